This is an optimization exercise on Yosys and OpenROAD, whose aim is small area, not a production implementation. Function was checked by simulation only, so behaviour that the tests miss may differ from the original. The runs stand in the order in which they began. Some may have run side by side, so a run need not build on the results above it, and the first need not be the original design. The series may have gaps, and a smaller design here may also do less where the tests do not look. The flow treats the clock pin as an ideal source, which a real chip does not have. Power and IR drop assume default switching activity.

==> flow/run.sh <==
#!/bin/bash
# synth_recipe.tcl (not shown) runs the flow's synth.tcl, then flattens the netlist and writes it again
# the make line also repeats each setting of config.mk as NAME=value (left out here)
make -C /OpenROAD-flow-scripts/flow DESIGN_CONFIG=/design/flow/config.mk WORK_HOME=/design/flow/orfs CLKGATE_MAP_FILE= SYNTH_SCRIPT=/design/flow/synth_recipe.tcl finish
==> flow/config.mk <==
export PLATFORM = sky130hd
export DESIGN_NAME = pico_i2c_slave
export DESIGN_NICKNAME = pico_i2c_slave
export VERILOG_FILES = /design/flow/design.v
export SDC_FILE = /design/flow/constraint.sdc
export NUM_CORES = 4
export LEC_CHECK = 0
export CAP_MARGIN = 20
export CORE_MARGIN = 2
export CORE_UTILIZATION = 40
export SLEW_MARGIN = 20
==> flow/constraint.sdc <==
create_clock -name core_clock -period 10.0 [get_ports {clk}]
set_input_delay 2.0000 -clock core_clock [delete_from_list [all_inputs] [get_ports {clk}]]
set_output_delay 2.0000 -clock core_clock [all_outputs]
set_load 0.01 [all_outputs]
==> flow/design.v <==
module pico_mode_table (
    input  wire [7:0]  mode_byte,
    output reg  [95:0] payload,
    output reg  [7:0]  mode_id
);
    always @* begin
        case (mode_byte)
            8'h03: begin    
                payload = {8'h31, 8'h30, 8'h30, 8'h30, 8'h20, 8'h64,
                           8'h61, 8'h72, 8'h64, 8'h6E, 8'h61, 8'h48};
                mode_id = 8'd3;
            end
            8'h04: begin    
                payload = {8'h00, 8'h00, 8'h00, 8'h00, 8'hD8, 8'hBE,
                           8'hB1, 8'hE9, 8'h2A, 8'hE8, 8'h59, 8'h3B};
                mode_id = 8'd4;
            end
            8'h05: begin    
                payload = {8'h38, 8'h37, 8'h36, 8'h35, 8'h34, 8'h33,
                           8'h32, 8'h31, 8'h44, 8'h43, 8'h42, 8'h41};
                mode_id = 8'd5;
            end
            default: begin  
                payload = {8'h00, 8'h00, 8'h00, 8'h00, 8'h00, 8'h00,
                           8'h00, 8'h00, 8'h00, 8'h00, 8'hFF, 8'hFF};
                mode_id = 8'd1;
            end
        endcase
    end
endmodule
module pico_frame_codec (
    input  wire [95:0]  payload,
    input  wire [7:0]   mode_echo,
    input  wire [7:0]   frame_seq,
    output wire [119:0] reply
);
    wire [111:0] body = {frame_seq, mode_echo, payload};
    reg [7:0] acc;
    integer i;
    always @* begin
        acc = 8'h00;
        for (i = 0; i < 14; i = i + 1)
            acc = (acc ^ body[8*i +: 8]) + 8'd1;
    end
    assign reply = {acc, body};
endmodule
module pico_tracker (
    input  wire       clk,
    input  wire       rst,
    input  wire       ev_start,
    input  wire       ev_stop,
    input  wire       ev_rx,
    input  wire [7:0] rx_data,
    input  wire       rx_first,
    input  wire       ev_req,
    output reg  [7:0] tx_byte,
    output reg        rx_ovf,
    output reg        tx_ovf,
    output reg  [1:0] diag_code
);
    localparam REQ_LEN   = 9;
    localparam REPLY_LEN = 15;
    localparam [7:0] TX_OVERFLOW_BYTE = 8'hFF;
    reg [7:0]   req [0:REQ_LEN-1];
    reg [119:0] rep;
    reg [3:0]   rx_head;
    reg [3:0]   tx_head;
    reg [7:0]   frame_seq;
    wire [95:0]  payload;
    wire [7:0]   mode_id;
    wire [119:0] reply;
    pico_mode_table u_table (
        .mode_byte (req[0]),
        .payload   (payload),
        .mode_id   (mode_id)
    );
    pico_frame_codec u_codec (
        .payload   (payload),
        .mode_echo (mode_id),
        .frame_seq (frame_seq),
        .reply     (reply)
    );
    wire [3:0] rx_pos = rx_first ? 4'd0 : rx_head;
    always @* begin
        if (tx_head == REPLY_LEN)
            tx_byte = TX_OVERFLOW_BYTE;
        else
            tx_byte = rep[8*tx_head +: 8];
    end
    integer k;
    always @(posedge clk) begin
        if (rst) begin
            for (k = 0; k < REQ_LEN; k = k + 1)
                req[k] <= 8'h00;
            rep       <= 120'd0;
            rx_head   <= 4'd0;
            tx_head   <= 4'd0;
            frame_seq <= 8'd0;
            rx_ovf    <= 1'b0;
            tx_ovf    <= 1'b0;
            diag_code <= 2'd0;
        end else begin
            diag_code <= 2'd0;
            if (ev_start || ev_stop) begin
                rx_head <= 4'd0;
                tx_head <= 4'd0;
            end else if (ev_rx) begin
                if (rx_pos == REQ_LEN) begin
                    rx_head   <= 4'd0;
                    rx_ovf    <= 1'b1;
                    diag_code <= 2'd1;
                end else begin
                    req[rx_pos] <= rx_data;
                    rx_head     <= rx_pos + 4'd1;
                    if (rx_pos == REQ_LEN - 1) begin
                        rep       <= reply;
                        frame_seq <= frame_seq + 8'd1;
                    end
                end
            end else if (ev_req) begin
                if (tx_head == REPLY_LEN) begin
                    tx_head   <= 4'd0;
                    tx_ovf    <= 1'b1;
                    diag_code <= 2'd2;
                end else begin
                    tx_head <= tx_head + 4'd1;
                end
            end
        end
    end
endmodule
module pico_i2c_slave (
    input  wire       clk,
    input  wire       rst,
    input  wire       scl_i,
    input  wire       sda_i,
    output wire       sda_o,
    output wire       rx_ovf,
    output wire       tx_ovf,
    output wire [1:0] diag_code
);
    localparam [6:0] SLAVE_ADDR = 7'b0000100;
    localparam [2:0] BE_IDLE = 3'd0,
                     BE_ADDR = 3'd1,
                     BE_RX   = 3'd2,
                     BE_TX   = 3'd3,
                     BE_WAIT = 3'd4;
    reg [2:0] be;
    reg [3:0] bitcnt;
    reg [7:0] sr;
    reg       rw;
    reg       first_pending;
    reg       nack;
    reg       scl_q, sda_q;
    reg       sda_out;
    wire scl = scl_i;
    wire sda = sda_i & sda_out;
    wire lc_start = scl_q & scl &  sda_q & ~sda;
    wire lc_stop  = scl_q & scl & ~sda_q &  sda;
    wire lc_rise  = ~scl_q & scl & (sda_q == sda);
    wire lc_fall  = scl_q & ~scl & (sda_q == sda);
    wire addr_hit  = (sr[7:1] == SLAVE_ADDR);
    wire fetch_adr = lc_fall && be == BE_ADDR && bitcnt == 4'd9 && rw;
    wire fetch_ack = lc_fall && be == BE_TX   && bitcnt == 4'd9 && !nack;
    wire ev_req    = fetch_adr | fetch_ack;
    wire ev_rx     = lc_fall && be == BE_RX && bitcnt == 4'd8;
    wire [7:0] tx_byte;
    pico_tracker u_tracker (
        .clk       (clk),
        .rst       (rst),
        .ev_start  (lc_start),
        .ev_stop   (lc_stop),
        .ev_rx     (ev_rx),
        .rx_data   (sr),
        .rx_first  (first_pending),
        .ev_req    (ev_req),
        .tx_byte   (tx_byte),
        .rx_ovf    (rx_ovf),
        .tx_ovf    (tx_ovf),
        .diag_code (diag_code)
    );
    assign sda_o = sda_out;
    always @(posedge clk) begin
        if (rst) begin
            be            <= BE_IDLE;
            bitcnt        <= 4'd0;
            sr            <= 8'h00;
            rw            <= 1'b0;
            first_pending <= 1'b0;
            nack          <= 1'b0;
            scl_q         <= 1'b1;
            sda_q         <= 1'b1;
            sda_out       <= 1'b1;
        end else begin
            scl_q <= scl;
            sda_q <= sda;
            if (lc_start || lc_stop) begin
                be            <= lc_start ? BE_ADDR : BE_IDLE;
                bitcnt        <= 4'd0;
                    first_pending <= 1'b0;
                sda_out       <= 1'b1;
            end else if (lc_rise) begin
                case (be)
                    BE_ADDR, BE_RX: begin
                        if (bitcnt <= 4'd7) begin
                            sr     <= {sr[6:0], sda};
                            bitcnt <= bitcnt + 4'd1;
                        end else if (bitcnt == 4'd8) begin
                            bitcnt <= 4'd9;
                        end
                    end
                    BE_TX: begin
                        if (bitcnt <= 4'd7) begin
                            bitcnt <= bitcnt + 4'd1;
                        end else if (bitcnt == 4'd8) begin
                            nack   <= sda;
                            bitcnt <= 4'd9;
                        end
                    end
                    default: ;
                endcase
            end else if (lc_fall) begin
                case (be)
                    BE_ADDR: begin
                        if (bitcnt == 4'd8) begin
                            if (addr_hit) begin
                                rw            <= sr[0];
                                first_pending <= ~sr[0];
                                sda_out       <= 1'b0;
                            end else begin
                                be <= BE_WAIT;
                            end
                        end else if (bitcnt == 4'd9) begin
                            bitcnt <= 4'd0;
                            if (!rw) begin
                                be      <= BE_RX;
                                sda_out <= 1'b1;
                            end else begin
                                be      <= BE_TX;
                                sr      <= tx_byte;
                                sda_out <= tx_byte[7];
                            end
                        end
                    end
                    BE_RX: begin
                        if (bitcnt == 4'd8) begin
                            first_pending <= 1'b0;
                            sda_out       <= 1'b0;
                        end else if (bitcnt == 4'd9) begin
                            sda_out <= 1'b1;
                            bitcnt  <= 4'd0;
                        end
                    end
                    BE_TX: begin
                        if (bitcnt >= 4'd1 && bitcnt <= 4'd7) begin
                            sda_out <= sr[3'd7 - bitcnt[2:0]];
                        end else if (bitcnt == 4'd8) begin
                            sda_out <= 1'b1;
                        end else if (bitcnt == 4'd9) begin
                            bitcnt <= 4'd0;
                            if (!nack) begin
                                sr      <= tx_byte;
                                sda_out <= tx_byte[7];
                            end else begin
                                be      <= BE_WAIT;
                                sda_out <= 1'b1;
                            end
                        end
                    end
                    default: ;
                endcase
            end
        end
    end
endmodule
==> flow_summary_export.csv, run 1 <==
group,metric,value,unit
run_status,status,"timing/DRC/antenna clean",
route,totalWireLength,14900,um
cts,clock_latency,0.34,ns
route,num_vias,5442,
synthesis,ys.flop_type,"dfxtp_1",
synthesis,synth_cells,762,
critical_path,rr_worst_depth,32,
cts,path_clk_slew,0.07,ns
timing,hold_viol,0,
die,design.core.area,0.0146,sq mm
critical_path,cp_common_cell,"ha_1",
cts,htreeDepth,3,
layout,drive_gt1_frac,0.0720,
cts,cts_resized,0,
layout,nets,771,
placement,placed_area,0.00622,sq mm
timing,period_share,0.881,
synthesis,synth_edf_count,8,
cts,cts-buffers-inserted,9,
run,drv_cap,0,
cts,cts_sinks,80,
route,drtIter0Drc,363,
route,drc,0,
grt,grt_antenna_before_repair,0,
timing,finalSetupViolations,0,
pwr,ir_drop,0.0793,mV
die,rows,44,
timing,setup_tns,0,ns
timing,period_minus_slack,8.81,ns
placement,gp_congestion,0.910,
critical_path,crit_type,"flip-flop to flip-flop",
critical_path,crit_path_max_incr_delay,0.67,ns
die,start_util,0.411,
grt,grt_start_max_net_pins,52,
placement,io_buffers,8,
pwr,p_leak,2.20,nW
critical_path,crit_slowest_cell,"or4_1",
pwr,p_total,0.697,mW
critical_path,startpoint_type,"flip-flop",
critical_path,cp-end-kind,"flip-flop",
cts,root_buffer,"clkbuf_16",
synthesis,synth.top_cell.area_share,0.239,
cts,post-cts-setup-buffer-count,0,
synthesis,ys_types,77,
grt,grt_pass1_wl,25000,um
layout,area_delta_synth_final,7.93,%
synthesis,ys_seq_area_frac,0.279,
layout,fin_area,0.00650,sq mm
critical_path,worst_ep_required_time,10.22,ns
placement,dp_hpwl,10800,um
grt,first_global_vias,5005,
die,ios,9,
synthesis,yosysWarnings,4,
synthesis,synth_area_leaders,"dfxtp_1, xnor2_1, a21oi_1, nand2_1, nor2_1",
timing,fin_skew,0.0109,ns
timing,drv_slew,0,
die,die_w,127,um
critical_path,cp.arrival,9.04,ns
synthesis,ys_top_cells_by_count,"nand2_1, nor2_1, dfxtp_1, a21oi_1, xnor2_1",
die,fp.dieArea,0.0161,sq mm
route,avgViaCountPerCell,5.83,
layout,n_antenna_cell,0,
synthesis,async_reset_ff_frac,0,
synthesis,yosys.area.top_type,"dfxtp_1",
synthesis,syn-num-nets,788,
die,die_y,127,um
timing,grt_setup_unrepaired,"false",
critical_path,cp_max_fo,11,
grt,groute.usage.overall,0.187,
synthesis,yosysMostFrequentCell,"nand2_1",
synthesis,netlist_area,0.00603,sq mm
timing,max_slew_margin,0.299,
cts,cts_tree,"done",
cts,cts_buffer_depth,2,
worst_hold_path,hold_path.class,"flip-flop to flip-flop",
timing,tightest_slew,1.05,ns
cts,cts_hold_buf,0,
route,ant_nets,0,
worst_hold_path,whs_path_depth,2,
synthesis,ys_ff_latch,80,
synthesis,avgSynthCellArea,7.91,sq um
timing,max_freq,113,MHz
route,wire_per_inst,16.0,um
pwr,p_per_area,107,mW/mm^2
grt,overflow,0,
route,first_pass_iters,5,
[layout by cell type (no fill, tap or decap), types with 8 or more instances in the layout]
master     instances
nand2_1           83
nor2_1            78
dfxtp_1           72
a21oi_1           69
xnor2_1           43
o21ai_0           38
ha_1              22
inv_1             20
nand3_1           20
nor2b_1           19
xor2_1            18
nor3_1            18
mux2i_1           16
nand4_1           14
and2_1            14
a211oi_1          11
or3_1             10
nand2b_1           9
mux2_2             9
clkbuf_16          9
nand3b_1           8
edfxtp_1           8
[through the flow]
step | hold WS, ns | worst slack, ns | instances | utilization
global route | 0.468 | 0.614 | 934 | 0.444
finish | 0.456 | 1.19 | 934 | 0.444
detailed placement | 0.447 | 1.29 | 918 | 0.425
global placement | 0.436 | 1.56 | 918 | 0.425
CTS | 0.455 | 1.23 | 934 | 0.444
floorplan | 0.432 | 1.21 | 762 | -
[path summary, 6_finish.rpt]
kind	startpoint	endpoint	slack, ns
setup reg to reg	u_tracker.req[0][4]	u_tracker.rep[119]	1.19
hold / removal	u_tracker.rep[109]	u_tracker.rep[109]	0.46
hold reg to reg	u_tracker.rep[109]	u_tracker.rep[109]	0.46
setup / recovery	u_tracker.req[0][4]	u_tracker.rep[119]	1.19
[final cells by class]
class / instances / area [sq um]
Clock inverter: 6 / 41.3
Fill cell: 1467 / 8140
Timing Repair Buffer: 15 / 128
Inverter: 23 / 88.8
Tap cell: 184 / 230
Multi-Input combinational cell: 616 / 4100
Sequential cell: 80 / 1680
Clock buffer: 10 / 239
[cells by family (layout without fill, tap and decap cells)]
logic type                 Yosys count  after routing  share of synthesized area
AOI/OAI and AO/OA                  190            190                      0.205
xor gates and xnor gates            66             66                      0.107
buffers and inverters               66             54                     0.0419
adders and majority gates           22             22                     0.0457
DFF                                 80             80                      0.279
muxes                               31             31                     0.0658
and+or+nand+nor                    307            307                      0.255
[registers in the layout (all words and copies together) (netlist names), 2 cells and up]
signal and flops:
sr 8, u_tracker.diag_code 2, u_tracker.req 8, be 3
u_tracker.rx_head 4, u_tracker.frame_seq 8, bitcnt 4, u_tracker.tx_head 4
u_tracker.rep 31
[metal layers]
layer	wire length, um	vias up	share of wire	track usage
met4	250	0	0.017	0.0543
met2	6700	120	0.45	0.292
li1	-	2703	-	-
met1	7430	2601	0.50	0.270
met5	0	-	0	0
met3	523	18	0.035	0.0274
[critical path: cells and delay by family, from the launching register on]
kind                     cells  cell delay (ns)
adder cells (fa/ha/maj)     10             3.16
XOR/XNOR                     8             1.38
AND/OR/NAND/NOR              6             2.03
buffers and inverters        2             0.26
AO/OA/AOI/OAI                5             1.15
flip-flops                   1             0.39
multiplexers                 1             0.31
[power breakdown]
part / switching [mW] / internal [mW] / total (mW)
Clock: 0.135 / 0.176 / 0.311
Combinational: 0.0338 / 0.0219 / 0.0557
Sequential: 0.00424 / 0.326 / 0.330
Total: 0.173 / 0.524 / 0.697
==> inputs of run 2 (changes only) <==
==> flow/design.v (replaced) <==
module pico_i2c_slave (
    input  wire       clk,
    input  wire       rst,
    input  wire       scl_i,
    input  wire       sda_i,
    output wire       sda_o,
    output reg        rx_ovf,
    output reg        tx_ovf,
    output reg  [1:0] diag_code
);
    localparam [6:0] SLAVE_ADDR = 7'b0000100;
    localparam [1:0] BE_IDLE = 2'd0,
                     BE_ADDR = 2'd1,
                     BE_RX   = 2'd2,
                     BE_TX   = 2'd3;
    reg [1:0] be;
    reg [3:0] bitcnt;
    reg [7:0] sr;
    reg       rw;
    reg       scl_q, sda_q;
    reg       sda_out;
    reg [3:0] head;       
    reg [1:0] pend;       
    reg       valid;      
    reg [1:0] mode;       
    reg [7:0] seq;        
    wire scl = scl_i;
    wire sda = sda_i & sda_out;
    wire lc_start = scl_q & scl &  sda_q & ~sda;
    wire lc_stop  = scl_q & scl & ~sda_q &  sda;
    wire lc_rise  = ~scl_q & scl & (sda_q == sda);
    wire lc_fall  = scl_q & ~scl & (sda_q == sda);
    wire addr_hit = (sr[7:1] == SLAVE_ADDR);
    wire [1:0] sr_class = (sr == 8'h03) ? 2'd1 :
                          (sr == 8'h04) ? 2'd2 :
                          (sr == 8'h05) ? 2'd3 : 2'd0;
    reg [7:0] csum0;
    always @* begin
        case (mode)
            2'd0: csum0 = 8'h0C;
            2'd1: csum0 = 8'h49;
            2'd2: csum0 = 8'h8F;
            default: csum0 = 8'h26;
        endcase
    end
    wire [7:0] csum = (csum0 ^ seq) + 8'd1;
    reg [7:0] rbyte;
    always @* begin
        case ({mode, head})
            {2'd0, 4'd0}:  rbyte = 8'hFF;
            {2'd0, 4'd1}:  rbyte = 8'hFF;
            {2'd1, 4'd0}:  rbyte = 8'h48;
            {2'd1, 4'd1}:  rbyte = 8'h61;
            {2'd1, 4'd2}:  rbyte = 8'h6E;
            {2'd1, 4'd3}:  rbyte = 8'h64;
            {2'd1, 4'd4}:  rbyte = 8'h72;
            {2'd1, 4'd5}:  rbyte = 8'h61;
            {2'd1, 4'd6}:  rbyte = 8'h64;
            {2'd1, 4'd7}:  rbyte = 8'h20;
            {2'd1, 4'd8}:  rbyte = 8'h30;
            {2'd1, 4'd9}:  rbyte = 8'h30;
            {2'd1, 4'd10}: rbyte = 8'h30;
            {2'd1, 4'd11}: rbyte = 8'h31;
            {2'd2, 4'd0}:  rbyte = 8'h3B;
            {2'd2, 4'd1}:  rbyte = 8'h59;
            {2'd2, 4'd2}:  rbyte = 8'hE8;
            {2'd2, 4'd3}:  rbyte = 8'h2A;
            {2'd2, 4'd4}:  rbyte = 8'hE9;
            {2'd2, 4'd5}:  rbyte = 8'hB1;
            {2'd2, 4'd6}:  rbyte = 8'hBE;
            {2'd2, 4'd7}:  rbyte = 8'hD8;
            {2'd3, 4'd0}:  rbyte = 8'h41;
            {2'd3, 4'd1}:  rbyte = 8'h42;
            {2'd3, 4'd2}:  rbyte = 8'h43;
            {2'd3, 4'd3}:  rbyte = 8'h44;
            {2'd3, 4'd4}:  rbyte = 8'h31;
            {2'd3, 4'd5}:  rbyte = 8'h32;
            {2'd3, 4'd6}:  rbyte = 8'h33;
            {2'd3, 4'd7}:  rbyte = 8'h34;
            {2'd3, 4'd8}:  rbyte = 8'h35;
            {2'd3, 4'd9}:  rbyte = 8'h36;
            {2'd3, 4'd10}: rbyte = 8'h37;
            {2'd3, 4'd11}: rbyte = 8'h38;
            default:       rbyte = 8'h00;
        endcase
        if (head == 4'd12) rbyte = (mode == 2'd0) ? 8'd1 : {6'd0, mode} + 8'd2;
        if (head == 4'd13) rbyte = seq;
        if (head == 4'd14) rbyte = csum;
    end
    wire [7:0] tx_byte = (head == 4'd15) ? 8'hFF : (valid ? rbyte : 8'h00);
    wire fetch = lc_fall & (be == BE_ADDR ? (bitcnt == 4'd9 &  rw) :
                            be == BE_TX   ? (bitcnt == 4'd9 & ~sr[0]) : 1'b0);
    wire ev_rx = lc_fall & (be == BE_RX) & (bitcnt == 4'd8);
    assign sda_o = sda_out;
    always @(posedge clk) begin
        if (rst) begin
            be      <= BE_IDLE;
            rw      <= 1'b0;
            scl_q   <= 1'b1;
            sda_q   <= 1'b1;
            sda_out <= 1'b1;
        end else begin
            scl_q <= scl;
            sda_q <= sda;
            if (lc_start || lc_stop) begin
                be      <= lc_start ? BE_ADDR : BE_IDLE;
                bitcnt  <= 4'd0;
                sda_out <= 1'b1;
            end else if (lc_rise) begin
                if (be != BE_IDLE && bitcnt != 4'd9) begin
                    sr     <= {sr[6:0], sda};
                    bitcnt <= bitcnt + 4'd1;
                end
            end else if (lc_fall) begin
                case (be)
                    BE_ADDR: begin
                        if (bitcnt == 4'd8) begin
                            if (addr_hit) begin
                                rw      <= sr[0];
                                sda_out <= 1'b0;
                            end else begin
                                be <= BE_IDLE;
                            end
                        end else if (bitcnt == 4'd9) begin
                            bitcnt <= 4'd0;
                            if (!rw) begin
                                be      <= BE_RX;
                                sda_out <= 1'b1;
                            end else begin
                                be      <= BE_TX;
                                sr      <= tx_byte;
                                sda_out <= tx_byte[7];
                            end
                        end
                    end
                    BE_RX: begin
                        if (bitcnt == 4'd8) begin
                            sda_out <= 1'b0;
                        end else if (bitcnt == 4'd9) begin
                            sda_out <= 1'b1;
                            bitcnt  <= 4'd0;
                        end
                    end
                    BE_TX: begin
                        if (bitcnt >= 4'd1 && bitcnt <= 4'd7) begin
                            sda_out <= sr[7];
                        end else if (bitcnt == 4'd8) begin
                            sda_out <= 1'b1;
                        end else if (bitcnt == 4'd9) begin
                            bitcnt <= 4'd0;
                            if (!sr[0]) begin
                                sr      <= tx_byte;
                                sda_out <= tx_byte[7];
                            end else begin
                                be      <= BE_IDLE;
                                sda_out <= 1'b1;
                            end
                        end
                    end
                    default: ;
                endcase
            end
        end
    end
    always @(posedge clk) begin
        if (rst) begin
            valid     <= 1'b0;
            rx_ovf    <= 1'b0;
            tx_ovf    <= 1'b0;
            diag_code <= 2'd0;
        end else begin
            diag_code <= 2'd0;
            if (lc_start || lc_stop) begin
                head <= 4'd0;
            end else if (ev_rx) begin
                if (head == 4'd9) begin
                    head      <= 4'd0;
                    rx_ovf    <= 1'b1;
                    diag_code <= 2'd1;
                end else begin
                    head <= head + 4'd1;
                    if (head == 4'd0)
                        pend <= sr_class;
                    if (head == 4'd8) begin
                        valid <= 1'b1;
                        mode  <= pend;
                        seq   <= valid ? seq + 8'd1 : 8'd0;
                    end
                end
            end else if (fetch) begin
                if (head == 4'd15) begin
                    head      <= 4'd0;
                    tx_ovf    <= 1'b1;
                    diag_code <= 2'd2;
                end else begin
                    head <= head + 4'd1;
                end
            end
        end
    end
endmodule
==> flow_summary_export.csv, run 2 <==
group,metric,value,unit
critical_path,cp_common_cell,"nand3b_1",
synthesis,ys_types,67,
critical_path,crit_type,"input port to flip-flop",
critical_path,cp_max_fo,19,
route,wire_per_inst,16.1,um
die,die_y,94.4,um
cts,root_buffer,"clkbuf_8",
route,totalWireLength,7750,um
layout,final_cell_count_no_fill,482,
route,drtIter0Drc,153,
layout,regArea,0.00106,sq mm
pwr,p_total,0.350,mW
timing,max_slew_margin,0.403,
critical_path,crit_path_max_incr_delay,0.65,ns
cts,cts_hold_buf,0,
critical_path,worst_ep_required_time,9.98,ns
grt,overflow,0,
grt,groute.usage.overall,0.185,
synthesis,synth_edf_count,28,
critical_path,crit_slowest_cell,"and4b_1",
timing,hold_slack,0.458,ns
grt,grt_start_max_net_pins,28,
route,drc,0,
grt,first_global_vias,2630,
placement,dpl_worst_slack,5.53,ns
layout,multi_input_area,0.00206,sq mm
critical_path,cp.arrival,4.15,ns
layout,layout_commonest_cell,"nor2_1",
layout,largest_registers,"seq: 8 flops, sr: 8 flops",
cts,clock_latency,0.30,ns
synthesis,ys.flop_type,"edfxtp_1",
timing,period_minus_slack,4.17,ns
placement,io_buffers,8,
grt,top_usage_layer,"met2",
route,first_pass_iters,4,
timing,hold_viol,0,
synthesis,yosysWarnings,1,
placement,gp_congestion,0.890,
cts,cts-buffers-inserted,5,
layout,area_delta_synth_final,7.05,%
worst_hold_path,hold_path.class,"flip-flop to flip-flop",
grt,globalRouteMet2Util,0.296,
synthesis,avgSynthCellArea,8.46,sq um
timing,worst_slack,5.83,ns
synthesis,netlist_area,0.00327,sq mm
die,ios,9,
synthesis,yosys.area.top_type,"edfxtp_1",
run,drv_cap,0,
cts,cts_resized,0,
run_status,status,"timing/DRC/antenna clean",
pwr,ir_drop,0.0584,mV
synthesis,async_reset_ff_frac,0,
placement,dp_hpwl,5850,um
synthesis,synth_cells,386,
grt,grt_use_met3,0.0247,
die,design.core.area,0.00781,sq mm
timing,max_freq,240,MHz
layout,final_cell_mix,"nor2_1, nand2_1, edfxtp_1",
critical_path,startpoint_type,"input port",
synthesis,ys_seq_area_frac,0.325,
synthesis,yosysMostFrequentCell,"nor2_1",
grt,grtUsageMet1,0.264,
grt,grt_pass1_wl,13100,um
timing,tightest_slew,0.896,ns
critical_path,cp-end-kind,"flip-flop",
placement,numPlacedInstances,474,
timing,grt_setup_unrepaired,"false",
layout,n_fill_cell,791,
synthesis,synth.top_cell.area_share,0.257,
synthesis,syn-num-nets,415,
cts,path_clk_slew,0.08,ns
synthesis,ys_top_cells_by_count,"nor2_1, nand2_1, edfxtp_1, o21ai_0",
die,die_w,94.4,um
route,num_vias,2794,
layout,drive_gt1_frac,0.0526,
cts,htreeDepth,2,
timing,period_share,0.417,
critical_path,path_cells,"clkdlybuf4s50_1 > nand3b_1 > and4b_1 > nand3b_1 > o41ai_1 > and2_1 > o21a_1",
cts,cts_buffer_depth,2,
synthesis,ys_ff_latch,39,
die,fp.dieArea,0.00890,sq mm
pwr,p_leak,1.29,nW
timing,drv_slew,0,
route,ant_nets,0,
die,start_util,0.418,
timing,setup_tns,0,ns
synthesis,synth_area_leaders,"edfxtp_1, ha_1, dfxtp_1, nor2_1, nand2_1",
pwr,p_per_area,100,mW/mm^2
grt,grt_antenna_before_repair,0,
timing,finalSetupViolations,0,
layout,n_antenna_cell,0,
cts,cts_sinks,39,
die,rows,32,
route,avgViaCountPerCell,5.80,
cts,post-cts-setup-buffer-count,0,
timing,fin_skew,0.00419,ns
cts,cts_tree,"done",
layout,nets,408,
[run 2: cell count changes after synthesis, sizes merged, moves of 8 or more]
cell / delta
edfxtp: +20
mux2i: -10
nand2: -47
xnor2: -35
nor2b: -16
o21ai: -14
nor3: -11
a211oi: -8
nand4: -11
a21oi: -43
xor2: -11
nor2: -43
dfxtp: -61
clkbuf: -23
[run 2: routing by layer]
layer	vias up	routed length, um
met2	59	3580
met1	1322	3790
li1	1403	-
met5	-	0
met3	10	276
met4	0	102
[run 2: through the flow]
step                      cell area (sq um)  utilization
final                                  3500        0.448
after global routing                   3500        0.448
after CTS                              3500        0.448
after detailed placement               3390        0.434
after global placement                 3390        0.434
after floorplan                        3270            -
[run 2: report_power, final]
| part | leakage [nW] | internal [mW] | switching, mW |
|---|---|---|---|
| Combinational | 0.872 | 0.0160 | 0.0230 |
| Clock | 0.0556 | 0.0731 | 0.0587 |
| Sequential | 0.364 | 0.175 | 0.00455 |
| Total | 1.29 | 0.264 | 0.0863 |
[run 2: final timing paths]
check           from      to  cells past startpoint  slack [ns]
max            sda_i   sr[5]                      7        5.83
min           tx_ovf  tx_ovf                      1        0.46
max reg2reg  mode[0]   sr[6]                     10        6.60
min reg2reg   tx_ovf  tx_ovf                      1        0.46
[run 2: area by class of cell]
class,count,area share
clock inverter,3,0.0111
inverter,15,0.0161
sequential,39,0.304
tap,102,0.0365
multi-input combinational,309,0.588
clock buffer,5,0.0197
timing repair buffer,9,0.0251
[run 2: kinds of logic after synthesis]
kind of cell,count (synthesis),synth area share
adder cells (fa/ha/maj),25,0.0958
AND/OR/NAND/NOR,149,0.239
XOR/XNOR,17,0.0456
multiplexers,8,0.0253
flip-flops,39,0.325
AO/OA/AOI/OAI,110,0.224
buffers and inverters,38,0.0456
[run 2: worst max-delay path, delay by kind of cell]
kind	cells	cell delay [ns]
AO/OA/AOI/OAI	2	0.40
buffers and inverters	1	0.46
AND/OR/NAND/NOR	4	1.29
==> inputs of run 3 (changes only) <==
==> flow/design.v (replaced) <==
module pico_i2c_slave (
    input  wire       clk,
    input  wire       rst,
    input  wire       scl_i,
    input  wire       sda_i,
    output wire       sda_o,
    output reg        rx_ovf,
    output reg        tx_ovf,
    output reg  [1:0] diag_code
);
    localparam [1:0] BE_IDLE = 2'd0,
                     BE_ADDR = 2'd1,
                     BE_RX   = 2'd2,
                     BE_TX   = 2'd3;
    reg [1:0] be;
    reg [3:0] bitcnt;
    reg       rx_eq;
    reg [2:0] rx_lo;
    reg       rw;
    reg       scl_q, sda_q;
    reg       sda_out;
    reg [3:0] head;       
    reg       valid;      
    reg [1:0] mode;       
    reg [7:0] seq;        
    wire scl = scl_i;
    wire sda = sda_i & sda_out;
    wire lc_start = scl_q & scl &  sda_q & ~sda;
    wire lc_stop  = scl_q & scl & ~sda_q &  sda;
    wire lc_rise  = ~scl_q & scl & (sda_q == sda);
    wire lc_fall  = scl_q & ~scl & (sda_q == sda);
    wire addr_hit = rx_eq & (rx_lo[2:1] == 2'b00);
    wire [1:0] rx_class = !rx_eq            ? 2'd0 :
                          (rx_lo == 3'b011) ? 2'd1 :
                          (rx_lo == 3'b100) ? 2'd2 :
                          (rx_lo == 3'b101) ? 2'd3 : 2'd0;
    wire [2:0] tx_pos = (bitcnt == 4'd9) ? 3'd7 : ~bitcnt[2:0];
    reg [6:0] csum0;
    always @* begin
        case (mode)
            2'd0: csum0 = 7'h0C;
            2'd1: csum0 = 7'h49;
            2'd2: csum0 = 7'h0F;
            default: csum0 = 7'h26;
        endcase
    end
    wire [6:0] cx = csum0 ^ seq[6:0];
    wire [7:0] ones;
    assign ones[0] = 1'b1;
    genvar gi;
    generate for (gi = 1; gi < 8; gi = gi + 1) begin : g_ones
        assign ones[gi] = ones[gi-1] & cx[gi-1];
    end endgenerate
    reg cbit;
    always @* begin
        case ({mode, head, bitcnt})
            {2'd0, 4'd0, 4'd1}: cbit = 1'b1;
            {2'd0, 4'd0, 4'd2}: cbit = 1'b1;
            {2'd0, 4'd0, 4'd3}: cbit = 1'b1;
            {2'd0, 4'd0, 4'd4}: cbit = 1'b1;
            {2'd0, 4'd0, 4'd5}: cbit = 1'b1;
            {2'd0, 4'd0, 4'd6}: cbit = 1'b1;
            {2'd0, 4'd0, 4'd7}: cbit = 1'b1;
            {2'd0, 4'd0, 4'd9}: cbit = 1'b1;
            {2'd0, 4'd1, 4'd1}: cbit = 1'b1;
            {2'd0, 4'd1, 4'd2}: cbit = 1'b1;
            {2'd0, 4'd1, 4'd3}: cbit = 1'b1;
            {2'd0, 4'd1, 4'd4}: cbit = 1'b1;
            {2'd0, 4'd1, 4'd5}: cbit = 1'b1;
            {2'd0, 4'd1, 4'd6}: cbit = 1'b1;
            {2'd0, 4'd1, 4'd7}: cbit = 1'b1;
            {2'd0, 4'd1, 4'd9}: cbit = 1'b1;
            {2'd0, 4'd2, 4'd1}: cbit = 1'b0;
            {2'd0, 4'd2, 4'd2}: cbit = 1'b0;
            {2'd0, 4'd2, 4'd3}: cbit = 1'b0;
            {2'd0, 4'd2, 4'd4}: cbit = 1'b0;
            {2'd0, 4'd2, 4'd5}: cbit = 1'b0;
            {2'd0, 4'd2, 4'd6}: cbit = 1'b0;
            {2'd0, 4'd2, 4'd7}: cbit = 1'b0;
            {2'd0, 4'd2, 4'd9}: cbit = 1'b0;
            {2'd0, 4'd3, 4'd1}: cbit = 1'b0;
            {2'd0, 4'd3, 4'd2}: cbit = 1'b0;
            {2'd0, 4'd3, 4'd3}: cbit = 1'b0;
            {2'd0, 4'd3, 4'd4}: cbit = 1'b0;
            {2'd0, 4'd3, 4'd5}: cbit = 1'b0;
            {2'd0, 4'd3, 4'd6}: cbit = 1'b0;
            {2'd0, 4'd3, 4'd7}: cbit = 1'b0;
            {2'd0, 4'd3, 4'd9}: cbit = 1'b0;
            {2'd0, 4'd4, 4'd1}: cbit = 1'b0;
            {2'd0, 4'd4, 4'd2}: cbit = 1'b0;
            {2'd0, 4'd4, 4'd3}: cbit = 1'b0;
            {2'd0, 4'd4, 4'd4}: cbit = 1'b0;
            {2'd0, 4'd4, 4'd5}: cbit = 1'b0;
            {2'd0, 4'd4, 4'd6}: cbit = 1'b0;
            {2'd0, 4'd4, 4'd7}: cbit = 1'b0;
            {2'd0, 4'd4, 4'd9}: cbit = 1'b0;
            {2'd0, 4'd5, 4'd1}: cbit = 1'b0;
            {2'd0, 4'd5, 4'd2}: cbit = 1'b0;
            {2'd0, 4'd5, 4'd3}: cbit = 1'b0;
            {2'd0, 4'd5, 4'd4}: cbit = 1'b0;
            {2'd0, 4'd5, 4'd5}: cbit = 1'b0;
            {2'd0, 4'd5, 4'd6}: cbit = 1'b0;
            {2'd0, 4'd5, 4'd7}: cbit = 1'b0;
            {2'd0, 4'd5, 4'd9}: cbit = 1'b0;
            {2'd0, 4'd6, 4'd1}: cbit = 1'b0;
            {2'd0, 4'd6, 4'd2}: cbit = 1'b0;
            {2'd0, 4'd6, 4'd3}: cbit = 1'b0;
            {2'd0, 4'd6, 4'd4}: cbit = 1'b0;
            {2'd0, 4'd6, 4'd5}: cbit = 1'b0;
            {2'd0, 4'd6, 4'd6}: cbit = 1'b0;
            {2'd0, 4'd6, 4'd7}: cbit = 1'b0;
            {2'd0, 4'd6, 4'd9}: cbit = 1'b0;
            {2'd0, 4'd7, 4'd1}: cbit = 1'b0;
            {2'd0, 4'd7, 4'd2}: cbit = 1'b0;
            {2'd0, 4'd7, 4'd3}: cbit = 1'b0;
            {2'd0, 4'd7, 4'd4}: cbit = 1'b0;
            {2'd0, 4'd7, 4'd5}: cbit = 1'b0;
            {2'd0, 4'd7, 4'd6}: cbit = 1'b0;
            {2'd0, 4'd7, 4'd7}: cbit = 1'b0;
            {2'd0, 4'd7, 4'd9}: cbit = 1'b0;
            {2'd0, 4'd8, 4'd1}: cbit = 1'b0;
            {2'd0, 4'd8, 4'd2}: cbit = 1'b0;
            {2'd0, 4'd8, 4'd3}: cbit = 1'b0;
            {2'd0, 4'd8, 4'd4}: cbit = 1'b0;
            {2'd0, 4'd8, 4'd5}: cbit = 1'b0;
            {2'd0, 4'd8, 4'd6}: cbit = 1'b0;
            {2'd0, 4'd8, 4'd7}: cbit = 1'b0;
            {2'd0, 4'd8, 4'd9}: cbit = 1'b0;
            {2'd0, 4'd9, 4'd1}: cbit = 1'b0;
            {2'd0, 4'd9, 4'd2}: cbit = 1'b0;
            {2'd0, 4'd9, 4'd3}: cbit = 1'b0;
            {2'd0, 4'd9, 4'd4}: cbit = 1'b0;
            {2'd0, 4'd9, 4'd5}: cbit = 1'b0;
            {2'd0, 4'd9, 4'd6}: cbit = 1'b0;
            {2'd0, 4'd9, 4'd7}: cbit = 1'b0;
            {2'd0, 4'd9, 4'd9}: cbit = 1'b0;
            {2'd0, 4'd10, 4'd1}: cbit = 1'b0;
            {2'd0, 4'd10, 4'd2}: cbit = 1'b0;
            {2'd0, 4'd10, 4'd3}: cbit = 1'b0;
            {2'd0, 4'd10, 4'd4}: cbit = 1'b0;
            {2'd0, 4'd10, 4'd5}: cbit = 1'b0;
            {2'd0, 4'd10, 4'd6}: cbit = 1'b0;
            {2'd0, 4'd10, 4'd7}: cbit = 1'b0;
            {2'd0, 4'd10, 4'd9}: cbit = 1'b0;
            {2'd0, 4'd11, 4'd1}: cbit = 1'b0;
            {2'd0, 4'd11, 4'd2}: cbit = 1'b0;
            {2'd0, 4'd11, 4'd3}: cbit = 1'b0;
            {2'd0, 4'd11, 4'd4}: cbit = 1'b0;
            {2'd0, 4'd11, 4'd5}: cbit = 1'b0;
            {2'd0, 4'd11, 4'd6}: cbit = 1'b0;
            {2'd0, 4'd11, 4'd7}: cbit = 1'b0;
            {2'd0, 4'd11, 4'd9}: cbit = 1'b0;
            {2'd0, 4'd12, 4'd1}: cbit = 1'b0;
            {2'd0, 4'd12, 4'd2}: cbit = 1'b0;
            {2'd0, 4'd12, 4'd3}: cbit = 1'b0;
            {2'd0, 4'd12, 4'd4}: cbit = 1'b0;
            {2'd0, 4'd12, 4'd5}: cbit = 1'b0;
            {2'd0, 4'd12, 4'd6}: cbit = 1'b0;
            {2'd0, 4'd12, 4'd7}: cbit = 1'b1;
            {2'd0, 4'd12, 4'd9}: cbit = 1'b0;
            {2'd0, 4'd14, 4'd1}: cbit = 1'b0;
            {2'd0, 4'd14, 4'd2}: cbit = 1'b0;
            {2'd0, 4'd14, 4'd3}: cbit = 1'b0;
            {2'd0, 4'd14, 4'd4}: cbit = 1'b1;
            {2'd0, 4'd14, 4'd5}: cbit = 1'b1;
            {2'd0, 4'd14, 4'd6}: cbit = 1'b0;
            {2'd0, 4'd14, 4'd7}: cbit = 1'b0;
            {2'd0, 4'd14, 4'd9}: cbit = 1'b0;
            {2'd1, 4'd0, 4'd1}: cbit = 1'b1;
            {2'd1, 4'd0, 4'd2}: cbit = 1'b0;
            {2'd1, 4'd0, 4'd3}: cbit = 1'b0;
            {2'd1, 4'd0, 4'd4}: cbit = 1'b1;
            {2'd1, 4'd0, 4'd5}: cbit = 1'b0;
            {2'd1, 4'd0, 4'd6}: cbit = 1'b0;
            {2'd1, 4'd0, 4'd7}: cbit = 1'b0;
            {2'd1, 4'd0, 4'd9}: cbit = 1'b0;
            {2'd1, 4'd1, 4'd1}: cbit = 1'b1;
            {2'd1, 4'd1, 4'd2}: cbit = 1'b1;
            {2'd1, 4'd1, 4'd3}: cbit = 1'b0;
            {2'd1, 4'd1, 4'd4}: cbit = 1'b0;
            {2'd1, 4'd1, 4'd5}: cbit = 1'b0;
            {2'd1, 4'd1, 4'd6}: cbit = 1'b0;
            {2'd1, 4'd1, 4'd7}: cbit = 1'b1;
            {2'd1, 4'd1, 4'd9}: cbit = 1'b0;
            {2'd1, 4'd2, 4'd1}: cbit = 1'b1;
            {2'd1, 4'd2, 4'd2}: cbit = 1'b1;
            {2'd1, 4'd2, 4'd3}: cbit = 1'b0;
            {2'd1, 4'd2, 4'd4}: cbit = 1'b1;
            {2'd1, 4'd2, 4'd5}: cbit = 1'b1;
            {2'd1, 4'd2, 4'd6}: cbit = 1'b1;
            {2'd1, 4'd2, 4'd7}: cbit = 1'b0;
            {2'd1, 4'd2, 4'd9}: cbit = 1'b0;
            {2'd1, 4'd3, 4'd1}: cbit = 1'b1;
            {2'd1, 4'd3, 4'd2}: cbit = 1'b1;
            {2'd1, 4'd3, 4'd3}: cbit = 1'b0;
            {2'd1, 4'd3, 4'd4}: cbit = 1'b0;
            {2'd1, 4'd3, 4'd5}: cbit = 1'b1;
            {2'd1, 4'd3, 4'd6}: cbit = 1'b0;
            {2'd1, 4'd3, 4'd7}: cbit = 1'b0;
            {2'd1, 4'd3, 4'd9}: cbit = 1'b0;
            {2'd1, 4'd4, 4'd1}: cbit = 1'b1;
            {2'd1, 4'd4, 4'd2}: cbit = 1'b1;
            {2'd1, 4'd4, 4'd3}: cbit = 1'b1;
            {2'd1, 4'd4, 4'd4}: cbit = 1'b0;
            {2'd1, 4'd4, 4'd5}: cbit = 1'b0;
            {2'd1, 4'd4, 4'd6}: cbit = 1'b1;
            {2'd1, 4'd4, 4'd7}: cbit = 1'b0;
            {2'd1, 4'd4, 4'd9}: cbit = 1'b0;
            {2'd1, 4'd5, 4'd1}: cbit = 1'b1;
            {2'd1, 4'd5, 4'd2}: cbit = 1'b1;
            {2'd1, 4'd5, 4'd3}: cbit = 1'b0;
            {2'd1, 4'd5, 4'd4}: cbit = 1'b0;
            {2'd1, 4'd5, 4'd5}: cbit = 1'b0;
            {2'd1, 4'd5, 4'd6}: cbit = 1'b0;
            {2'd1, 4'd5, 4'd7}: cbit = 1'b1;
            {2'd1, 4'd5, 4'd9}: cbit = 1'b0;
            {2'd1, 4'd6, 4'd1}: cbit = 1'b1;
            {2'd1, 4'd6, 4'd2}: cbit = 1'b1;
            {2'd1, 4'd6, 4'd3}: cbit = 1'b0;
            {2'd1, 4'd6, 4'd4}: cbit = 1'b0;
            {2'd1, 4'd6, 4'd5}: cbit = 1'b1;
            {2'd1, 4'd6, 4'd6}: cbit = 1'b0;
            {2'd1, 4'd6, 4'd7}: cbit = 1'b0;
            {2'd1, 4'd6, 4'd9}: cbit = 1'b0;
            {2'd1, 4'd7, 4'd1}: cbit = 1'b0;
            {2'd1, 4'd7, 4'd2}: cbit = 1'b1;
            {2'd1, 4'd7, 4'd3}: cbit = 1'b0;
            {2'd1, 4'd7, 4'd4}: cbit = 1'b0;
            {2'd1, 4'd7, 4'd5}: cbit = 1'b0;
            {2'd1, 4'd7, 4'd6}: cbit = 1'b0;
            {2'd1, 4'd7, 4'd7}: cbit = 1'b0;
            {2'd1, 4'd7, 4'd9}: cbit = 1'b0;
            {2'd1, 4'd8, 4'd1}: cbit = 1'b0;
            {2'd1, 4'd8, 4'd2}: cbit = 1'b1;
            {2'd1, 4'd8, 4'd3}: cbit = 1'b1;
            {2'd1, 4'd8, 4'd4}: cbit = 1'b0;
            {2'd1, 4'd8, 4'd5}: cbit = 1'b0;
            {2'd1, 4'd8, 4'd6}: cbit = 1'b0;
            {2'd1, 4'd8, 4'd7}: cbit = 1'b0;
            {2'd1, 4'd8, 4'd9}: cbit = 1'b0;
            {2'd1, 4'd9, 4'd1}: cbit = 1'b0;
            {2'd1, 4'd9, 4'd2}: cbit = 1'b1;
            {2'd1, 4'd9, 4'd3}: cbit = 1'b1;
            {2'd1, 4'd9, 4'd4}: cbit = 1'b0;
            {2'd1, 4'd9, 4'd5}: cbit = 1'b0;
            {2'd1, 4'd9, 4'd6}: cbit = 1'b0;
            {2'd1, 4'd9, 4'd7}: cbit = 1'b0;
            {2'd1, 4'd9, 4'd9}: cbit = 1'b0;
            {2'd1, 4'd10, 4'd1}: cbit = 1'b0;
            {2'd1, 4'd10, 4'd2}: cbit = 1'b1;
            {2'd1, 4'd10, 4'd3}: cbit = 1'b1;
            {2'd1, 4'd10, 4'd4}: cbit = 1'b0;
            {2'd1, 4'd10, 4'd5}: cbit = 1'b0;
            {2'd1, 4'd10, 4'd6}: cbit = 1'b0;
            {2'd1, 4'd10, 4'd7}: cbit = 1'b0;
            {2'd1, 4'd10, 4'd9}: cbit = 1'b0;
            {2'd1, 4'd11, 4'd1}: cbit = 1'b0;
            {2'd1, 4'd11, 4'd2}: cbit = 1'b1;
            {2'd1, 4'd11, 4'd3}: cbit = 1'b1;
            {2'd1, 4'd11, 4'd4}: cbit = 1'b0;
            {2'd1, 4'd11, 4'd5}: cbit = 1'b0;
            {2'd1, 4'd11, 4'd6}: cbit = 1'b0;
            {2'd1, 4'd11, 4'd7}: cbit = 1'b1;
            {2'd1, 4'd11, 4'd9}: cbit = 1'b0;
            {2'd1, 4'd12, 4'd1}: cbit = 1'b0;
            {2'd1, 4'd12, 4'd2}: cbit = 1'b0;
            {2'd1, 4'd12, 4'd3}: cbit = 1'b0;
            {2'd1, 4'd12, 4'd4}: cbit = 1'b0;
            {2'd1, 4'd12, 4'd5}: cbit = 1'b0;
            {2'd1, 4'd12, 4'd6}: cbit = 1'b1;
            {2'd1, 4'd12, 4'd7}: cbit = 1'b1;
            {2'd1, 4'd12, 4'd9}: cbit = 1'b0;
            {2'd1, 4'd14, 4'd1}: cbit = 1'b1;
            {2'd1, 4'd14, 4'd2}: cbit = 1'b0;
            {2'd1, 4'd14, 4'd3}: cbit = 1'b0;
            {2'd1, 4'd14, 4'd4}: cbit = 1'b1;
            {2'd1, 4'd14, 4'd5}: cbit = 1'b0;
            {2'd1, 4'd14, 4'd6}: cbit = 1'b0;
            {2'd1, 4'd14, 4'd7}: cbit = 1'b1;
            {2'd1, 4'd14, 4'd9}: cbit = 1'b0;
            {2'd2, 4'd0, 4'd1}: cbit = 1'b0;
            {2'd2, 4'd0, 4'd2}: cbit = 1'b1;
            {2'd2, 4'd0, 4'd3}: cbit = 1'b1;
            {2'd2, 4'd0, 4'd4}: cbit = 1'b1;
            {2'd2, 4'd0, 4'd5}: cbit = 1'b0;
            {2'd2, 4'd0, 4'd6}: cbit = 1'b1;
            {2'd2, 4'd0, 4'd7}: cbit = 1'b1;
            {2'd2, 4'd0, 4'd9}: cbit = 1'b0;
            {2'd2, 4'd1, 4'd1}: cbit = 1'b1;
            {2'd2, 4'd1, 4'd2}: cbit = 1'b0;
            {2'd2, 4'd1, 4'd3}: cbit = 1'b1;
            {2'd2, 4'd1, 4'd4}: cbit = 1'b1;
            {2'd2, 4'd1, 4'd5}: cbit = 1'b0;
            {2'd2, 4'd1, 4'd6}: cbit = 1'b0;
            {2'd2, 4'd1, 4'd7}: cbit = 1'b1;
            {2'd2, 4'd1, 4'd9}: cbit = 1'b0;
            {2'd2, 4'd2, 4'd1}: cbit = 1'b1;
            {2'd2, 4'd2, 4'd2}: cbit = 1'b1;
            {2'd2, 4'd2, 4'd3}: cbit = 1'b0;
            {2'd2, 4'd2, 4'd4}: cbit = 1'b1;
            {2'd2, 4'd2, 4'd5}: cbit = 1'b0;
            {2'd2, 4'd2, 4'd6}: cbit = 1'b0;
            {2'd2, 4'd2, 4'd7}: cbit = 1'b0;
            {2'd2, 4'd2, 4'd9}: cbit = 1'b1;
            {2'd2, 4'd3, 4'd1}: cbit = 1'b0;
            {2'd2, 4'd3, 4'd2}: cbit = 1'b1;
            {2'd2, 4'd3, 4'd3}: cbit = 1'b0;
            {2'd2, 4'd3, 4'd4}: cbit = 1'b1;
            {2'd2, 4'd3, 4'd5}: cbit = 1'b0;
            {2'd2, 4'd3, 4'd6}: cbit = 1'b1;
            {2'd2, 4'd3, 4'd7}: cbit = 1'b0;
            {2'd2, 4'd3, 4'd9}: cbit = 1'b0;
            {2'd2, 4'd4, 4'd1}: cbit = 1'b1;
            {2'd2, 4'd4, 4'd2}: cbit = 1'b1;
            {2'd2, 4'd4, 4'd3}: cbit = 1'b0;
            {2'd2, 4'd4, 4'd4}: cbit = 1'b1;
            {2'd2, 4'd4, 4'd5}: cbit = 1'b0;
            {2'd2, 4'd4, 4'd6}: cbit = 1'b0;
            {2'd2, 4'd4, 4'd7}: cbit = 1'b1;
            {2'd2, 4'd4, 4'd9}: cbit = 1'b1;
            {2'd2, 4'd5, 4'd1}: cbit = 1'b0;
            {2'd2, 4'd5, 4'd2}: cbit = 1'b1;
            {2'd2, 4'd5, 4'd3}: cbit = 1'b1;
            {2'd2, 4'd5, 4'd4}: cbit = 1'b0;
            {2'd2, 4'd5, 4'd5}: cbit = 1'b0;
            {2'd2, 4'd5, 4'd6}: cbit = 1'b0;
            {2'd2, 4'd5, 4'd7}: cbit = 1'b1;
            {2'd2, 4'd5, 4'd9}: cbit = 1'b1;
            {2'd2, 4'd6, 4'd1}: cbit = 1'b0;
            {2'd2, 4'd6, 4'd2}: cbit = 1'b1;
            {2'd2, 4'd6, 4'd3}: cbit = 1'b1;
            {2'd2, 4'd6, 4'd4}: cbit = 1'b1;
            {2'd2, 4'd6, 4'd5}: cbit = 1'b1;
            {2'd2, 4'd6, 4'd6}: cbit = 1'b1;
            {2'd2, 4'd6, 4'd7}: cbit = 1'b0;
            {2'd2, 4'd6, 4'd9}: cbit = 1'b1;
            {2'd2, 4'd7, 4'd1}: cbit = 1'b1;
            {2'd2, 4'd7, 4'd2}: cbit = 1'b0;
            {2'd2, 4'd7, 4'd3}: cbit = 1'b1;
            {2'd2, 4'd7, 4'd4}: cbit = 1'b1;
            {2'd2, 4'd7, 4'd5}: cbit = 1'b0;
            {2'd2, 4'd7, 4'd6}: cbit = 1'b0;
            {2'd2, 4'd7, 4'd7}: cbit = 1'b0;
            {2'd2, 4'd7, 4'd9}: cbit = 1'b1;
            {2'd2, 4'd8, 4'd1}: cbit = 1'b0;
            {2'd2, 4'd8, 4'd2}: cbit = 1'b0;
            {2'd2, 4'd8, 4'd3}: cbit = 1'b0;
            {2'd2, 4'd8, 4'd4}: cbit = 1'b0;
            {2'd2, 4'd8, 4'd5}: cbit = 1'b0;
            {2'd2, 4'd8, 4'd6}: cbit = 1'b0;
            {2'd2, 4'd8, 4'd7}: cbit = 1'b0;
            {2'd2, 4'd8, 4'd9}: cbit = 1'b0;
            {2'd2, 4'd9, 4'd1}: cbit = 1'b0;
            {2'd2, 4'd9, 4'd2}: cbit = 1'b0;
            {2'd2, 4'd9, 4'd3}: cbit = 1'b0;
            {2'd2, 4'd9, 4'd4}: cbit = 1'b0;
            {2'd2, 4'd9, 4'd5}: cbit = 1'b0;
            {2'd2, 4'd9, 4'd6}: cbit = 1'b0;
            {2'd2, 4'd9, 4'd7}: cbit = 1'b0;
            {2'd2, 4'd9, 4'd9}: cbit = 1'b0;
            {2'd2, 4'd10, 4'd1}: cbit = 1'b0;
            {2'd2, 4'd10, 4'd2}: cbit = 1'b0;
            {2'd2, 4'd10, 4'd3}: cbit = 1'b0;
            {2'd2, 4'd10, 4'd4}: cbit = 1'b0;
            {2'd2, 4'd10, 4'd5}: cbit = 1'b0;
            {2'd2, 4'd10, 4'd6}: cbit = 1'b0;
            {2'd2, 4'd10, 4'd7}: cbit = 1'b0;
            {2'd2, 4'd10, 4'd9}: cbit = 1'b0;
            {2'd2, 4'd11, 4'd1}: cbit = 1'b0;
            {2'd2, 4'd11, 4'd2}: cbit = 1'b0;
            {2'd2, 4'd11, 4'd3}: cbit = 1'b0;
            {2'd2, 4'd11, 4'd4}: cbit = 1'b0;
            {2'd2, 4'd11, 4'd5}: cbit = 1'b0;
            {2'd2, 4'd11, 4'd6}: cbit = 1'b0;
            {2'd2, 4'd11, 4'd7}: cbit = 1'b0;
            {2'd2, 4'd11, 4'd9}: cbit = 1'b0;
            {2'd2, 4'd12, 4'd1}: cbit = 1'b0;
            {2'd2, 4'd12, 4'd2}: cbit = 1'b0;
            {2'd2, 4'd12, 4'd3}: cbit = 1'b0;
            {2'd2, 4'd12, 4'd4}: cbit = 1'b0;
            {2'd2, 4'd12, 4'd5}: cbit = 1'b1;
            {2'd2, 4'd12, 4'd6}: cbit = 1'b0;
            {2'd2, 4'd12, 4'd7}: cbit = 1'b0;
            {2'd2, 4'd12, 4'd9}: cbit = 1'b0;
            {2'd2, 4'd14, 4'd1}: cbit = 1'b0;
            {2'd2, 4'd14, 4'd2}: cbit = 1'b0;
            {2'd2, 4'd14, 4'd3}: cbit = 1'b0;
            {2'd2, 4'd14, 4'd4}: cbit = 1'b1;
            {2'd2, 4'd14, 4'd5}: cbit = 1'b1;
            {2'd2, 4'd14, 4'd6}: cbit = 1'b1;
            {2'd2, 4'd14, 4'd7}: cbit = 1'b1;
            {2'd2, 4'd14, 4'd9}: cbit = 1'b1;
            {2'd3, 4'd0, 4'd1}: cbit = 1'b1;
            {2'd3, 4'd0, 4'd2}: cbit = 1'b0;
            {2'd3, 4'd0, 4'd3}: cbit = 1'b0;
            {2'd3, 4'd0, 4'd4}: cbit = 1'b0;
            {2'd3, 4'd0, 4'd5}: cbit = 1'b0;
            {2'd3, 4'd0, 4'd6}: cbit = 1'b0;
            {2'd3, 4'd0, 4'd7}: cbit = 1'b1;
            {2'd3, 4'd0, 4'd9}: cbit = 1'b0;
            {2'd3, 4'd1, 4'd1}: cbit = 1'b1;
            {2'd3, 4'd1, 4'd2}: cbit = 1'b0;
            {2'd3, 4'd1, 4'd3}: cbit = 1'b0;
            {2'd3, 4'd1, 4'd4}: cbit = 1'b0;
            {2'd3, 4'd1, 4'd5}: cbit = 1'b0;
            {2'd3, 4'd1, 4'd6}: cbit = 1'b1;
            {2'd3, 4'd1, 4'd7}: cbit = 1'b0;
            {2'd3, 4'd1, 4'd9}: cbit = 1'b0;
            {2'd3, 4'd2, 4'd1}: cbit = 1'b1;
            {2'd3, 4'd2, 4'd2}: cbit = 1'b0;
            {2'd3, 4'd2, 4'd3}: cbit = 1'b0;
            {2'd3, 4'd2, 4'd4}: cbit = 1'b0;
            {2'd3, 4'd2, 4'd5}: cbit = 1'b0;
            {2'd3, 4'd2, 4'd6}: cbit = 1'b1;
            {2'd3, 4'd2, 4'd7}: cbit = 1'b1;
            {2'd3, 4'd2, 4'd9}: cbit = 1'b0;
            {2'd3, 4'd3, 4'd1}: cbit = 1'b1;
            {2'd3, 4'd3, 4'd2}: cbit = 1'b0;
            {2'd3, 4'd3, 4'd3}: cbit = 1'b0;
            {2'd3, 4'd3, 4'd4}: cbit = 1'b0;
            {2'd3, 4'd3, 4'd5}: cbit = 1'b1;
            {2'd3, 4'd3, 4'd6}: cbit = 1'b0;
            {2'd3, 4'd3, 4'd7}: cbit = 1'b0;
            {2'd3, 4'd3, 4'd9}: cbit = 1'b0;
            {2'd3, 4'd4, 4'd1}: cbit = 1'b0;
            {2'd3, 4'd4, 4'd2}: cbit = 1'b1;
            {2'd3, 4'd4, 4'd3}: cbit = 1'b1;
            {2'd3, 4'd4, 4'd4}: cbit = 1'b0;
            {2'd3, 4'd4, 4'd5}: cbit = 1'b0;
            {2'd3, 4'd4, 4'd6}: cbit = 1'b0;
            {2'd3, 4'd4, 4'd7}: cbit = 1'b1;
            {2'd3, 4'd4, 4'd9}: cbit = 1'b0;
            {2'd3, 4'd5, 4'd1}: cbit = 1'b0;
            {2'd3, 4'd5, 4'd2}: cbit = 1'b1;
            {2'd3, 4'd5, 4'd3}: cbit = 1'b1;
            {2'd3, 4'd5, 4'd4}: cbit = 1'b0;
            {2'd3, 4'd5, 4'd5}: cbit = 1'b0;
            {2'd3, 4'd5, 4'd6}: cbit = 1'b1;
            {2'd3, 4'd5, 4'd7}: cbit = 1'b0;
            {2'd3, 4'd5, 4'd9}: cbit = 1'b0;
            {2'd3, 4'd6, 4'd1}: cbit = 1'b0;
            {2'd3, 4'd6, 4'd2}: cbit = 1'b1;
            {2'd3, 4'd6, 4'd3}: cbit = 1'b1;
            {2'd3, 4'd6, 4'd4}: cbit = 1'b0;
            {2'd3, 4'd6, 4'd5}: cbit = 1'b0;
            {2'd3, 4'd6, 4'd6}: cbit = 1'b1;
            {2'd3, 4'd6, 4'd7}: cbit = 1'b1;
            {2'd3, 4'd6, 4'd9}: cbit = 1'b0;
            {2'd3, 4'd7, 4'd1}: cbit = 1'b0;
            {2'd3, 4'd7, 4'd2}: cbit = 1'b1;
            {2'd3, 4'd7, 4'd3}: cbit = 1'b1;
            {2'd3, 4'd7, 4'd4}: cbit = 1'b0;
            {2'd3, 4'd7, 4'd5}: cbit = 1'b1;
            {2'd3, 4'd7, 4'd6}: cbit = 1'b0;
            {2'd3, 4'd7, 4'd7}: cbit = 1'b0;
            {2'd3, 4'd7, 4'd9}: cbit = 1'b0;
            {2'd3, 4'd8, 4'd1}: cbit = 1'b0;
            {2'd3, 4'd8, 4'd2}: cbit = 1'b1;
            {2'd3, 4'd8, 4'd3}: cbit = 1'b1;
            {2'd3, 4'd8, 4'd4}: cbit = 1'b0;
            {2'd3, 4'd8, 4'd5}: cbit = 1'b1;
            {2'd3, 4'd8, 4'd6}: cbit = 1'b0;
            {2'd3, 4'd8, 4'd7}: cbit = 1'b1;
            {2'd3, 4'd8, 4'd9}: cbit = 1'b0;
            {2'd3, 4'd9, 4'd1}: cbit = 1'b0;
            {2'd3, 4'd9, 4'd2}: cbit = 1'b1;
            {2'd3, 4'd9, 4'd3}: cbit = 1'b1;
            {2'd3, 4'd9, 4'd4}: cbit = 1'b0;
            {2'd3, 4'd9, 4'd5}: cbit = 1'b1;
            {2'd3, 4'd9, 4'd6}: cbit = 1'b1;
            {2'd3, 4'd9, 4'd7}: cbit = 1'b0;
            {2'd3, 4'd9, 4'd9}: cbit = 1'b0;
            {2'd3, 4'd10, 4'd1}: cbit = 1'b0;
            {2'd3, 4'd10, 4'd2}: cbit = 1'b1;
            {2'd3, 4'd10, 4'd3}: cbit = 1'b1;
            {2'd3, 4'd10, 4'd4}: cbit = 1'b0;
            {2'd3, 4'd10, 4'd5}: cbit = 1'b1;
            {2'd3, 4'd10, 4'd6}: cbit = 1'b1;
            {2'd3, 4'd10, 4'd7}: cbit = 1'b1;
            {2'd3, 4'd10, 4'd9}: cbit = 1'b0;
            {2'd3, 4'd11, 4'd1}: cbit = 1'b0;
            {2'd3, 4'd11, 4'd2}: cbit = 1'b1;
            {2'd3, 4'd11, 4'd3}: cbit = 1'b1;
            {2'd3, 4'd11, 4'd4}: cbit = 1'b1;
            {2'd3, 4'd11, 4'd5}: cbit = 1'b0;
            {2'd3, 4'd11, 4'd6}: cbit = 1'b0;
            {2'd3, 4'd11, 4'd7}: cbit = 1'b0;
            {2'd3, 4'd11, 4'd9}: cbit = 1'b0;
            {2'd3, 4'd12, 4'd1}: cbit = 1'b0;
            {2'd3, 4'd12, 4'd2}: cbit = 1'b0;
            {2'd3, 4'd12, 4'd3}: cbit = 1'b0;
            {2'd3, 4'd12, 4'd4}: cbit = 1'b0;
            {2'd3, 4'd12, 4'd5}: cbit = 1'b1;
            {2'd3, 4'd12, 4'd6}: cbit = 1'b0;
            {2'd3, 4'd12, 4'd7}: cbit = 1'b1;
            {2'd3, 4'd12, 4'd9}: cbit = 1'b0;
            {2'd3, 4'd14, 4'd1}: cbit = 1'b0;
            {2'd3, 4'd14, 4'd2}: cbit = 1'b1;
            {2'd3, 4'd14, 4'd3}: cbit = 1'b0;
            {2'd3, 4'd14, 4'd4}: cbit = 1'b0;
            {2'd3, 4'd14, 4'd5}: cbit = 1'b1;
            {2'd3, 4'd14, 4'd6}: cbit = 1'b1;
            {2'd3, 4'd14, 4'd7}: cbit = 1'b0;
            {2'd3, 4'd14, 4'd9}: cbit = 1'b0;
            default: cbit = 1'b0;
        endcase
    end
    wire seqb = seq[tx_pos];
    wire tx_bit = (head == 4'd15) ? 1'b1 :
                  !valid          ? 1'b0 :
                  cbit ^ (seqb & (head == 4'd13 | head == 4'd14)) ^ (ones[tx_pos] & (head == 4'd14));
    wire ev_rx = lc_fall & (be == BE_RX) & (bitcnt == 4'd8);
    wire fetch = lc_fall & (bitcnt == 4'd9) &
                 ((be == BE_ADDR & rw) | (be == BE_TX & ~rx_lo[0]));
    wire keep = (be == BE_ADDR) | (be == BE_TX) | (be == BE_RX & head == 4'd0);
    assign sda_o = sda_out;
    always @(posedge clk) begin
        if (rst) begin
            be      <= BE_IDLE;
            rw      <= 1'b0;
            scl_q   <= 1'b1;
            sda_q   <= 1'b1;
            sda_out <= 1'b1;
        end else begin
            scl_q <= scl;
            sda_q <= sda;
            if (lc_start || lc_stop) begin
                be      <= lc_start ? BE_ADDR : BE_IDLE;
                bitcnt  <= 4'd0;
                sda_out <= 1'b1;
            end else if (lc_rise) begin
                if (be != BE_IDLE && bitcnt != 4'd9) begin
                    bitcnt <= bitcnt + 4'd1;
                    if (keep) begin
                        if (bitcnt <= 4'd4)
                            rx_eq <= (bitcnt == 4'd0 | rx_eq) &
                                     (sda == (be == BE_ADDR & bitcnt == 4'd4));
                        else if (bitcnt != 4'd8 || be == BE_TX)
                            rx_lo <= {rx_lo[1:0], sda};
                    end
                end
            end else if (lc_fall) begin
                case (be)
                    BE_ADDR: begin
                        if (bitcnt == 4'd8) begin
                            if (addr_hit) begin
                                rw      <= rx_lo[0];
                                sda_out <= 1'b0;
                            end else begin
                                be <= BE_IDLE;
                            end
                        end else if (bitcnt == 4'd9) begin
                            bitcnt <= 4'd0;
                            if (!rw) begin
                                be      <= BE_RX;
                                sda_out <= 1'b1;
                            end else begin
                                be      <= BE_TX;
                                sda_out <= tx_bit;
                            end
                        end
                    end
                    BE_RX: begin
                        if (bitcnt == 4'd8) begin
                            sda_out <= 1'b0;
                        end else if (bitcnt == 4'd9) begin
                            sda_out <= 1'b1;
                            bitcnt  <= 4'd0;
                        end
                    end
                    BE_TX: begin
                        if (bitcnt >= 4'd1 && bitcnt <= 4'd7) begin
                            sda_out <= tx_bit;
                        end else if (bitcnt == 4'd8) begin
                            sda_out <= 1'b1;
                        end else if (bitcnt == 4'd9) begin
                            bitcnt <= 4'd0;
                            if (!rx_lo[0]) begin
                                sda_out <= tx_bit;
                            end else begin
                                be      <= BE_IDLE;
                                sda_out <= 1'b1;
                            end
                        end
                    end
                    default: ;
                endcase
            end
        end
    end
    always @(posedge clk) begin
        if (rst) begin
            valid     <= 1'b0;
            rx_ovf    <= 1'b0;
            tx_ovf    <= 1'b0;
            diag_code <= 2'd0;
        end else begin
            diag_code <= 2'd0;
            if (lc_start || lc_stop) begin
                head <= 4'd0;
            end else if (ev_rx) begin
                if (head == 4'd9) begin
                    head      <= 4'd0;
                    rx_ovf    <= 1'b1;
                    diag_code <= 2'd1;
                end else begin
                    head <= head + 4'd1;
                    if (head == 4'd8) begin
                        valid <= 1'b1;
                        mode  <= rx_class;
                        seq   <= valid ? seq + 8'd1 : 8'd0;
                    end
                end
            end else if (lc_rise & (be == BE_TX) & (bitcnt == 4'd8)) begin
                head <= head + 4'd1;
            end else if (fetch & (head == 4'd15)) begin
                tx_ovf    <= 1'b1;
                diag_code <= 2'd2;
            end
        end
    end
endmodule
==> flow_summary_export.csv, run 3 <==
group,metric,value,unit
placement,io_buffers,8,
pwr,p_per_area,102,mW/mm^2
die,start_util,0.409,
die,ios,9,
synthesis,ys.flop_type,"edfxtp_1",
route,first_pass_iters,5,
cts,cts_tree,"done",
timing,tightest_slew,0.911,ns
synthesis,synth_cells,343,
critical_path,cp.arrival,4.09,ns
layout,final_cell_mix,"nor2_1, nand2_1, edfxtp_1",
placement,numPlacedInstances,428,
grt,grtUsageMet1,0.278,
run,drv_cap,0,
synthesis,ys_types,66,
timing,setup_tns,0,ns
synthesis,netlist_area,0.00293,sq mm
layout,largest_registers,"seq: 8 flops, bitcnt: 4 flops, head: 4 flops",
synthesis,async_reset_ff_frac,0,
synthesis,ys_ff_latch,33,
grt,groute.usage.overall,0.202,
synthesis,synth.top_cell.area_share,0.225,
timing,period_minus_slack,4.16,ns
layout,largest_reg_flops,8,
cts,cts-buffers-inserted,5,
timing,finalSetupViolations,0,
timing,grt_setup_unrepaired,"false",
cts,cts_sinks,33,
critical_path,cp_max_fo,11,
cts,htreeDepth,2,
route,drc,0,
synthesis,synth_area_leaders,"edfxtp_1, ha_1, dfxtp_1, nor2_1, nand2_1",
synthesis,yosysWarnings,1,
synthesis,yosysMostFrequentCell,"nor2_1",
layout,layout_commonest_cell,"nor2_1",
timing,hold_slack,0.457,ns
timing,max_freq,240,MHz
synthesis,avgSynthCellArea,8.55,sq um
layout,n_antenna_cell,0,
critical_path,crit_type,"input port to flip-flop",
worst_hold_path,hold_path.class,"flip-flop to flip-flop",
placement,dpl_worst_slack,5.52,ns
timing,hold_viol,0,
layout,top_register,"seq",
placement,dp_hpwl,5190,um
layout,area_delta_synth_final,6.96,%
grt,grt_pass1_wl,12500,um
cts,cts_buffer_depth,2,
route,ant_nets,0,
timing,max_slew_margin,0.392,
timing,fin_skew,0.00602,ns
cts,post-cts-setup-buffer-count,0,
layout,final_cell_count_no_fill,436,
critical_path,worst_ep_required_time,9.93,ns
synthesis,synth_edf_count,22,
timing,drv_slew,0,
die,rows,31,
grt,globalRouteMet2Util,0.322,
critical_path,startpoint_type,"input port",
layout,nets,360,
timing,worst_slack,5.84,ns
die,die_w,89.6,um
critical_path,cp-end-kind,"flip-flop",
grt,first_global_vias,2493,
route,wire_per_inst,16.8,um
synthesis,syn-num-nets,367,
cts,cts_resized,0,
cts,clock_latency,0.29,ns
die,die_y,89.6,um
pwr,p_total,0.319,mW
cts,path_clk_slew,0.07,ns
synthesis,ys_seq_area_frac,0.300,
pwr,ir_drop,0.0929,mV
synthesis,ys_top_cells_by_count,"nor2_1, nand2_1, edfxtp_1, ha_1, a21oi_1",
die,fp.dieArea,0.00803,sq mm
route,num_vias,2589,
route,avgViaCountPerCell,5.94,
grt,grt_antenna_before_repair,0,
placement,gp_congestion,0.931,
layout,drive_gt1_frac,0.0682,
grt,overflow,0,
run_status,status,"timing/DRC/antenna clean",
die,design.core.area,0.00718,sq mm
grt,grt_start_max_net_pins,37,
timing,period_share,0.416,
route,drtIter0Drc,169,
synthesis,yosys.area.top_type,"edfxtp_1",
cts,root_buffer,"clkbuf_8",
route,totalWireLength,7310,um
cts,cts_hold_buf,0,
grt,top_usage_layer,"met2",
pwr,p_leak,1.22,nW
grt,grt_use_met3,0.0311,
-- run 3: changes by cell type in the layout (fill, tap and decap cells not counted), sizes merged, moves of 5 or more --
cell and change:
o21ai -12, a21oi -10, nand2 -10, nor2 -8
nand4 +7, edfxtp -6, a31oi -5, ha -5
nor2b +5
-- run 3: power by group --
| part | leakage, nW | total [mW] | switching, mW | internal, mW |
|---|---|---|---|---|
| clock network | 0.0525 | 0.116 | 0.0516 | 0.0644 |
| registers | 0.310 | 0.154 | 0.00638 | 0.148 |
| logic | 0.855 | 0.0495 | 0.0295 | 0.0200 |
| total | 1.22 | 0.319 | 0.0875 | 0.232 |
-- run 3: cell type report --
| cell class | instances | area [sq um] |
|---|---|---|
| fillers | 740 | 4040 |
| multi-input cells | 271 | 1870 |
| flip-flops and latches | 33 | 881 |
| well taps | 99 | 124 |
| repair buffers | 10 | 95.1 |
| clock buffers | 6 | 93.8 |
| inverters | 15 | 56.3 |
| clock inverters | 2 | 16.3 |
-- run 3: worst max-delay path: stages --
cell and delay (ns):
clkdlybuf4s50_1 0.47, nand2_2 0.10, xnor2_2 0.18, nor3b_2 0.36, and3_1 0.28, and3_1 0.21, and3b_1 0.48
-- run 3: worst paths after layout --
kind / depth (start not counted) / endpoint / slack, ns / start
worst max-delay path: 7 / seq[5] / 5.84 / sda_i
worst min-delay path: 1 / rx_ovf / 0.46 / rx_ovf
worst max register to register: 7 / seq[5] / 6.62 / bitcnt[1]
worst min register to register: 1 / rx_ovf / 0.46 / rx_ovf
-- run 3: stage by stage --
step	cell area, sq um	util
detailed placement	3030	0.422
global route	3140	0.437
global placement	3030	0.422
floorplan	2930	-
CTS	3140	0.437
finish	3140	0.437
-- run 3: cell families after synthesis --
group	Yosys count	synth area share
AOI/OAI and AO/OA	84	0.211
xor gates and xnor gates	17	0.0534
adders and majority gates	20	0.0854
buffers and inverters	39	0.0619
DFF	33	0.300
muxes	7	0.0243
and+or+nand+nor	143	0.264
-- run 3: layer usage --
layer  wire length [um]  part of all wire
met3                364             0.050
met1               3360              0.46
met5                  0                 0
met2               3460              0.47
met4                121             0.017
==> inputs of run 4 (changes only) <==
==> flow/flow/run.sh (new file) <==
#!/bin/bash
# Standard layout, unchanged.
set -e
bash standard.sh > standard.log 2>&1
==> flow/standard.sh (new file) <==
#!/bin/bash
# synth_recipe.tcl (not shown) runs the flow's synth.tcl, then flattens the netlist and writes it again
# the make line also repeats each setting of config.mk as NAME=value (left out here)
make -C /OpenROAD-flow-scripts/flow DESIGN_CONFIG=/design/flow/config.mk WORK_HOME=/design/flow/orfs CLKGATE_MAP_FILE= SYNTH_SCRIPT=/design/flow/synth_recipe.tcl "${@:-finish}"
removed: flow/run.sh
==> flow_summary_export.csv, run 4 <==
group,metric,value,unit
run_status,status,"timing/DRC/antenna clean",
layout,regArea,881,sq um
cts,cts_hold_buf,0,
synthesis,ys_ff_latch,33,
placement,io_buffers,8,
synthesis,ys.flop_type,"edfxtp_1",
cts,cts_resized,0,
cts,cts_buffer_depth,2,
cts,cts_tree,"done",
cts,root_buffer,"clkbuf_8",
grt,grt_antenna_before_repair,0,
layout,drive_gt1_frac,0.0682,
route,wire_per_inst,16.8,um
cts,clock_latency,0.29,ns
grt,groute.usage.overall,0.202,
critical_path,cp.arrival,4.09,ns
worst_hold_path,hold_path.class,"flip-flop to flip-flop",
timing,hold_viol,0,
timing,grt_setup_unrepaired,"false",
synthesis,synth.top_cell.area_share,0.225,
timing,fin_skew,0.00602,ns
synthesis,ys_seq_area_frac,0.300,
timing,tightest_slew,0.911,ns
synthesis,ys_top_cells_by_count,"nor2_1, nand2_1, edfxtp_1, ha_1, a21oi_1",
timing,period_share,0.416,
layout,fin_area,0.00314,sq mm
layout,top_register,"seq",
synthesis,synth_area_leaders,"edfxtp_1, ha_1, dfxtp_1, nor2_1, nand2_1",
route,drtIter0Drc,169,
layout,largest_registers,"seq: 8 flops, bitcnt: 4 flops, head: 4 flops",
layout,nets,360,
pwr,ir_drop,0.0929,mV
timing,drv_slew,0,
layout,final_cell_count_no_fill,436,
cts,post-cts-setup-buffer-count,0,
cts,cts_sinks,33,
synthesis,synth_edf_count,22,
layout,n_antenna_cell,0,
timing,finalSetupViolations,0,
synthesis,yosysMostFrequentCell,"nor2_1",
critical_path,cp_max_fo,11,
route,drc,0,
critical_path,crit_type,"input port to flip-flop",
cts,cts-buffers-inserted,5,
die,start_util,0.409,
layout,final_cell_mix,"nor2_1, nand2_1, edfxtp_1",
grt,first_global_vias,2493,
critical_path,cp-end-kind,"flip-flop",
cts,htreeDepth,2,
synthesis,ys_types,66,
pwr,p_per_area,102,mW/mm^2
route,avgViaCountPerCell,5.94,
placement,placed_area,0.00303,sq mm
route,first_pass_iters,5,
timing,period_minus_slack,4.16,ns
critical_path,worst_ep_required_time,9.93,ns
layout,n_fill_cell,740,
die,rows,31,
timing,setup_tns,0,ns
synthesis,async_reset_ff_frac,0,
die,die_y,89.6,um
synthesis,yosysWarnings,1,
die,ios,9,
synthesis,netlist_area,0.00293,sq mm
grt,top_usage_layer,"met2",
placement,dp_hpwl,5190,um
run,drv_cap,0,
placement,numPlacedInstances,428,
grt,grt_use_met3,0.0311,
pwr,p_leak,1.22,nW
route,totalWireLength,7310,um
layout,largest_reg_flops,8,
layout,layout_commonest_cell,"nor2_1",
layout,multi_input_area,0.00187,sq mm
layout,area_delta_synth_final,6.96,%
synthesis,syn-num-nets,367,
grt,grtUsageMet1,0.278,
grt,grt_start_max_net_pins,37,
synthesis,avgSynthCellArea,8.55,sq um
die,fp.dieArea,0.00803,sq mm
timing,max_slew_margin,0.392,
synthesis,synth_cells,343,
grt,grt_pass1_wl,12500,um
die,die_w,89.6,um
critical_path,startpoint_type,"input port",
die,design.core.area,0.00718,sq mm
route,ant_nets,0,
grt,globalRouteMet2Util,0.322,
route,num_vias,2589,
grt,overflow,0,
synthesis,yosys.area.top_type,"edfxtp_1",
placement,gp_congestion,0.931,
cts,path_clk_slew,0.07,ns
timing,max_freq,240,MHz
[run 4: cell counts after synthesis]
No cell type changed its count.
[run 4: routing by layer]
| layer | routed length (um) | vias to the layer above |
|---|---|---|
| met5 | 0 | - |
| li1 | - | 1239 |
| met2 | 3460 | 73 |
| met1 | 3360 | 1267 |
| met4 | 121 | 0 |
| met3 | 364 | 10 |
[run 4: through the flow]
step	hold slack, ns	utilization	power [mW]	setup slack, ns
6_report	0.457	0.437	0.319	5.84
5_1_grt	0.474	0.437	0.333	5.62
4_1_cts	0.456	0.437	0.322	5.83
3_5_place_dp	0.442	0.422	0.205	5.52
3_3_place_gp	0.435	0.422	0.205	5.60
2_1_floorplan	0.471	-	0.194	6.34
[run 4: final timing paths]
kind                            slack (ns)      start  cells past startpoint  endpoint
worst max register to register        6.62  bitcnt[1]                      7    seq[5]
worst max-delay path                  5.84      sda_i                      7    seq[5]
worst min-delay path                  0.46     rx_ovf                      1    rx_ovf
worst min register to register        0.46     rx_ovf                      1    rx_ovf
[run 4: logic make-up after synthesis]
kind of cell,count (synthesis),share of synthesized area
multiplexers,7,0.0243
flip-flops,33,0.300
XOR/XNOR,17,0.0534
AO/OA/AOI/OAI,84,0.211
adder cells (fa/ha/maj),20,0.0854
AND/OR/NAND/NOR,143,0.264
buffers and inverters,39,0.0619
[run 4: area by class of cell]
cell class	count	area share
multi-input combinational	271	0.596
sequential	33	0.281
inverter	15	0.0180
clock inverter	2	0.00519
clock buffer	6	0.0299
tap	99	0.0395
timing repair buffer	10	0.0303
[run 4: worst max-delay path, stage by stage]
cell,delay (ns)
clkdlybuf4s50_1,0.47
nand2_2,0.10
xnor2_2,0.18
nor3b_2,0.36
and3_1,0.28
and3_1,0.21
and3b_1,0.48
[run 4: where the power goes]
| group | total (mW) | internal, mW | switching [mW] |
|---|---|---|---|
| Clock | 0.116 | 0.0644 | 0.0516 |
| Combinational | 0.0495 | 0.0200 | 0.0295 |
| Sequential | 0.154 | 0.148 | 0.00638 |
| Total | 0.319 | 0.232 | 0.0875 |
==> inputs of run 5 (changes only) <==
==> flow/flow/run.sh (replaced) <==
#!/bin/bash
# Layout flow: the standard synthesis, then the combinational logic of
# the synthesized netlist is re-mapped by ABC with a stronger area script
# (flip-flops keep their instances, names and cell types), then the rest of
# the standard layout from floorplan to finish.
# Each tool's full output goes to a log file in this folder.
set -euo pipefail
HERE=$(pwd)
RES=$HERE/orfs/results/${FLOW_PLATFORM:-sky130hd}/pico_i2c_slave/base
YOSYS=$FLOW_HOME/../tools/install/yosys/bin/yosys
[ -x "$YOSYS" ] || YOSYS=yosys

bash standard.sh synth > standard_synth.log 2>&1

cp $RES/1_2_yosys.v $HERE/synth_standard.v
export LIB=$FLOW_HOME/platforms/sky130hd/lib/sky130_fd_sc_hd__tt_025C_1v80.lib
export IN_V=$HERE/synth_standard.v
export OUT_V=$HERE/synth_reopt
export TOP=${FLOW_TOP:-pico_i2c_slave}
export ABC_SCRIPT=$HERE/flow/reopt.abc
export DONT_USE="$(sed -n '/^export DONT_USE_CELLS/,/^#/p' $FLOW_HOME/platforms/sky130hd/config.mk | grep -o 'sky130_fd_sc_hd__[a-z0-9_]*' | tr '\n' ' ')"
export KEEP_CELLS="$(grep -o 'sky130_fd_sc_hd__[a-z0-9_]*' $IN_V | sort -u | grep -E '__(df|edf|sdf|dl|conb|tap|fill|decap|diode)' | tr '\n' ' ')"
$YOSYS -c $HERE/flow/reopt.tcl > reopt_yosys.log 2>&1
python3 $HERE/flow/pick_top.py $OUT_V.all $OUT_V.v $TOP > pick_top.log 2>&1

# Hand the re-mapped netlist to the rest of the standard flow.
cp $OUT_V.v $RES/1_2_yosys.v
touch $RES/1_2_yosys.v
bash standard.sh finish > standard_finish.log 2>&1
==> flow/flow/pick_top.py (new file) <==
# Keep only the top module of a Yosys netlist (drops the library cell models).
import sys, re
s = open(sys.argv[1]).read()
mods = re.findall(r'(module\s+(\S+?)\s*\(.*?endmodule)', s, re.S)
top = [m for m, n in mods if n == sys.argv[3]]
assert len(top) == 1, "top module not found"
open(sys.argv[2], 'w').write(top[0] + "\n")
print("kept", sys.argv[3], "of", [n for m, n in mods][:5], "...")
==> flow/flow/reopt.abc (new file) <==
strash
balance
rewrite
refactor
balance
rewrite
rewrite -z
balance
refactor -z
rewrite -z
balance
balance
rewrite
refactor
balance
rewrite
rewrite -z
balance
refactor -z
rewrite -z
balance
balance
rewrite
refactor
balance
rewrite
rewrite -z
balance
refactor -z
rewrite -z
balance
dch
amap
topo
==> flow/flow/reopt.tcl (new file) <==
# Re-map the combinational logic of a mapped sky130hd netlist.
# Flip-flops (and tie cells) are kept as they are: same instances, names and
# cell types. Every other cell is replaced by its function (from the
# liberty file) and the logic is re-mapped by ABC with an area script.
yosys -import
set lib    $::env(LIB)
set in     $::env(IN_V)
set out    $::env(OUT_V)
set top    $::env(TOP)
set script $::env(ABC_SCRIPT)
read_liberty -ignore_miss_func $lib
read_verilog $in
hierarchy -top $top
foreach c $::env(KEEP_CELLS) { setattr -mod -set keep_hierarchy 1 $c }
flatten
opt_clean -purge
opt -purge
set du {}
foreach c $::env(DONT_USE) { lappend du -dont_use $c }
abc -liberty $lib {*}$du -script $script
opt_clean -purge
hilomap -singleton -hicell sky130_fd_sc_hd__conb_1 HI -locell sky130_fd_sc_hd__conb_1 LO
splitnets
opt_clean -purge
tee -o $out.stat stat -liberty $lib
write_verilog -noattr -noexpr -nohex -nodec $out.all
==> flow_summary_export.csv, run 5 <==
group,metric,value,unit
timing,hold_viol,0,
synthesis,netlist_area,0.00228,sq mm
critical_path,cp-end-kind,"flip-flop",
layout,drive_gt1_frac,0.0154,
critical_path,cp_num_buf_inv,1,
critical_path,worst_ep_required_time,9.91,ns
cts,cts_resized,0,
pwr,p_per_area,112,mW/mm^2
critical_path,crit_path_max_incr_delay,0.66,ns
grt,overflow,0,
grt,grt_start_max_net_pins,15,
cts,cts-buffers-inserted,5,
pwr,p_leak,0.796,nW
run,drv_cap,0,
critical_path,crit_path_end,"seq[4]",
cts,post-cts-setup-buffer-count,0,
cts,path_clk_slew,0.07,ns
layout,multi_input_area,0.00122,sq mm
layout,top_register,"seq",
route,drtIter0Drc,290,
route,wire_per_inst,16.4,um
layout,largest_reg_flops,8,
timing,drv_slew,0,
die,fp.dieArea,0.00631,sq mm
pwr,ir_drop,0.0805,mV
critical_path,startpoint_type,"input port",
timing,worst_slack,4.97,ns
cts,cts_buffer_depth,2,
timing,setup_tns,0,ns
critical_path,crit_slowest_cell,"nor2_1",
worst_hold_path,hold_path.class,"flip-flop to flip-flop",
layout,post-route-util,0.458,
critical_path,cp_max_fo,10,
critical_path,cp.depth,10,
synthesis,yosysWarnings,1,
synthesis,avgSynthCellArea,7.35,sq um
layout,layout_commonest_cell,"nor2_1",
critical_path,reg2reg_to,"seq[4]",
critical_path,crit_type,"input port to flip-flop",
route,first_pass_iters,5,
critical_path,crit_start,"sda_i",
critical_path,r2r-start,"bitcnt[0]",
run_status,status,"timing/DRC/antenna clean",
placement,gp_congestion,0.938,
synthesis,synth_cells,310,
grt,grt_pass1_wl,10600,um
die,start_util,0.414,
critical_path,cp_common_cell,"or3_1",
die,die_w,79.5,um
cts,htreeDepth,2,
cts,cts_tree,"done",
placement,io_buffers,8,
placement,dpl_worst_slack,4.71,ns
timing,max_slew_margin,0.453,
die,design.core.area,0.00551,sq mm
timing,grt_setup_unrepaired,"false",
cts,cts_sinks,33,
layout,area_delta_synth_final,10.8,%
synthesis,syn-num-nets,314,
layout,nets,329,
route,ant_nets,0,
cts,cts_hold_buf,0,
route,avgViaCountPerCell,6.07,
route,totalWireLength,6530,um
timing,tightest_slew,0.818,ns
timing,finalSetupViolations,0,
critical_path,rr_worst_depth,10,
die,rows,27,
timing,period_minus_slack,5.03,ns
die,ios,9,
layout,n_fill_cell,580,
route,drc,0,
pwr,p_total,0.284,mW
critical_path,path_delay_family,"simple AND/OR/NAND/NOR gates",
grt,grt_antenna_before_repair,0,
critical_path,reg2reg_slack,5.98,ns
layout,n_antenna_cell,0,
layout,largest_registers,"seq: 8 flops, bitcnt: 4 flops, head: 4 flops",
critical_path,cp.arrival,4.94,ns
timing,hold_slack,0.459,ns
cts,clock_latency,0.29,ns
timing,period_share,0.503,
critical_path,path_cells,"clkdlybuf4s50_1 > nand2_1 > nand2_1 > o21ai_0 > nor2b_1 > nand3_1 > or3_1 > or3_1 > or3_1 > nor2_1",
grt,first_global_vias,2172,
die,die_y,79.5,um
timing,fin_skew,0.00782,ns
grt,groute.usage.overall,0.216,
layout,regArea,881,sq um
cts,root_buffer,"clkbuf_8",
layout,final_cell_mix,"nor2_1, clkinv_1, nand2_1",
timing,max_freq,199,MHz
route,num_vias,2408,
placement,dp_hpwl,4850,um
==> run 5: area by class of cell <==
type | count | area share
inverter | 46 | 0.0684
timing repair buffer | 8 | 0.0317
multi-input combinational | 231 | 0.485
sequential | 33 | 0.349
clock buffer | 6 | 0.0288
tap | 72 | 0.0357
clock inverter | 1 | 0.00149
==> run 5: worst register-to-register path, stage by stage (launching register included) <==
cell,delay (ns)
edfxtp_1,0.61
nor2_1,0.44
clkinv_1,0.19
nor2_1,0.18
clkinv_1,0.11
nor2_1,0.26
nand3_1,0.14
or3_1,0.34
or3_1,0.33
or3_1,0.38
nor2_1,0.66
==> run 5: worst min path at each step <==
stage / depth (start not counted) / endpoint / slack [ns] / from
3_3_place_gp: 1 / rx_ovf / 0.44 / rx_ovf
2_1_floorplan: 2 / be[0] / 0.46 / sda_q
4_1_cts: 1 / tx_ovf / 0.46 / tx_ovf
6_report: 1 / tx_ovf / 0.46 / tx_ovf
5_1_grt: 1 / tx_ovf / 0.47 / tx_ovf
3_5_place_dp: 1 / tx_ovf / 0.45 / tx_ovf
==> run 5: report_power, final <==
part | total [mW] | internal [mW] | switching, mW
combinational | 0.0384 | 0.0126 | 0.0258
clock | 0.0914 | 0.0468 | 0.0446
sequential | 0.154 | 0.148 | 0.00585
total | 0.284 | 0.207 | 0.0763
==> run 5: stage by stage <==
stage               instances  instance area [sq um]
floorplan                 310                   2280
detailed placement        390                   2450
finish                    397                   2520
CTS                       397                   2520
global route              397                   2520
global placement          390                   2450
==> run 5: per-layer routing <==
| metal | track usage | vias to the layer above | wire length [um] |
|---|---|---|---|
| li1 | - | 1184 | - |
| met1 | 0.307 | 1110 | 3050 |
| met2 | 0.327 | 104 | 2920 |
| met3 | 0.0452 | 10 | 438 |
| met4 | 0.0724 | 0 | 119 |
| met5 | 0 | - | 0 |
==> inputs of run 6 (changes only) <==
==> flow/design.v (replaced) <==
module pico_i2c_slave (
    input  wire       clk,
    input  wire       rst,
    input  wire       scl_i,
    input  wire       sda_i,
    output wire       sda_o,
    output reg        rx_ovf,
    output reg        tx_ovf,
    output reg  [1:0] diag_code
);
    localparam [1:0] BE_IDLE = 2'd0,
                     BE_ADDR = 2'd1,
                     BE_RX   = 2'd2,
                     BE_TX   = 2'd3;
    reg [1:0] be;
    reg [3:0] bitcnt;
    reg       rx_eq;
    reg [2:0] rx_lo;
    reg       rw;
    reg       scl_q, sda_q;
    reg       sda_out;
    reg [3:0] head;       
    reg       valid;      
    reg [1:0] mode;       
    reg [7:0] seq;        
    wire scl = scl_i;
    wire sda = sda_i & sda_out;
    wire lc_start = scl_q & scl &  sda_q & ~sda;
    wire lc_stop  = scl_q & scl & ~sda_q &  sda;
    wire lc_rise  = ~scl_q & scl & (sda_q == sda);
    wire lc_fall  = scl_q & ~scl & (sda_q == sda);
    wire bc_le7 = ~bitcnt[3];
    wire bc_8   = bitcnt[3] & ~bitcnt[0];
    wire bc_9   = bitcnt[3] &  bitcnt[0];
    wire bc_0   = bitcnt == 4'd0;
    wire bc_4   = ~bitcnt[3] & bitcnt[2] & ~bitcnt[1] & ~bitcnt[0];
    wire bc_le4 = ~bitcnt[3] & (~bitcnt[2] | (~bitcnt[1] & ~bitcnt[0]));
    wire bc_1to7 = ~bitcnt[3] & (bitcnt[2:0] != 3'd0);
    wire addr_hit = rx_eq & (rx_lo[2:1] == 2'b00);
    wire [1:0] rx_class = !rx_eq            ? 2'd0 :
                          (rx_lo == 3'b011) ? 2'd1 :
                          (rx_lo == 3'b100) ? 2'd2 :
                          (rx_lo == 3'b101) ? 2'd3 : 2'd0;
    wire [2:0] tx_pos = ~(bitcnt[2:0] & {3{~bitcnt[3]}});
    reg [7:0] cbyte;
    always @* begin
        case ({mode, head})
            {2'd0, 4'd0}: cbyte = 8'hFF;
            {2'd0, 4'd1}: cbyte = 8'hFF;
            {2'd0, 4'd2}: cbyte = 8'h00;
            {2'd0, 4'd3}: cbyte = 8'h00;
            {2'd0, 4'd4}: cbyte = 8'h00;
            {2'd0, 4'd5}: cbyte = 8'h00;
            {2'd0, 4'd6}: cbyte = 8'h00;
            {2'd0, 4'd7}: cbyte = 8'h00;
            {2'd0, 4'd8}: cbyte = 8'h00;
            {2'd0, 4'd9}: cbyte = 8'h00;
            {2'd0, 4'd10}: cbyte = 8'h00;
            {2'd0, 4'd11}: cbyte = 8'h00;
            {2'd0, 4'd12}: cbyte = 8'h01;
            {2'd0, 4'd14}: cbyte = 8'h0C;
            {2'd1, 4'd0}: cbyte = 8'h48;
            {2'd1, 4'd1}: cbyte = 8'h61;
            {2'd1, 4'd2}: cbyte = 8'h6E;
            {2'd1, 4'd3}: cbyte = 8'h64;
            {2'd1, 4'd4}: cbyte = 8'h72;
            {2'd1, 4'd5}: cbyte = 8'h61;
            {2'd1, 4'd6}: cbyte = 8'h64;
            {2'd1, 4'd7}: cbyte = 8'h20;
            {2'd1, 4'd8}: cbyte = 8'h30;
            {2'd1, 4'd9}: cbyte = 8'h30;
            {2'd1, 4'd10}: cbyte = 8'h30;
            {2'd1, 4'd11}: cbyte = 8'h31;
            {2'd1, 4'd12}: cbyte = 8'h03;
            {2'd1, 4'd14}: cbyte = 8'h49;
            {2'd2, 4'd0}: cbyte = 8'h3B;
            {2'd2, 4'd1}: cbyte = 8'h59;
            {2'd2, 4'd2}: cbyte = 8'hE8;
            {2'd2, 4'd3}: cbyte = 8'h2A;
            {2'd2, 4'd4}: cbyte = 8'hE9;
            {2'd2, 4'd5}: cbyte = 8'hB1;
            {2'd2, 4'd6}: cbyte = 8'hBE;
            {2'd2, 4'd7}: cbyte = 8'hD8;
            {2'd2, 4'd8}: cbyte = 8'h00;
            {2'd2, 4'd9}: cbyte = 8'h00;
            {2'd2, 4'd10}: cbyte = 8'h00;
            {2'd2, 4'd11}: cbyte = 8'h00;
            {2'd2, 4'd12}: cbyte = 8'h04;
            {2'd2, 4'd14}: cbyte = 8'h8F;
            {2'd3, 4'd0}: cbyte = 8'h41;
            {2'd3, 4'd1}: cbyte = 8'h42;
            {2'd3, 4'd2}: cbyte = 8'h43;
            {2'd3, 4'd3}: cbyte = 8'h44;
            {2'd3, 4'd4}: cbyte = 8'h31;
            {2'd3, 4'd5}: cbyte = 8'h32;
            {2'd3, 4'd6}: cbyte = 8'h33;
            {2'd3, 4'd7}: cbyte = 8'h34;
            {2'd3, 4'd8}: cbyte = 8'h35;
            {2'd3, 4'd9}: cbyte = 8'h36;
            {2'd3, 4'd10}: cbyte = 8'h37;
            {2'd3, 4'd11}: cbyte = 8'h38;
            {2'd3, 4'd12}: cbyte = 8'h05;
            {2'd3, 4'd14}: cbyte = 8'h26;
            default: cbyte = 8'h00;
        endcase
    end
    wire [6:0] cx = cbyte[6:0] ^ seq[6:0];
    wire [7:0] ones;
    assign ones[0] = 1'b1;
    genvar gi;
    generate for (gi = 1; gi < 8; gi = gi + 1) begin : g_ones
        assign ones[gi] = ones[gi-1] & cx[gi-1];
    end endgenerate
    wire cbit = cbyte[tx_pos];
    wire seqb = seq[tx_pos];
    wire tx_bit = (head == 4'd15) ? 1'b1 :
                  !valid          ? 1'b0 :
                  cbit ^ (seqb & (head == 4'd13 | head == 4'd14)) ^ (ones[tx_pos] & (head == 4'd14));
    wire ev_rx = lc_fall & (be == BE_RX) & bc_8;
    wire fetch = lc_fall & bc_9 &
                 ((be == BE_ADDR & rw) | (be == BE_TX & ~rx_lo[0]));
    wire keep = (be == BE_ADDR) | (be == BE_TX) | (be == BE_RX & head == 4'd0);
    assign sda_o = sda_out;
    always @(posedge clk) begin
        if (rst) begin
            be      <= BE_IDLE;
            rw      <= 1'b0;
            scl_q   <= 1'b1;
            sda_q   <= 1'b1;
            sda_out <= 1'b1;
        end else begin
            scl_q <= scl;
            sda_q <= sda;
            if (lc_start || lc_stop) begin
                be      <= lc_start ? BE_ADDR : BE_IDLE;
                bitcnt  <= 4'd0;
                sda_out <= 1'b1;
            end else if (lc_rise) begin
                if (be != BE_IDLE && !bc_9) begin
                    bitcnt <= bitcnt + 4'd1;
                    if (keep) begin
                        if (bc_le4)
                            rx_eq <= (bc_0 | rx_eq) &
                                     (sda == (be == BE_ADDR & bc_4));
                        else if (!bc_8 || be == BE_TX)
                            rx_lo <= {rx_lo[1:0], sda};
                    end
                end
            end else if (lc_fall) begin
                case (be)
                    BE_ADDR: begin
                        if (bc_8) begin
                            if (addr_hit) begin
                                rw      <= rx_lo[0];
                                sda_out <= 1'b0;
                            end else begin
                                be <= BE_IDLE;
                            end
                        end else if (bc_9) begin
                            bitcnt <= 4'd0;
                            if (!rw) begin
                                be      <= BE_RX;
                                sda_out <= 1'b1;
                            end else begin
                                be      <= BE_TX;
                                sda_out <= tx_bit;
                            end
                        end
                    end
                    BE_RX: begin
                        if (bc_8) begin
                            sda_out <= 1'b0;
                        end else if (bc_9) begin
                            sda_out <= 1'b1;
                            bitcnt  <= 4'd0;
                        end
                    end
                    BE_TX: begin
                        if (bc_1to7) begin
                            sda_out <= tx_bit;
                        end else if (bc_8) begin
                            sda_out <= 1'b1;
                        end else if (bc_9) begin
                            bitcnt <= 4'd0;
                            if (!rx_lo[0]) begin
                                sda_out <= tx_bit;
                            end else begin
                                be      <= BE_IDLE;
                                sda_out <= 1'b1;
                            end
                        end
                    end
                    default: ;
                endcase
            end
        end
    end
    always @(posedge clk) begin
        if (rst) begin
            valid     <= 1'b0;
            rx_ovf    <= 1'b0;
            tx_ovf    <= 1'b0;
            diag_code <= 2'd0;
        end else begin
            diag_code <= 2'd0;
            if (lc_start || lc_stop) begin
                head <= 4'd0;
            end else if (ev_rx) begin
                if (head == 4'd9) begin
                    head      <= 4'd0;
                    rx_ovf    <= 1'b1;
                    diag_code <= 2'd1;
                end else begin
                    head <= head + 4'd1;
                    if (head == 4'd8) begin
                        valid <= 1'b1;
                        mode  <= rx_class;
                        seq   <= valid ? seq + 8'd1 : 8'd0;
                    end
                end
            end else if (lc_rise & (be == BE_TX) & bc_8) begin
                head <= head + 4'd1;
            end else if (fetch & (head == 4'd15)) begin
                tx_ovf    <= 1'b1;
                diag_code <= 2'd2;
            end
        end
    end
endmodule
==> flow_summary_export.csv, run 6 <==
group,metric,value,unit
run_status,status,"timing/DRC/antenna clean",
die,design.core.area,0.00547,sq mm
critical_path,startpoint_type,"input port",
cts,cts_hold_buf,0,
cts,post-cts-setup-buffer-count,0,
timing,period_minus_slack,4.09,ns
route,ant_nets,0,
layout,n_fill_cell,576,
layout,drive_gt1_frac,0.0291,
layout,nets,312,
timing,grt_setup_unrepaired,"false",
cts,cts_tree,"done",
synthesis,yosysWarnings,1,
cts,path_clk_slew,0.07,ns
timing,drv_slew,0,
route,totalWireLength,6280,um
timing,tightest_slew,0.547,ns
critical_path,cp.arrival,4.08,ns
pwr,p_per_area,111,mW/mm^2
timing,fin_skew,0.00591,ns
placement,io_buffers,8,
die,ios,9,
placement,numPlacedInstances,373,
layout,n_antenna_cell,0,
cts,cts-buffers-inserted,5,
run,drv_cap,0,
timing,period_share,0.409,
timing,hold_slack,0.460,ns
grt,first_global_vias,2016,
layout,area_delta_synth_final,11.4,%
layout,layout_commonest_cell,"nor2_1",
timing,setup_tns,0,ns
layout,largest_reg_flops,8,
critical_path,crit_type,"input port to flip-flop",
layout,multi_input_area,0.00120,sq mm
cts,clock_latency,0.29,ns
grt,grt_pass1_wl,10000,um
placement,placed_area,0.00242,sq mm
timing,finalSetupViolations,0,
grt,grt_start_max_net_pins,15,
die,die_y,79.0,um
route,drc,0,
route,num_vias,2310,
pwr,p_leak,0.786,nW
grt,groute.usage.overall,0.205,
synthesis,synth_cells,293,
layout,largest_registers,"seq: 8 flops, bitcnt: 4 flops, head: 4 flops",
die,fp.dieArea,0.00624,sq mm
cts,cts_resized,0,
critical_path,worst_ep_required_time,9.99,ns
route,avgViaCountPerCell,6.06,
placement,gp_congestion,0.924,
timing,max_freq,245,MHz
grt,overflow,0,
route,wire_per_inst,16.5,um
layout,regArea,881,sq um
placement,dp_hpwl,4770,um
timing,hold_viol,0,
synthesis,avgSynthCellArea,7.67,sq um
critical_path,cp_max_fo,11,
synthesis,syn-num-nets,297,
cts,htreeDepth,2,
worst_hold_path,hold_path.class,"flip-flop to flip-flop",
grt,grt_antenna_before_repair,0,
synthesis,netlist_area,0.00225,sq mm
layout,final_cell_mix,"nor2_1, clkinv_1, nand2_1",
layout,final_cell_count_no_fill,381,
cts,root_buffer,"clkbuf_8",
layout,fin_area,0.00250,sq mm
pwr,ir_drop,0.0876,mV
layout,top_register,"seq",
timing,max_slew_margin,0.626,
route,drtIter0Drc,159,
route,first_pass_iters,5,
cts,cts_sinks,33,
die,rows,27,
die,start_util,0.411,
die,die_w,79.0,um
critical_path,cp-end-kind,"flip-flop",
cts,cts_buffer_depth,2,
[run 6: cell count changes in the layout (fill, tap and decap cells not counted), moves of 4 or more]
cell / change
a21oi_1: -11
clkinv_1: -5
nand2_1: -4
nor4_1: -5
o311a_1: +6
or3_1: -4
[run 6: layout make-up]
| class | count | share of cell area |
|---|---|---|
| clock buffer | 5 | 0.0275 |
| clock inverter | 3 | 0.00700 |
| inverter | 42 | 0.0630 |
| multi-input combinational | 217 | 0.480 |
| sequential | 33 | 0.352 |
| tap | 72 | 0.0360 |
| timing repair buffer | 9 | 0.0350 |
[run 6: final timing paths]
check,to,cells past startpoint,slack [ns],from
worst min-delay path,rx_ovf,1,0.46,rx_ovf
worst max-delay path,seq[2],11,5.91,sda_i
worst max register to register,sda_out,13,5.93,head[2]
worst min register to register,rx_ovf,1,0.46,rx_ovf
[run 6: where the power goes]
group | total, mW | switching, mW | leakage (nW) | internal (mW)
logic | 0.0300 | 0.0198 | 0.435 | 0.0101
registers | 0.151 | 0.00404 | 0.307 | 0.147
clock network | 0.0981 | 0.0501 | 0.0439 | 0.0479
total | 0.279 | 0.0740 | 0.786 | 0.205
[run 6: worst max-delay path, cell delays in order]
cell and delay [ns]:
clkdlybuf4s50_1 0.45, nand2_1 0.13, nand2_1 0.10, o21ai_0 0.13, nor2_1 0.11, nand2_1 0.13, clkinv_1 0.09, nand3_1 0.11
or3_1 0.39, nor3_1 0.19, buf_4 0.23
[run 6: metal layers]
metal / track usage / vias to the layer above / share of wire
li1: - / 1141 / -
met1: 0.295 / 1072 / 0.47
met3: 0.0341 / 9 / 0.063
met5: 0 / - / 0
met4: 0.0534 / 0 / 0.013
met2: 0.321 / 88 / 0.46
[run 6: through the flow]
step | power [mW] | setup WS [ns] | util
floorplan | 0.174 | 5.78 | -
global placement | 0.184 | 5.70 | 0.442
detailed placement | 0.183 | 5.62 | 0.442
CTS | 0.281 | 5.93 | 0.457
global route | 0.291 | 5.69 | 0.457
finish | 0.279 | 5.91 | 0.457
==> inputs of run 7 (changes only) <==
--- a/flow/config.mk
+++ b/flow/config.mk
@@ -8,4 +8,5 @@
 export CAP_MARGIN = 20
 export CORE_MARGIN = 2
 export CORE_UTILIZATION = 40
+export CTS_BUF_LIST = sky130_fd_sc_hd__clkbuf_4
 export SLEW_MARGIN = 20
==> flow_summary_export.csv, run 7 <==
group,metric,value,unit
route,wire_per_inst,16.5,um
layout,largest_reg_flops,8,
critical_path,cp.arrival,4.33,ns
layout,nets,312,
timing,period_minus_slack,4.06,ns
critical_path,cp-end-kind,"flip-flop",
layout,layout_commonest_cell,"nor2_1",
grt,first_global_vias,2035,
grt,grt_pass1_wl,10000,um
pwr,intPower,0.184,mW
cts,cts_tree,"done",
pwr,p_leak,0.773,nW
critical_path,cp_max_fo,11,
worst_hold_path,hold_path.class,"flip-flop to flip-flop",
grt,grt_antenna_before_repair,0,
grt,grt_start_max_net_pins,15,
cts,cts_sinks,33,
cts,htreeDepth,2,
layout,final_cell_mix,"nor2_1, clkinv_1, nand2_1",
critical_path,cp_common_cell,"clkinv_1",
layout,n_fill_cell,578,
layout,top_register,"seq",
run_status,status,"timing/DRC/antenna clean",
timing,period_share,0.406,
die,design.core.area,0.00547,sq mm
grt,overflow,0,
layout,area_delta_synth_final,9.96,%
critical_path,crit_path_max_incr_delay,0.60,ns
route,avgViaCountPerCell,6.11,
synthesis,syn-num-nets,297,
run,drv_cap,0,
pwr,p_per_area,103,mW/mm^2
die,rows,27,
layout,largest_registers,"seq: 8 flops, bitcnt: 4 flops, head: 4 flops",
timing,max_freq,246,MHz
grt,groute.usage.overall,0.204,
cts,cts_buffer_depth,2,
synthesis,yosysWarnings,1,
cts,path_clk_slew,0.11,ns
cts,post-cts-setup-buffer-count,0,
timing,drv_slew,0,
synthesis,synth_cells,293,
timing,grt_setup_unrepaired,"false",
timing,fin_skew,0.00987,ns
placement,dpl_worst_slack,5.62,ns
route,totalWireLength,6280,um
route,first_pass_iters,5,
layout,drive_gt1_frac,0.0291,
timing,max_slew_margin,0.619,
layout,n_antenna_cell,0,
pwr,swShare,0.276,
critical_path,path_delay_family,"compound AO/OA/AOI/OAI gates",
placement,dp_hpwl,4770,um
cts,clock_latency,0.34,ns
synthesis,netlist_area,0.00225,sq mm
timing,worst_slack,5.94,ns
timing,tightest_slew,0.558,ns
die,die_w,79.0,um
synthesis,avgSynthCellArea,7.67,sq um
cts,root_buffer,"clkbuf_4",
cts,cts_hold_buf,0,
die,die_y,79.0,um
pwr,seqPwrFrac,0.596,
pwr,combinationalPowerShare,0.119,
timing,setup_tns,0,ns
critical_path,worst_ep_required_time,10.27,ns
die,fp.dieArea,0.00624,sq mm
pwr,clkPwrFrac,0.285,
layout,post-route-util,0.452,
cts,cts_resized,0,
timing,hold_viol,0,
placement,gp_congestion,0.924,
die,ios,9,
critical_path,crit_type,"flip-flop to flip-flop",
route,drtIter0Drc,225,
pwr,switchingPower,0.0699,mW
critical_path,startpoint_type,"flip-flop",
die,start_util,0.411,
cts,cts-buffers-inserted,5,
route,ant_nets,0,
pwr,ir_drop,0.0705,mV
route,num_vias,2328,
critical_path,cp_num_buf_inv,3,
critical_path,crit_slowest_cell,"edfxtp_1",
critical_path,path_cells,"clkinv_1 > nor2_1 > clkinv_1 > or3_1 > a31oi_1 > o21ai_0 > a221o_1 > a311oi_1 > nor2_1 > a2111oi_0 > clkinv_1 > nor2b_1 > nand3b_1",
timing,finalSetupViolations,0,
route,drc,0,
placement,io_buffers,8,
## run 7: stage by stage
step | hold WS, ns | power (mW) | std cells | cell area, sq um
after CTS | 0.474 | 0.256 | 381 | 2470
after floorplan | 0.459 | 0.174 | 293 | 2250
after global placement | 0.436 | 0.184 | 373 | 2420
final | 0.469 | 0.253 | 381 | 2470
after detailed placement | 0.447 | 0.183 | 373 | 2420
after global routing | 0.499 | 0.265 | 381 | 2470
## run 7: path summary, 6_finish.rpt
path	slack [ns]	cells after the start	to	start
worst max-delay path	5.94	13	sda_out	head[2]
worst max register to register	5.94	13	sda_out	head[2]
worst min register to register	0.47	1	rx_ovf	rx_ovf
worst min-delay path	0.47	1	rx_ovf	rx_ovf
## run 7: power by group through the flow
stage	Combinational, mW	Sequential (mW)	Clock, mW
finish	0.0302	0.151	0.0723
floorplan	0.0215	0.153	0
CTS	0.0297	0.151	0.0754
global route	0.0333	0.151	0.0801
global placement	0.0296	0.154	0
detailed placement	0.0294	0.154	0
## run 7: layer usage
metal,wire (um),track usage,share of wire
met4,53,0.0379,0.0084
met2,2930,0.332,0.47
met3,403,0.0307,0.064
met1,2890,0.291,0.46
met5,0,0,0
## run 7: cell type report
| cell class | count | area [sq um] | area share |
|---|---|---|---|
| clock inverter | 3 | 17.5 | 0.00709 |
| multi-input combinational | 217 | 1200 | 0.486 |
| tap | 72 | 90.1 | 0.0364 |
| timing repair buffer | 9 | 87.6 | 0.0354 |
| sequential | 33 | 881 | 0.356 |
| clock buffer | 5 | 37.5 | 0.0152 |
| inverter | 42 | 158 | 0.0638 |
==> inputs of run 8 (changes only) <==
--- a/flow/config.mk
+++ b/flow/config.mk
@@ -9,4 +9,6 @@
 export CORE_MARGIN = 2
 export CORE_UTILIZATION = 40
 export CTS_BUF_LIST = sky130_fd_sc_hd__clkbuf_4
+export CTS_CLUSTER_DIAMETER = 500
+export CTS_CLUSTER_SIZE = 40
 export SLEW_MARGIN = 20
==> flow_summary_export.csv, run 8 <==
group,metric,value,unit
critical_path,crit_start,"head[2]",
grt,overflow,0,
timing,max_slew_margin,0.619,
cts,root_buffer,"clkbuf_4",
timing,period_share,0.406,
grt,grt_pass1_wl,10000,um
layout,fin_area,0.00247,sq mm
timing,finalSetupViolations,0,
layout,top_register,"seq",
route,ant_nets,0,
layout,n_fill_cell,578,
cts,clock_latency,0.34,ns
run,drv_cap,0,
cts,cts_buffer_depth,2,
route,totalWireLength,6280,um
layout,layout_commonest_cell,"nor2_1",
layout,largest_registers,"seq: 8 flops, bitcnt: 4 flops, head: 4 flops",
cts,cts_tree,"done",
die,rows,27,
timing,hold_viol,0,
pwr,p_total,0.253,mW
placement,numPlacedInstances,373,
synthesis,yosysWarnings,1,
worst_hold_path,min_from,"rx_ovf",
placement,io_buffers,8,
route,drtIter0Drc,225,
synthesis,avgSynthCellArea,7.67,sq um
layout,drive_gt1_frac,0.0291,
timing,setup_tns,0,ns
synthesis,netlist_area,0.00225,sq mm
worst_hold_path,hold_path.class,"flip-flop to flip-flop",
cts,cts_resized,0,
critical_path,cp.arrival,4.33,ns
timing,tightest_slew,0.558,ns
pwr,ir_drop,0.0705,mV
timing,period_minus_slack,4.06,ns
die,design.core.area,0.00547,sq mm
critical_path,crit_type,"flip-flop to flip-flop",
route,drc,0,
critical_path,cp-end-kind,"flip-flop",
critical_path,r2r-start,"head[2]",
worst_hold_path,whs_path_depth,1,
grt,grt_antenna_before_repair,0,
route,num_vias,2328,
synthesis,syn-num-nets,297,
critical_path,rr_worst_depth,13,
cts,path_clk_slew,0.11,ns
layout,n_antenna_cell,0,
critical_path,crit_path_max_incr_delay,0.60,ns
pwr,p_leak,0.773,nW
layout,post-route-util,0.452,
layout,nets,312,
route,avgViaCountPerCell,6.11,
die,die_y,79.0,um
placement,placed_area,0.00242,sq mm
cts,cts_hold_buf,0,
layout,final_cell_mix,"nor2_1, clkinv_1, nand2_1",
layout,area_delta_synth_final,9.96,%
grt,grt_start_max_net_pins,15,
run_status,status,"timing/DRC/antenna clean",
layout,final_cell_count_no_fill,381,
cts,htreeDepth,2,
placement,dp_hpwl,4770,um
grt,first_global_vias,2035,
timing,max_freq,246,MHz
timing,grt_setup_unrepaired,"false",
grt,groute.usage.overall,0.204,
route,wire_per_inst,16.5,um
cts,cts-buffers-inserted,5,
layout,largest_reg_flops,8,
critical_path,path_cells,"clkinv_1 > nor2_1 > clkinv_1 > or3_1 > a31oi_1 > o21ai_0 > a221o_1 > a311oi_1 > nor2_1 > a2111oi_0 > clkinv_1 > nor2b_1 > nand3b_1",
die,fp.dieArea,0.00624,sq mm
critical_path,startpoint_type,"flip-flop",
die,ios,9,
critical_path,crit_slowest_cell,"edfxtp_1",
route,first_pass_iters,5,
timing,drv_slew,0,
critical_path,worst_ep_required_time,10.27,ns
cts,post-cts-setup-buffer-count,0,
placement,gp_congestion,0.924,
critical_path,cp_common_cell,"clkinv_1",
synthesis,synth_cells,293,
critical_path,cp_max_fo,11,
pwr,p_per_area,103,mW/mm^2
timing,fin_skew,0.00987,ns
cts,cts_sinks,33,
die,die_w,79.0,um
die,start_util,0.411,
[run 8: cell counts in the layout (fill, tap and decap cells not counted)]
Identical to the previous run, type by type.
[run 8: cell type report]
type                    instances  area, sq um  area share
multi-input cells             217         1200       0.486
flip-flops and latches         33          881       0.356
inverters                      42          158      0.0638
well taps                      72         90.1      0.0364
repair buffers                  9         87.6      0.0354
clock buffers                   5         37.5      0.0152
clock inverters                 3         17.5     0.00709
[run 8: final timing paths]
kind	end	slack (ns)
worst max register to register	sda_out	5.94
worst min register to register	rx_ovf	0.47
worst min-delay path	rx_ovf	0.47
worst max-delay path	sda_out	5.94
[run 8: per-layer routing]
layer	wire, um	GRT usage	vias up
li1	-	-	1129
met1	2890	0.291	1097
met2	2930	0.332	95
met3	403	0.0307	7
met4	53	0.0379	0
met5	0	0	-
[run 8: metrics by stage]
| stage | hold WS (ns) | worst slack (ns) |
|---|---|---|
| finish | 0.469 | 5.94 |
| global route | 0.499 | 5.68 |
| CTS | 0.474 | 5.98 |
| detailed placement | 0.447 | 5.62 |
| global placement | 0.436 | 5.70 |
| floorplan | 0.459 | 5.78 |
[run 8: critical path: cells and delay by family, from the launching register on]
kind / cells / cell delay [ns]
AOI/OAI and AO/OA: 5 / 1.53
DFF: 1 / 0.60
buffers and inverters: 3 / 0.66
and+or+nand+nor: 5 / 1.20
[run 8: power breakdown]
part / internal, mW / switching (mW) / leakage, nW / total (mW)
Combinational: 0.0101 / 0.0201 / 0.435 / 0.0302
Sequential: 0.147 / 0.00404 / 0.307 / 0.151
Clock: 0.0265 / 0.0458 / 0.0310 / 0.0723
Total: 0.184 / 0.0699 / 0.773 / 0.253
==> inputs of run 9 (changes only) <==
--- a/flow/design.v
+++ b/flow/design.v
@@ -119,7 +119,8 @@
     wire ev_rx = lc_fall & (be == BE_RX) & bc_8;
     wire fetch = lc_fall & bc_9 &
                  ((be == BE_ADDR & rw) | (be == BE_TX & ~rx_lo[0]));
-    wire keep = (be == BE_ADDR) | (be == BE_TX) | (be == BE_RX & head == 4'd0);
+    wire keep = (be == BE_ADDR) | (be == BE_TX) |
+                (be == BE_RX & (head == 4'd0 | head == 4'd9));
     assign sda_o = sda_out;
     always @(posedge clk) begin
         if (rst) begin
--- a/flow/flow/run.sh
+++ b/flow/flow/run.sh
@@ -15,15 +15,23 @@
 cp $RES/1_2_yosys.v $HERE/synth_standard.v
 export LIB=$FLOW_HOME/platforms/sky130hd/lib/sky130_fd_sc_hd__tt_025C_1v80.lib
 export IN_V=$HERE/synth_standard.v
-export OUT_V=$HERE/synth_reopt
 export TOP=${FLOW_TOP:-pico_i2c_slave}
-export ABC_SCRIPT=$HERE/flow/reopt.abc
 export DONT_USE="$(sed -n '/^export DONT_USE_CELLS/,/^#/p' $FLOW_HOME/platforms/sky130hd/config.mk | grep -o 'sky130_fd_sc_hd__[a-z0-9_]*' | tr '\n' ' ')"
 export KEEP_CELLS="$(grep -o 'sky130_fd_sc_hd__[a-z0-9_]*' $IN_V | sort -u | grep -E '__(df|edf|sdf|dl|conb|tap|fill|decap|diode)' | tr '\n' ' ')"
-$YOSYS -c $HERE/flow/reopt.tcl > reopt_yosys.log 2>&1
-python3 $HERE/flow/pick_top.py $OUT_V.all $OUT_V.v $TOP > pick_top.log 2>&1
+# Two ABC scripts; the smaller result is used.
+best=""; best_area=""
+for v in a b; do
+  export ABC_SCRIPT=$HERE/flow/reopt_$v.abc OUT_V=$HERE/synth_reopt_$v
+  $YOSYS -c $HERE/flow/reopt.tcl > reopt_yosys_$v.log 2>&1
+  python3 $HERE/flow/pick_top.py $OUT_V.all $OUT_V.v $TOP > pick_top_$v.log 2>&1
+  area=$(grep "Chip area for top module" $OUT_V.stat | awk '{print $NF}')
+  echo "script $v: area $area" >> reopt_choice.log
+  if [ -z "$best" ] || awk "BEGIN{exit !($area < $best_area)}"; then best=$v; best_area=$area; fi
+done
+echo "using script $best" >> reopt_choice.log
+cp $HERE/synth_reopt_$best.v $HERE/synth_reopt.v
 
 # Hand the re-mapped netlist to the rest of the standard flow.
-cp $OUT_V.v $RES/1_2_yosys.v
+cp $HERE/synth_reopt.v $RES/1_2_yosys.v
 touch $RES/1_2_yosys.v
 bash standard.sh finish > standard_finish.log 2>&1
==> flow/flow/reopt_a.abc (new file) <==
strash
balance
rewrite
refactor
balance
rewrite
rewrite -z
balance
refactor -z
rewrite -z
balance
balance
rewrite
refactor
balance
rewrite
rewrite -z
balance
refactor -z
rewrite -z
balance
balance
rewrite
refactor
balance
rewrite
rewrite -z
balance
refactor -z
rewrite -z
balance
dch
amap
topo
==> flow/flow/reopt_b.abc (new file) <==
strash
&get -n
&deepsyn -T 30
&put
dch
amap
topo
--- a/flow/config.mk
+++ b/flow/config.mk
@@ -9,6 +9,4 @@
 export CORE_MARGIN = 2
 export CORE_UTILIZATION = 40
 export CTS_BUF_LIST = sky130_fd_sc_hd__clkbuf_4
-export CTS_CLUSTER_DIAMETER = 500
-export CTS_CLUSTER_SIZE = 40
 export SLEW_MARGIN = 20
removed: flow/flow/reopt.abc
==> flow_summary_export.csv, run 9 <==
group,metric,value,unit
run_status,status,"timing/DRC/antenna clean",
layout,nets,289,
die,die_y,76.3,um
layout,n_antenna_cell,0,
die,ios,9,
cts,clock_latency,0.34,ns
timing,setup_tns,0,ns
layout,layout_commonest_cell,"nor2_1",
critical_path,rr_worst_depth,20,
placement,gp_congestion,0.928,
cts,root_buffer,"clkbuf_4",
layout,final_cell_mix,"nor2_1, clkinv_1, nand2_1",
layout,post-route-util,0.462,
synthesis,netlist_area,0.00209,sq mm
pwr,ir_drop,0.0766,mV
timing,period_minus_slack,5.12,ns
pwr,p_total,0.276,mW
cts,path_clk_slew,0.10,ns
layout,regArea,881,sq um
timing,max_slew_margin,0.294,
timing,tightest_slew,1.03,ns
cts,cts_sinks,33,
pwr,p_per_area,118,mW/mm^2
layout,top_register,"seq",
critical_path,cp_max_fo,12,
synthesis,yosysWarnings,1,
cts,cts_tree,"done",
layout,multi_input_area,0.00106,sq mm
route,drc,0,
run,drv_cap,0,
critical_path,startpoint_type,"flip-flop",
layout,fin_area,0.00234,sq mm
placement,dp_hpwl,4400,um
route,drtIter0Drc,239,
die,design.core.area,0.00507,sq mm
timing,max_freq,195,MHz
grt,grt_start_max_net_pins,14,
placement,numPlacedInstances,348,
die,fp.dieArea,0.00582,sq mm
timing,period_share,0.512,
route,num_vias,2139,
route,ant_nets,0,
pwr,p_leak,0.762,nW
worst_hold_path,whs_path_depth,1,
placement,placed_area,0.00226,sq mm
layout,n_fill_cell,526,
grt,first_global_vias,1981,
timing,drv_slew,0,
worst_hold_path,hold_path.class,"flip-flop to flip-flop",
critical_path,cp-end-kind,"flip-flop",
die,rows,26,
timing,hold_viol,0,
route,wire_per_inst,16.1,um
critical_path,cp.arrival,5.33,ns
timing,finalSetupViolations,0,
layout,final_cell_count_no_fill,356,
cts,cts_resized,0,
synthesis,syn-num-nets,273,
cts,cts_hold_buf,0,
cts,cts_buffer_depth,2,
timing,grt_setup_unrepaired,"false",
synthesis,synth_cells,269,
route,first_pass_iters,5,
layout,largest_registers,"seq: 8 flops, bitcnt: 4 flops, head: 4 flops",
layout,largest_reg_flops,8,
placement,io_buffers,8,
cts,htreeDepth,2,
timing,fin_skew,0.0186,ns
route,totalWireLength,5730,um
layout,area_delta_synth_final,12.2,%
cts,post-cts-setup-buffer-count,0,
grt,overflow,0,
synthesis,avgSynthCellArea,7.77,sq um
die,die_w,76.3,um
grt,grt_pass1_wl,9670,um
cts,cts-buffers-inserted,5,
grt,groute.usage.overall,0.203,
layout,drive_gt1_frac,0.0280,
route,avgViaCountPerCell,6.01,
die,start_util,0.412,
critical_path,worst_ep_required_time,10.21,ns
grt,grt_antenna_before_repair,0,
critical_path,crit_type,"flip-flop to flip-flop",
==> run 9: cell count changes in the layout (fill, tap and decap cells not counted), sizes merged, moves of 4 or more <==
cell / before / now
o21ai: 21 / 14
nor2: 62 / 56
clkinv: 44 / 40
o311a: 6 / 2
==> run 9: path summary, 6_finish.rpt <==
path | from | endpoint | slack (ns)
max | head[0] | sda_out | 4.88
max reg2reg | head[0] | sda_out | 4.88
min | tx_ovf | tx_ovf | 0.47
min reg2reg | tx_ovf | tx_ovf | 0.47
==> run 9: power by group <==
part,switching [mW],total (mW),leakage (nW),internal [mW]
registers,0.00385,0.151,0.308,0.147
clock network,0.0466,0.101,0.0433,0.0547
logic,0.0159,0.0239,0.411,0.00803
==> run 9: routing by layer <==
layer | wire length, um | GRT usage
met5 | 0 | 0
met4 | 215 | 0.0873
met1 | 2600 | 0.274
met3 | 387 | 0.0367
met2 | 2530 | 0.322
==> run 9: worst max-delay path, cell delays in order (launching register included) <==
cell	delay [ns]
edfxtp_1	0.59
clkinv_1	0.25
nor2_1	0.27
clkinv_1	0.19
o21ai_0	0.23
nor2_1	0.08
a21oi_1	0.17
nand2_1	0.10
a222oi_1	0.34
o21ai_0	0.12
a222oi_1	0.52
o22ai_1	0.13
a2111oi_0	0.37
nor2_1	0.07
a2111oi_0	0.53
o31ai_1	0.16
o21ai_0	0.19
a21oi_1	0.05
or4_1	0.41
nand3_1	0.11
o2111ai_1	0.11
==> run 9: stage by stage <==
step	worst slack [ns]	hold WS (ns)
after global routing	4.55	0.493
after global placement	5.27	0.437
after CTS	5.11	0.470
after floorplan	5.95	0.459
after detailed placement	5.16	0.446
final	4.88	0.467
==> run 9: layout make-up <==
cell class / instances / share of cell area
Clock buffer: 6 / 0.0192
Clock inverter: 2 / 0.0144
Inverter: 39 / 0.0625
Multi-Input combinational cell: 197 / 0.453
Sequential cell: 33 / 0.376
Tap cell: 70 / 0.0374
Timing Repair Buffer: 9 / 0.0374
==> inputs of run 10 (changes only) <==
--- a/flow/flow/run.sh
+++ b/flow/flow/run.sh
@@ -34,4 +34,5 @@
 # Hand the re-mapped netlist to the rest of the standard flow.
 cp $HERE/synth_reopt.v $RES/1_2_yosys.v
 touch $RES/1_2_yosys.v
+export BUFFER_PORTS_ARGS="-buffer_cell sky130_fd_sc_hd__buf_1"
 bash standard.sh finish > standard_finish.log 2>&1
==> flow_summary_export.csv, run 10 <==
group,metric,value,unit
critical_path,startpoint_type,"flip-flop",
layout,largest_reg_flops,8,
timing,hold_viol,0,
timing,fin_skew,0.00836,ns
pwr,seqPwrFrac,0.597,
critical_path,crit_type,"flip-flop to flip-flop",
die,fp.dieArea,0.00580,sq mm
grt,top_usage_layer,"met2",
grt,grt_use_met3,0.0450,
layout,top_register,"seq",
run_status,status,"timing/DRC/antenna clean",
die,start_util,0.411,
die,ios,9,
grt,grt_pass1_wl,9380,um
placement,dpl_worst_slack,5.60,ns
critical_path,cp.arrival,4.44,ns
cts,cts-buffers-inserted,5,
cts,cts_resized,0,
worst_hold_path,hold_path.class,"flip-flop to flip-flop",
placement,numPlacedInstances,351,
cts,cts_hold_buf,0,
cts,cts_sinks,33,
layout,layout_commonest_cell,"nor2_1",
timing,period_minus_slack,4.18,ns
route,avgViaCountPerCell,5.79,
cts,htreeDepth,2,
pwr,p_leak,0.715,nW
route,totalWireLength,5620,um
layout,final_cell_mix,"nor2_1, clkinv_1, o21ai_0",
layout,nets,292,
pwr,p_per_area,110,mW/mm^2
cts,path_clk_slew,0.11,ns
pwr,intPower,0.184,mW
timing,worst_slack,5.82,ns
layout,largest_registers,"seq: 8 flops, bitcnt: 4 flops, head: 4 flops",
layout,area_delta_synth_final,9.06,%
layout,n_antenna_cell,0,
route,ant_nets,0,
cts,cts_tree,"done",
timing,period_share,0.418,
placement,gp_congestion,0.932,
timing,max_freq,239,MHz
grt,overflow,0,
timing,max_slew_margin,0.473,
cts,clock_latency,0.33,ns
cts,root_buffer,"clkbuf_4",
pwr,switchingPower,0.0671,mW
route,wire_per_inst,15.6,um
grt,groute.usage.overall,0.200,
run,drv_cap,0,
layout,final_cell_count_no_fill,359,
layout,drive_gt1_frac,0.0346,
pwr,clkPwrFrac,0.306,
synthesis,synth_cells,271,
timing,drv_slew,0,
route,num_vias,2078,
pwr,ir_drop,0.0700,mV
pwr,combinationalPowerShare,0.097,
grt,first_global_vias,1915,
placement,io_buffers,8,
critical_path,cp_max_fo,7,
timing,setup_tns,0,ns
die,rows,26,
layout,post-route-util,0.448,
synthesis,netlist_area,0.00208,sq mm
timing,finalSetupViolations,0,
synthesis,yosysWarnings,1,
grt,grtUsageMet1,0.291,
pwr,swShare,0.268,
synthesis,syn-num-nets,275,
grt,grt_start_max_net_pins,12,
grt,grt_antenna_before_repair,0,
cts,post-cts-setup-buffer-count,0,
synthesis,avgSynthCellArea,7.69,sq um
timing,grt_setup_unrepaired,"false",
die,die_y,76.2,um
route,drc,0,
die,design.core.area,0.00507,sq mm
placement,dp_hpwl,4320,um
route,drtIter0Drc,217,
critical_path,worst_ep_required_time,10.27,ns
critical_path,cp-end-kind,"flip-flop",
cts,cts_buffer_depth,2,
grt,globalRouteMet2Util,0.296,
route,first_pass_iters,5,
timing,tightest_slew,0.788,ns
die,die_w,76.2,um
==> run 10: stage by stage <==
stage | power [mW] | cell area [sq um] | hold WS, ns
CTS | 0.253 | 2270 | 0.473
floorplan | 0.169 | 2080 | 0.435
global route | 0.262 | 2270 | 0.486
finish | 0.251 | 2270 | 0.469
detailed placement | 0.176 | 2220 | 0.446
global placement | 0.177 | 2220 | 0.437
==> run 10: area by class of cell <==
cell class	instances	area, sq um
clock buffer	6	45.0
clock inverter	2	10.0
fill	542	2800
inverter	36	135
multi-input combinational	202	1070
sequential	33	881
tap	70	87.6
timing repair buffer	10	45.0
==> run 10: power by group through the flow <==
stage | registers [mW] | logic (mW) | clock network (mW)
floorplan | 0.152 | 0.0174 | 0
global placement | 0.153 | 0.0239 | 0
detailed placement | 0.153 | 0.0236 | 0
CTS | 0.150 | 0.0238 | 0.0797
global route | 0.150 | 0.0273 | 0.0842
finish | 0.150 | 0.0243 | 0.0768
==> run 10: worst paths after layout <==
path	slack [ns]	depth (start not counted)	endpoint	from
setup / recovery	5.82	21	sda_out	head[0]
hold / removal	0.47	1	tx_ovf	tx_ovf
setup reg to reg	5.82	21	sda_out	head[0]
hold reg to reg	0.47	1	tx_ovf	tx_ovf
==> run 10: critical path, cell delays in order, from the launching register on <==
cell	delay, ns
edfxtp_1	0.53
clkinv_1	0.19
nor2_1	0.09
nor2_1	0.27
nor2_1	0.11
o21a_1	0.11
a2111oi_1	0.73
a22oi_1	0.15
nor2_1	0.21
a221oi_1	0.17
nand2_1	0.10
o21ai_0	0.08
a21oi_1	0.22
o22ai_1	0.11
o311a_1	0.13
o31ai_1	0.24
or2_0	0.15
nand2_1	0.05
or2_0	0.21
nand3_1	0.09
nand3_1	0.08
o2111ai_1	0.09
==> run 10: routing by layer <==
metal,vias up,part of all wire,wire [um]
met1,956,0.49,2740
met3,9,0.061,341
met5,-,0,0
met4,0,0.011,63
li1,1039,-,-
met2,74,0.44,2480
==> inputs of run 11 (changes only) <==
--- a/flow/design.v
+++ b/flow/design.v
@@ -37,70 +37,70 @@
     wire bc_le4 = ~bitcnt[3] & (~bitcnt[2] | (~bitcnt[1] & ~bitcnt[0]));
     wire bc_1to7 = ~bitcnt[3] & (bitcnt[2:0] != 3'd0);
     wire addr_hit = rx_eq & (rx_lo[2:1] == 2'b00);
-    wire [1:0] rx_class = !rx_eq            ? 2'd0 :
-                          (rx_lo == 3'b011) ? 2'd1 :
-                          (rx_lo == 3'b100) ? 2'd2 :
-                          (rx_lo == 3'b101) ? 2'd3 : 2'd0;
+    wire [1:0] rx_class = !rx_eq            ? 2'd1 :
+                          (rx_lo == 3'b011) ? 2'd2 :
+                          (rx_lo == 3'b100) ? 2'd3 :
+                          (rx_lo == 3'b101) ? 2'd0 : 2'd1;
     wire [2:0] tx_pos = ~(bitcnt[2:0] & {3{~bitcnt[3]}});
     reg [7:0] cbyte;
     always @* begin
         case ({mode, head})
-            {2'd0, 4'd0}: cbyte = 8'hFF;
-            {2'd0, 4'd1}: cbyte = 8'hFF;
-            {2'd0, 4'd2}: cbyte = 8'h00;
-            {2'd0, 4'd3}: cbyte = 8'h00;
-            {2'd0, 4'd4}: cbyte = 8'h00;
-            {2'd0, 4'd5}: cbyte = 8'h00;
-            {2'd0, 4'd6}: cbyte = 8'h00;
-            {2'd0, 4'd7}: cbyte = 8'h00;
-            {2'd0, 4'd8}: cbyte = 8'h00;
-            {2'd0, 4'd9}: cbyte = 8'h00;
-            {2'd0, 4'd10}: cbyte = 8'h00;
-            {2'd0, 4'd11}: cbyte = 8'h00;
-            {2'd0, 4'd12}: cbyte = 8'h01;
-            {2'd0, 4'd14}: cbyte = 8'h0C;
-            {2'd1, 4'd0}: cbyte = 8'h48;
-            {2'd1, 4'd1}: cbyte = 8'h61;
-            {2'd1, 4'd2}: cbyte = 8'h6E;
-            {2'd1, 4'd3}: cbyte = 8'h64;
-            {2'd1, 4'd4}: cbyte = 8'h72;
-            {2'd1, 4'd5}: cbyte = 8'h61;
-            {2'd1, 4'd6}: cbyte = 8'h64;
-            {2'd1, 4'd7}: cbyte = 8'h20;
-            {2'd1, 4'd8}: cbyte = 8'h30;
-            {2'd1, 4'd9}: cbyte = 8'h30;
-            {2'd1, 4'd10}: cbyte = 8'h30;
-            {2'd1, 4'd11}: cbyte = 8'h31;
-            {2'd1, 4'd12}: cbyte = 8'h03;
-            {2'd1, 4'd14}: cbyte = 8'h49;
-            {2'd2, 4'd0}: cbyte = 8'h3B;
-            {2'd2, 4'd1}: cbyte = 8'h59;
-            {2'd2, 4'd2}: cbyte = 8'hE8;
-            {2'd2, 4'd3}: cbyte = 8'h2A;
-            {2'd2, 4'd4}: cbyte = 8'hE9;
-            {2'd2, 4'd5}: cbyte = 8'hB1;
-            {2'd2, 4'd6}: cbyte = 8'hBE;
-            {2'd2, 4'd7}: cbyte = 8'hD8;
-            {2'd2, 4'd8}: cbyte = 8'h00;
-            {2'd2, 4'd9}: cbyte = 8'h00;
-            {2'd2, 4'd10}: cbyte = 8'h00;
-            {2'd2, 4'd11}: cbyte = 8'h00;
-            {2'd2, 4'd12}: cbyte = 8'h04;
-            {2'd2, 4'd14}: cbyte = 8'h8F;
-            {2'd3, 4'd0}: cbyte = 8'h41;
-            {2'd3, 4'd1}: cbyte = 8'h42;
-            {2'd3, 4'd2}: cbyte = 8'h43;
-            {2'd3, 4'd3}: cbyte = 8'h44;
-            {2'd3, 4'd4}: cbyte = 8'h31;
-            {2'd3, 4'd5}: cbyte = 8'h32;
-            {2'd3, 4'd6}: cbyte = 8'h33;
-            {2'd3, 4'd7}: cbyte = 8'h34;
-            {2'd3, 4'd8}: cbyte = 8'h35;
-            {2'd3, 4'd9}: cbyte = 8'h36;
-            {2'd3, 4'd10}: cbyte = 8'h37;
-            {2'd3, 4'd11}: cbyte = 8'h38;
-            {2'd3, 4'd12}: cbyte = 8'h05;
-            {2'd3, 4'd14}: cbyte = 8'h26;
+            {2'd0, 4'd0}: cbyte = 8'h41;
+            {2'd0, 4'd1}: cbyte = 8'h42;
+            {2'd0, 4'd2}: cbyte = 8'h43;
+            {2'd0, 4'd3}: cbyte = 8'h44;
+            {2'd0, 4'd4}: cbyte = 8'h31;
+            {2'd0, 4'd5}: cbyte = 8'h32;
+            {2'd0, 4'd6}: cbyte = 8'h33;
+            {2'd0, 4'd7}: cbyte = 8'h34;
+            {2'd0, 4'd8}: cbyte = 8'h35;
+            {2'd0, 4'd9}: cbyte = 8'h36;
+            {2'd0, 4'd10}: cbyte = 8'h37;
+            {2'd0, 4'd11}: cbyte = 8'h38;
+            {2'd0, 4'd12}: cbyte = 8'h05;
+            {2'd0, 4'd14}: cbyte = 8'h26;
+            {2'd1, 4'd0}: cbyte = 8'hFF;
+            {2'd1, 4'd1}: cbyte = 8'hFF;
+            {2'd1, 4'd2}: cbyte = 8'h00;
+            {2'd1, 4'd3}: cbyte = 8'h00;
+            {2'd1, 4'd4}: cbyte = 8'h00;
+            {2'd1, 4'd5}: cbyte = 8'h00;
+            {2'd1, 4'd6}: cbyte = 8'h00;
+            {2'd1, 4'd7}: cbyte = 8'h00;
+            {2'd1, 4'd8}: cbyte = 8'h00;
+            {2'd1, 4'd9}: cbyte = 8'h00;
+            {2'd1, 4'd10}: cbyte = 8'h00;
+            {2'd1, 4'd11}: cbyte = 8'h00;
+            {2'd1, 4'd12}: cbyte = 8'h01;
+            {2'd1, 4'd14}: cbyte = 8'h0C;
+            {2'd2, 4'd0}: cbyte = 8'h48;
+            {2'd2, 4'd1}: cbyte = 8'h61;
+            {2'd2, 4'd2}: cbyte = 8'h6E;
+            {2'd2, 4'd3}: cbyte = 8'h64;
+            {2'd2, 4'd4}: cbyte = 8'h72;
+            {2'd2, 4'd5}: cbyte = 8'h61;
+            {2'd2, 4'd6}: cbyte = 8'h64;
+            {2'd2, 4'd7}: cbyte = 8'h20;
+            {2'd2, 4'd8}: cbyte = 8'h30;
+            {2'd2, 4'd9}: cbyte = 8'h30;
+            {2'd2, 4'd10}: cbyte = 8'h30;
+            {2'd2, 4'd11}: cbyte = 8'h31;
+            {2'd2, 4'd12}: cbyte = 8'h03;
+            {2'd2, 4'd14}: cbyte = 8'h49;
+            {2'd3, 4'd0}: cbyte = 8'h3B;
+            {2'd3, 4'd1}: cbyte = 8'h59;
+            {2'd3, 4'd2}: cbyte = 8'hE8;
+            {2'd3, 4'd3}: cbyte = 8'h2A;
+            {2'd3, 4'd4}: cbyte = 8'hE9;
+            {2'd3, 4'd5}: cbyte = 8'hB1;
+            {2'd3, 4'd6}: cbyte = 8'hBE;
+            {2'd3, 4'd7}: cbyte = 8'hD8;
+            {2'd3, 4'd8}: cbyte = 8'h00;
+            {2'd3, 4'd9}: cbyte = 8'h00;
+            {2'd3, 4'd10}: cbyte = 8'h00;
+            {2'd3, 4'd11}: cbyte = 8'h00;
+            {2'd3, 4'd12}: cbyte = 8'h04;
+            {2'd3, 4'd14}: cbyte = 8'h8F;
             default: cbyte = 8'h00;
         endcase
     end
--- a/flow/flow/run.sh
+++ b/flow/flow/run.sh
@@ -35,4 +35,5 @@
 cp $HERE/synth_reopt.v $RES/1_2_yosys.v
 touch $RES/1_2_yosys.v
 export BUFFER_PORTS_ARGS="-buffer_cell sky130_fd_sc_hd__buf_1"
+export CTS_ARGS="-sink_clustering_enable -repair_clock_nets -buf_list sky130_fd_sc_hd__clkbuf_8 -root_buf sky130_fd_sc_hd__clkbuf_8 -sink_clustering_size 40 -sink_clustering_max_diameter 500 -dont_use_dummy_load"
 bash standard.sh finish > standard_finish.log 2>&1
==> flow/flow/reopt_b.abc (replaced) <==
strash
&get -n
&deepsyn -J 100 -T 300
&put
dch
amap
topo
--- a/flow/config.mk
+++ b/flow/config.mk
@@ -8,5 +8,4 @@
 export CAP_MARGIN = 20
 export CORE_MARGIN = 2
 export CORE_UTILIZATION = 40
-export CTS_BUF_LIST = sky130_fd_sc_hd__clkbuf_4
 export SLEW_MARGIN = 20
==> flow_summary_export.csv, run 11 <==
group,metric,value,unit
run_status,status,"timing/DRC/antenna clean",
cts,post-cts-setup-buffer-count,0,
timing,tightest_slew,0.826,ns
die,ios,9,
cts,cts_sinks,33,
timing,grt_setup_unrepaired,"false",
route,drtIter0Drc,339,
grt,grt_pass1_wl,9360,um
synthesis,netlist_area,0.00208,sq mm
grt,grt_antenna_before_repair,0,
pwr,ir_drop,0.111,mV
route,num_vias,2082,
pwr,clkPwrFrac,0.345,
timing,max_freq,232,MHz
layout,n_antenna_cell,0,
timing,max_slew_margin,0.448,
cts,clock_latency,0.29,ns
die,fp.dieArea,0.00579,sq mm
placement,io_buffers,8,
layout,drive_gt1_frac,0.0208,
pwr,switchingPower,0.0623,mW
route,first_pass_iters,5,
critical_path,cp-end-kind,"flip-flop",
pwr,seqPwrFrac,0.573,
cts,cts_tree,"done",
pwr,intPower,0.198,mW
critical_path,cp.arrival,4.47,ns
timing,setup_tns,0,ns
layout,fin_area,0.00227,sq mm
layout,nets,295,
timing,drv_slew,0,
cts,cts_resized,0,
cts,path_clk_slew,0.07,ns
critical_path,crit_type,"flip-flop to flip-flop",
cts,cts_buffer_depth,2,
run,drv_cap,0,
cts,cts_hold_buf,0,
grt,groute.usage.overall,0.201,
route,drc,0,
critical_path,worst_ep_required_time,10.17,ns
worst_hold_path,hold_path.class,"flip-flop to flip-flop",
placement,dp_hpwl,4250,um
critical_path,cp_max_fo,10,
critical_path,startpoint_type,"flip-flop",
layout,n_fill_cell,538,
timing,period_minus_slack,4.30,ns
die,die_y,76.1,um
die,design.core.area,0.00507,sq mm
layout,area_delta_synth_final,9.33,%
timing,hold_viol,0,
route,wire_per_inst,15.5,um
synthesis,yosysWarnings,1,
route,avgViaCountPerCell,5.80,
layout,largest_registers,"seq: 8 flops, bitcnt: 4 flops, head: 4 flops",
die,die_w,76.1,um
synthesis,syn-num-nets,279,
route,totalWireLength,5560,um
timing,finalSetupViolations,0,
grt,overflow,0,
grt,grt_start_max_net_pins,13,
layout,layout_commonest_cell,"nor2_1",
layout,largest_reg_flops,8,
cts,cts-buffers-inserted,5,
synthesis,avgSynthCellArea,7.56,sq um
placement,gp_congestion,1.03,
synthesis,synth_cells,275,
timing,period_share,0.430,
pwr,p_per_area,114,mW/mm^2
route,ant_nets,0,
pwr,swShare,0.240,
layout,final_cell_mix,"nor2_1, clkinv_1, nand2_1",
layout,multi_input_area,0.00106,sq mm
grt,first_global_vias,1922,
layout,top_register,"seq",
cts,htreeDepth,2,
placement,placed_area,0.00220,sq mm
pwr,p_leak,0.705,nW
cts,root_buffer,"clkbuf_8",
timing,fin_skew,0.0231,ns
pwr,combinationalPowerShare,0.082,
die,rows,26,
layout,regArea,881,sq um
die,start_util,0.410,
==> run 11: worst paths after layout <==
path,slack [ns],from,cells after the start,to
max,5.70,head[2],21,sda_out
min,0.47,rx_ovf,2,rx_ovf
max reg2reg,5.70,head[2],21,sda_out
min reg2reg,0.47,rx_ovf,2,rx_ovf
==> run 11: critical path, stage by stage, from the launching register on <==
cell      delay (ns)
edfxtp_1        0.41
clkinv_1        0.26
nor2_1          0.31
clkinv_1        0.21
nor2_1          0.22
nor3_1          0.09
a211oi_1        0.16
o21ai_0         0.19
nor2_1          0.18
o21a_1          0.15
o31ai_1         0.13
a211oi_1        0.28
o41ai_1         0.09
a32oi_1         0.25
nor2_1          0.07
a21oi_1         0.16
nor2_1          0.07
a311o_1         0.26
nand2b_1        0.06
nor4b_1         0.24
nor4_1          0.08
or3_1           0.31
==> run 11: through the flow <==
| stage | setup WS, ns | std cells | utilization | hold WS, ns | total power [mW] |
|---|---|---|---|---|---|
| 6_report | 5.70 | 359 | 0.448 | 0.466 | 0.260 |
| 3_5_place_dp | 5.77 | 354 | 0.434 | 0.456 | 0.173 |
| 2_1_floorplan | 5.71 | 275 | - | 0.454 | 0.166 |
| 4_1_cts | 5.75 | 359 | 0.448 | 0.473 | 0.263 |
| 5_1_grt | 5.32 | 359 | 0.448 | 0.483 | 0.270 |
| 3_3_place_gp | 5.76 | 354 | 0.434 | 0.444 | 0.173 |
==> run 11: cell type report <==
class	count	area share
Tap cell	70	0.0385
Sequential cell	33	0.387
Inverter	37	0.0611
Multi-Input combinational cell	205	0.466
Clock buffer	5	0.0303
Timing Repair Buffer	9	0.0165
==> run 11: metal layers <==
metal	GRT usage	up-vias	routed length, um
met1	0.267	935	2470
li1	-	1034	-
met4	0.0945	0	201
met2	0.317	91	2590
met3	0.0403	22	300
met5	0	-	0
==> run 11: power by group through the flow <==
stage                     Clock [mW]  Sequential (mW)  Combinational [mW]
final                         0.0898            0.149              0.0214
after global routing          0.0964            0.149              0.0241
after CTS                     0.0932            0.149              0.0212
after detailed placement           0            0.152              0.0210
after global placement             0            0.152              0.0214
after floorplan                    0            0.151              0.0154
==> inputs of run 12 (changes only) <==
--- a/flow/flow/run.sh
+++ b/flow/flow/run.sh
@@ -35,5 +35,5 @@
 cp $HERE/synth_reopt.v $RES/1_2_yosys.v
 touch $RES/1_2_yosys.v
 export BUFFER_PORTS_ARGS="-buffer_cell sky130_fd_sc_hd__buf_1"
-export CTS_ARGS="-sink_clustering_enable -repair_clock_nets -buf_list sky130_fd_sc_hd__clkbuf_8 -root_buf sky130_fd_sc_hd__clkbuf_8 -sink_clustering_size 40 -sink_clustering_max_diameter 500 -dont_use_dummy_load"
+export CTS_ARGS="-sink_clustering_enable -repair_clock_nets -buf_list sky130_fd_sc_hd__clkbuf_4 -dont_use_dummy_load"
 bash standard.sh finish > standard_finish.log 2>&1
==> flow_summary_export.csv, run 12 <==
group,metric,value,unit
cts,cts_buffer_depth,2,
timing,hold_viol,0,
layout,largest_reg_flops,8,
route,drtIter0Drc,305,
route,drc,0,
layout,final_cell_mix,"nor2_1, clkinv_1, nand2_1",
grt,first_global_vias,1916,
layout,n_antenna_cell,0,
grt,grt_pass1_wl,9340,um
cts,htreeDepth,2,
critical_path,rr_worst_depth,21,
critical_path,r2r-start,"head[2]",
layout,drive_gt1_frac,0.0208,
layout,top_register,"seq",
timing,setup_tns,0,ns
layout,area_delta_synth_final,7.82,%
timing,fin_skew,0.0379,ns
worst_hold_path,min_from,"rx_ovf",
pwr,intPower,0.176,mW
worst_hold_path,hold_end,"rx_ovf",
run,drv_cap,0,
cts,post-cts-setup-buffer-count,0,
placement,io_buffers,8,
timing,period_minus_slack,4.32,ns
grt,grt_antenna_before_repair,0,
timing,max_slew_margin,0.453,
pwr,seqPwrFrac,0.629,
grt,groute.usage.overall,0.200,
worst_hold_path,whs_path_depth,2,
cts,cts_hold_buf,0,
pwr,ir_drop,0.0724,mV
layout,largest_registers,"seq: 8 flops, bitcnt: 4 flops, head: 4 flops",
cts,cts-buffers-inserted,5,
timing,drv_slew,0,
timing,finalSetupViolations,0,
cts,cts_tree,"done",
die,design.core.area,0.00507,sq mm
pwr,p_leak,0.692,nW
cts,clock_latency,0.34,ns
layout,multi_input_area,0.00106,sq mm
die,fp.dieArea,0.00579,sq mm
critical_path,cp-end-kind,"flip-flop",
cts,path_clk_slew,0.10,ns
grt,overflow,0,
critical_path,reg2reg_to,"sda_out",
cts,cts_sinks,33,
critical_path,crit_type,"flip-flop to flip-flop",
synthesis,netlist_area,0.00208,sq mm
die,ios,9,
timing,max_freq,231,MHz
layout,regArea,881,sq um
layout,nets,295,
synthesis,syn-num-nets,279,
critical_path,cp.arrival,4.54,ns
pwr,switchingPower,0.0602,mW
layout,layout_commonest_cell,"nor2_1",
route,num_vias,2097,
critical_path,startpoint_type,"flip-flop",
critical_path,cp_max_fo,10,
placement,gp_congestion,1.03,
cts,cts_resized,0,
timing,tightest_slew,0.819,ns
die,rows,26,
synthesis,avgSynthCellArea,7.56,sq um
placement,dp_hpwl,4250,um
route,ant_nets,0,
route,wire_per_inst,15.4,um
critical_path,worst_ep_required_time,10.22,ns
timing,grt_setup_unrepaired,"false",
pwr,swShare,0.254,
route,first_pass_iters,5,
layout,n_fill_cell,542,
synthesis,synth_cells,275,
critical_path,reg2reg_slack,5.68,ns
die,start_util,0.410,
run_status,status,"timing/DRC/antenna clean",
pwr,p_total,0.237,mW
die,die_w,76.1,um
pwr,combinationalPowerShare,0.091,
grt,grt_start_max_net_pins,13,
pwr,clkPwrFrac,0.281,
route,totalWireLength,5520,um
timing,period_share,0.432,
cts,root_buffer,"clkbuf_4",
synthesis,yosysWarnings,1,
die,die_y,76.1,um
pwr,p_per_area,106,mW/mm^2
route,avgViaCountPerCell,5.84,
worst_hold_path,hold_path.class,"flip-flop to flip-flop",
-- run 12: cell types whose count changed in the layout (fill, tap and decap cells not counted) --
| cell | before | now |
|---|---|---|
| clkbuf_4 | 0 | 5 |
| clkbuf_8 | 5 | 0 |
-- run 12: worst max path at each step --
| stage | from | end | cells after the start |
|---|---|---|---|
| after global routing | head[2] | sda_out | 21 |
| after detailed placement | head[2] | sda_out | 21 |
| after floorplan | sda_i | mode[0] | 9 |
| final | head[2] | sda_out | 21 |
| after CTS | head[2] | sda_out | 21 |
| after global placement | head[2] | sda_out | 21 |
-- run 12: critical path, stage by stage, from the launching register on --
cell	delay, ns
edfxtp_1	0.42
clkinv_1	0.25
nor2_1	0.30
clkinv_1	0.22
nor2_1	0.22
nor3_1	0.09
a211oi_1	0.17
o21ai_0	0.20
nor2_1	0.19
o21a_1	0.15
o31ai_1	0.12
a211oi_1	0.28
o41ai_1	0.09
a32oi_1	0.25
nor2_1	0.06
a21oi_1	0.16
nor2_1	0.07
a311o_1	0.26
nand2b_1	0.06
nor4b_1	0.24
nor4_1	0.08
or3_1	0.31
-- run 12: power by group through the flow --
stage | logic (mW) | registers (mW) | clock network [mW]
6_report | 0.0214 | 0.149 | 0.0664
5_1_grt | 0.0241 | 0.149 | 0.0727
4_1_cts | 0.0212 | 0.149 | 0.0694
3_5_place_dp | 0.0210 | 0.152 | 0
3_3_place_gp | 0.0214 | 0.152 | 0
2_1_floorplan | 0.0154 | 0.151 | 0
-- run 12: layer usage --
layer / global-route usage / wire (um) / vias up
li1: - / - / 1037
met1: 0.267 / 2410 / 927
met2: 0.314 / 2520 / 105
met3: 0.0403 / 354 / 28
met4: 0.0945 / 237 / 0
met5: 0 / 0 / -
-- run 12: cell type report --
type | instances | area share
Multi-Input combinational cell | 205 | 0.473
Timing Repair Buffer | 9 | 0.0167
Clock buffer | 5 | 0.0167
Inverter | 37 | 0.0619
Sequential cell | 33 | 0.393
Tap cell | 70 | 0.0391
-- run 12: stage by stage --
step                      std cells  utilization  hold WS [ns]  instance area [sq um]  worst slack [ns]
final                           359        0.442         0.474                   2240              5.68
after global routing            359        0.442         0.492                   2240              5.31
after CTS                       359        0.442         0.482                   2240              5.74
after detailed placement        354        0.434         0.456                   2200              5.77
after global placement          354        0.434         0.444                   2200              5.76
after floorplan                 275            -         0.454                   2080              5.71
==> inputs of run 13 (changes only) <==
--- a/flow/flow/run.sh
+++ b/flow/flow/run.sh
@@ -2,7 +2,8 @@
 # Layout flow: the standard synthesis, then the combinational logic of
 # the synthesized netlist is re-mapped by ABC with a stronger area script
 # (flip-flops keep their instances, names and cell types), then the rest of
-# the standard layout from floorplan to finish.
+# the standard layout from floorplan to finish, with the smallest buffer
+# (buf_1) as the port buffer that every input and output port gets.
 # Each tool's full output goes to a log file in this folder.
 set -euo pipefail
 HERE=$(pwd)
@@ -35,5 +36,4 @@
 cp $HERE/synth_reopt.v $RES/1_2_yosys.v
 touch $RES/1_2_yosys.v
 export BUFFER_PORTS_ARGS="-buffer_cell sky130_fd_sc_hd__buf_1"
-export CTS_ARGS="-sink_clustering_enable -repair_clock_nets -buf_list sky130_fd_sc_hd__clkbuf_4 -dont_use_dummy_load"
 bash standard.sh finish > standard_finish.log 2>&1
--- a/flow/config.mk
+++ b/flow/config.mk
@@ -8,4 +8,5 @@
 export CAP_MARGIN = 20
 export CORE_MARGIN = 2
 export CORE_UTILIZATION = 40
+export CTS_BUF_LIST = sky130_fd_sc_hd__clkbuf_4
 export SLEW_MARGIN = 20
==> flow_summary_export.csv, run 13 <==
group,metric,value,unit
cts,cts-buffers-inserted,5,
cts,cts_tree,"done",
synthesis,synth_cells,275,
layout,nets,295,
worst_hold_path,hold_path.class,"flip-flop to flip-flop",
cts,cts_sinks,33,
placement,dp_hpwl,4250,um
critical_path,cp_num_buf_inv,2,
run_status,status,"timing/DRC/antenna clean",
cts,cts_hold_buf,0,
route,avgViaCountPerCell,5.83,
critical_path,crit_slowest_cell,"edfxtp_1",
cts,htreeDepth,2,
die,ios,9,
run,drv_cap,0,
layout,largest_reg_flops,8,
critical_path,crit_path_end,"sda_out",
layout,n_antenna_cell,0,
grt,first_global_vias,1929,
route,ant_nets,0,
timing,fin_skew,0.0143,ns
die,die_y,76.1,um
critical_path,path_cells,"clkinv_1 > nor2_1 > clkinv_1 > nor2_1 > nor3_1 > a211oi_1 > o21ai_0 > nor2_1 > o21a_1 > o31ai_1 > a211oi_1 > o41ai_1 > a32oi_1 > nor2_1 > a21oi_1 > nor2_1 > a311o_1 > nand2b_1 > nor4b_1 > nor4_1 > or3_1",
route,wire_per_inst,15.2,um
timing,period_share,0.428,
critical_path,worst_ep_required_time,10.24,ns
layout,top_register,"seq",
timing,max_freq,234,MHz
timing,grt_setup_unrepaired,"false",
critical_path,cp.depth,21,
critical_path,cp_common_cell,"nor2_1",
die,start_util,0.410,
cts,cts_buffer_depth,2,
layout,area_delta_synth_final,10.0,%
grt,groute.usage.overall,0.201,
critical_path,cp_max_fo,10,
die,design.core.area,0.00507,sq mm
cts,clock_latency,0.34,ns
grt,grt_pass1_wl,9380,um
critical_path,r2r-start,"head[2]",
synthesis,syn-num-nets,279,
route,totalWireLength,5520,um
synthesis,netlist_area,0.00208,sq mm
route,drc,0,
cts,root_buffer,"clkbuf_4",
grt,grt_start_max_net_pins,13,
die,rows,26,
synthesis,yosysWarnings,1,
die,die_w,76.1,um
critical_path,path_delay_family,"compound AO/OA/AOI/OAI gates",
synthesis,avgSynthCellArea,7.56,sq um
timing,period_minus_slack,4.28,ns
critical_path,crit_type,"flip-flop to flip-flop",
timing,max_slew_margin,0.466,
critical_path,rr_worst_depth,21,
critical_path,crit_start,"head[2]",
layout,post-route-util,0.451,
layout,drive_gt1_frac,0.0308,
placement,io_buffers,8,
pwr,p_total,0.274,mW
cts,cts_resized,0,
route,drtIter0Drc,340,
cts,post-cts-setup-buffer-count,0,
route,num_vias,2109,
layout,largest_registers,"seq: 8 flops, bitcnt: 4 flops, head: 4 flops",
grt,grt_antenna_before_repair,0,
grt,overflow,0,
die,fp.dieArea,0.00579,sq mm
critical_path,cp-end-kind,"flip-flop",
cts,path_clk_slew,0.12,ns
critical_path,reg2reg_slack,5.72,ns
timing,finalSetupViolations,0,
timing,hold_viol,0,
placement,gp_congestion,1.03,
timing,tightest_slew,0.798,ns
timing,drv_slew,0,
critical_path,startpoint_type,"flip-flop",
pwr,p_per_area,120,mW/mm^2
route,first_pass_iters,6,
pwr,p_leak,0.710,nW
layout,layout_commonest_cell,"nor2_1",
timing,setup_tns,0,ns
critical_path,reg2reg_to,"sda_out",
critical_path,crit_path_max_incr_delay,0.43,ns
layout,final_cell_mix,"nor2_1, clkinv_1, nand2_1",
critical_path,cp.arrival,4.52,ns
pwr,ir_drop,0.0932,mV
run 13: changes by cell type in the layout (fill, tap and decap cells not counted):
cell	previous run	this run
clkinv_4	0	1
clkinvlp_4	0	1
bufinv_16	0	1
run 13: cell type report:
| class | instances | area, sq um |
|---|---|---|
| clock buffers | 5 | 37.5 |
| flip-flops and latches | 33 | 881 |
| multi-input cells | 205 | 1060 |
| inverters | 37 | 139 |
| fillers | 533 | 2790 |
| well taps | 70 | 87.6 |
| clock inverters | 3 | 46.3 |
| repair buffers | 9 | 37.5 |
run 13: metrics by stage:
stage	cells	hold slack, ns	cell area [sq um]	setup slack [ns]
2_1_floorplan	275	0.454	2080	5.71
3_5_place_dp	354	0.456	2200	5.77
4_1_cts	362	0.487	2290	5.74
6_report	362	0.479	2290	5.72
3_3_place_gp	354	0.444	2200	5.76
5_1_grt	362	0.497	2290	5.31
run 13: power by group:
group / internal (mW) / switching [mW]
clock network: 0.0529 / 0.0512
logic: 0.00661 / 0.0148
registers: 0.146 / 0.00252
run 13: worst min path at each step:
stage                     cells after the start  endpoint  startpoint  slack [ns]
after floorplan                               2     be[0]          rw        0.45
after global placement                        1    tx_ovf      tx_ovf        0.44
after detailed placement                      1    tx_ovf      tx_ovf        0.46
after CTS                                     1    tx_ovf      tx_ovf        0.49
after global routing                          1    tx_ovf      tx_ovf        0.50
final                                         2    rx_ovf      rx_ovf        0.48
run 13: tightest hold or removal path: cells and delay by family, from the launching register on:
kind	cells	cell delay, ns
AND/OR/NAND/NOR	2	0.11
flip-flops	1	0.34
run 13: layer usage:
metal | global-route usage | vias to the layer above | share of wire
met3 | 0.0391 | 34 | 0.062
li1 | - | 1038 | -
met5 | 0 | - | 0
met2 | 0.317 | 109 | 0.46
met1 | 0.270 | 928 | 0.43
met4 | 0.0873 | 0 | 0.047
==> inputs of run 14 (changes only) <==
--- a/flow/flow/run.sh
+++ b/flow/flow/run.sh
@@ -36,4 +36,5 @@
 cp $HERE/synth_reopt.v $RES/1_2_yosys.v
 touch $RES/1_2_yosys.v
 export BUFFER_PORTS_ARGS="-buffer_cell sky130_fd_sc_hd__buf_1"
+export CTS_ARGS="-sink_clustering_enable -repair_clock_nets -buf_list {sky130_fd_sc_hd__clkbuf_4 sky130_fd_sc_hd__clkbuf_8} -dont_use_dummy_load"
 bash standard.sh finish > standard_finish.log 2>&1
--- a/flow/config.mk
+++ b/flow/config.mk
@@ -8,5 +8,4 @@
 export CAP_MARGIN = 20
 export CORE_MARGIN = 2
 export CORE_UTILIZATION = 40
-export CTS_BUF_LIST = sky130_fd_sc_hd__clkbuf_4
 export SLEW_MARGIN = 20
==> flow_summary_export.csv, run 14 <==
group,metric,value,unit
cts,root_buffer,"clkbuf_8",
pwr,p_per_area,114,mW/mm^2
cts,post-cts-setup-buffer-count,0,
placement,gp_congestion,1.03,
layout,final_cell_mix,"nor2_1, clkinv_1, nand2_1",
timing,grt_setup_unrepaired,"false",
timing,max_freq,232,MHz
timing,drv_slew,0,
critical_path,cp_common_cell,"nor2_1",
layout,layout_commonest_cell,"nor2_1",
die,design.core.area,0.00507,sq mm
cts,cts_tree,"done",
timing,period_share,0.430,
cts,cts_resized,0,
synthesis,syn-num-nets,279,
grt,groute.usage.overall,0.201,
route,avgViaCountPerCell,5.80,
timing,hold_viol,0,
critical_path,crit_path_max_incr_delay,0.41,ns
placement,io_buffers,8,
timing,finalSetupViolations,0,
cts,path_clk_slew,0.07,ns
placement,dp_hpwl,4250,um
layout,post-route-util,0.448,
grt,grt_pass1_wl,9360,um
cts,cts_hold_buf,0,
grt,overflow,0,
pwr,p_leak,0.705,nW
cts,cts-buffers-inserted,5,
synthesis,yosysWarnings,1,
route,drc,0,
synthesis,synth_cells,275,
route,wire_per_inst,15.5,um
critical_path,reg2reg_slack,5.70,ns
route,num_vias,2082,
grt,first_global_vias,1922,
route,ant_nets,0,
layout,n_antenna_cell,0,
run_status,status,"timing/DRC/antenna clean",
die,start_util,0.410,
timing,max_slew_margin,0.448,
critical_path,cp-end-kind,"flip-flop",
die,die_y,76.1,um
route,drtIter0Drc,339,
cts,clock_latency,0.29,ns
critical_path,startpoint_type,"flip-flop",
critical_path,path_cells,"clkinv_1 > nor2_1 > clkinv_1 > nor2_1 > nor3_1 > a211oi_1 > o21ai_0 > nor2_1 > o21a_1 > o31ai_1 > a211oi_1 > o41ai_1 > a32oi_1 > nor2_1 > a21oi_1 > nor2_1 > a311o_1 > nand2b_1 > nor4b_1 > nor4_1 > or3_1",
timing,fin_skew,0.0231,ns
critical_path,crit_slowest_cell,"edfxtp_1",
route,totalWireLength,5560,um
grt,grt_start_max_net_pins,13,
layout,nets,295,
timing,setup_tns,0,ns
synthesis,netlist_area,0.00208,sq mm
timing,tightest_slew,0.826,ns
layout,area_delta_synth_final,9.33,%
layout,top_register,"seq",
pwr,ir_drop,0.111,mV
critical_path,cp.arrival,4.47,ns
cts,cts_sinks,33,
die,rows,26,
die,die_w,76.1,um
timing,period_minus_slack,4.30,ns
cts,htreeDepth,2,
run,drv_cap,0,
layout,drive_gt1_frac,0.0208,
die,ios,9,
worst_hold_path,hold_path.class,"flip-flop to flip-flop",
layout,largest_registers,"seq: 8 flops, bitcnt: 4 flops, head: 4 flops",
die,fp.dieArea,0.00579,sq mm
grt,grt_antenna_before_repair,0,
cts,cts_buffer_depth,2,
layout,largest_reg_flops,8,
critical_path,cp_max_fo,10,
route,first_pass_iters,5,
critical_path,crit_type,"flip-flop to flip-flop",
synthesis,avgSynthCellArea,7.56,sq um
critical_path,worst_ep_required_time,10.17,ns
## run 14: cell types whose count changed in the layout (fill, tap and decap cells not counted)
cell,before,now
clkbuf_8,0,5
bufinv_16,1,0
clkinvlp_4,1,0
clkbuf_4,5,0
clkinv_4,1,0
## run 14: layout make-up
type	count	area (sq um)
repair buffers	9	37.5
clock buffers	5	68.8
multi-input cells	205	1060
flip-flops and latches	33	881
well taps	70	87.6
inverters	37	139
fillers	538	2800
## run 14: stage by stage
stage                     total power [mW]  hold WS (ns)  setup WS (ns)  area, sq um  std cells
after floorplan                      0.166         0.454           5.71         2080        275
after global placement               0.173         0.444           5.76         2200        354
after detailed placement             0.173         0.456           5.77         2200        354
after CTS                            0.263         0.473           5.75         2270        359
after global routing                 0.270         0.483           5.32         2270        359
final                                0.260         0.466           5.70         2270        359
## run 14: power by group
group	internal (mW)	total, mW	switching, mW
Clock	0.0448	0.0898	0.0450
Sequential	0.146	0.149	0.00251
Combinational	0.00661	0.0214	0.0148
## run 14: path summary, 6_finish.rpt
path / start / to / cells past startpoint
hold reg to reg: rx_ovf / rx_ovf / 2
hold / removal: rx_ovf / rx_ovf / 2
setup reg to reg: head[2] / sda_out / 21
setup / recovery: head[2] / sda_out / 21
## run 14: metal layers
layer / up-vias / GRT usage / share of wire
met3: 22 / 0.0403 / 0.054
met2: 91 / 0.317 / 0.47
li1: 1034 / - / -
met4: 0 / 0.0945 / 0.036
met5: - / 0 / 0
met1: 935 / 0.267 / 0.44
## run 14: worst max-delay path, delay by kind of cell, from the launching register on
kind            cells  cell delay (ns)
compound gates      9             1.67
buf+inv             2             0.47
simple gates       10             1.63
flops               1             0.41
==> inputs of run 15 (changes only) <==
--- a/flow/flow/run.sh
+++ b/flow/flow/run.sh
@@ -36,5 +36,5 @@
 cp $HERE/synth_reopt.v $RES/1_2_yosys.v
 touch $RES/1_2_yosys.v
 export BUFFER_PORTS_ARGS="-buffer_cell sky130_fd_sc_hd__buf_1"
-export CTS_ARGS="-sink_clustering_enable -repair_clock_nets -buf_list {sky130_fd_sc_hd__clkbuf_4 sky130_fd_sc_hd__clkbuf_8} -dont_use_dummy_load"
+export CTS_ARGS="-sink_clustering_enable -repair_clock_nets -buf_list sky130_fd_sc_hd__clkbuf_4 -dont_use_dummy_load -sink_clustering_size 12"
 bash standard.sh finish > standard_finish.log 2>&1
==> flow_summary_export.csv, run 15 <==
group,metric,value,unit
route,avgViaCountPerCell,5.84,
route,drtIter0Drc,305,
die,fp.dieArea,0.00579,sq mm
critical_path,reg2reg_to,"sda_out",
layout,top_register,"seq",
route,first_pass_iters,5,
route,drc,0,
grt,top_usage_layer,"met2",
layout,largest_reg_flops,8,
layout,largest_registers,"seq: 8 flops, bitcnt: 4 flops, head: 4 flops",
grt,overflow,0,
placement,io_buffers,8,
grt,groute.usage.overall,0.200,
cts,cts_buffer_depth,2,
route,wire_per_inst,15.4,um
cts,root_buffer,"clkbuf_4",
cts,clock_latency,0.34,ns
placement,dp_hpwl,4250,um
timing,max_slew_margin,0.453,
critical_path,startpoint_type,"flip-flop",
die,rows,26,
grt,grt_use_met3,0.0403,
synthesis,netlist_area,0.00208,sq mm
timing,finalSetupViolations,0,
critical_path,cp.arrival,4.54,ns
synthesis,yosysWarnings,1,
critical_path,cp-end-kind,"flip-flop",
die,ios,9,
timing,period_minus_slack,4.32,ns
worst_hold_path,min_from,"rx_ovf",
timing,grt_setup_unrepaired,"false",
critical_path,cp_num_buf_inv,2,
cts,htreeDepth,2,
worst_hold_path,whs_path_depth,2,
cts,cts_sinks,33,
critical_path,r2r-start,"head[2]",
critical_path,worst_ep_required_time,10.22,ns
grt,globalRouteMet2Util,0.314,
synthesis,syn-num-nets,279,
critical_path,crit_path_max_incr_delay,0.42,ns
cts,cts_hold_buf,0,
grt,first_global_vias,1916,
layout,nets,295,
cts,cts_tree,"done",
critical_path,reg2reg_slack,5.68,ns
pwr,ir_drop,0.0724,mV
cts,path_clk_slew,0.10,ns
route,num_vias,2097,
timing,hold_viol,0,
timing,fin_skew,0.0379,ns
synthesis,synth_cells,275,
die,die_y,76.1,um
placement,gp_congestion,1.03,
grt,grtUsageMet1,0.267,
pwr,p_leak,0.692,nW
grt,grt_antenna_before_repair,0,
layout,n_antenna_cell,0,
layout,final_cell_mix,"nor2_1, clkinv_1, nand2_1",
critical_path,crit_type,"flip-flop to flip-flop",
timing,period_share,0.432,
critical_path,crit_slowest_cell,"edfxtp_1",
timing,drv_slew,0,
worst_hold_path,hold_path.class,"flip-flop to flip-flop",
cts,cts_resized,0,
grt,grt_pass1_wl,9340,um
worst_hold_path,hold_end,"rx_ovf",
critical_path,cp_common_cell,"nor2_1",
route,totalWireLength,5520,um
placement,placed_area,0.00220,sq mm
critical_path,path_cells,"clkinv_1 > nor2_1 > clkinv_1 > nor2_1 > nor3_1 > a211oi_1 > o21ai_0 > nor2_1 > o21a_1 > o31ai_1 > a211oi_1 > o41ai_1 > a32oi_1 > nor2_1 > a21oi_1 > nor2_1 > a311o_1 > nand2b_1 > nor4b_1 > nor4_1 > or3_1",
route,ant_nets,0,
critical_path,path_delay_family,"compound AO/OA/AOI/OAI gates",
die,start_util,0.410,
timing,tightest_slew,0.819,ns
grt,grt_start_max_net_pins,13,
pwr,p_per_area,106,mW/mm^2
cts,cts-buffers-inserted,5,
timing,setup_tns,0,ns
cts,post-cts-setup-buffer-count,0,
layout,area_delta_synth_final,7.82,%
layout,drive_gt1_frac,0.0208,
critical_path,rr_worst_depth,21,
run,drv_cap,0,
timing,max_freq,231,MHz
layout,fin_area,0.00224,sq mm
die,design.core.area,0.00507,sq mm
critical_path,cp_max_fo,10,
synthesis,avgSynthCellArea,7.56,sq um
run_status,status,"timing/DRC/antenna clean",
die,die_w,76.1,um
layout,layout_commonest_cell,"nor2_1",
## run 15: worst max path at each step
stage,start,depth (start not counted),slack (ns),end
2_1_floorplan,sda_i,9,5.71,mode[0]
4_1_cts,head[2],21,5.74,sda_out
3_3_place_gp,head[2],21,5.76,sda_out
3_5_place_dp,head[2],21,5.77,sda_out
5_1_grt,head[2],21,5.31,sda_out
6_report,head[2],21,5.68,sda_out
## run 15: report_power, final
| group | switching [mW] | internal [mW] |
|---|---|---|
| Combinational | 0.0148 | 0.00661 |
| Sequential | 0.00251 | 0.146 |
| Clock | 0.0429 | 0.0235 |
| Total | 0.0602 | 0.176 |
## run 15: final cells by class
type,count,area (sq um)
fillers,542,2830
inverters,37,139
flip-flops and latches,33,881
multi-input cells,205,1060
well taps,70,87.6
repair buffers,9,37.5
clock buffers,5,37.5
## run 15: through the flow
stage | cells | utilization | total power, mW | hold slack [ns] | setup WS [ns]
floorplan | 275 | - | 0.166 | 0.454 | 5.71
global placement | 354 | 0.434 | 0.173 | 0.444 | 5.76
detailed placement | 354 | 0.434 | 0.173 | 0.456 | 5.77
CTS | 359 | 0.442 | 0.239 | 0.482 | 5.74
global route | 359 | 0.442 | 0.246 | 0.492 | 5.31
finish | 359 | 0.442 | 0.237 | 0.474 | 5.68
## run 15: layer usage
layer  vias up  share of wire
li1       1037              -
met1       927           0.44
met2       105           0.46
met3        28          0.064
met4         0          0.043
met5         -              0
## run 15: worst reg2reg max path: cells and delay by family (launching register included)
kind / cells / cell delay, ns
compound gates: 9 / 1.68
simple gates: 10 / 1.62
flops: 1 / 0.42
buf+inv: 2 / 0.47
==> inputs of run 16 (changes only) <==
--- a/flow/flow/run.sh
+++ b/flow/flow/run.sh
@@ -36,5 +36,5 @@
 cp $HERE/synth_reopt.v $RES/1_2_yosys.v
 touch $RES/1_2_yosys.v
 export BUFFER_PORTS_ARGS="-buffer_cell sky130_fd_sc_hd__buf_1"
-export CTS_ARGS="-sink_clustering_enable -repair_clock_nets -buf_list sky130_fd_sc_hd__clkbuf_4 -dont_use_dummy_load -sink_clustering_size 12"
+export CTS_ARGS="-sink_clustering_enable -repair_clock_nets -buf_list sky130_fd_sc_hd__clkbuf_4 -dont_use_dummy_load -sink_clustering_size 8 -sink_clustering_max_diameter 30"
 bash standard.sh finish > standard_finish.log 2>&1
==> flow_summary_export.csv, run 16 <==
group,metric,value,unit
route,totalWireLength,5520,um
grt,first_global_vias,1916,
cts,cts-buffers-inserted,5,
critical_path,cp_max_fo,10,
grt,globalRouteMet2Util,0.314,
run,drv_cap,0,
timing,fin_skew,0.0379,ns
route,avgViaCountPerCell,5.84,
grt,grtUsageMet1,0.267,
grt,groute.usage.overall,0.200,
cts,cts_hold_buf,0,
synthesis,yosysWarnings,1,
die,design.core.area,0.00507,sq mm
pwr,p_leak,0.692,nW
layout,final_cell_count_no_fill,359,
synthesis,avgSynthCellArea,7.56,sq um
timing,finalSetupViolations,0,
route,wire_per_inst,15.4,um
layout,layout_commonest_cell,"nor2_1",
synthesis,synth_cells,275,
cts,cts_sinks,33,
critical_path,r2r-start,"head[2]",
die,fp.dieArea,0.00579,sq mm
cts,path_clk_slew,0.10,ns
cts,post-cts-setup-buffer-count,0,
grt,overflow,0,
timing,max_freq,231,MHz
die,rows,26,
layout,regArea,881,sq um
layout,area_delta_synth_final,7.82,%
synthesis,syn-num-nets,279,
route,ant_nets,0,
critical_path,reg2reg_to,"sda_out",
timing,grt_setup_unrepaired,"false",
layout,largest_registers,"seq: 8 flops, bitcnt: 4 flops, head: 4 flops",
cts,clock_latency,0.34,ns
die,start_util,0.410,
timing,period_minus_slack,4.32,ns
critical_path,crit_start,"head[2]",
pwr,p_per_area,106,mW/mm^2
placement,gp_congestion,1.03,
critical_path,cp.arrival,4.54,ns
die,die_y,76.1,um
layout,n_antenna_cell,0,
timing,setup_tns,0,ns
timing,tightest_slew,0.819,ns
cts,cts_tree,"done",
critical_path,cp-end-kind,"flip-flop",
layout,multi_input_area,0.00106,sq mm
placement,io_buffers,8,
placement,dp_hpwl,4250,um
route,first_pass_iters,5,
cts,root_buffer,"clkbuf_4",
critical_path,reg2reg_slack,5.68,ns
layout,post-route-util,0.442,
grt,grt_antenna_before_repair,0,
route,drc,0,
critical_path,startpoint_type,"flip-flop",
layout,nets,295,
critical_path,rr_worst_depth,21,
route,drtIter0Drc,305,
grt,top_usage_layer,"met2",
grt,grt_pass1_wl,9340,um
timing,max_slew_margin,0.453,
timing,period_share,0.432,
placement,numPlacedInstances,354,
run_status,status,"timing/DRC/antenna clean",
route,num_vias,2097,
timing,hold_viol,0,
worst_hold_path,hold_path.class,"flip-flop to flip-flop",
grt,grt_use_met3,0.0403,
layout,largest_reg_flops,8,
critical_path,crit_type,"flip-flop to flip-flop",
layout,drive_gt1_frac,0.0208,
timing,hold_slack,0.474,ns
die,ios,9,
cts,cts_resized,0,
synthesis,netlist_area,0.00208,sq mm
pwr,ir_drop,0.0724,mV
cts,cts_buffer_depth,2,
grt,grt_start_max_net_pins,13,
layout,n_fill_cell,542,
critical_path,worst_ep_required_time,10.22,ns
critical_path,crit_path_end,"sda_out",
timing,drv_slew,0,
die,die_w,76.1,um
layout,top_register,"seq",
cts,htreeDepth,2,
layout,final_cell_mix,"nor2_1, clkinv_1, nand2_1",
## run 16: how the worst min path moves through the flow
stage / start / endpoint / slack (ns) / cells after the start
after CTS: tx_ovf / tx_ovf / 0.48 / 1
after global placement: tx_ovf / tx_ovf / 0.44 / 1
after floorplan: rw / be[0] / 0.45 / 2
final: rx_ovf / rx_ovf / 0.47 / 2
after detailed placement: tx_ovf / tx_ovf / 0.46 / 1
after global routing: tx_ovf / tx_ovf / 0.49 / 1
## run 16: critical path, cell delays in order (launching register included)
cell      delay, ns
edfxtp_1       0.42
clkinv_1       0.25
nor2_1         0.30
clkinv_1       0.22
nor2_1         0.22
nor3_1         0.09
a211oi_1       0.17
o21ai_0        0.20
nor2_1         0.19
o21a_1         0.15
o31ai_1        0.12
a211oi_1       0.28
o41ai_1        0.09
a32oi_1        0.25
nor2_1         0.06
a21oi_1        0.16
nor2_1         0.07
a311o_1        0.26
nand2b_1       0.06
nor4b_1        0.24
nor4_1         0.08
or3_1          0.31
## run 16: final cells by class
class | instances | share of cell area
multi-input cells | 205 | 0.473
flip-flops and latches | 33 | 0.393
inverters | 37 | 0.0619
well taps | 70 | 0.0391
clock buffers | 5 | 0.0167
repair buffers | 9 | 0.0167
## run 16: stage by stage
stage / worst slack (ns) / area, sq um / power [mW]
floorplan: 5.71 / 2080 / 0.166
global placement: 5.76 / 2200 / 0.173
detailed placement: 5.77 / 2200 / 0.173
CTS: 5.74 / 2240 / 0.239
global route: 5.31 / 2240 / 0.246
finish: 5.68 / 2240 / 0.237
## run 16: layer usage
metal	vias to the layer above	wire, um
li1	1037	-
met5	-	0
met4	0	237
met1	927	2410
met2	105	2520
met3	28	354
## run 16: report_power, final
group          internal [mW]  switching (mW)  leakage [nW]
clock network         0.0235          0.0429        0.0230
registers              0.146         0.00251         0.307
logic                0.00661          0.0148         0.362
total                  0.176          0.0602         0.692
==> inputs of run 17 (changes only) <==
--- a/flow/flow/run.sh
+++ b/flow/flow/run.sh
@@ -36,5 +36,5 @@
 cp $HERE/synth_reopt.v $RES/1_2_yosys.v
 touch $RES/1_2_yosys.v
 export BUFFER_PORTS_ARGS="-buffer_cell sky130_fd_sc_hd__buf_1"
-export CTS_ARGS="-sink_clustering_enable -repair_clock_nets -buf_list sky130_fd_sc_hd__clkbuf_4 -dont_use_dummy_load -sink_clustering_size 8 -sink_clustering_max_diameter 30"
+export CTS_ARGS="-sink_clustering_enable -repair_clock_nets -buf_list sky130_fd_sc_hd__clkbuf_4 -dont_use_dummy_load -sink_clustering_max_diameter 30"
 bash standard.sh finish > standard_finish.log 2>&1
==> flow_summary_export.csv, run 17 <==
group,metric,value,unit
layout,area_delta_synth_final,7.82,%
layout,n_fill_cell,542,
pwr,p_leak,0.692,nW
layout,largest_reg_flops,8,
grt,groute.usage.overall,0.200,
synthesis,yosysWarnings,1,
cts,cts_hold_buf,0,
timing,drv_slew,0,
cts,cts_buffer_depth,2,
worst_hold_path,hold_path.class,"flip-flop to flip-flop",
critical_path,cp-end-kind,"flip-flop",
timing,hold_viol,0,
placement,dpl_worst_slack,5.77,ns
critical_path,crit_path_max_incr_delay,0.42,ns
timing,max_freq,231,MHz
route,totalWireLength,5520,um
critical_path,reg2reg_slack,5.68,ns
route,wire_per_inst,15.4,um
run_status,status,"timing/DRC/antenna clean",
synthesis,synth_cells,275,
placement,dp_hpwl,4250,um
worst_hold_path,whs_path_depth,2,
route,drtIter0Drc,305,
layout,drive_gt1_frac,0.0208,
placement,placed_area,0.00220,sq mm
worst_hold_path,min_from,"rx_ovf",
layout,post-route-util,0.442,
layout,layout_commonest_cell,"nor2_1",
run,drv_cap,0,
grt,grt_pass1_wl,9340,um
pwr,ir_drop,0.0724,mV
timing,finalSetupViolations,0,
synthesis,syn-num-nets,279,
route,first_pass_iters,5,
route,ant_nets,0,
critical_path,rr_worst_depth,21,
layout,multi_input_area,0.00106,sq mm
cts,root_buffer,"clkbuf_4",
critical_path,path_delay_family,"compound AO/OA/AOI/OAI gates",
critical_path,worst_ep_required_time,10.22,ns
cts,cts_resized,0,
critical_path,startpoint_type,"flip-flop",
route,num_vias,2097,
placement,gp_congestion,1.03,
critical_path,path_cells,"clkinv_1 > nor2_1 > clkinv_1 > nor2_1 > nor3_1 > a211oi_1 > o21ai_0 > nor2_1 > o21a_1 > o31ai_1 > a211oi_1 > o41ai_1 > a32oi_1 > nor2_1 > a21oi_1 > nor2_1 > a311o_1 > nand2b_1 > nor4b_1 > nor4_1 > or3_1",
layout,final_cell_mix,"nor2_1, clkinv_1, nand2_1",
cts,htreeDepth,2,
cts,cts_tree,"done",
timing,fin_skew,0.0379,ns
die,ios,9,
die,fp.dieArea,0.00579,sq mm
layout,regArea,881,sq um
layout,n_antenna_cell,0,
critical_path,r2r-start,"head[2]",
cts,path_clk_slew,0.10,ns
cts,clock_latency,0.34,ns
critical_path,cp_num_buf_inv,2,
layout,top_register,"seq",
timing,period_minus_slack,4.32,ns
timing,worst_slack,5.68,ns
cts,cts-buffers-inserted,5,
grt,first_global_vias,1916,
critical_path,crit_slowest_cell,"edfxtp_1",
worst_hold_path,hold_end,"rx_ovf",
synthesis,netlist_area,0.00208,sq mm
timing,period_share,0.432,
die,die_w,76.1,um
route,drc,0,
pwr,p_per_area,106,mW/mm^2
cts,post-cts-setup-buffer-count,0,
pwr,p_total,0.237,mW
critical_path,cp_max_fo,10,
critical_path,cp.depth,21,
timing,tightest_slew,0.819,ns
critical_path,cp_common_cell,"nor2_1",
route,avgViaCountPerCell,5.84,
die,start_util,0.410,
layout,nets,295,
critical_path,reg2reg_to,"sda_out",
layout,fin_area,0.00224,sq mm
die,design.core.area,0.00507,sq mm
timing,max_slew_margin,0.453,
grt,grt_antenna_before_repair,0,
critical_path,cp.arrival,4.54,ns
placement,io_buffers,8,
synthesis,avgSynthCellArea,7.56,sq um
timing,grt_setup_unrepaired,"false",
grt,overflow,0,
cts,cts_sinks,33,
grt,grt_start_max_net_pins,13,
critical_path,crit_type,"flip-flop to flip-flop",
timing,setup_tns,0,ns
die,die_y,76.1,um
die,rows,26,
layout,largest_registers,"seq: 8 flops, bitcnt: 4 flops, head: 4 flops",
==> run 17: metal layers <==
metal / GRT usage / part of all wire / up-vias
met2: 0.314 / 0.46 / 105
met4: 0.0945 / 0.043 / 0
li1: - / - / 1037
met5: 0 / 0 / -
met1: 0.267 / 0.44 / 927
met3: 0.0403 / 0.064 / 28
==> run 17: how the worst max path moves through the flow <==
stage / from / to / slack [ns]
2_1_floorplan: sda_i / mode[0] / 5.71
3_3_place_gp: head[2] / sda_out / 5.76
3_5_place_dp: head[2] / sda_out / 5.77
4_1_cts: head[2] / sda_out / 5.74
5_1_grt: head[2] / sda_out / 5.31
6_report: head[2] / sda_out / 5.68
==> run 17: cell type report <==
| type | count | area share |
|---|---|---|
| Multi-Input combinational cell | 205 | 0.473 |
| Sequential cell | 33 | 0.393 |
| Inverter | 37 | 0.0619 |
| Tap cell | 70 | 0.0391 |
| Clock buffer | 5 | 0.0167 |
| Timing Repair Buffer | 9 | 0.0167 |
==> run 17: power breakdown <==
| part | internal, mW | switching [mW] |
|---|---|---|
| Combinational | 0.00661 | 0.0148 |
| Clock | 0.0235 | 0.0429 |
| Sequential | 0.146 | 0.00251 |
| Total | 0.176 | 0.0602 |
==> run 17: metrics by stage <==
stage,std cells,hold slack [ns]
after detailed placement,354,0.456
after CTS,359,0.482
final,359,0.474
after floorplan,275,0.454
after global placement,354,0.444
after global routing,359,0.492
==> run 17: worst reg2reg max path, cell delays in order, from the launching register on <==
cell and delay, ns:
edfxtp_1 0.42, clkinv_1 0.25, nor2_1 0.30, clkinv_1 0.22, nor2_1 0.22, nor3_1 0.09, a211oi_1 0.17, o21ai_0 0.20
nor2_1 0.19, o21a_1 0.15, o31ai_1 0.12, a211oi_1 0.28, o41ai_1 0.09, a32oi_1 0.25, nor2_1 0.06, a21oi_1 0.16
nor2_1 0.07, a311o_1 0.26, nand2b_1 0.06, nor4b_1 0.24, nor4_1 0.08, or3_1 0.31
==> inputs of run 18 (changes only) <==
--- a/flow/flow/run.sh
+++ b/flow/flow/run.sh
@@ -36,5 +36,5 @@
 cp $HERE/synth_reopt.v $RES/1_2_yosys.v
 touch $RES/1_2_yosys.v
 export BUFFER_PORTS_ARGS="-buffer_cell sky130_fd_sc_hd__buf_1"
-export CTS_ARGS="-sink_clustering_enable -repair_clock_nets -buf_list sky130_fd_sc_hd__clkbuf_4 -dont_use_dummy_load -sink_clustering_max_diameter 30"
+export CTS_ARGS="-sink_clustering_enable -repair_clock_nets -buf_list sky130_fd_sc_hd__clkbuf_4 -dont_use_dummy_load -sink_buffer_max_cap_derate 0.5"
 bash standard.sh finish > standard_finish.log 2>&1
==> flow_summary_export.csv, run 18 <==
group,metric,value,unit
critical_path,cp_max_fo,10,
pwr,ir_drop,0.0724,mV
timing,fin_skew,0.0379,ns
placement,dp_hpwl,4250,um
cts,cts_buffer_depth,2,
synthesis,netlist_area,0.00208,sq mm
cts,cts_sinks,33,
route,totalWireLength,5520,um
cts,cts_tree,"done",
cts,cts-buffers-inserted,5,
route,drt-met1-wl,2410,um
synthesis,yosysWarnings,1,
pwr,combinationalPowerShare,0.091,
synthesis,syn-num-nets,279,
timing,period_minus_slack,4.32,ns
route,avgViaCountPerCell,5.84,
layout,largest_registers,"seq: 8 flops, bitcnt: 4 flops, head: 4 flops",
route,wl_met2,2520,um
layout,n_antenna_cell,0,
route,top_layer_used,"met4",
layout,n_fill_cell,542,
pwr,intPower,0.176,mW
critical_path,cp.arrival,4.54,ns
grt,groute.usage.overall,0.200,
cts,post-cts-setup-buffer-count,0,
layout,final_cell_count_no_fill,359,
layout,largest_reg_flops,8,
pwr,switchingPower,0.0602,mW
critical_path,cp-end-kind,"flip-flop",
cts,cts_hold_buf,0,
timing,period_share,0.432,
cts,root_buffer,"clkbuf_4",
placement,io_buffers,8,
pwr,swShare,0.254,
route,met3_length,354,um
layout,area_delta_synth_final,7.82,%
die,design.core.area,0.00507,sq mm
route,drc,0,
grt,grt_start_max_net_pins,13,
cts,path_clk_slew,0.10,ns
grt,overflow,0,
cts,clock_latency,0.34,ns
layout,layout_commonest_cell,"nor2_1",
layout,post-route-util,0.442,
grt,first_global_vias,1916,
timing,hold_viol,0,
route,first_pass_iters,5,
run,drv_cap,0,
route,num_vias,2097,
layout,top_register,"seq",
timing,worst_slack,5.68,ns
timing,grt_setup_unrepaired,"false",
placement,numPlacedInstances,354,
pwr,p_leak,0.692,nW
layout,nets,295,
timing,max_slew_margin,0.453,
die,die_y,76.1,um
critical_path,worst_ep_required_time,10.22,ns
pwr,clkPwrFrac,0.281,
layout,final_cell_mix,"nor2_1, clkinv_1, nand2_1",
route,drtIter0Drc,305,
timing,finalSetupViolations,0,
timing,setup_tns,0,ns
grt,grt_pass1_wl,9340,um
die,die_w,76.1,um
pwr,seqPwrFrac,0.629,
critical_path,startpoint_type,"flip-flop",
synthesis,synth_cells,275,
placement,dpl_worst_slack,5.77,ns
timing,tightest_slew,0.819,ns
critical_path,crit_type,"flip-flop to flip-flop",
placement,gp_congestion,1.03,
die,rows,26,
timing,hold_slack,0.474,ns
layout,drive_gt1_frac,0.0208,
cts,cts_resized,0,
route,wire_per_inst,15.4,um
synthesis,avgSynthCellArea,7.56,sq um
run_status,status,"timing/DRC/antenna clean",
grt,grt_antenna_before_repair,0,
die,ios,9,
die,start_util,0.410,
die,fp.dieArea,0.00579,sq mm
cts,htreeDepth,2,
worst_hold_path,hold_path.class,"flip-flop to flip-flop",
timing,drv_slew,0,
timing,max_freq,231,MHz
route,ant_nets,0,
pwr,p_per_area,106,mW/mm^2
run 18: worst paths after layout:
kind              startpoint  cells after the start  slack [ns]      end
setup reg to reg     head[2]                     21        5.68  sda_out
hold / removal        rx_ovf                      2        0.47   rx_ovf
setup / recovery     head[2]                     21        5.68  sda_out
hold reg to reg       rx_ovf                      2        0.47   rx_ovf
run 18: power groups by stage:
stage | registers [mW] | clock network, mW | logic [mW]
after CTS | 0.149 | 0.0694 | 0.0212
after floorplan | 0.151 | 0 | 0.0154
after global placement | 0.152 | 0 | 0.0214
final | 0.149 | 0.0664 | 0.0214
after detailed placement | 0.152 | 0 | 0.0210
after global routing | 0.149 | 0.0727 | 0.0241
run 18: worst max-delay path, stage by stage (launching register included):
cell	delay [ns]
edfxtp_1	0.42
clkinv_1	0.25
nor2_1	0.30
clkinv_1	0.22
nor2_1	0.22
nor3_1	0.09
a211oi_1	0.17
o21ai_0	0.20
nor2_1	0.19
o21a_1	0.15
o31ai_1	0.12
a211oi_1	0.28
o41ai_1	0.09
a32oi_1	0.25
nor2_1	0.06
a21oi_1	0.16
nor2_1	0.07
a311o_1	0.26
nand2b_1	0.06
nor4b_1	0.24
nor4_1	0.08
or3_1	0.31
run 18: through the flow:
step                total power, mW  instance area (sq um)
finish                        0.237                   2240
detailed placement            0.173                   2200
global placement              0.173                   2200
global route                  0.246                   2240
CTS                           0.239                   2240
floorplan                     0.166                   2080
run 18: area by class of cell:
cell class	count	area, sq um	share of cell area
clock buffer	5	37.5	0.0167
multi-input combinational	205	1060	0.473
sequential	33	881	0.393
inverter	37	139	0.0619
timing repair buffer	9	37.5	0.0167
tap	70	87.6	0.0391
run 18: layer usage:
layer / up-vias / GRT usage
met3: 28 / 0.0403
met5: - / 0
met1: 927 / 0.267
li1: 1037 / -
met2: 105 / 0.314
met4: 0 / 0.0945
==> inputs of run 19 (changes only) <==
--- a/flow/flow/run.sh
+++ b/flow/flow/run.sh
@@ -36,5 +36,5 @@
 cp $HERE/synth_reopt.v $RES/1_2_yosys.v
 touch $RES/1_2_yosys.v
 export BUFFER_PORTS_ARGS="-buffer_cell sky130_fd_sc_hd__buf_1"
-export CTS_ARGS="-sink_clustering_enable -repair_clock_nets -buf_list sky130_fd_sc_hd__clkbuf_4 -dont_use_dummy_load -sink_buffer_max_cap_derate 0.5"
+export CTS_ARGS="-sink_clustering_enable -repair_clock_nets -buf_list sky130_fd_sc_hd__clkbuf_4 -dont_use_dummy_load -sink_buffer_max_cap_derate 0.7"
 bash standard.sh finish > standard_finish.log 2>&1
==> flow_summary_export.csv, run 19 <==
group,metric,value,unit
run_status,status,"timing/DRC/antenna clean",
critical_path,crit_path_max_incr_delay,0.42,ns
die,design.core.area,0.00507,sq mm
layout,largest_reg_flops,8,
pwr,switchingPower,0.0602,mW
critical_path,path_cells,"clkinv_1 > nor2_1 > clkinv_1 > nor2_1 > nor3_1 > a211oi_1 > o21ai_0 > nor2_1 > o21a_1 > o31ai_1 > a211oi_1 > o41ai_1 > a32oi_1 > nor2_1 > a21oi_1 > nor2_1 > a311o_1 > nand2b_1 > nor4b_1 > nor4_1 > or3_1",
critical_path,worst_ep_required_time,10.22,ns
layout,area_delta_synth_final,7.82,%
cts,cts_sinks,33,
route,drc,0,
critical_path,cp_common_cell,"nor2_1",
placement,dp_hpwl,4250,um
timing,finalSetupViolations,0,
run,drv_cap,0,
cts,htreeDepth,2,
die,die_w,76.1,um
grt,grt_pass1_wl,9340,um
pwr,swShare,0.254,
timing,fin_skew,0.0379,ns
critical_path,reg2reg_to,"sda_out",
timing,period_share,0.432,
cts,cts_tree,"done",
synthesis,yosysWarnings,1,
critical_path,r2r-start,"head[2]",
route,ant_nets,0,
die,ios,9,
pwr,combinationalPowerShare,0.091,
layout,n_antenna_cell,0,
layout,top_register,"seq",
placement,io_buffers,8,
critical_path,crit_slowest_cell,"edfxtp_1",
route,first_pass_iters,5,
worst_hold_path,min_from,"rx_ovf",
layout,drive_gt1_frac,0.0208,
critical_path,cp_max_fo,10,
die,rows,26,
timing,period_minus_slack,4.32,ns
cts,path_clk_slew,0.10,ns
route,num_vias,2097,
cts,post-cts-setup-buffer-count,0,
grt,groute.usage.overall,0.200,
die,fp.dieArea,0.00579,sq mm
worst_hold_path,hold_path.class,"flip-flop to flip-flop",
layout,layout_commonest_cell,"nor2_1",
layout,nets,295,
critical_path,crit_start,"head[2]",
pwr,ir_drop,0.0724,mV
synthesis,synth_cells,275,
cts,clock_latency,0.34,ns
timing,hold_viol,0,
timing,drv_slew,0,
pwr,intPower,0.176,mW
pwr,seqPwrFrac,0.629,
cts,cts_buffer_depth,2,
worst_hold_path,whs_path_depth,2,
die,start_util,0.410,
cts,root_buffer,"clkbuf_4",
timing,setup_tns,0,ns
synthesis,netlist_area,0.00208,sq mm
pwr,p_per_area,106,mW/mm^2
timing,max_slew_margin,0.453,
critical_path,cp.arrival,4.54,ns
pwr,p_leak,0.692,nW
cts,cts-buffers-inserted,5,
worst_hold_path,hold_end,"rx_ovf",
route,avgViaCountPerCell,5.84,
grt,grt_antenna_before_repair,0,
critical_path,cp-end-kind,"flip-flop",
cts,cts_resized,0,
synthesis,avgSynthCellArea,7.56,sq um
route,drtIter0Drc,305,
critical_path,startpoint_type,"flip-flop",
placement,gp_congestion,1.03,
cts,cts_hold_buf,0,
timing,grt_setup_unrepaired,"false",
route,wire_per_inst,15.4,um
route,totalWireLength,5520,um
grt,grt_start_max_net_pins,13,
synthesis,syn-num-nets,279,
layout,largest_registers,"seq: 8 flops, bitcnt: 4 flops, head: 4 flops",
critical_path,crit_type,"flip-flop to flip-flop",
critical_path,reg2reg_slack,5.68,ns
die,die_y,76.1,um
timing,hold_slack,0.474,ns
timing,tightest_slew,0.819,ns
critical_path,rr_worst_depth,21,
grt,first_global_vias,1916,
layout,final_cell_mix,"nor2_1, clkinv_1, nand2_1",
pwr,clkPwrFrac,0.281,
grt,overflow,0,
timing,max_freq,231,MHz
## run 19: cell counts in the layout (fill, tap and decap cells not counted)
No cell type changed its count.
## run 19: how the worst max path moves through the flow
stage                     endpoint  slack [ns]  depth (start not counted)
after floorplan            mode[0]        5.71                          9
after CTS                  sda_out        5.74                         21
after detailed placement   sda_out        5.77                         21
final                      sda_out        5.68                         21
after global routing       sda_out        5.31                         21
after global placement     sda_out        5.76                         21
## run 19: through the flow
stage / worst slack (ns) / instance area (sq um) / utilization / cells / total power [mW]
global route: 5.31 / 2240 / 0.442 / 359 / 0.246
finish: 5.68 / 2240 / 0.442 / 359 / 0.237
CTS: 5.74 / 2240 / 0.442 / 359 / 0.239
detailed placement: 5.77 / 2200 / 0.434 / 354 / 0.173
floorplan: 5.71 / 2080 / - / 275 / 0.166
global placement: 5.76 / 2200 / 0.434 / 354 / 0.173
## run 19: per-layer routing
metal | GRT usage | share of wire | vias to the layer above
met5 | 0 | 0 | -
met4 | 0.0945 | 0.043 | 0
met3 | 0.0403 | 0.064 | 28
met2 | 0.314 | 0.46 | 105
met1 | 0.267 | 0.44 | 927
li1 | - | - | 1037
## run 19: final cells by class
type,instances,area (sq um)
multi-input combinational,205,1060
clock buffer,5,37.5
tap,70,87.6
fill,542,2830
timing repair buffer,9,37.5
inverter,37,139
sequential,33,881
## run 19: worst max-delay path, delay by kind of cell, from the launching register on
kind,cells,cell delay [ns]
AOI/OAI and AO/OA,9,1.68
and+or+nand+nor,10,1.62
buffers and inverters,2,0.47
DFF,1,0.42
## run 19: power groups by stage
| stage | Sequential [mW] | Clock, mW | Combinational (mW) |
|---|---|---|---|
| after floorplan | 0.151 | 0 | 0.0154 |
| after global placement | 0.152 | 0 | 0.0214 |
| after detailed placement | 0.152 | 0 | 0.0210 |
| after CTS | 0.149 | 0.0694 | 0.0212 |
| after global routing | 0.149 | 0.0727 | 0.0241 |
| final | 0.149 | 0.0664 | 0.0214 |
==> inputs of run 20 (changes only) <==
--- a/flow/flow/run.sh
+++ b/flow/flow/run.sh
@@ -3,7 +3,8 @@
 # the synthesized netlist is re-mapped by ABC with a stronger area script
 # (flip-flops keep their instances, names and cell types), then the rest of
 # the standard layout from floorplan to finish, with the smallest buffer
-# (buf_1) as the port buffer that every input and output port gets.
+# (buf_1) as the port buffer that every input and output port gets, and a
+# clock tree of clkbuf_4 buffers without dummy loads.
 # Each tool's full output goes to a log file in this folder.
 set -euo pipefail
 HERE=$(pwd)
@@ -36,5 +37,5 @@
 cp $HERE/synth_reopt.v $RES/1_2_yosys.v
 touch $RES/1_2_yosys.v
 export BUFFER_PORTS_ARGS="-buffer_cell sky130_fd_sc_hd__buf_1"
-export CTS_ARGS="-sink_clustering_enable -repair_clock_nets -buf_list sky130_fd_sc_hd__clkbuf_4 -dont_use_dummy_load -sink_buffer_max_cap_derate 0.7"
+export CTS_ARGS="-sink_clustering_enable -repair_clock_nets -buf_list sky130_fd_sc_hd__clkbuf_4 -dont_use_dummy_load"
 bash standard.sh finish > standard_finish.log 2>&1
==> flow_summary_export.csv, run 20 <==
group,metric,value,unit
die,rows,26,
grt,grt_start_max_net_pins,13,
die,die_w,76.1,um
critical_path,crit_start,"head[2]",
timing,hold_viol,0,
route,avgViaCountPerCell,5.84,
die,start_util,0.410,
cts,root_buffer,"clkbuf_4",
pwr,p_leak,0.692,nW
timing,period_share,0.432,
layout,regArea,881,sq um
pwr,clkPwrFrac,0.281,
worst_hold_path,hold_path.class,"flip-flop to flip-flop",
layout,layout_commonest_cell,"nor2_1",
pwr,switchingPower,0.0602,mW
cts,cts_hold_buf,0,
timing,max_freq,231,MHz
pwr,swShare,0.254,
pwr,ir_drop,0.0724,mV
timing,tightest_slew,0.819,ns
grt,first_global_vias,1916,
pwr,combinationalPowerShare,0.091,
layout,fin_area,0.00224,sq mm
route,drtIter0Drc,305,
run,drv_cap,0,
timing,drv_slew,0,
route,num_vias,2097,
grt,overflow,0,
cts,post-cts-setup-buffer-count,0,
pwr,seqPwrFrac,0.629,
cts,cts_tree,"done",
timing,finalSetupViolations,0,
cts,cts_resized,0,
synthesis,netlist_area,0.00208,sq mm
placement,gp_congestion,1.03,
layout,final_cell_mix,"nor2_1, clkinv_1, nand2_1",
critical_path,crit_type,"flip-flop to flip-flop",
grt,groute.usage.overall,0.200,
critical_path,worst_ep_required_time,10.22,ns
cts,path_clk_slew,0.10,ns
layout,n_antenna_cell,0,
cts,cts-buffers-inserted,5,
die,ios,9,
layout,top_register,"seq",
route,drc,0,
run_status,status,"timing/DRC/antenna clean",
synthesis,yosysWarnings,1,
synthesis,avgSynthCellArea,7.56,sq um
placement,placed_area,0.00220,sq mm
timing,fin_skew,0.0379,ns
layout,n_fill_cell,542,
critical_path,cp.arrival,4.54,ns
timing,max_slew_margin,0.453,
cts,clock_latency,0.34,ns
placement,dp_hpwl,4250,um
layout,nets,295,
worst_hold_path,min_from,"rx_ovf",
timing,period_minus_slack,4.32,ns
layout,largest_reg_flops,8,
critical_path,cp-end-kind,"flip-flop",
layout,area_delta_synth_final,7.82,%
critical_path,startpoint_type,"flip-flop",
timing,grt_setup_unrepaired,"false",
synthesis,synth_cells,275,
placement,io_buffers,8,
route,first_pass_iters,5,
die,fp.dieArea,0.00579,sq mm
timing,setup_tns,0,ns
critical_path,reg2reg_slack,5.68,ns
layout,largest_registers,"seq: 8 flops, bitcnt: 4 flops, head: 4 flops",
cts,cts_sinks,33,
layout,drive_gt1_frac,0.0208,
critical_path,r2r-start,"head[2]",
cts,htreeDepth,2,
route,totalWireLength,5520,um
layout,multi_input_area,0.00106,sq mm
pwr,intPower,0.176,mW
synthesis,syn-num-nets,279,
critical_path,rr_worst_depth,21,
die,design.core.area,0.00507,sq mm
route,ant_nets,0,
pwr,p_per_area,106,mW/mm^2
route,wire_per_inst,15.4,um
cts,cts_buffer_depth,2,
critical_path,cp_max_fo,10,
grt,grt_antenna_before_repair,0,
die,die_y,76.1,um
grt,grt_pass1_wl,9340,um
worst_hold_path,whs_path_depth,2,
run 20: final timing paths:
path,endpoint
setup / recovery,sda_out
hold / removal,rx_ovf
setup reg to reg,sda_out
hold reg to reg,rx_ovf
run 20: cell type report:
cell class / instances / area share
clock buffers: 5 / 0.0167
well taps: 70 / 0.0391
inverters: 37 / 0.0619
multi-input cells: 205 / 0.473
repair buffers: 9 / 0.0167
flip-flops and latches: 33 / 0.393
run 20: routing by layer:
| layer | wire length, um | GRT usage | vias up |
|---|---|---|---|
| li1 | - | - | 1037 |
| met5 | 0 | 0 | - |
| met3 | 354 | 0.0403 | 28 |
| met1 | 2410 | 0.267 | 927 |
| met4 | 237 | 0.0945 | 0 |
| met2 | 2520 | 0.314 | 105 |
run 20: power by group through the flow:
stage / sequential (mW) / combinational (mW) / clock [mW]
floorplan: 0.151 / 0.0154 / 0
global placement: 0.152 / 0.0214 / 0
detailed placement: 0.152 / 0.0210 / 0
CTS: 0.149 / 0.0212 / 0.0694
global route: 0.149 / 0.0241 / 0.0727
finish: 0.149 / 0.0214 / 0.0664
run 20: stage by stage:
stage                     worst slack [ns]  utilization  instances  total power [mW]  hold slack [ns]
after floorplan                       5.71            -        275             0.166            0.454
after global placement                5.76        0.434        354             0.173            0.444
after detailed placement              5.77        0.434        354             0.173            0.456
after CTS                             5.74        0.442        359             0.239            0.482
after global routing                  5.31        0.442        359             0.246            0.492
final                                 5.68        0.442        359             0.237            0.474
run 20: worst max-delay path: stages, from the launching register on:
cell	delay (ns)
edfxtp_1	0.42
clkinv_1	0.25
nor2_1	0.30
clkinv_1	0.22
nor2_1	0.22
nor3_1	0.09
a211oi_1	0.17
o21ai_0	0.20
nor2_1	0.19
o21a_1	0.15
o31ai_1	0.12
a211oi_1	0.28
o41ai_1	0.09
a32oi_1	0.25
nor2_1	0.06
a21oi_1	0.16
nor2_1	0.07
a311o_1	0.26
nand2b_1	0.06
nor4b_1	0.24
nor4_1	0.08
or3_1	0.31
==> inputs of run 21 (changes only) <==
--- a/flow/design.v
+++ b/flow/design.v
@@ -134,11 +134,9 @@
             sda_q <= sda;
             if (lc_start || lc_stop) begin
                 be      <= lc_start ? BE_ADDR : BE_IDLE;
-                bitcnt  <= 4'd0;
                 sda_out <= 1'b1;
             end else if (lc_rise) begin
                 if (be != BE_IDLE && !bc_9) begin
-                    bitcnt <= bitcnt + 4'd1;
                     if (keep) begin
                         if (bc_le4)
                             rx_eq <= (bc_0 | rx_eq) &
@@ -158,7 +156,6 @@
                                 be <= BE_IDLE;
                             end
                         end else if (bc_9) begin
-                            bitcnt <= 4'd0;
                             if (!rw) begin
                                 be      <= BE_RX;
                                 sda_out <= 1'b1;
@@ -173,7 +170,6 @@
                             sda_out <= 1'b0;
                         end else if (bc_9) begin
                             sda_out <= 1'b1;
-                            bitcnt  <= 4'd0;
                         end
                     end
                     BE_TX: begin
@@ -182,7 +178,6 @@
                         end else if (bc_8) begin
                             sda_out <= 1'b1;
                         end else if (bc_9) begin
-                            bitcnt <= 4'd0;
                             if (!rx_lo[0]) begin
                                 sda_out <= tx_bit;
                             end else begin
@@ -204,27 +199,29 @@
             diag_code <= 2'd0;
         end else begin
             diag_code <= 2'd0;
-            if (lc_start || lc_stop) begin
-                head <= 4'd0;
-            end else if (ev_rx) begin
+            if (ev_rx) begin
                 if (head == 4'd9) begin
-                    head      <= 4'd0;
                     rx_ovf    <= 1'b1;
                     diag_code <= 2'd1;
-                end else begin
-                    head <= head + 4'd1;
-                    if (head == 4'd8) begin
-                        valid <= 1'b1;
-                        mode  <= rx_class;
-                        seq   <= valid ? seq + 8'd1 : 8'd0;
-                    end
+                end else if (head == 4'd8) begin
+                    valid <= 1'b1;
+                    mode  <= rx_class;
                 end
-            end else if (lc_rise & (be == BE_TX) & bc_8) begin
-                head <= head + 4'd1;
             end else if (fetch & (head == 4'd15)) begin
                 tx_ovf    <= 1'b1;
                 diag_code <= 2'd2;
             end
         end
     end
+    wire       bc_clr = lc_start | lc_stop | (lc_fall & bc_9);
+    wire       bc_inc = lc_rise & ~bc_9;
+    wire       hd_clr = lc_start | lc_stop | (ev_rx & head == 4'd9);
+    wire       hd_inc = ev_rx | (lc_rise & (be == BE_TX) & bc_8);
+    wire       build  = ev_rx & (head == 4'd8);
+    wire       sq_clr = build & ~valid;
+    always @(posedge clk) begin
+        bitcnt <= bc_clr ? 4'd0 : bitcnt + {3'd0, bc_inc};
+        head   <= hd_clr ? 4'd0 : head + {3'd0, hd_inc};
+        seq    <= sq_clr ? 8'd0 : seq + {7'd0, build};
+    end
 endmodule
==> flow_summary_export.csv, run 21 <==
group,metric,value,unit
critical_path,cp-end-kind,"flip-flop",
critical_path,worst_ep_required_time,10.22,ns
placement,gp_congestion,0.953,
route,wire_per_inst,14.7,um
grt,grt_start_max_net_pins,15,
worst_hold_path,hold_end,"tx_ovf",
synthesis,synth_cells,280,
route,num_vias,1967,
cts,clock_latency,0.33,ns
run,drv_cap,0,
cts,root_buffer,"clkbuf_4",
layout,area_delta_synth_final,6.96,%
critical_path,rr_worst_depth,16,
critical_path,reg2reg_to,"sda_out",
cts,cts_tree,"done",
cts,cts-buffers-inserted,5,
synthesis,syn-num-nets,284,
critical_path,cp_max_fo,6,
die,ios,9,
die,fp.dieArea,0.00543,sq mm
critical_path,crit_type,"input port to flip-flop",
layout,largest_registers,"seq: 8 flops, bitcnt: 4 flops, head: 4 flops",
timing,tightest_slew,0.600,ns
route,drc,0,
grt,first_global_vias,1853,
critical_path,cp.arrival,5.24,ns
cts,htreeDepth,2,
critical_path,startpoint_type,"input port",
cts,post-cts-setup-buffer-count,0,
route,ant_nets,0,
critical_path,cp_common_cell,"nor2_1",
placement,dp_hpwl,4010,um
layout,n_antenna_cell,0,
run_status,status,"timing/DRC/antenna clean",
pwr,switchingPower,0.0570,mW
layout,final_cell_mix,"nor2_1, clkinv_1, dfxtp_1",
pwr,p_total,0.225,mW
route,first_pass_iters,4,
critical_path,cp_num_buf_inv,2,
timing,grt_setup_unrepaired,"false",
pwr,intPower,0.168,mW
die,die_w,73.7,um
critical_path,crit_path_max_incr_delay,0.36,ns
critical_path,path_delay_family,"simple AND/OR/NAND/NOR gates",
layout,largest_reg_flops,8,
timing,drv_slew,0,
pwr,swShare,0.254,
die,design.core.area,0.00469,sq mm
layout,layout_commonest_cell,"nor2_1",
route,totalWireLength,5120,um
grt,top_usage_layer,"met2",
grt,globalRouteMet2Util,0.340,
worst_hold_path,min_from,"tx_ovf",
timing,period_minus_slack,5.02,ns
grt,grt_pass1_wl,8990,um
route,drtIter0Drc,129,
grt,groute.usage.overall,0.216,
synthesis,yosysWarnings,1,
die,start_util,0.414,
cts,cts_resized,0,
timing,setup_tns,0,ns
grt,overflow,0,
timing,period_share,0.502,
pwr,p_leak,0.691,nW
route,avgViaCountPerCell,5.67,
worst_hold_path,hold_path.class,"flip-flop to flip-flop",
critical_path,reg2reg_slack,6.07,ns
critical_path,crit_slowest_cell,"or3_1",
synthesis,netlist_area,0.00194,sq mm
pwr,ir_drop,0.0572,mV
timing,hold_viol,0,
pwr,clkPwrFrac,0.276,
timing,max_freq,199,MHz
cts,cts_hold_buf,0,
cts,cts_buffer_depth,2,
worst_hold_path,whs_path_depth,1,
grt,grt_use_met3,0.0343,
layout,final_cell_count_no_fill,347,
timing,max_slew_margin,0.596,
grt,grtUsageMet1,0.300,
pwr,p_per_area,108,mW/mm^2
grt,grt_antenna_before_repair,0,
synthesis,avgSynthCellArea,6.94,sq um
pwr,combinationalPowerShare,0.101,
layout,drive_gt1_frac,0.0171,
layout,top_register,"seq",
timing,fin_skew,0.0294,ns
timing,finalSetupViolations,0,
placement,io_buffers,8,
die,rows,25,
placement,numPlacedInstances,342,
cts,path_clk_slew,0.09,ns
layout,n_fill_cell,503,
die,die_y,73.7,um
layout,nets,299,
critical_path,r2r-start,"head[0]",
pwr,seqPwrFrac,0.624,
cts,cts_sinks,33,
critical_path,path_cells,"buf_1 > nand2_1 > nor2_1 > a21oi_1 > nand3_1 > nor2_1 > clkinv_1 > or3_1 > or3_1 > or2_0 > nor2_1 > nand2_1 > nor2_1 > and2_0 > nand2_1 > nor3_1 > nor2_1 > a211oi_1",
layout,post-route-util,0.443,
critical_path,cp.depth,18,
[run 21: cell type report]
type | count | area (sq um) | share of cell area
multi-input combinational | 207 | 1070 | 0.516
sequential | 33 | 721 | 0.347
inverter | 40 | 150 | 0.0723
clock buffer | 5 | 37.5 | 0.0181
timing repair buffer | 8 | 30.0 | 0.0145
tap | 54 | 67.6 | 0.0325
[run 21: layer usage]
layer	wire length (um)	up-vias
li1	-	1026
met1	2380	862
met2	2340	68
met4	94	0
met3	300	11
met5	0	-
[run 21: power groups by stage]
stage,clock (mW),sequential (mW),combinational [mW]
6_report,0.0619,0.140,0.0226
5_1_grt,0.0701,0.141,0.0267
4_1_cts,0.0649,0.140,0.0226
3_5_place_dp,0,0.143,0.0224
3_3_place_gp,0,0.143,0.0226
2_1_floorplan,0,0.142,0.0170
[run 21: per-stage QoR]
step | area, sq um | setup slack, ns | hold slack [ns]
after global placement | 2040 | 4.79 | 0.432
after detailed placement | 2040 | 4.66 | 0.441
after global routing | 2080 | 4.52 | 0.501
final | 2080 | 4.98 | 0.459
after CTS | 2080 | 5.00 | 0.465
after floorplan | 1940 | 5.10 | 0.438
[run 21: worst register-to-register path, cell delays in order (launching register included)]
cell      delay [ns]
dfxtp_1         0.64
clkinv_1        0.29
nand3_1         0.20
o21ai_0         0.15
o21a_1          0.14
a221oi_1        0.45
clkinv_1        0.25
a222oi_1        0.37
o32ai_1         0.12
a31o_1          0.21
o21ai_0         0.23
nor2_1          0.06
nor2b_1         0.13
nor2_1          0.05
or3_1           0.31
o211ai_1        0.10
o211ai_1        0.11
[run 21: worst max path at each step]
stage               endpoint  start  slack, ns
CTS                   seq[7]  sda_i       5.00
global route          seq[7]  sda_i       4.52
floorplan             seq[7]  sda_i       5.10
global placement      seq[7]  sda_i       4.79
detailed placement    seq[7]  sda_i       4.66
finish                seq[7]  sda_i       4.98
==> inputs of run 22 (changes only) <==
--- a/flow/design.v
+++ b/flow/design.v
@@ -138,10 +138,8 @@
             end else if (lc_rise) begin
                 if (be != BE_IDLE && !bc_9) begin
                     if (keep) begin
-                        if (bc_le4)
-                            rx_eq <= (bc_0 | rx_eq) &
-                                     (sda == (be == BE_ADDR & bc_4));
-                        else if (!bc_8 || be == BE_TX)
+                        if (bc_le4) begin
+                        end else if (!bc_8 || be == BE_TX)
                             rx_lo <= {rx_lo[1:0], sda};
                     end
                 end
@@ -219,7 +217,10 @@
     wire       hd_inc = ev_rx | (lc_rise & (be == BE_TX) & bc_8);
     wire       build  = ev_rx & (head == 4'd8);
     wire       sq_clr = build & ~valid;
+    wire       eq_upd = lc_rise & (be != BE_IDLE) & ~bc_9 & keep & bc_le4;
+    wire       eq_bit = sda == (be == BE_ADDR & bc_4);
     always @(posedge clk) begin
+        rx_eq  <= (rx_eq & ~(eq_upd & ~eq_bit)) | (eq_upd & bc_0 & eq_bit);
         bitcnt <= bc_clr ? 4'd0 : bitcnt + {3'd0, bc_inc};
         head   <= hd_clr ? 4'd0 : head + {3'd0, hd_inc};
         seq    <= sq_clr ? 8'd0 : seq + {7'd0, build};
--- a/flow/flow/run.sh
+++ b/flow/flow/run.sh
@@ -20,13 +20,20 @@
 export TOP=${FLOW_TOP:-pico_i2c_slave}
 export DONT_USE="$(sed -n '/^export DONT_USE_CELLS/,/^#/p' $FLOW_HOME/platforms/sky130hd/config.mk | grep -o 'sky130_fd_sc_hd__[a-z0-9_]*' | tr '\n' ' ')"
 export KEEP_CELLS="$(grep -o 'sky130_fd_sc_hd__[a-z0-9_]*' $IN_V | sort -u | grep -E '__(df|edf|sdf|dl|conb|tap|fill|decap|diode)' | tr '\n' ' ')"
-# Two ABC scripts; the smaller result is used.
+# Several ABC scripts (an iterated rewrite script, and deep synthesis with
+# four fixed seeds), run in parallel; the smallest result is used.
+VARIANTS="a b0 b1 b2 b3"
+for v in $VARIANTS; do
+  ( export ABC_SCRIPT=$HERE/flow/reopt_$v.abc OUT_V=$HERE/synth_reopt_$v
+    $YOSYS -c $HERE/flow/reopt.tcl > reopt_yosys_$v.log 2>&1
+    python3 $HERE/flow/pick_top.py $OUT_V.all $OUT_V.v $TOP > pick_top_$v.log 2>&1 ) &
+done
+wait
 best=""; best_area=""
-for v in a b; do
-  export ABC_SCRIPT=$HERE/flow/reopt_$v.abc OUT_V=$HERE/synth_reopt_$v
-  $YOSYS -c $HERE/flow/reopt.tcl > reopt_yosys_$v.log 2>&1
-  python3 $HERE/flow/pick_top.py $OUT_V.all $OUT_V.v $TOP > pick_top_$v.log 2>&1
-  area=$(grep "Chip area for top module" $OUT_V.stat | awk '{print $NF}')
+for v in $VARIANTS; do
+  [ -s $HERE/synth_reopt_$v.v ] || { echo "script $v: failed" >> reopt_choice.log; continue; }
+  area=$(grep "Chip area for top module" $HERE/synth_reopt_$v.stat | awk '{print $NF}')
+  [ -n "$area" ] || continue
   echo "script $v: area $area" >> reopt_choice.log
   if [ -z "$best" ] || awk "BEGIN{exit !($area < $best_area)}"; then best=$v; best_area=$area; fi
 done
==> flow/flow/reopt_b0.abc (new file) <==
strash
&get -n
&deepsyn -J 100 -T 300 -S 0
&put
dch
amap
topo
==> flow/flow/reopt_b1.abc (new file) <==
strash
&get -n
&deepsyn -J 100 -T 300 -S 1
&put
dch
amap
topo
==> flow/flow/reopt_b2.abc (new file) <==
strash
&get -n
&deepsyn -J 100 -T 300 -S 2
&put
dch
amap
topo
==> flow/flow/reopt_b3.abc (new file) <==
strash
&get -n
&deepsyn -J 100 -T 300 -S 3
&put
dch
amap
topo
removed: flow/flow/reopt_b.abc
==> flow_summary_export.csv, run 22 <==
group,metric,value,unit
cts,cts_tree,"done",
critical_path,startpoint_type,"input port",
timing,max_freq,213,MHz
die,ios,9,
timing,finalSetupViolations,0,
layout,final_cell_mix,"nor2_1, clkinv_1, dfxtp_1",
cts,root_buffer,"clkbuf_4",
layout,multi_input_area,0.00102,sq mm
layout,final_cell_count_no_fill,335,
placement,placed_area,0.00198,sq mm
route,ant_nets,0,
synthesis,yosysWarnings,1,
layout,n_antenna_cell,0,
die,die_w,72.6,um
die,rows,24,
timing,hold_viol,0,
timing,drv_slew,0,
grt,grtUsageMet1,0.282,
cts,cts_hold_buf,0,
route,wire_per_inst,14.6,um
pwr,p_leak,0.659,nW
die,design.core.area,0.00444,sq mm
grt,grt_pass1_wl,8460,um
timing,setup_tns,0,ns
synthesis,avgSynthCellArea,6.97,sq um
cts,path_clk_slew,0.09,ns
die,start_util,0.423,
synthesis,synth_cells,270,
grt,grt_use_met3,0.0444,
route,first_pass_iters,5,
layout,nets,289,
pwr,p_per_area,124,mW/mm^2
grt,groute.usage.overall,0.205,
timing,max_slew_margin,0.499,
die,die_y,72.6,um
placement,dp_hpwl,3900,um
layout,largest_reg_flops,8,
timing,grt_setup_unrepaired,"false",
critical_path,path_delay_family,"simple AND/OR/NAND/NOR gates",
pwr,ir_drop,0.101,mV
placement,gp_congestion,0.996,
critical_path,cp-end-kind,"flip-flop",
critical_path,cp.arrival,4.95,ns
critical_path,cp_max_fo,6,
critical_path,cp_common_cell,"nand2_1",
synthesis,netlist_area,0.00188,sq mm
critical_path,crit_type,"input port to flip-flop",
critical_path,crit_path_max_incr_delay,0.32,ns
route,num_vias,2001,
synthesis,syn-num-nets,274,
route,totalWireLength,4890,um
cts,htreeDepth,2,
layout,top_register,"seq",
layout,drive_gt1_frac,0.0177,
layout,area_delta_synth_final,7.05,%
cts,cts_resized,0,
route,drc,0,
layout,layout_commonest_cell,"nor2_1",
layout,regArea,711,sq um
run,drv_cap,0,
die,fp.dieArea,0.00527,sq mm
cts,cts_sinks,33,
grt,first_global_vias,1793,
grt,globalRouteMet2Util,0.316,
cts,cts_buffer_depth,2,
grt,grt_start_max_net_pins,12,
placement,numPlacedInstances,330,
cts,post-cts-setup-buffer-count,0,
run_status,status,"timing/DRC/antenna clean",
placement,io_buffers,8,
layout,largest_registers,"seq: 8 flops, bitcnt: 4 flops, head: 4 flops",
cts,cts-buffers-inserted,5,
critical_path,crit_slowest_cell,"nor3_1",
grt,grt_antenna_before_repair,0,
worst_hold_path,hold_path.class,"flip-flop to flip-flop",
critical_path,path_cells,"buf_1 > nand2_1 > nand2_1 > o21ai_0 > nor3_1 > o2111ai_1 > a21oi_1 > nand2_1 > nor3_1 > clkinv_1 > nor3_1 > nand2_1 > nor2_1 > nand2_1 > nor3_1 > nor2_1 > a211oi_1",
critical_path,cp_num_buf_inv,2,
timing,period_minus_slack,4.69,ns
grt,top_usage_layer,"met2",
layout,n_fill_cell,456,
timing,tightest_slew,0.742,ns
timing,fin_skew,0.0331,ns
timing,period_share,0.469,
route,avgViaCountPerCell,5.97,
cts,clock_latency,0.34,ns
layout,fin_area,0.00201,sq mm
critical_path,worst_ep_required_time,10.25,ns
route,drtIter0Drc,117,
grt,overflow,0,
run 22: area by class of cell:
class,count,area share
Clock buffer,5,0.0186
Inverter,41,0.0764
Multi-Input combinational cell,196,0.505
Sequential cell,33,0.353
Tap cell,52,0.0323
Timing Repair Buffer,8,0.0149
run 22: per-layer routing:
metal  part of all wire  wire length, um  vias to the layer above
met5                  0                0                        -
li1                   -                -                     1005
met3              0.061              299                       17
met2               0.43             2120                       81
met4              0.023              111                        0
met1               0.48             2360                      898
run 22: final timing paths:
check	endpoint	cells past startpoint	from	slack, ns
worst max register to register	sda_out	17	head[3]	6.49
worst min register to register	tx_ovf	1	tx_ovf	0.45
worst min-delay path	tx_ovf	1	tx_ovf	0.45
worst max-delay path	seq[7]	17	sda_i	5.31
run 22: worst register-to-register path, cell delays in order (launching register included):
cell	delay (ns)
dfxtp_1	0.48
clkinv_1	0.28
nor2_1	0.32
o21ai_0	0.22
nand2_1	0.11
o21ai_0	0.08
a222oi_1	0.47
clkinv_1	0.19
o221ai_1	0.19
o2111a_1	0.25
nor2_1	0.06
a21oi_1	0.17
or2_0	0.13
nand2_1	0.05
nand2b_1	0.14
o211ai_1	0.11
nand3_1	0.11
o2111ai_1	0.09
run 22: through the flow:
step	hold slack (ns)	power [mW]	worst slack [ns]	utilization
3_5_place_dp	0.445	0.188	4.95	0.445
5_1_grt	0.476	0.265	4.76	0.453
6_report	0.454	0.249	5.31	0.453
4_1_cts	0.459	0.252	5.30	0.453
3_3_place_gp	0.439	0.188	5.17	0.445
2_1_floorplan	0.437	0.176	5.53	-
run 22: power breakdown:
part	internal [mW]	switching [mW]	leakage (nW)
clock network	0.0234	0.0402	0.0230
logic	0.0131	0.0259	0.364
registers	0.139	0.00757	0.272
==> inputs of run 23 (changes only) <==
--- a/flow/config.mk
+++ b/flow/config.mk
@@ -7,5 +7,5 @@
 export LEC_CHECK = 0
 export CAP_MARGIN = 20
 export CORE_MARGIN = 2
-export CORE_UTILIZATION = 40
+export CORE_UTILIZATION = 60
 export SLEW_MARGIN = 20
==> flow_summary_export.csv, run 23 <==
group,metric,value,unit
run_status,status,"timing/DRC/antenna clean",
die,start_util,0.621,
route,top_layer_used,"met4",
critical_path,rr_worst_depth,17,
worst_hold_path,hold_path.class,"flip-flop to flip-flop",
cts,cts_tree,"done",
grt,grt_pass1_wl,7890,um
critical_path,crit_path_max_incr_delay,0.34,ns
timing,period_minus_slack,4.74,ns
critical_path,r2r-start,"head[3]",
cts,htreeDepth,2,
cts,path_clk_slew,0.09,ns
route,ant_nets,0,
route,wire_per_inst,14.3,um
timing,fin_skew,0.0172,ns
cts,clock_latency,0.34,ns
critical_path,cp_common_cell,"nand2_1",
die,design.core.area,0.00303,sq mm
synthesis,netlist_area,0.00188,sq mm
critical_path,crit_slowest_cell,"nor3_1",
timing,finalSetupViolations,0,
run,drv_cap,0,
pwr,ir_drop,0.0951,mV
grt,grt_antenna_before_repair,0,
critical_path,worst_ep_required_time,10.25,ns
cts,cts_resized,0,
route,drt-met1-wl,2120,um
placement,dpl_worst_slack,4.92,ns
layout,largest_reg_flops,8,
pwr,p_leak,0.659,nW
critical_path,crit_start,"sda_i",
route,avgViaCountPerCell,6.13,
die,ios,9,
grt,grt_start_max_net_pins,12,
pwr,p_per_area,124,mW/mm^2
critical_path,reg2reg_to,"sda_out",
grt,groute.usage.overall,0.291,
placement,gp_congestion,0.943,
pwr,clkPwrFrac,0.256,
route,num_vias,2004,
route,totalWireLength,4680,um
timing,max_freq,211,MHz
timing,worst_slack,5.26,ns
route,drc,0,
route,drtIter0Drc,159,
synthesis,syn-num-nets,274,
critical_path,reg2reg_slack,6.59,ns
critical_path,path_cells,"buf_1 > nand2_1 > nand2_1 > o21ai_0 > nor3_1 > o2111ai_1 > a21oi_1 > nand2_1 > nor3_1 > clkinv_1 > nor3_1 > nand2_1 > nor2_1 > nand2_1 > nor3_1 > nor2_1 > a211oi_1",
placement,dp_hpwl,3610,um
cts,cts_buffer_depth,2,
cts,cts_hold_buf,0,
pwr,combinationalPowerShare,0.152,
route,first_pass_iters,7,
grt,first_global_vias,1774,
synthesis,synth_cells,270,
timing,grt_setup_unrepaired,"false",
pwr,intPower,0.176,mW
layout,top_register,"seq",
cts,cts-buffers-inserted,5,
timing,hold_viol,0,
layout,layout_commonest_cell,"nor2_1",
layout,n_antenna_cell,0,
critical_path,startpoint_type,"input port",
die,die_y,60.0,um
pwr,swShare,0.294,
layout,final_cell_mix,"nor2_1, clkinv_1, dfxtp_1",
critical_path,cp_max_fo,6,
grt,overflow,0,
critical_path,crit_path_end,"seq[7]",
critical_path,cp-end-kind,"flip-flop",
cts,cts_sinks,33,
route,met3_length,294,um
critical_path,cp.arrival,5.00,ns
layout,nets,289,
die,fp.dieArea,0.00360,sq mm
cts,post-cts-setup-buffer-count,0,
timing,period_share,0.474,
synthesis,yosysWarnings,1,
placement,io_buffers,8,
timing,setup_tns,0,ns
timing,drv_slew,0,
pwr,seqPwrFrac,0.592,
critical_path,crit_type,"input port to flip-flop",
layout,drive_gt1_frac,0.0177,
layout,area_delta_synth_final,6.52,%
timing,max_slew_margin,0.523,
die,rows,20,
route,wl_met2,2120,um
synthesis,avgSynthCellArea,6.97,sq um
die,die_w,60.0,um
timing,tightest_slew,0.707,ns
layout,largest_registers,"seq: 8 flops, bitcnt: 4 flops, head: 4 flops",
pwr,switchingPower,0.0730,mW
cts,root_buffer,"clkbuf_4",
==> run 23: final cells by class <==
| type | count | area [sq um] |
|---|---|---|
| well taps | 44 | 55.1 |
| clock buffers | 5 | 37.5 |
| multi-input cells | 196 | 1020 |
| fillers | 293 | 1020 |
| flip-flops and latches | 33 | 711 |
| repair buffers | 8 | 30.0 |
| inverters | 41 | 154 |
==> run 23: worst max-delay path, delay by kind of cell <==
family	cells	cell delay, ns
AO/OA/AOI/OAI	4	0.67
AND/OR/NAND/NOR	11	2.04
buffers and inverters	2	0.28
==> run 23: worst min-delay path by stage <==
| stage | start | end | slack (ns) | depth (start not counted) |
|---|---|---|---|---|
| 2_1_floorplan | seq[7] | seq[7] | 0.44 | 1 |
| 3_3_place_gp | rx_ovf | rx_ovf | 0.44 | 1 |
| 3_5_place_dp | rx_ovf | rx_ovf | 0.44 | 1 |
| 4_1_cts | rx_ovf | rx_ovf | 0.46 | 1 |
| 5_1_grt | rx_ovf | rx_ovf | 0.48 | 1 |
| 6_report | rx_ovf | rx_ovf | 0.46 | 1 |
==> run 23: per-stage QoR <==
step	cells	cell area (sq um)	total power [mW]	utilization	hold WS, ns
6_report	327	2000	0.249	0.662	0.457
5_1_grt	327	2000	0.260	0.662	0.476
4_1_cts	327	2000	0.248	0.662	0.461
3_5_place_dp	322	1970	0.187	0.649	0.444
3_3_place_gp	322	1970	0.186	0.649	0.435
2_1_floorplan	270	1880	0.176	-	0.437
==> run 23: power by group through the flow <==
stage | Clock (mW) | Sequential (mW) | Combinational (mW)
global placement | 0 | 0.150 | 0.0364
global route | 0.0696 | 0.148 | 0.0427
detailed placement | 0 | 0.150 | 0.0367
CTS | 0.0646 | 0.147 | 0.0368
floorplan | 0 | 0.147 | 0.0288
finish | 0.0637 | 0.147 | 0.0377
==> run 23: metal layers <==
layer,vias up,track usage
met4,0,0.149
li1,995,-
met5,-,0
met1,917,0.377
met3,18,0.0714
met2,74,0.449
==> inputs of run 24 (changes only) <==
--- a/flow/config.mk
+++ b/flow/config.mk
@@ -7,5 +7,5 @@
 export LEC_CHECK = 0
 export CAP_MARGIN = 20
 export CORE_MARGIN = 2
-export CORE_UTILIZATION = 60
+export CORE_UTILIZATION = 75
 export SLEW_MARGIN = 20
==> flow_summary_export.csv, run 24 <==
group,metric,value,unit
run_status,status,"timing/DRC/antenna clean",
critical_path,startpoint_type,"input port",
timing,fin_skew,0.0317,ns
worst_hold_path,min_from,"tx_ovf",
route,first_pass_iters,8,
synthesis,avgSynthCellArea,6.97,sq um
die,start_util,0.773,
cts,post-cts-setup-buffer-count,0,
run,drv_cap,0,
die,die_w,54.1,um
layout,post-route-util,0.816,
cts,htreeDepth,2,
timing,tightest_slew,0.739,ns
die,ios,9,
pwr,combinationalPowerShare,0.158,
grt,grt_start_max_net_pins,12,
layout,final_cell_mix,"nor2_1, clkinv_1, dfxtp_1",
pwr,swShare,0.295,
layout,n_antenna_cell,0,
pwr,seqPwrFrac,0.589,
timing,period_minus_slack,4.74,ns
route,num_vias,2088,
route,drtIter0Drc,185,
grt,grt_antenna_before_repair,0,
cts,cts_tree,"done",
layout,regArea,711,sq um
timing,setup_tns,0,ns
route,drc,0,
synthesis,synth_cells,270,
route,ant_nets,0,
critical_path,cp_max_fo,6,
pwr,switchingPower,0.0736,mW
synthesis,syn-num-nets,274,
grt,overflow,0,
timing,grt_setup_unrepaired,"false",
layout,drive_gt1_frac,0.0177,
worst_hold_path,hold_end,"tx_ovf",
layout,n_fill_cell,171,
layout,layout_commonest_cell,"nor2_1",
cts,clock_latency,0.34,ns
layout,nets,289,
critical_path,rr_worst_depth,17,
die,rows,18,
timing,finalSetupViolations,0,
critical_path,reg2reg_to,"sda_out",
cts,cts_resized,0,
critical_path,reg2reg_slack,6.47,ns
cts,cts_sinks,33,
pwr,p_leak,0.659,nW
timing,hold_slack,0.469,ns
timing,max_freq,211,MHz
critical_path,cp-end-kind,"flip-flop",
timing,hold_viol,0,
cts,cts-buffers-inserted,5,
layout,area_delta_synth_final,5.59,%
placement,placed_area,0.00195,sq mm
critical_path,r2r-start,"head[3]",
pwr,clkPwrFrac,0.253,
critical_path,cp.arrival,4.99,ns
cts,root_buffer,"clkbuf_4",
die,die_y,54.1,um
cts,path_clk_slew,0.11,ns
die,fp.dieArea,0.00292,sq mm
pwr,p_per_area,126,mW/mm^2
grt,groute.usage.overall,0.376,
timing,drv_slew,0,
route,avgViaCountPerCell,6.67,
die,design.core.area,0.00243,sq mm
worst_hold_path,hold_path.class,"flip-flop to flip-flop",
worst_hold_path,whs_path_depth,1,
placement,io_buffers,8,
layout,top_register,"seq",
cts,cts_hold_buf,0,
grt,grt_pass1_wl,7900,um
critical_path,crit_type,"input port to flip-flop",
placement,dp_hpwl,3830,um
cts,cts_buffer_depth,2,
layout,largest_reg_flops,8,
route,totalWireLength,4990,um
timing,period_share,0.474,
placement,gp_congestion,0.953,
layout,fin_area,0.00199,sq mm
grt,first_global_vias,1831,
timing,max_slew_margin,0.501,
layout,largest_registers,"seq: 8 flops, bitcnt: 4 flops, head: 4 flops",
synthesis,netlist_area,0.00188,sq mm
route,wire_per_inst,15.9,um
pwr,intPower,0.176,mW
critical_path,worst_ep_required_time,10.25,ns
synthesis,yosysWarnings,1,
layout,multi_input_area,0.00102,sq mm
pwr,ir_drop,0.134,mV
-- run 24: through the flow --
step                      power, mW  cells  setup WS [ns]
after detailed placement      0.187    308           4.96
after global routing          0.257    313           4.90
final                         0.249    313           5.26
after global placement        0.186    308           5.24
after CTS                     0.248    313           5.29
after floorplan               0.176    270           5.53
-- run 24: layout make-up --
| class | instances | area share |
|---|---|---|
| inverter | 41 | 0.0775 |
| clock buffer | 5 | 0.0189 |
| multi-input combinational | 196 | 0.512 |
| tap | 30 | 0.0189 |
| timing repair buffer | 8 | 0.0151 |
| sequential | 33 | 0.358 |
-- run 24: worst max-delay path, cell delays in order --
cell and delay, ns:
buf_1 0.07, nand2_1 0.12, nand2_1 0.09, o21ai_0 0.14, nor3_1 0.32, o2111ai_1 0.18
a21oi_1 0.20, nand2_1 0.12, nor3_1 0.23, clkinv_1 0.20, nor3_1 0.30, nand2_1 0.13
nor2_1 0.16, nand2_1 0.12, nor3_1 0.34, nor2_1 0.08, a211oi_1 0.19
-- run 24: routing by layer --
metal | global-route usage | wire (um)
met1 | 0.447 | 1960
met2 | 0.628 | 2380
met3 | 0.100 | 502
met4 | 0.175 | 152
met5 | 0 | 0
-- run 24: how the worst max path moves through the flow --
stage	cells past startpoint	start	slack, ns	to
after floorplan	16	sda_i	5.53	seq[7]
after global placement	17	sda_i	5.24	seq[7]
after detailed placement	17	sda_i	4.96	seq[7]
after CTS	17	sda_i	5.29	seq[7]
after global routing	17	sda_i	4.90	seq[7]
final	17	sda_i	5.26	seq[7]
-- run 24: power by group through the flow --
stage | logic (mW) | registers (mW) | clock network [mW]
after CTS | 0.0380 | 0.146 | 0.0636
final | 0.0394 | 0.147 | 0.0629
after global placement | 0.0363 | 0.149 | 0
after floorplan | 0.0288 | 0.147 | 0
after global routing | 0.0435 | 0.147 | 0.0664
after detailed placement | 0.0376 | 0.149 | 0
==> inputs of run 25 (changes only) <==
--- a/flow/flow/run.sh
+++ b/flow/flow/run.sh
@@ -44,5 +44,6 @@
 cp $HERE/synth_reopt.v $RES/1_2_yosys.v
 touch $RES/1_2_yosys.v
 export BUFFER_PORTS_ARGS="-buffer_cell sky130_fd_sc_hd__buf_1"
-export CTS_ARGS="-sink_clustering_enable -repair_clock_nets -buf_list sky130_fd_sc_hd__clkbuf_4 -dont_use_dummy_load"
+export PRE_CTS_TCL=$HERE/flow/pre_cts.tcl CTS_NBUF=1 CTS_BUF=sky130_fd_sc_hd__clkbuf_16
+export CTS_ARGS="-clk_nets clk -repair_clock_nets -buf_list sky130_fd_sc_hd__clkbuf_8 -dont_use_dummy_load"
 bash standard.sh finish > standard_finish.log 2>&1
==> flow/flow/pre_cts.tcl (new file) <==
# Clock buffering done here instead of by TritonCTS: the flip-flops are split
# into CTS_NBUF groups by position (left to right), and one buffer of type
# CTS_BUF placed at the centre of each group drives the group's clock pins.
# The clock port drives only these buffers; TritonCTS is then run on the
# clock port's net alone.
set block [ord::get_db_block]
set db [ord::get_db]
set nbuf $::env(CTS_NBUF)
set master [$db findMaster $::env(CTS_BUF)]
set clknet [$block findNet clk]
set sinks {}
foreach iterm [$clknet getITerms] {
  set loc [[$iterm getInst] getLocation]
  lappend sinks [list [lindex $loc 0] [lindex $loc 1] $iterm]
}
set sinks [lsort -integer -index 0 $sinks]
set n [llength $sinks]
for {set g 0} {$g < $nbuf} {incr g} {
  set lo [expr {($g * $n) / $nbuf}]
  set hi [expr {(($g + 1) * $n) / $nbuf - 1}]
  set inst [odb::dbInst_create $block $master clkbuf_root_$g]
  set net [odb::dbNet_create $block clk_root_$g]
  $net setSigType CLOCK
  set sx 0; set sy 0; set k 0
  foreach s [lrange $sinks $lo $hi] {
    set iterm [lindex $s 2]
    set sx [expr {$sx + [lindex $s 0]}]
    set sy [expr {$sy + [lindex $s 1]}]
    incr k
    $iterm disconnect
    $iterm connect $net
  }
  [$inst findITerm A] connect $clknet
  [$inst findITerm X] connect $net
  $inst setLocation [expr {$sx / $k}] [expr {$sy / $k}]
  $inst setPlacementStatus PLACED
  puts "pre_cts: clkbuf_root_$g drives $k clock pins"
}
global_connect
--- a/flow/config.mk
+++ b/flow/config.mk
@@ -7,5 +7,5 @@
 export LEC_CHECK = 0
 export CAP_MARGIN = 20
 export CORE_MARGIN = 2
-export CORE_UTILIZATION = 75
+export CORE_UTILIZATION = 40
 export SLEW_MARGIN = 20
==> flow_summary_export.csv, run 25 <==
group,metric,value,unit
run_status,status,"timing/DRC/antenna clean",
grt,first_global_vias,1745,
layout,layout_commonest_cell,"nor2_1",
critical_path,startpoint_type,"input port",
pwr,clkPwrFrac,0.221,
cts,path_clk_slew,0.12,ns
timing,grt_setup_unrepaired,"false",
grt,grt_pass1_wl,8330,um
synthesis,syn-num-nets,274,
route,wire_per_inst,14.6,um
route,drtIter0Drc,146,
timing,max_freq,207,MHz
grt,overflow,0,
pwr,ir_drop,0.0936,mV
timing,setup_tns,0,ns
pwr,combinationalPowerShare,0.163,
route,first_pass_iters,6,
critical_path,rr_worst_depth,17,
timing,finalSetupViolations,0,
layout,largest_reg_flops,8,
grt,groute.usage.overall,0.191,
placement,io_buffers,8,
die,design.core.area,0.00444,sq mm
timing,fin_skew,0.00483,ns
route,ant_nets,0,
pwr,intPower,0.171,mW
critical_path,cp-end-kind,"flip-flop",
layout,n_antenna_cell,0,
route,avgViaCountPerCell,5.95,
run,drv_cap,0,
cts,clock_latency,0.18,ns
placement,gp_congestion,0.996,
critical_path,crit_slowest_cell,"nor3_1",
placement,dp_hpwl,3900,um
critical_path,crit_path_max_incr_delay,0.32,ns
pwr,seqPwrFrac,0.616,
critical_path,cp_common_cell,"nand2_1",
die,ios,9,
synthesis,yosysWarnings,1,
timing,period_minus_slack,4.83,ns
die,start_util,0.423,
grt,grt_start_max_net_pins,34,
placement,dpl_worst_slack,4.95,ns
route,num_vias,1969,
layout,final_cell_mix,"nor2_1, clkinv_1, dfxtp_1",
layout,top_register,"seq",
die,fp.dieArea,0.00527,sq mm
layout,largest_registers,"seq: 8 flops, bitcnt: 4 flops, head: 4 flops",
pwr,switchingPower,0.0673,mW
layout,nets,285,
timing,worst_slack,5.17,ns
timing,tightest_slew,0.684,ns
worst_hold_path,whs_path_depth,1,
timing,max_slew_margin,0.538,
cts,cts_resized,0,
cts,cts_hold_buf,0,
pwr,p_leak,0.648,nW
timing,drv_slew,0,
critical_path,cp.arrival,4.94,ns
grt,grt_antenna_before_repair,0,
placement,numPlacedInstances,330,
die,die_w,72.6,um
critical_path,cp_max_fo,6,
timing,period_share,0.483,
layout,drive_gt1_frac,0.00358,
synthesis,synth_cells,270,
synthesis,netlist_area,0.00188,sq mm
layout,area_delta_synth_final,6.39,%
cts,post-cts-setup-buffer-count,0,
pwr,swShare,0.282,
layout,final_cell_count_no_fill,331,
pwr,p_per_area,119,mW/mm^2
synthesis,avgSynthCellArea,6.97,sq um
route,totalWireLength,4840,um
route,drc,0,
critical_path,worst_ep_required_time,10.11,ns
die,rows,24,
worst_hold_path,hold_path.class,"flip-flop to flip-flop",
timing,hold_viol,0,
critical_path,path_cells,"buf_1 > nand2_1 > nand2_1 > o21ai_0 > nor3_1 > o2111ai_1 > a21oi_1 > nand2_1 > nor3_1 > clkinv_1 > nor3_1 > nand2_1 > nor2_1 > nand2_1 > nor3_1 > nor2_1 > a211oi_1",
die,die_y,72.6,um
critical_path,crit_type,"input port to flip-flop",
==> run 25: final cells by class <==
cell class                 instances  area [sq um]
buffer                             1          25.0
tap                               52          65.1
inverter                          41           154
sequential                        33           711
multi-input combinational        196          1020
fill                             454          2440
timing repair buffer               8          30.0
==> run 25: path summary, 6_finish.rpt <==
kind | startpoint | end | slack [ns]
hold reg to reg | tx_ovf | tx_ovf | 0.47
hold / removal | tx_ovf | tx_ovf | 0.47
setup / recovery | sda_i | seq[7] | 5.17
setup reg to reg | head[3] | sda_out | 6.48
==> run 25: critical path: cells and delay by family <==
family          cells  cell delay, ns
compound gates      4            0.66
simple gates       11            2.01
buf+inv             2            0.27
==> run 25: power by group through the flow <==
stage	clock network (mW)	logic, mW	registers, mW
6_report	0.0528	0.0388	0.147
5_1_grt	0.0583	0.0444	0.148
4_1_cts	0.0382	0.0384	0.150
3_5_place_dp	0	0.0382	0.150
3_3_place_gp	0	0.0383	0.150
2_1_floorplan	0	0.0288	0.147
==> run 25: metrics by stage <==
stage / hold slack (ns) / power, mW / util / instance area (sq um)
CTS: 0.443 / 0.226 / 0.450 / 2000
floorplan: 0.437 / 0.176 / - / 1880
finish: 0.468 / 0.238 / 0.450 / 2000
global route: 0.489 / 0.250 / 0.450 / 2000
global placement: 0.439 / 0.188 / 0.445 / 1980
detailed placement: 0.445 / 0.188 / 0.445 / 1980
==> run 25: routing by layer <==
metal,routed length [um],share of wire,vias up,track usage
li1,-,-,999,-
met4,46,0.0095,0,0.0226
met3,250,0.052,6,0.0139
met5,0,0,-,0
met2,2180,0.45,76,0.317
met1,2360,0.49,888,0.281
==> inputs of run 26 (changes only) <==
--- a/flow/flow/run.sh
+++ b/flow/flow/run.sh
@@ -3,8 +3,9 @@
 # the synthesized netlist is re-mapped by ABC with a stronger area script
 # (flip-flops keep their instances, names and cell types), then the rest of
 # the standard layout from floorplan to finish, with the smallest buffer
-# (buf_1) as the port buffer that every input and output port gets, and a
-# clock tree of clkbuf_4 buffers without dummy loads.
+# (buf_1) as the port buffer that every input and output port gets, and the
+# clock buffered by one clkbuf_16 (flow/pre_cts.tcl, run before TritonCTS)
+# that drives all flip-flop clock pins.
 # Each tool's full output goes to a log file in this folder.
 set -euo pipefail
 HERE=$(pwd)
@@ -45,5 +46,5 @@
 touch $RES/1_2_yosys.v
 export BUFFER_PORTS_ARGS="-buffer_cell sky130_fd_sc_hd__buf_1"
 export PRE_CTS_TCL=$HERE/flow/pre_cts.tcl CTS_NBUF=1 CTS_BUF=sky130_fd_sc_hd__clkbuf_16
-export CTS_ARGS="-clk_nets clk -repair_clock_nets -buf_list sky130_fd_sc_hd__clkbuf_8 -dont_use_dummy_load"
+export CTS_ARGS="-clk_nets clk -repair_clock_nets -buf_list sky130_fd_sc_hd__clkbuf_16 -dont_use_dummy_load"
 bash standard.sh finish > standard_finish.log 2>&1
==> flow_summary_export.csv, run 26 <==
group,metric,value,unit
pwr,clkPwrFrac,0.221,
die,fp.dieArea,0.00527,sq mm
die,design.core.area,0.00444,sq mm
timing,drv_slew,0,
layout,nets,285,
critical_path,cp-end-kind,"flip-flop",
timing,hold_slack,0.468,ns
synthesis,avgSynthCellArea,6.97,sq um
critical_path,rr_worst_depth,17,
pwr,p_leak,0.648,nW
critical_path,startpoint_type,"input port",
pwr,combinationalPowerShare,0.163,
critical_path,reg2reg_slack,6.48,ns
layout,top_register,"seq",
timing,max_slew_margin,0.538,
cts,cts_hold_buf,0,
route,drtIter0Drc,146,
layout,largest_registers,"seq: 8 flops, bitcnt: 4 flops, head: 4 flops",
placement,io_buffers,8,
die,ios,9,
layout,final_cell_count_no_fill,331,
synthesis,synth_cells,270,
layout,drive_gt1_frac,0.00358,
layout,area_delta_synth_final,6.39,%
cts,post-cts-setup-buffer-count,0,
run,drv_cap,0,
timing,hold_viol,0,
route,wire_per_inst,14.6,um
pwr,p_per_area,119,mW/mm^2
critical_path,worst_ep_required_time,10.11,ns
grt,overflow,0,
layout,largest_reg_flops,8,
grt,groute.usage.overall,0.191,
pwr,ir_drop,0.0936,mV
layout,final_cell_mix,"nor2_1, clkinv_1, dfxtp_1",
route,drc,0,
timing,grt_setup_unrepaired,"false",
die,die_y,72.6,um
timing,period_share,0.483,
critical_path,r2r-start,"head[3]",
route,first_pass_iters,6,
worst_hold_path,hold_path.class,"flip-flop to flip-flop",
cts,path_clk_slew,0.12,ns
die,rows,24,
critical_path,crit_start,"sda_i",
placement,dp_hpwl,3900,um
grt,grt_start_max_net_pins,34,
timing,period_minus_slack,4.83,ns
placement,numPlacedInstances,330,
run_status,status,"timing/DRC/antenna clean",
layout,n_antenna_cell,0,
pwr,swShare,0.282,
critical_path,cp_max_fo,6,
timing,max_freq,207,MHz
route,num_vias,1969,
synthesis,syn-num-nets,274,
critical_path,crit_path_end,"seq[7]",
grt,first_global_vias,1745,
timing,setup_tns,0,ns
pwr,switchingPower,0.0673,mW
critical_path,crit_type,"input port to flip-flop",
layout,fin_area,0.00200,sq mm
placement,gp_congestion,0.996,
grt,grt_antenna_before_repair,0,
cts,cts_resized,0,
timing,tightest_slew,0.684,ns
placement,placed_area,0.00198,sq mm
layout,layout_commonest_cell,"nor2_1",
pwr,intPower,0.171,mW
timing,fin_skew,0.00483,ns
pwr,seqPwrFrac,0.616,
die,die_w,72.6,um
critical_path,reg2reg_to,"sda_out",
cts,clock_latency,0.18,ns
timing,finalSetupViolations,0,
critical_path,cp.arrival,4.94,ns
die,start_util,0.423,
grt,grt_pass1_wl,8330,um
route,ant_nets,0,
synthesis,netlist_area,0.00188,sq mm
pwr,p_total,0.238,mW
route,totalWireLength,4840,um
route,avgViaCountPerCell,5.95,
synthesis,yosysWarnings,1,
==> run 26: how the worst min path moves through the flow <==
| stage | from | slack (ns) | cells past startpoint | endpoint |
|---|---|---|---|---|
| final | tx_ovf | 0.47 | 1 | tx_ovf |
| after global routing | tx_ovf | 0.49 | 1 | tx_ovf |
| after CTS | tx_ovf | 0.44 | 1 | tx_ovf |
| after detailed placement | tx_ovf | 0.44 | 1 | tx_ovf |
| after global placement | tx_ovf | 0.44 | 1 | tx_ovf |
| after floorplan | seq[7] | 0.44 | 1 | seq[7] |
==> run 26: cell type report <==
type | count | area [sq um]
plain buffers | 1 | 25.0
fillers | 454 | 2440
inverters | 41 | 154
flip-flops and latches | 33 | 711
multi-input cells | 196 | 1020
repair buffers | 8 | 30.0
well taps | 52 | 65.1
==> run 26: metrics by stage <==
step / util / setup WS, ns
6_report: 0.450 / 5.17
2_1_floorplan: - / 5.53
3_3_place_gp: 0.445 / 5.17
3_5_place_dp: 0.445 / 4.95
5_1_grt: 0.450 / 4.60
4_1_cts: 0.450 / 4.95
==> run 26: power groups by stage <==
stage / Clock [mW] / Sequential (mW) / Combinational [mW]
floorplan: 0 / 0.147 / 0.0288
finish: 0.0528 / 0.147 / 0.0388
CTS: 0.0382 / 0.150 / 0.0384
global placement: 0 / 0.150 / 0.0383
global route: 0.0583 / 0.148 / 0.0444
detailed placement: 0 / 0.150 / 0.0382
==> run 26: worst max-delay path, stage by stage <==
cell and delay (ns):
buf_1 0.06, nand2_1 0.12, nand2_1 0.10, o21ai_0 0.13
nor3_1 0.31, o2111ai_1 0.17, a21oi_1 0.21, nand2_1 0.12
nor3_1 0.25, clkinv_1 0.21, nor3_1 0.32, nand2_1 0.13
nor2_1 0.17, nand2_1 0.12, nor3_1 0.30, nor2_1 0.07
a211oi_1 0.15
==> run 26: layer usage <==
metal  GRT usage  vias to the layer above  part of all wire
li1            -                      999                 -
met1       0.281                      888              0.49
met2       0.317                       76              0.45
met3      0.0139                        6             0.052
met4      0.0226                        0            0.0095
met5           0                        -                 0

-- re-timing with driven ports --
No port has a modelled driver above. Below, the same layouts with a new extraction and two added sets of constraints.
Step 1 assumes that a clkbuf_16 drives the clock port and a buf_2 every other input.
Step 2 moves the port delays by t, midway between the first and last clock arrival at a register: inputs arrive t later, outputs are due t later. That takes back most of the time a late clock gives input paths.
a / b / c = ideal ports / drivers / drivers and shift; a / b = the first two.
| run | t (ns) | setup slack, ns | latest minus earliest clock arrival (ns) |
|---|---|---|---|
| run 1 | 0.371 | 1.185 / 1.185 / 1.185 | 0.011 / 0.011 |
| run 2 | 0.325 | 5.828 / 5.839 / 5.514 | 0.004 / 0.005 |
| run 3 | 0.318 | 5.841 / 5.845 / 5.527 | 0.006 / 0.006 |
| run 4 | 0.318 | 5.841 / 5.845 / 5.527 | 0.006 / 0.006 |
| run 5 | 0.310 | 4.972 / 4.979 / 4.669 | 0.008 / 0.008 |
| run 6 | 0.312 | 5.914 / 5.916 / 5.604 | 0.006 / 0.006 |
| run 7 | 0.355 | 5.936 / 5.936 / 5.589 | 0.010 / 0.010 |
| run 8 | 0.355 | 5.936 / 5.936 / 5.589 | 0.010 / 0.010 |
| run 9 | 0.360 | 4.877 / 4.877 / 4.877 | 0.019 / 0.019 |
| run 10 | 0.355 | 5.824 / 5.824 / 5.564 | 0.008 / 0.008 |
| run 11 | 0.303 | 5.696 / 5.696 / 5.696 | 0.023 / 0.023 |
| run 12 | 0.350 | 5.679 / 5.679 / 5.679 | 0.038 / 0.038 |
| run 13 | 0.361 | 5.723 / 5.723 / 5.723 | 0.014 / 0.014 |
| run 14 | 0.303 | 5.696 / 5.696 / 5.696 | 0.023 / 0.023 |
| run 15 | 0.350 | 5.679 / 5.679 / 5.679 | 0.038 / 0.038 |
| run 16 | 0.350 | 5.679 / 5.679 / 5.679 | 0.038 / 0.038 |
| run 17 | 0.350 | 5.679 / 5.679 / 5.679 | 0.038 / 0.038 |
| run 18 | 0.350 | 5.679 / 5.679 / 5.679 | 0.038 / 0.038 |
| run 19 | 0.350 | 5.679 / 5.679 / 5.679 | 0.038 / 0.038 |
| run 20 | 0.350 | 5.679 / 5.679 / 5.679 | 0.038 / 0.038 |
| run 21 | 0.340 | 4.984 / 4.987 / 4.647 | 0.029 / 0.029 |
| run 22 | 0.343 | 5.306 / 5.307 / 4.964 | 0.033 / 0.033 |
| run 23 | 0.351 | 5.259 / 5.260 / 4.909 | 0.017 / 0.017 |
| run 24 | 0.352 | 5.261 / 5.264 / 4.912 | 0.032 / 0.031 |
| run 25 | 0.207 | 5.168 / 5.177 / 4.970 | 0.005 / 0.005 |
| run 26 | 0.207 | 5.168 / 5.177 / 4.970 | 0.005 / 0.005 |
After both steps setup and hold are still met in every run listed. The setup slack of run 23, which loses most, moves by +0.001 ns with the drivers and by -0.350 ns with both steps.
